Background: an optimization exercise with open tools, aiming at small area, a short achievable clock period and few clock cycles. Do not read the settings as production practice.
At most, simulation tests tie the RTL to the original design; equivalence was not proved.
Order is by start time. A run may have started before the one above it ended, and the first run may already hold edits.
Not every run is shown, and edits may drop behaviour that the tests do not exercise.
Function not checked in runs 1 to 4, 6 and 7: the RTL went through the layout flow alone.
Power is estimated from default activity; no workload was simulated.

===== flow/config.mk =====
export PLATFORM = sky130hd
export DESIGN_NAME = cine_tp
export DESIGN_NICKNAME = cine_tp
export VERILOG_FILES = /design/flow/design.v
export SDC_FILE = /design/flow/constraint.sdc
export NUM_CORES = 4
export LEC_CHECK = 0
export CAP_MARGIN = 20
export CORE_MARGIN = 2
export CORE_UTILIZATION = 40
export SLEW_MARGIN = 20

===== flow/constraint.sdc =====
create_clock -name core_clock -period 8.0 [get_ports {clk}]
set_input_delay 1.6000 -clock core_clock [delete_from_list [all_inputs] [get_ports {clk}]]
set_output_delay 1.6000 -clock core_clock [all_outputs]
set_load 0.01 [all_outputs]

===== flow/design.v =====
module cine_div (
    input  wire        clk,
    input  wire        rst,
    input  wire        start,
    input  wire [31:0] dividend,
    input  wire [31:0] divisor,
    output reg         done,
    output wire [31:0] quotient
);
    reg [31:0] quo;      
    reg [32:0] rem;
    reg [31:0] dsr;
    reg [5:0]  count;
    reg        busy;
    wire [32:0] rem_shift = {rem[31:0], quo[31]};
    wire [32:0] rem_sub   = rem_shift - {1'b0, dsr};
    wire        fits      = !rem_sub[32];
    assign quotient = quo;
    always @(posedge clk) begin
        if (rst) begin
            quo   <= 32'd0;
            rem   <= 33'd0;
            dsr   <= 32'd0;
            count <= 6'd0;
            busy  <= 1'b0;
            done  <= 1'b0;
        end else begin
            done <= 1'b0;
            if (start) begin
                quo   <= dividend;
                rem   <= 33'd0;
                dsr   <= divisor;
                count <= 6'd32;
                busy  <= 1'b1;
            end else if (busy) begin
                rem   <= fits ? rem_sub : rem_shift;
                quo   <= {quo[30:0], fits};
                count <= count - 6'd1;
                if (count == 6'd1) begin
                    busy <= 1'b0;
                    done <= 1'b1;
                end
            end
        end
    end
endmodule
module cine_tp (
    input  wire        clk,
    input  wire        rst,
    input  wire        ev_valid,
    output wire        ev_ready,
    input  wire [1:0]  ev_kind,      
    input  wire [7:0]  ev_off,
    input  wire [31:0] ev_data,
    output reg         rd_valid,
    output reg  [31:0] rd_data,
    output wire        gate,
    output wire        frame_ready,
    output reg         eoi,
    output wire        mem_req,
    output reg  [31:0] mem_addr,
    input  wire        mem_ack,
    input  wire [15:0] mem_rdata
);
    localparam TICK_W = 16;
    localparam K_WR   = 2'd0;
    localparam K_RD   = 2'd1;
    localparam K_TICK = 2'd2;
    localparam S_IDLE = 2'd0;
    localparam S_EXEC = 2'd1;
    localparam S_DIV  = 2'd2;
    localparam S_MEM  = 2'd3;
    localparam LS_OK       = 2'd0;
    localparam LS_REJECTED = 2'd1;
    localparam LS_FAULTED  = 2'd3;
    localparam F_BADOP   = 0;
    localparam F_BADREG  = 1;
    localparam F_BADCFG  = 2;
    localparam F_DIVZERO = 3;
    localparam F_ADDR    = 6;
    localparam OP_NOP      = 8'h00;
    localparam OP_INSTALL  = 8'h01;
    localparam OP_PWM_PLAY = 8'h10;
    localparam OP_PWM_STOP = 8'h11;
    localparam OP_PRESENT  = 8'h25;
    localparam OP_PAL_MAP  = 8'h28;
    reg [1:0]  state;
    reg [1:0]  cur_kind;
    reg [7:0]  cur_off;
    reg [31:0] cur_data;
    reg        div_is_play;      
    reg [31:0] arg0, arg1, arg2, arg3, arg4;
    reg [1:0]  laststat;
    reg [31:0] result;
    reg [6:0]  fault;
    reg [TICK_W-1:0] tick_counter;
    reg [TICK_W-1:0] frame_phase;   
    reg        frame_flag;
    reg        installed;
    reg        waiting;
    reg [31:0] tick_hz;
    reg [31:0] frame_period;
    reg [31:0] pwm_index;
    reg [31:0] pwm_acc;
    reg [31:0] pwm_tps;
    reg [7:0]  pwm_duty;
    reg [7:0]  pwm_phase;
    reg        playing;
    reg        gate_q;
    reg [31:0] src_base;
    reg [31:0] src_count;
    reg [31:0] src_rate;
    reg        src_fmt;
    assign ev_ready    = (state == S_IDLE);
    assign gate        = gate_q;
    assign frame_ready = frame_flag;
    assign mem_req     = (state == S_MEM);
    wire [31:0] status = {25'd0, 1'b0, waiting, 1'b0, installed,
                          gate_q, playing, frame_flag};
    reg        reg_readable;
    reg        reg_writable;
    reg [31:0] reg_value;
    always @(*) begin
        reg_readable = 1'b1;
        reg_writable = 1'b0;
        reg_value    = 32'd0;
        case (cur_off)
            8'h00: begin reg_readable = 1'b0; reg_writable = 1'b1; end
            8'h04: reg_value = status;
            8'h08: reg_value = {30'd0, laststat};
            8'h0C: reg_value = {25'd0, fault};
            8'h10: reg_value = result;
            8'h20: begin reg_value = arg0; reg_writable = 1'b1; end
            8'h24: begin reg_value = arg1; reg_writable = 1'b1; end
            8'h28: begin reg_value = arg2; reg_writable = 1'b1; end
            8'h2C: begin reg_value = arg3; reg_writable = 1'b1; end
            8'h30: begin reg_value = arg4; reg_writable = 1'b1; end
            8'h40: reg_value = {{(32-TICK_W){1'b0}}, tick_counter};
            8'h44: reg_value = tick_hz;
            8'h48: reg_value = frame_period;
            8'h50: reg_value = pwm_index;
            8'h54: reg_value = pwm_acc;
            8'h58: reg_value = pwm_tps;
            8'h5C: reg_value = {24'd0, pwm_duty};
            8'h60: reg_value = {24'd0, pwm_phase};
            8'h64: reg_value = src_base;
            8'h68: reg_value = src_count;
            8'h6C: reg_value = src_rate;
            8'h70: reg_value = {31'd0, src_fmt};
            8'h80: reg_value = 32'd0;    
            8'h90: reg_value = 32'd0;    
            8'h94: reg_value = 32'd0;    
            8'h98: reg_value = 32'd0;    
            default: reg_readable = 1'b0;
        endcase
    end
    wire [7:0] opcode = cur_data[7:0];
    wire [7:0] opt    = cur_data[15:8];
    reg        op_legal;
    always @(*) begin
        op_legal = 1'b0;
        if (cur_data[31:16] == 16'd0) begin
            case (opcode)
                OP_NOP, OP_INSTALL, OP_PWM_STOP, OP_PRESENT, OP_PAL_MAP:
                    op_legal = (opt == 8'd0);
                OP_PWM_PLAY:
                    op_legal = (opt[7:1] == 7'd0);
                default:
                    op_legal = 1'b0;
            endcase
        end
    end
    wire [33:0] play_bytes = opt[0] ? {1'b0, arg1, 1'b0} : {2'b0, arg1};
    wire [33:0] play_end   = {2'b0, arg0} + play_bytes;
    wire        play_addr_bad = (play_end > 34'h1_0000_0000);
    wire [7:0] pal_r = arg0[7:0];
    wire [7:0] pal_g = arg0[15:8];
    wire [7:0] pal_b = arg0[23:16];
    wire [2:0] pal_rc = (pal_r > 8'd5) ? 3'd5 : pal_r[2:0];
    wire [2:0] pal_gc = (pal_g > 8'd5) ? 3'd5 : pal_g[2:0];
    wire [2:0] pal_bc = (pal_b > 8'd5) ? 3'd5 : pal_b[2:0];
    wire [7:0] pal_index = (pal_rc == 3'd5 && pal_gc == 3'd5 && pal_bc == 3'd5)
                           ? 8'd255
                           : 8'd36 * pal_rc + 8'd6 * pal_gc + {5'd0, pal_bc};
    reg         div_start;
    reg  [31:0] div_dividend;
    reg  [31:0] div_divisor;
    wire        div_done;
    wire [31:0] div_quotient;
    cine_div u_div (
        .clk      (clk),
        .rst      (rst),
        .start    (div_start),
        .dividend (div_dividend),
        .divisor  (div_divisor),
        .done     (div_done),
        .quotient (div_quotient)
    );
    wire [TICK_W-1:0] tick_next  = tick_counter + 1'b1;
    wire [TICK_W:0]   phase_next = {1'b0, frame_phase} + 1'b1;
    wire              frame_hit  = (tick_next == {TICK_W{1'b0}}) ||
                                   ({{(31-TICK_W){1'b0}}, phase_next} == frame_period);
    wire [31:0] acc_next   = pwm_acc + 32'd1;
    wire        advance    = (acc_next >= pwm_tps);
    wire [31:0] index_next = pwm_index + 32'd1;
    wire        at_end     = (index_next >= src_count);
    wire [31:0] sample_addr = src_base + (src_fmt ? {index_next[30:0], 1'b0} : index_next);
    wire [15:0] sample16  = mem_rdata + 16'h8000;
    wire [7:0]  new_duty  = src_fmt ? sample16[15:8] : mem_rdata[7:0];
    wire [7:0]  phase_inc = pwm_phase + 8'd1;
    always @(posedge clk) begin
        if (rst) begin
            state        <= S_IDLE;
            cur_kind     <= K_WR;
            cur_off      <= 8'd0;
            cur_data     <= 32'd0;
            div_is_play  <= 1'b0;
            div_start    <= 1'b0;
            div_dividend <= 32'd0;
            div_divisor  <= 32'd0;
            arg0         <= 32'd0;
            arg1         <= 32'd0;
            arg2         <= 32'd0;
            arg3         <= 32'd0;
            arg4         <= 32'd0;
            laststat     <= LS_OK;
            result       <= 32'd0;
            fault        <= 7'd0;
            tick_counter <= {TICK_W{1'b0}};
            frame_phase  <= {TICK_W{1'b0}};
            frame_flag   <= 1'b0;
            installed    <= 1'b0;
            waiting      <= 1'b0;
            tick_hz      <= 32'd1000;
            frame_period <= 32'd16;
            pwm_index    <= 32'd0;
            pwm_acc      <= 32'd0;
            pwm_tps      <= 32'd1;
            pwm_duty     <= 8'd0;
            pwm_phase    <= 8'd0;
            playing      <= 1'b0;
            gate_q       <= 1'b0;
            src_base     <= 32'd0;
            src_count    <= 32'd0;
            src_rate     <= 32'd0;
            src_fmt      <= 1'b0;
            rd_valid     <= 1'b0;
            rd_data      <= 32'd0;
            eoi          <= 1'b0;
            mem_addr     <= 32'd0;
        end else begin
            rd_valid  <= 1'b0;
            eoi       <= 1'b0;
            div_start <= 1'b0;
            case (state)
            S_IDLE: begin
                if (ev_valid) begin
                    cur_kind <= ev_kind;
                    cur_off  <= ev_off;
                    cur_data <= ev_data;
                    state    <= S_EXEC;
                end
            end
            S_EXEC: begin
                state <= S_IDLE;
                case (cur_kind)
                K_RD: begin
                    rd_valid <= 1'b1;
                    if (cur_off[1:0] == 2'b00 && reg_readable) begin
                        rd_data <= reg_value;
                    end else begin
                        rd_data <= 32'd0;
                        fault[F_BADREG] <= 1'b1;
                    end
                end
                K_WR: begin
                    if (cur_off[1:0] != 2'b00 || !reg_writable) begin
                        fault[F_BADREG] <= 1'b1;
                    end else if (cur_off == 8'h20) begin
                        arg0 <= cur_data;
                    end else if (cur_off == 8'h24) begin
                        arg1 <= cur_data;
                    end else if (cur_off == 8'h28) begin
                        arg2 <= cur_data;
                    end else if (cur_off == 8'h2C) begin
                        arg3 <= cur_data;
                    end else if (cur_off == 8'h30) begin
                        arg4 <= cur_data;
                    end else if (!op_legal) begin
                        fault[F_BADOP] <= 1'b1;
                        laststat       <= LS_FAULTED;
                    end else begin
                        case (opcode)
                        OP_INSTALL: begin
                            if (installed) begin
                                laststat <= LS_REJECTED;
                            end else if (arg0 < 32'd60) begin
                                fault[F_BADCFG] <= 1'b1;
                                laststat        <= LS_FAULTED;
                            end else begin
                                div_start    <= 1'b1;
                                div_dividend <= arg0;
                                div_divisor  <= 32'd60;
                                div_is_play  <= 1'b0;
                                state        <= S_DIV;
                            end
                        end
                        OP_PWM_PLAY: begin
                            if (arg2 == 32'd0) begin
                                fault[F_DIVZERO] <= 1'b1;
                                laststat         <= LS_FAULTED;
                            end else if (play_addr_bad) begin
                                fault[F_ADDR] <= 1'b1;
                                laststat      <= LS_FAULTED;
                            end else begin
                                div_start    <= 1'b1;
                                div_dividend <= tick_hz;
                                div_divisor  <= arg2;
                                div_is_play  <= 1'b1;
                                state        <= S_DIV;
                            end
                        end
                        OP_PWM_STOP: begin
                            pwm_index <= 32'd0;
                            pwm_acc   <= 32'd0;
                            pwm_phase <= 8'd0;
                            playing   <= 1'b0;
                            gate_q    <= 1'b0;
                            laststat  <= LS_OK;
                        end
                        OP_PRESENT: begin
                            if (frame_flag) begin
                                frame_flag <= 1'b0;
                                laststat   <= LS_OK;
                            end else begin
                                waiting <= 1'b1;
                            end
                        end
                        OP_PAL_MAP: begin
                            result   <= {24'd0, pal_index};
                            laststat <= LS_OK;
                        end
                        default: begin   
                            laststat <= LS_OK;
                        end
                        endcase
                    end
                end
                K_TICK: begin
                    if (installed) begin
                        tick_counter <= tick_next;
                        if (frame_hit) begin
                            frame_phase <= {TICK_W{1'b0}};
                            if (waiting) begin
                                waiting    <= 1'b0;
                                frame_flag <= 1'b0;
                                laststat   <= LS_OK;
                            end else begin
                                frame_flag <= 1'b1;
                            end
                        end else begin
                            frame_phase <= phase_next[TICK_W-1:0];
                        end
                        if (playing) begin
                            if (advance) begin
                                pwm_acc   <= 32'd0;
                                pwm_index <= index_next;
                                if (at_end) begin
                                    playing <= 1'b0;
                                    gate_q  <= 1'b0;
                                    eoi     <= 1'b1;
                                end else begin
                                    mem_addr <= sample_addr;
                                    state    <= S_MEM;
                                end
                            end else begin
                                pwm_acc   <= acc_next;
                                pwm_phase <= phase_inc;
                                gate_q    <= (phase_inc < pwm_duty);
                                eoi       <= 1'b1;
                            end
                        end else begin
                            eoi <= 1'b1;
                        end
                    end
                end
                default: ;
                endcase
            end
            S_DIV: begin
                if (div_done) begin
                    state    <= S_IDLE;
                    laststat <= LS_OK;
                    if (div_is_play) begin
                        src_base  <= arg0;
                        src_count <= arg1;
                        src_rate  <= arg2;
                        src_fmt   <= opt[0];
                        pwm_tps   <= (div_quotient == 32'd0) ? 32'd1 : div_quotient;
                        pwm_index <= 32'd0;
                        pwm_acc   <= 32'd0;
                        pwm_phase <= 8'd0;
                        playing   <= 1'b1;
                    end else begin
                        tick_hz      <= arg0;
                        frame_period <= div_quotient;
                        installed    <= 1'b1;
                    end
                end
            end
            S_MEM: begin
                if (mem_ack) begin
                    state     <= S_IDLE;
                    pwm_duty  <= new_duty;
                    pwm_phase <= phase_inc;
                    gate_q    <= (phase_inc < new_duty);
                    eoi       <= 1'b1;
                end
            end
            default: state <= S_IDLE;
            endcase
        end
    end
endmodule

===== flow/run.sh =====
#!/bin/bash
# synth_recipe.tcl (not shown) runs the flow's synth.tcl, then flattens the netlist and writes it again
# the make line also repeats each setting of config.mk as NAME=value (left out here)
make -C /OpenROAD-flow-scripts/flow DESIGN_CONFIG=/design/flow/config.mk WORK_HOME=/design/flow/orfs CLKGATE_MAP_FILE= SYNTH_SCRIPT=/design/flow/synth_recipe.tcl finish

==> results of run 1 <==
## layout by cell type (no fill, tap or decap), drive strengths merged, types with 115 or more instances in the layout
master,netlist,layout
a21oi,605,605
a22oi,166,166
clkbuf,287,129
clkdlybuf4s50,0,130
dfxtp,765,765
ha,197,197
inv,204,207
mux2i,182,182
nand2,941,941
nor2,432,432
o21ai,138,138
xnor2,115,115
## metal layers
| layer | global-route usage, % | vias up | wire, µm |
|---|---|---|---|
| met5 | 0 | - | 25 |
| met1 | 42.1 | 19256 | 70700 |
| met4 | 14.2 | 4 | 8710 |
| met2 | 47.1 | 2172 | 73100 |
| met3 | 6.95 | 428 | 18300 |
| li1 | - | 18613 | - |
## cells by family after synthesis
| family | count (synthesis) | share of synthesized area [%] |
|---|---|---|
| XOR/XNOR | 185 | 3.88 |
| AND/OR/NAND/NOR | 1949 | 20.8 |
| flip-flops | 765 | 36.7 |
| adder cells (fa/ha/maj) | 204 | 6.21 |
| multiplexers | 233 | 5.74 |
| buffers and inverters | 557 | 5.23 |
| AO/OA/AOI/OAI | 1397 | 21.4 |
## tightest hold or removal path, cell delays in order, from the launching register on
cell and delay (ns):
dfxtp_1 0.31, nand2_1 0.05, a21oi_1 0.05
## metrics by stage
stage	worst slack (ns)	hold WS [ns]	instances
2_1_floorplan	2.72	0.429	5290
3_3_place_gp	1.93	0.442	6518
3_5_place_dp	1.82	0.447	6518
4_1_cts	1.76	0.455	6675
5_1_grt	1.39	0.473	6675
6_report	1.65	0.455	6678
## cell type report
cell class,instances,area [µm²],area share [%]
Antenna cell,3,7.51,0.0159
Clock buffer,129,2580,5.47
Clock inverter,28,444,0.942
Inverter,204,766,1.62
Multi-Input combinational cell,3968,24400,51.8
Sequential cell,765,15300,32.5
Tap cell,1380,1730,3.66
Timing Repair Buffer,201,1870,3.96
## cells in the mapped netlist, types with 43 or more instances
library cell,instances
a21o_1,69
a21oi_1,604
a221oi_1,57
a22o_1,59
a22oi_1,166
a31oi_1,48
and3_1,57
clkbuf_1,286
dfxtp_1,765
ha_1,197
inv_1,203
mux2_2,50
mux2i_1,182
nand2_1,940
nand3_1,105
nand4_1,69
nor2_1,432
nor2b_1,44
nor3_1,82
nor4_1,43
o21ai_0,129
xnor2_1,115
xor2_1,70
## final timing paths
path                  to        from  cells after the start  slack (ns)
max reg2reg  mem_addr[2]  pwm_acc[2]                     22        1.65
min reg2reg      arg3[3]     arg3[3]                      2        0.45
max          mem_addr[2]  pwm_acc[2]                     22        1.65
min              arg3[3]     arg3[3]                      2        0.45
## report_power, final
part / switching (mW) / leakage (nW) / internal (mW)
combinational: 0.534 / 9.85 / 0.209
sequential: 0.125 / 6.17 / 3.86
clock: 1.73 / 1.47 / 2.58
total: 2.38 / 17.5 / 6.65
==> flow_results.xml, run 1 <==
<?xml version="1.0" encoding="UTF-8"?>
<metrics>
  <group name="finish">
    <metric name="n_fill_cell" unit="">10348</metric>
    <metric name="fin_area" unit="µm²">47200</metric>
    <metric name="layout_nets" unit="">5494</metric>
    <metric name="post-route-util" unit="%">45.6</metric>
    <metric name="area.growth.synth_to_final" unit="%">12.9</metric>
    <metric name="drive_above_1_share" unit="%">6.38</metric>
  </group>
  <group name="power_and_ir_drop">
    <metric name="ir_drop_worst_vdd" unit="mV">0.151</metric>
    <metric name="power.density_cell_area" unit="nW/µm²">192</metric>
    <metric name="leakage" unit="nW">17.5</metric>
    <metric name="total_power" unit="mW">9.04</metric>
  </group>
  <group name="drt">
    <metric name="remaining_number_of_nets_flagged_by_the_antenna_check_after_routing" unit="">0</metric>
    <metric name="wl_per_cell" unit="µm">25.6</metric>
    <metric name="drt_iter0_markers" unit="">5592</metric>
    <metric name="post_drt_via_cell_ratio" unit="">6.06</metric>
    <metric name="routed_wirelength" unit="µm">171000</metric>
    <metric name="via_count" unit="">40473</metric>
    <metric name="drtPass1Iterations" unit="">7</metric>
    <metric name="post-route-drc-count" unit="">0</metric>
  </group>
  <group name="clock_tree">
    <metric name="postCtsHoldBufs" unit="">0</metric>
    <metric name="cts.sink_count" unit="">765</metric>
    <metric name="htreeDepth" unit="">3</metric>
    <metric name="clock_path_buffers" unit="">3</metric>
    <metric name="tritoncts" unit="">done</metric>
    <metric name="clk_pin_slew" unit="ns">0.06</metric>
    <metric name="cts_setup_buffers" unit="">0</metric>
    <metric name="post_cts.resized_instances" unit="">0</metric>
    <metric name="worst_skew_pair.late_latency" unit="ns">0.68</metric>
    <metric name="cts_root_buf" unit="">clkbuf_16</metric>
    <metric name="cts_made_buffers" unit="">89</metric>
  </group>
  <group name="critical_path">
    <metric name="wp_buf_inv" unit="">2</metric>
    <metric name="crit_path_end_kind" unit="">register</metric>
    <metric name="critPathMaxFanout" unit="">31</metric>
    <metric name="setup.worst_path.start_class" unit="">register</metric>
    <metric name="timing.critical_path.mode_cell" unit="">a21o_1</metric>
    <metric name="cpLargestDelayFamily" unit="">compound AO/OA/AOI/OAI gates</metric>
    <metric name="cell_by_cell_trace_of_the_critical_path" unit="">and3_1 -&gt; and3_1 -&gt; nand4_1 -&gt; nor2_1 -&gt; and3_1 -&gt; nand3_1 -&gt; xnor2_1 -&gt; ha_1 -&gt; a21o_1 -&gt; a21o_1 -&gt; a21o_1 -&gt; a21o_1 -&gt; a21o_1 -&gt; a21o_1 -&gt; a21o_1 -&gt; a221oi_1 -&gt; buf_4 -&gt; nor2_1 -&gt; a21bo_2 -&gt; buf_4 -&gt; mux2i_1 -&gt; nor2_1</metric>
    <metric name="crit_type" unit="">register to register</metric>
    <metric name="worst_endpoint_data_arrival_time" unit="ns">6.87</metric>
    <metric name="cp.required" unit="ns">8.52</metric>
    <metric name="crit_slowest_cell" unit="">a21bo_2</metric>
    <metric name="critical-path-max-stage-delay" unit="ns">0.88</metric>
  </group>
  <group name="placement">
    <metric name="port-buffer-count" unit="">131</metric>
    <metric name="gp_routability_congestion" unit="">0.992</metric>
    <metric name="hpwl" unit="µm">118000</metric>
    <metric name="placement.cell_area" unit="µm²">44100</metric>
  </group>
  <group name="synth">
    <metric name="synthesized_instance_count" unit="">5290</metric>
    <metric name="ys_seq_elements" unit="">765</metric>
    <metric name="synth.top_cell.area_share" unit="%">36.7</metric>
    <metric name="synthTopCellsByArea" unit="">dfxtp_1, nand2_1, a21oi_1</metric>
    <metric name="synth_warnings" unit="">2</metric>
    <metric name="synthDominantAreaCellType" unit="">dfxtp_1</metric>
    <metric name="syn_nets" unit="">5555</metric>
    <metric name="synth.distinct_cells" unit="">95</metric>
    <metric name="synth-async-reset-ratio" unit="%">0</metric>
    <metric name="seq_area_frac_synth" unit="%">36.7</metric>
    <metric name="number_of_synthesized_flops_with_an_enable_pin" unit="">0</metric>
    <metric name="netlist_area" unit="µm²">41800</metric>
    <metric name="synth_area_per_cell" unit="µm²">7.90</metric>
    <metric name="synth-main-ff-cell" unit="">dfxtp_1</metric>
  </group>
  <group name="global_routing">
    <metric name="grt_first_pass_wirelength" unit="µm">252000</metric>
    <metric name="grt_pass1_vias" unit="">37916</metric>
    <metric name="grt_use_total" unit="%">31.1</metric>
    <metric name="grt_overflow" unit="">0</metric>
    <metric name="grt_max_degree" unit="">187</metric>
    <metric name="grt_antenna_before_repair" unit="">6</metric>
  </group>
  <group name="min_path">
    <metric name="worstHoldPathType" unit="">register to register</metric>
  </group>
  <group name="die">
    <metric name="die_w" unit="µm">327</metric>
    <metric name="fp.dieH" unit="µm">327</metric>
    <metric name="rows" unit="">118</metric>
    <metric name="dieArea" unit="µm²">107000</metric>
    <metric name="initial_core_util" unit="%">40.4</metric>
    <metric name="floorplan.core_area" unit="µm²">103000</metric>
    <metric name="io-pin-count" unit="">132</metric>
  </group>
  <group name="sta">
    <metric name="clock-skew-final" unit="ns">0.0340</metric>
    <metric name="timing.setup.tns" unit="ns">0</metric>
    <metric name="min_period" unit="ns">6.35</metric>
    <metric name="slew_headroom" unit="%">18.3</metric>
    <metric name="setup_viol_count_final" unit="">0</metric>
    <metric name="rsz0062_at_grt" unit="">false</metric>
    <metric name="hold_vio_cnt_final" unit="">0</metric>
    <metric name="slew_violations" unit="">0</metric>
    <metric name="clock.fmax" unit="GHz">0.157</metric>
    <metric name="period_share" unit="%">79.4</metric>
    <metric name="timing_worst_slew_pin_value" unit="ns">1.22</metric>
  </group>
  <group name="run_status">
    <metric name="outcome" unit="">no timing/DRC/antenna violations</metric>
  </group>
  <group name="flow_run">
    <metric name="max-cap-violations" unit="">0</metric>
  </group>
</metrics>
==> run 2, diff against run 1 <==
==> flow/design.v (replaced) <==
module cine_div (
    input  wire [5:0] rem,       
    input  wire       din,       
    output wire       qbit,      
    output wire [5:0] rem_next
);
    wire [6:0] t = {rem, din};
    wire [6:0] d = t - 7'd60;
    assign qbit     = (t >= 7'd60);
    assign rem_next = qbit ? d[5:0] : t[5:0];
endmodule
module cine_tp (
    input  wire        clk,
    input  wire        rst,
    input  wire        ev_valid,
    output wire        ev_ready,
    input  wire [1:0]  ev_kind,      
    input  wire [7:0]  ev_off,
    input  wire [31:0] ev_data,
    output reg         rd_valid,
    output reg  [31:0] rd_data,
    output wire        gate,
    output wire        frame_ready,
    output reg         eoi,
    output reg         mem_req,
    output reg  [31:0] mem_addr,
    input  wire        mem_ack,
    input  wire [15:0] mem_rdata
);
    localparam FD = 4;               
    localparam M_PCHK  = 2'd0;       
    localparam M_PDIV  = 2'd1;       
    localparam M_IDIV  = 2'd2;       
    localparam M_TWAIT = 2'd3;       
    reg        busy;
    reg [1:0]  mode;
    reg        play_fmt;             
    reg        dphase_a;             
    reg        dqnz;                 
    reg [4:0]  dcnt;                 
    reg [5:0]  drem;                 
    reg [4:0]  rsel;                 
    reg [31:0] arg0, arg1, arg2, arg3, arg4;
    reg [1:0]  laststat;
    reg [7:0]  result;
    reg        f_badop, f_badreg, f_badcfg, f_divzero, f_addr;
    reg [15:0] tick_counter;
    reg [15:0] frame_phase;          
    reg        frame_flag;
    reg        installed;
    reg        waiting;
    reg [31:0] tick_hz;
    reg [26:0] frame_period;         
    reg [31:0] pwm_index;
    reg [31:0] pwm_acc;
    reg [31:0] pwm_tps;
    reg [7:0]  pwm_duty;
    reg [7:0]  pwm_phase;
    reg        playing;
    reg        gate_q;
    reg [31:0] src_base;
    reg [31:0] src_count;
    reg [31:0] src_rate;
    reg        src_fmt;
    reg [31:0] fr;                   
    reg        stale;                
    reg        ffirst;               
    reg [7:0]  q [0:FD-1];
    reg [2:0]  qn;
    assign ev_ready    = ~busy;
    assign gate        = gate_q;
    assign frame_ready = frame_flag;
    wire [31:0] status = {26'd0, waiting, 1'b0, installed, gate_q, playing, frame_flag};
    always @(*) begin
        case (rsel)
            5'd1:  rd_data = status;
            5'd2:  rd_data = {30'd0, laststat};
            5'd3:  rd_data = {25'd0, f_addr, 2'b00, f_divzero, f_badcfg, f_badreg, f_badop};
            5'd4:  rd_data = {24'd0, result};
            5'd8:  rd_data = arg0;
            5'd9:  rd_data = arg1;
            5'd10: rd_data = arg2;
            5'd11: rd_data = arg3;
            5'd12: rd_data = arg4;
            5'd16: rd_data = {16'd0, tick_counter};
            5'd17: rd_data = tick_hz;
            5'd18: rd_data = {5'd0, frame_period};
            5'd20: rd_data = pwm_index;
            5'd21: rd_data = pwm_acc;
            5'd22: rd_data = pwm_tps;
            5'd23: rd_data = {24'd0, pwm_duty};
            5'd24: rd_data = {24'd0, pwm_phase};
            5'd25: rd_data = src_base;
            5'd26: rd_data = src_count;
            5'd27: rd_data = src_rate;
            5'd28: rd_data = {31'd0, src_fmt};
            default: rd_data = 32'd0;
        endcase
    end
    wire take    = ev_valid & ~busy;
    wire k_wr    = take & (ev_kind == 2'd0);
    wire k_rd    = take & (ev_kind == 2'd1);
    wire k_tick  = take & (ev_kind == 2'd2);
    reg rd_legal;        
    always @(*) begin
        case (ev_off)
            8'h04, 8'h08, 8'h0C, 8'h10, 8'h20, 8'h24, 8'h28, 8'h2C, 8'h30,
            8'h40, 8'h44, 8'h48, 8'h50, 8'h54, 8'h58, 8'h5C, 8'h60, 8'h64,
            8'h68, 8'h6C, 8'h70, 8'h80, 8'h90, 8'h94, 8'h98: rd_legal = 1'b1;
            default: rd_legal = 1'b0;
        endcase
    end
    wire off_arg  = (ev_off[7:5] == 3'b001) & (ev_off[1:0] == 2'b00) &
                    (ev_off[4:2] <= 3'd4);
    wire off_cmd  = (ev_off == 8'h00);
    wire wr_arg   = k_wr & off_arg;
    wire wr_cmd   = k_wr & off_cmd;
    wire bad_reg  = (k_wr & ~off_arg & ~off_cmd) | (k_rd & ~rd_legal);
    wire [7:0] opcode = ev_data[7:0];
    wire [7:0] opt    = ev_data[15:8];
    wire hi_zero  = (ev_data[31:16] == 16'd0);
    wire opt_zero = (opt == 8'd0);
    wire c_nop     = wr_cmd & hi_zero & opt_zero & (opcode == 8'h00);
    wire c_install = wr_cmd & hi_zero & opt_zero & (opcode == 8'h01);
    wire c_play    = wr_cmd & hi_zero & (opt[7:1] == 7'd0) & (opcode == 8'h10);
    wire c_stop    = wr_cmd & hi_zero & opt_zero & (opcode == 8'h11);
    wire c_present = wr_cmd & hi_zero & opt_zero & (opcode == 8'h25);
    wire c_pal     = wr_cmd & hi_zero & opt_zero & (opcode == 8'h28);
    wire c_badop   = wr_cmd & ~(c_nop | c_install | c_play | c_stop | c_present | c_pal);
    wire [2:0] pal_rc = (arg0[7:0]   > 8'd5) ? 3'd5 : arg0[2:0];
    wire [2:0] pal_gc = (arg0[15:8]  > 8'd5) ? 3'd5 : arg0[10:8];
    wire [2:0] pal_bc = (arg0[23:16] > 8'd5) ? 3'd5 : arg0[18:16];
    wire [7:0] pal_index = (pal_rc == 3'd5 && pal_gc == 3'd5 && pal_bc == 3'd5)
                           ? 8'd255
                           : 8'd36 * pal_rc + 8'd6 * pal_gc + {5'd0, pal_bc};
    wire inst_lowhz = (arg0 < 32'd60);
    wire [33:0] play_bytes = play_fmt ? {1'b0, arg1, 1'b0} : {2'b0, arg1};
    wire [33:0] play_end   = {2'b0, arg0} + play_bytes;
    wire        play_addr_bad = (play_end > 34'h1_0000_0000);
    wire        rate_zero = (arg2 == 32'd0);
    wire [15:0] tick_next  = tick_counter + 16'd1;
    wire [16:0] phase_next = {1'b0, frame_phase} + 17'd1;
    wire        frame_hit  = (tick_next == 16'd0) ||
                             ({10'd0, phase_next} == frame_period);
    wire [31:0] acc_next   = pwm_acc + 32'd1;
    wire        advance    = (acc_next == pwm_tps);      
    wire [31:0] index_next = pwm_index + 32'd1;
    wire        at_end     = (index_next == src_count) | (src_count == 32'd0);
    wire [7:0]  phase_inc  = pwm_phase + 8'd1;
    wire        ack_ok = mem_ack & ~stale;
    wire [1:0]  n_in   = ~ack_ok ? 2'd0 :
                         src_fmt ? (ffirst ? 2'd0 : 2'd1) :
                                   (ffirst ? 2'd1 : 2'd2);
    wire [7:0]  b0     = src_fmt ? (mem_rdata[15:8] ^ 8'h80) :
                         ffirst  ? mem_rdata[15:8] : mem_rdata[7:0];
    wire [7:0]  b1     = mem_rdata[15:8];
    wire        q_has  = (qn != 3'd0) | (n_in != 2'd0);
    wire [7:0]  q_head = (qn != 3'd0) ? q[0] : b0;
    reg [7:0] qa [0:FD+1];
    integer i;
    always @(*) begin
        for (i = 0; i < FD + 2; i = i + 1) begin
            if (i < FD && i < qn)  qa[i] = q[i];
            else if (i == qn)      qa[i] = b0;
            else                   qa[i] = b1;
        end
    end
    wire tick_live   = k_tick & installed;
    wire need_sample = tick_live & playing & advance & ~at_end;
    wire twait_done  = busy & (mode == M_TWAIT) & (n_in != 2'd0);
    wire pop         = (need_sample & q_has) | twait_done;
    wire [2:0]  room_in  = src_fmt ? 3'd1 : 3'd2;
    wire [3:0]  qn_after = {1'b0, qn} + {2'b0, n_in};
    wire        can_issue = playing & (fr != 32'd0) &
                            (qn_after + {1'b0, room_in} <= FD);
    wire [31:0] fr_dec = src_fmt ? (fr - 32'd1) :
                         (fr[31:1] == 31'd0) ? 32'd0 : (fr - 32'd2);
    wire [32:0] ddiff = {1'b0, pwm_acc} - {1'b0, src_rate};
    wire        dge   = ~ddiff[32];
    wire        iq;
    wire [5:0]  irem;
    cine_div u_div60 (.rem(drem), .din(frame_period[26]), .qbit(iq), .rem_next(irem));
    wire mem_out  = mem_req & ~mem_ack;
    wire pchk     = busy & (mode == M_PCHK) & ~mem_out;
    wire pchk_ok  = pchk & ~rate_zero & ~play_addr_bad;
    wire end_tick = tick_live & playing & advance & at_end;
    wire flush    = c_stop | end_tick | pchk_ok;
    always @(posedge clk) begin
        if (rst) begin
            busy         <= 1'b0;
            mode         <= M_PCHK;
            rsel         <= 5'd0;
            rd_valid     <= 1'b0;
            eoi          <= 1'b0;
            arg0         <= 32'd0;
            arg1         <= 32'd0;
            arg2         <= 32'd0;
            arg3         <= 32'd0;
            arg4         <= 32'd0;
            laststat     <= 2'd0;
            result       <= 8'd0;
            f_badop      <= 1'b0;
            f_badreg     <= 1'b0;
            f_badcfg     <= 1'b0;
            f_divzero    <= 1'b0;
            f_addr       <= 1'b0;
            tick_counter <= 16'd0;
            frame_phase  <= 16'd0;
            frame_flag   <= 1'b0;
            installed    <= 1'b0;
            waiting      <= 1'b0;
            tick_hz      <= 32'd1000;
            frame_period <= 27'd16;
            pwm_index    <= 32'd0;
            pwm_acc      <= 32'd0;
            pwm_tps      <= 32'd1;
            pwm_duty     <= 8'd0;
            pwm_phase    <= 8'd0;
            playing      <= 1'b0;
            gate_q       <= 1'b0;
            src_base     <= 32'd0;
            src_count    <= 32'd0;
            src_rate     <= 32'd0;
            src_fmt      <= 1'b0;
            fr           <= 32'd0;
            stale        <= 1'b0;
            ffirst       <= 1'b0;
            qn           <= 3'd0;
            mem_req      <= 1'b0;
        end else begin
            rd_valid <= k_rd;
            eoi      <= 1'b0;
            if (k_rd)
                rsel <= (rd_legal & ~ev_off[7]) ? ev_off[6:2] : 5'd0;
            if (bad_reg)
                f_badreg <= 1'b1;
            if (wr_arg) begin
                case (ev_off[4:2])
                    3'd0: arg0 <= ev_data;
                    3'd1: arg1 <= ev_data;
                    3'd2: arg2 <= ev_data;
                    3'd3: arg3 <= ev_data;
                    default: arg4 <= ev_data;
                endcase
            end
            if (c_badop) begin
                f_badop  <= 1'b1;
                laststat <= 2'd3;
            end
            if (c_nop)
                laststat <= 2'd0;
            if (c_install) begin
                if (installed) begin
                    laststat <= 2'd1;
                end else if (inst_lowhz) begin
                    f_badcfg <= 1'b1;
                    laststat <= 2'd3;
                end else begin
                    tick_hz      <= arg0;
                    frame_period <= arg0[26:0];
                    drem         <= {1'b0, arg0[31:27]};
                    dcnt         <= 5'd26;
                    busy         <= 1'b1;
                    mode         <= M_IDIV;
                end
            end
            if (c_play) begin
                play_fmt <= opt[0];
                busy     <= 1'b1;
                mode     <= M_PCHK;
            end
            if (c_stop) begin
                pwm_index <= 32'd0;
                pwm_acc   <= 32'd0;
                pwm_phase <= 8'd0;
                playing   <= 1'b0;
                gate_q    <= 1'b0;
                laststat  <= 2'd0;
                fr        <= 32'd0;
            end
            if (c_present) begin
                if (frame_flag) begin
                    frame_flag <= 1'b0;
                    laststat   <= 2'd0;
                end else begin
                    waiting <= 1'b1;
                end
            end
            if (c_pal) begin
                result   <= pal_index;
                laststat <= 2'd0;
            end
            if (tick_live) begin
                tick_counter <= tick_next;
                if (frame_hit) begin
                    frame_phase <= 16'd0;
                    if (waiting) begin
                        waiting    <= 1'b0;
                        frame_flag <= 1'b0;
                        laststat   <= 2'd0;
                    end else begin
                        frame_flag <= 1'b1;
                    end
                end else begin
                    frame_phase <= phase_next[15:0];
                end
                if (playing) begin
                    if (advance) begin
                        pwm_acc   <= 32'd0;
                        pwm_index <= index_next;
                        if (at_end) begin
                            playing <= 1'b0;
                            gate_q  <= 1'b0;
                            fr      <= 32'd0;
                            eoi     <= 1'b1;
                        end else if (q_has) begin
                            pwm_duty  <= q_head;
                            pwm_phase <= phase_inc;
                            gate_q    <= (phase_inc < q_head);
                            eoi       <= 1'b1;
                        end else begin
                            busy <= 1'b1;
                            mode <= M_TWAIT;
                        end
                    end else begin
                        pwm_acc   <= acc_next;
                        pwm_phase <= phase_inc;
                        gate_q    <= (phase_inc < pwm_duty);
                        eoi       <= 1'b1;
                    end
                end else begin
                    eoi <= 1'b1;
                end
            end
            if (busy) begin
                case (mode)
                M_PCHK: if (!mem_out) begin
                    if (rate_zero) begin
                        f_divzero <= 1'b1;
                        laststat  <= 2'd3;
                        busy      <= 1'b0;
                    end else if (play_addr_bad) begin
                        f_addr   <= 1'b1;
                        laststat <= 2'd3;
                        busy     <= 1'b0;
                    end else begin
                        src_base  <= arg0;
                        src_count <= arg1;
                        src_rate  <= arg2;
                        src_fmt   <= play_fmt;
                        pwm_index <= 32'd0;
                        pwm_acc   <= tick_hz;        
                        pwm_tps   <= 32'd0;          
                        pwm_phase <= 8'd0;
                        playing   <= 1'b1;
                        laststat  <= 2'd0;
                        dphase_a  <= 1'b1;
                        dqnz      <= 1'b0;
                        dcnt      <= 5'd0;
                        fr        <= arg1;
                        mem_addr  <= arg0;
                        ffirst    <= 1'b1;
                        mode      <= M_PDIV;
                    end
                end
                M_PDIV: begin
                    if (dphase_a && dge && !src_rate[31]) begin
                        src_rate <= {src_rate[30:0], 1'b0};
                        dcnt     <= dcnt + 5'd1;
                    end else begin
                        dphase_a <= 1'b0;
                        if (dge) begin
                            pwm_acc <= ddiff[31:0];
                            dqnz    <= 1'b1;
                        end
                        if (dcnt == 5'd0) begin
                            pwm_acc <= 32'd0;
                            pwm_tps <= {pwm_tps[30:0], dge | ~dqnz};
                            busy    <= 1'b0;
                        end else begin
                            pwm_tps  <= {pwm_tps[30:0], dge};
                            src_rate <= {1'b0, src_rate[31:1]};
                            dcnt     <= dcnt - 5'd1;
                        end
                    end
                end
                M_IDIV: begin
                    drem         <= irem;
                    frame_period <= {frame_period[25:0], iq};
                    dcnt         <= dcnt - 5'd1;
                    if (dcnt == 5'd0) begin
                        installed <= 1'b1;
                        laststat  <= 2'd0;
                        busy      <= 1'b0;
                    end
                end
                default: begin   
                    if (n_in != 2'd0) begin
                        pwm_duty  <= b0;
                        pwm_phase <= phase_inc;
                        gate_q    <= (phase_inc < b0);
                        eoi       <= 1'b1;
                        busy      <= 1'b0;
                    end
                end
                endcase
            end
            if (flush) begin
                qn    <= 3'd0;
                stale <= mem_out;
                if (mem_ack)
                    mem_req <= 1'b0;
            end else begin
                if (mem_ack) begin
                    stale <= 1'b0;
                    if (!stale) begin
                        ffirst   <= 1'b0;
                        mem_addr <= mem_addr + 32'd2;
                    end
                end
                for (i = 0; i < FD; i = i + 1)
                    q[i] <= pop ? qa[i + 1] : qa[i];
                qn <= qn_after[2:0] - {2'd0, pop};
                if (!mem_out) begin
                    mem_req <= can_issue;
                    if (can_issue)
                        fr <= fr_dec;
                end
            end
        end
    end
endmodule
==> run 2 against run 1 <==
Compared with the run above: die area shrank 4.3%; fmax shrank 0.46%; highest routed layer unchanged; sequential cell count shrank 159; count of clock-buffer cells in the layout shrank 20; total power shrank 23%; critical endpoint is now rd_data[1]; synthesized cell count shrank 2.2%; register-to-register slack gained 0.28 ns; worst hold slack lost 0.0060 ns; global-route usage grew 4.4 points; sequential power shrank 21%; via count grew 6.9%.
==> flow_results.xml, run 2 <==
<?xml version="1.0" encoding="UTF-8"?>
<metrics>
  <group name="run_status">
    <metric name="outcome" unit="">no timing/DRC/antenna violations</metric>
  </group>
  <group name="global_routing">
    <metric name="grt_first_pass_wirelength" unit="µm">271000</metric>
    <metric name="grt_use_total" unit="%">35.5</metric>
    <metric name="grt_overflow" unit="">0</metric>
    <metric name="grt_max_degree" unit="">144</metric>
    <metric name="grt_antenna_before_repair" unit="">12</metric>
    <metric name="grt_pass1_vias" unit="">38331</metric>
  </group>
  <group name="sta">
    <metric name="rsz0062_at_grt" unit="">false</metric>
    <metric name="hold_vio_cnt_final" unit="">0</metric>
    <metric name="slew_headroom" unit="%">26.8</metric>
    <metric name="clock-skew-final" unit="ns">0.0390</metric>
    <metric name="finalWorstSetupSlack" unit="ns">1.62</metric>
    <metric name="min_period" unit="ns">6.38</metric>
    <metric name="clock.fmax" unit="GHz">0.157</metric>
    <metric name="timing_worst_slew_pin_value" unit="ns">1.09</metric>
    <metric name="period_share" unit="%">79.8</metric>
    <metric name="slew_violations" unit="">0</metric>
    <metric name="timing.setup.tns" unit="ns">0</metric>
    <metric name="setup_viol_count_final" unit="">0</metric>
  </group>
  <group name="critical_path">
    <metric name="crit_slowest_cell" unit="">dfxtp_1</metric>
    <metric name="cp.required" unit="ns">6.40</metric>
    <metric name="critPathMaxFanout" unit="">31</metric>
    <metric name="timing.critical_path.mode_cell" unit="">nand3_1</metric>
    <metric name="worst_endpoint_data_arrival_time" unit="ns">4.78</metric>
    <metric name="reg2reg_slack" unit="ns">1.93</metric>
    <metric name="setup.worst_path.start_class" unit="">register</metric>
    <metric name="critical-path-max-stage-delay" unit="ns">0.77</metric>
    <metric name="crit_type" unit="">register to primary output</metric>
    <metric name="crit_path_end_kind" unit="">primary output</metric>
    <metric name="cell_by_cell_trace_of_the_critical_path" unit="">inv_1 -&gt; nand3_1 -&gt; nor2_2 -&gt; buf_4 -&gt; a22o_1 -&gt; a221oi_1 -&gt; nand3_1 -&gt; nor2_1 -&gt; nand4_1 -&gt; clkdlybuf4s50_1</metric>
  </group>
  <group name="power_and_ir_drop">
    <metric name="power.density_cell_area" unit="nW/µm²">156</metric>
    <metric name="leakage" unit="nW">15.5</metric>
    <metric name="total_power" unit="mW">6.96</metric>
    <metric name="ir_drop_worst_vdd" unit="mV">0.156</metric>
  </group>
  <group name="drt">
    <metric name="remaining_number_of_nets_flagged_by_the_antenna_check_after_routing" unit="">0</metric>
    <metric name="routed_wirelength" unit="µm">190000</metric>
    <metric name="post_drt_via_cell_ratio" unit="">6.73</metric>
    <metric name="drt_iter0_markers" unit="">6845</metric>
    <metric name="drtPass1Iterations" unit="">10</metric>
    <metric name="post-route-drc-count" unit="">0</metric>
    <metric name="wl_per_cell" unit="µm">29.5</metric>
    <metric name="via_count" unit="">43264</metric>
  </group>
  <group name="flow_run">
    <metric name="max-cap-violations" unit="">0</metric>
  </group>
  <group name="finish">
    <metric name="most_common_cell_after_layout_fill_and_taps_aside" unit="">nand2_1</metric>
    <metric name="drive_above_1_share" unit="%">7.78</metric>
    <metric name="final_cell_mix" unit="">nand2_1, dfxtp_1, a21oi_1, nor2_1, o21ai_0</metric>
    <metric name="post-route-util" unit="%">45.3</metric>
    <metric name="area.growth.synth_to_final" unit="%">12.0</metric>
    <metric name="layout_nets" unit="">5273</metric>
  </group>
  <group name="synth">
    <metric name="compound_gate_fraction_of_synth_area" unit="%">27.7</metric>
    <metric name="synth-main-ff-cell" unit="">dfxtp_1</metric>
    <metric name="synth_warnings" unit="">3</metric>
    <metric name="post_synth_mux_area_share" unit="%">2.55</metric>
    <metric name="synthXorXnorAreaFrac" unit="%">4.65</metric>
    <metric name="synth_simple_gate_area_share" unit="%">23.4</metric>
    <metric name="synth-async-reset-ratio" unit="%">0</metric>
    <metric name="synthesized_instance_count" unit="">5171</metric>
    <metric name="synth.distinct_cells" unit="">102</metric>
    <metric name="synth_adder_area_share" unit="%">4.17</metric>
    <metric name="synth_area_per_cell" unit="µm²">7.72</metric>
    <metric name="synth.top_cell.area_share" unit="%">26.5</metric>
    <metric name="syn_nets" unit="">5362</metric>
    <metric name="seq_area_frac_synth" unit="%">32.3</metric>
    <metric name="ys_seq_elements" unit="">606</metric>
    <metric name="netlist_area" unit="µm²">39900</metric>
    <metric name="number_of_synthesized_flops_with_an_enable_pin" unit="">78</metric>
    <metric name="synthDominantAreaCellType" unit="">dfxtp_1</metric>
    <metric name="synthMostInstantiatedCell" unit="">nand2_1</metric>
    <metric name="synthTopCellsByArea" unit="">dfxtp_1, nand2_1, a21oi_1</metric>
    <metric name="synth_comb_area_leader" unit="">compound AO/OA/AOI/OAI gates</metric>
    <metric name="synth_common_cells" unit="">nand2_1, dfxtp_1, a21oi_1</metric>
  </group>
  <group name="die">
    <metric name="rows" unit="">115</metric>
    <metric name="dieArea" unit="µm²">102000</metric>
    <metric name="io-pin-count" unit="">132</metric>
    <metric name="fp.dieH" unit="µm">320</metric>
    <metric name="initial_core_util" unit="%">40.5</metric>
    <metric name="floorplan.core_area" unit="µm²">98700</metric>
    <metric name="die_w" unit="µm">320</metric>
  </group>
  <group name="placement">
    <metric name="port-buffer-count" unit="">131</metric>
    <metric name="hpwl" unit="µm">141000</metric>
    <metric name="gp_routability_congestion" unit="">1.07</metric>
    <metric name="dpl_worst_slack" unit="ns">1.97</metric>
  </group>
  <group name="clock_tree">
    <metric name="cts_root_buf" unit="">clkbuf_16</metric>
    <metric name="clk_pin_slew" unit="ns">0.06</metric>
    <metric name="htreeDepth" unit="">3</metric>
    <metric name="tritoncts" unit="">done</metric>
    <metric name="cts.sink_count" unit="">606</metric>
    <metric name="postCtsHoldBufs" unit="">0</metric>
    <metric name="worst_skew_pair.late_latency" unit="ns">0.65</metric>
    <metric name="post_cts.resized_instances" unit="">0</metric>
    <metric name="cts_made_buffers" unit="">71</metric>
    <metric name="cts_setup_buffers" unit="">0</metric>
    <metric name="clock_path_buffers" unit="">3</metric>
  </group>
  <group name="min_path">
    <metric name="worstHoldPathType" unit="">register to register</metric>
  </group>
</metrics>
[run 2: area by class of cell]
cell class | instances | area, µm²
diodes | 5 | 12.5
clock buffers | 109 | 2170
clock inverters | 21 | 260
fillers | 9928 | 54000
inverters | 126 | 478
multi-input cells | 4033 | 25100
flip-flops and latches | 606 | 12900
well taps | 1287 | 1610
repair buffers | 244 | 2190
[run 2: kinds of logic (layout without fill, tap and decap cells)]
family	count (synthesis)	in the layout
xor gates and xnor gates	212	212
and+or+nand+nor	1968	1968
buffers and inverters	532	500
DFF	606	606
AOI/OAI and AO/OA	1627	1627
muxes	97	97
other	0	5
adders and majority gates	129	129
[run 2: layer usage]
metal	track usage, %	vias up	routed length [µm]
met2	50.6	2978	76900
met5	0	-	72
met3	11.0	580	26000
li1	-	18999	-
met1	47.6	20695	75000
met4	18.8	12	11600
[run 2: per-stage QoR]
step / hold slack [ns] / std cells / cell area (µm²)
after floorplan: 0.426 / 5171 / 39900
after CTS: 0.448 / 6426 / 44700
after global placement: 0.437 / 6296 / 42300
after global routing: 0.466 / 6426 / 44700
after detailed placement: 0.439 / 6296 / 42300
final: 0.449 / 6431 / 44700
[run 2: critical path, delay by kind of cell (launching register included)]
family	cells	cell delay [ns]
AO/OA/AOI/OAI	2	1.11
buffers and inverters	3	1.11
flip-flops	1	0.77
AND/OR/NAND/NOR	5	1.14
[run 2: where the power goes]
part | switching, mW | internal [mW] | leakage [nW]
Combinational | 0.231 | 0.122 | 9.32
Clock | 1.42 | 2.04 | 1.19
Sequential | 0.0254 | 3.12 | 5.01
[run 2: final timing paths]
kind                  from           end  cells past startpoint
setup / recovery   rsel[3]    rd_data[1]                     10
hold / removal     f_badop       f_badop                      2
setup reg to reg  play_fmt  src_rate[31]                     15
hold reg to reg    f_badop       f_badop                      2
==> run 3, diff against run 2 <==
--- a/flow/config.mk
+++ b/flow/config.mk
@@ -5,6 +5,7 @@
 export SDC_FILE = /design/flow/constraint.sdc
 export NUM_CORES = 4
 export LEC_CHECK = 0
+export ABC_AREA = 1
 export CAP_MARGIN = 20
 export CORE_MARGIN = 2
 export CORE_UTILIZATION = 40
==> run 3 against run 2 <==
Compared with the run above: synthesized area grew 4.8%; combinational power rose by 25%; design area grew 5.5%; die area increased by 4.7%; clock power is 9.0% higher; final cell count is 26% higher; non-clock buffer count down 25; via count grew 10%; worst hold slack gained 0.0044 ns; clock skew grew 0.013 ns; register-to-register slack worse by 0.12 ns; largest power group unchanged; highest routed layer unchanged.
==> flow_results.xml, run 3 <==
<?xml version="1.0" encoding="UTF-8"?>
<metrics>
  <group name="global_routing">
    <metric name="global_route.usage.met1" unit="%">52.0</metric>
    <metric name="grt_use_total" unit="%">38.5</metric>
    <metric name="grt_util_met3" unit="%">10.2</metric>
    <metric name="grt_max_degree" unit="">157</metric>
    <metric name="grt_antenna_before_repair" unit="">20</metric>
    <metric name="grt_first_pass_wirelength" unit="µm">302000</metric>
    <metric name="grt_use_met2" unit="%">54.7</metric>
    <metric name="gr-max-usage-layer" unit="">met2</metric>
    <metric name="grt_pass1_vias" unit="">42399</metric>
    <metric name="grt_overflow" unit="">0</metric>
  </group>
  <group name="finish">
    <metric name="finalNonFillerCells" unit="">8102</metric>
    <metric name="area.sequential" unit="µm²">12900</metric>
    <metric name="final_cell_mix" unit="">nand2_1, inv_1, nor2_1, dfxtp_1, a21oi_1</metric>
    <metric name="fin_area" unit="µm²">47200</metric>
    <metric name="most_common_cell_after_layout_fill_and_taps_aside" unit="">nand2_1</metric>
    <metric name="drive_above_1_share" unit="%">4.11</metric>
    <metric name="post-route-util" unit="%">45.5</metric>
    <metric name="n_fill_cell" unit="">11075</metric>
    <metric name="area.growth.synth_to_final" unit="%">12.8</metric>
    <metric name="layout_nets" unit="">6841</metric>
    <metric name="area_used_by_multi_input_combinational_logic" unit="µm²">24200</metric>
  </group>
  <group name="sta">
    <metric name="timing.setup.tns" unit="ns">0</metric>
    <metric name="finalWorstSetupSlack" unit="ns">1.31</metric>
    <metric name="timing_worst_slew_pin_value" unit="ns">1.27</metric>
    <metric name="clock.fmax" unit="GHz">0.150</metric>
    <metric name="rsz0062_at_grt" unit="">false</metric>
    <metric name="period_share" unit="%">83.6</metric>
    <metric name="setup_viol_count_final" unit="">0</metric>
    <metric name="slew_headroom" unit="%">15.1</metric>
    <metric name="clock-skew-final" unit="ns">0.0524</metric>
    <metric name="slew_violations" unit="">0</metric>
    <metric name="min_period" unit="ns">6.69</metric>
    <metric name="hold_vio_cnt_final" unit="">0</metric>
  </group>
  <group name="synth">
    <metric name="seq_area_frac_synth" unit="%">30.9</metric>
    <metric name="synthDominantAreaCellType" unit="">dfxtp_1</metric>
    <metric name="netlist_area" unit="µm²">41800</metric>
    <metric name="synthesized_instance_count" unit="">6639</metric>
    <metric name="ys_seq_elements" unit="">606</metric>
    <metric name="synth.distinct_cells" unit="">59</metric>
    <metric name="synthMostInstantiatedCell" unit="">nand2_1</metric>
    <metric name="synth-async-reset-ratio" unit="%">0</metric>
    <metric name="number_of_synthesized_flops_with_an_enable_pin" unit="">78</metric>
    <metric name="syn_nets" unit="">6830</metric>
    <metric name="synth_area_per_cell" unit="µm²">6.30</metric>
    <metric name="synth-main-ff-cell" unit="">dfxtp_1</metric>
    <metric name="synth.top_cell.area_share" unit="%">25.3</metric>
    <metric name="synth_common_cells" unit="">nand2_1, inv_1, nor2_1</metric>
    <metric name="synthTopCellsByArea" unit="">dfxtp_1, nand2_1, inv_1</metric>
    <metric name="synth_warnings" unit="">3</metric>
  </group>
  <group name="clock_tree">
    <metric name="post_cts.resized_instances" unit="">0</metric>
    <metric name="cts.sink_count" unit="">606</metric>
    <metric name="clock_path_buffers" unit="">3</metric>
    <metric name="cts_root_buf" unit="">clkbuf_16</metric>
    <metric name="cts_made_buffers" unit="">75</metric>
    <metric name="clk_pin_slew" unit="ns">0.06</metric>
    <metric name="worst_skew_pair.late_latency" unit="ns">0.71</metric>
    <metric name="htreeDepth" unit="">3</metric>
    <metric name="cts_setup_buffers" unit="">0</metric>
    <metric name="postCtsHoldBufs" unit="">0</metric>
    <metric name="tritoncts" unit="">done</metric>
  </group>
  <group name="drt">
    <metric name="via_count" unit="">47765</metric>
    <metric name="drtPass1Iterations" unit="">7</metric>
    <metric name="post_drt_via_cell_ratio" unit="">5.90</metric>
    <metric name="routed_wirelength" unit="µm">213000</metric>
    <metric name="post-route-drc-count" unit="">0</metric>
    <metric name="wl_per_cell" unit="µm">26.3</metric>
    <metric name="drt_iter0_markers" unit="">6721</metric>
    <metric name="remaining_number_of_nets_flagged_by_the_antenna_check_after_routing" unit="">0</metric>
  </group>
  <group name="critical_path">
    <metric name="critPathMaxFanout" unit="">10</metric>
    <metric name="crit_path_end_kind" unit="">primary output</metric>
    <metric name="crit_type" unit="">register to primary output</metric>
    <metric name="setup.worst_path.start_class" unit="">register</metric>
    <metric name="worst_endpoint_data_arrival_time" unit="ns">5.09</metric>
    <metric name="cp.required" unit="ns">6.40</metric>
  </group>
  <group name="placement">
    <metric name="post-place-cells" unit="">7951</metric>
    <metric name="port-buffer-count" unit="">131</metric>
    <metric name="hpwl" unit="µm">164000</metric>
    <metric name="placement.cell_area" unit="µm²">44400</metric>
    <metric name="gp_routability_congestion" unit="">1.08</metric>
    <metric name="dpl_worst_slack" unit="ns">1.92</metric>
  </group>
  <group name="power_and_ir_drop">
    <metric name="ir_drop_worst_vdd" unit="mV">0.187</metric>
    <metric name="power.density_cell_area" unit="nW/µm²">156</metric>
    <metric name="leakage" unit="nW">20.3</metric>
  </group>
  <group name="run_status">
    <metric name="outcome" unit="">no timing/DRC/antenna violations</metric>
  </group>
  <group name="die">
    <metric name="initial_core_util" unit="%">40.4</metric>
    <metric name="dieArea" unit="µm²">107000</metric>
    <metric name="io-pin-count" unit="">132</metric>
    <metric name="floorplan.core_area" unit="µm²">104000</metric>
    <metric name="rows" unit="">118</metric>
    <metric name="fp.dieH" unit="µm">327</metric>
    <metric name="die_w" unit="µm">327</metric>
  </group>
  <group name="flow_run">
    <metric name="max-cap-violations" unit="">0</metric>
  </group>
  <group name="min_path">
    <metric name="worstHoldPathType" unit="">register to register</metric>
  </group>
</metrics>
[run 3: cell count changes after synthesis, sizes merged, moves of 70 or more]
| cell | before | now |
|---|---|---|
| a22oi | 98 | 10 |
| nor2 | 301 | 702 |
| o21ai | 243 | 502 |
| o211ai | 122 | 29 |
| inv | 125 | 955 |
| nand2 | 857 | 1619 |
| xnor2 | 124 | 30 |
| o22ai | 23 | 215 |
| clkbuf | 346 | 206 |
| nand3 | 167 | 411 |
| a31oi | 80 | 10 |
[run 3: stage by stage]
stage | power, mW | hold slack, ns
final | 7.38 | 0.453
after global routing | 7.53 | 0.471
after CTS | 7.37 | 0.448
after global placement | 3.66 | 0.433
after floorplan | 3.47 | 0.424
after detailed placement | 3.66 | 0.440
[run 3: area by class of cell]
class	instances	area share [%]
Multi-Input combinational cell	4786	51.3
Timing Repair Buffer	219	4.28
Sequential cell	606	27.4
Clock buffer	116	4.76
Tap cell	1380	3.66
Clock inverter	22	0.907
Inverter	962	7.67
Antenna cell	11	0.0583
[run 3: critical path, cell delays in order (launching register included)]
cell and delay (ns):
dfxtp_1 0.61, nand2_1 0.27, nor2_2 0.56, clkinv_1 0.93, o22ai_1 0.84, a221oi_1 0.21
buf_4 0.25, nand4_1 0.11, clkdlybuf4s50_1 0.57
[run 3: power by group]
group | switching, mW | leakage [nW] | internal, mW | total, mW
Clock | 1.58 | 1.29 | 2.19 | 3.77
Combinational | 0.295 | 14.0 | 0.147 | 0.442
Sequential | 0.0350 | 5.01 | 3.13 | 3.17
Total | 1.91 | 20.3 | 5.47 | 7.38
[run 3: cells by family (layout without fill, tap and decap cells)]
logic type,Yosys count,count (layout),synth area share [%]
AND/OR/NAND/NOR,3036,3036,30.3
AO/OA/AOI/OAI,1462,1462,19.9
buffers and inverters,1247,1319,11.5
flip-flops,606,606,30.9
XOR/XNOR,159,159,3.50
adder cells (fa/ha/maj),129,129,3.98
other,0,11,0
[run 3: final timing paths]
path / cells after the start / endpoint / startpoint / slack (ns)
worst max-delay path: 8 / rd_data[1] / rsel[4] / 1.31
worst min-delay path: 2 / arg3[22] / arg3[22] / 0.45
worst max register to register: 24 / dqnz / play_fmt / 1.81
worst min register to register: 2 / arg3[22] / arg3[22] / 0.45
[run 3: layer usage]
metal | routed length [µm] | vias up
met3 | 26300 | 583
met2 | 85900 | 2888
met5 | 121 | -
li1 | - | 21974
met4 | 14300 | 20
met1 | 86800 | 22300
==> run 4, diff against run 3 <==
--- a/flow/design.v
+++ b/flow/design.v
@@ -28,12 +28,13 @@
     input  wire [15:0] mem_rdata
 );
     localparam FD = 4;               
-    localparam M_PCHK  = 2'd0;       
-    localparam M_PDIV  = 2'd1;       
-    localparam M_IDIV  = 2'd2;       
-    localparam M_TWAIT = 2'd3;       
+    localparam M_PCHK  = 3'd0;       
+    localparam M_PSET  = 3'd4;       
+    localparam M_PDIV  = 3'd1;       
+    localparam M_IDIV  = 3'd2;       
+    localparam M_TWAIT = 3'd3;       
     reg        busy;
-    reg [1:0]  mode;
+    reg [2:0]  mode;
     reg        play_fmt;             
     reg        dphase_a;             
     reg        dqnz;                 
@@ -62,7 +63,6 @@
     reg [31:0] src_count;
     reg [31:0] src_rate;
     reg        src_fmt;
-    reg [31:0] fr;                   
     reg        stale;                
     reg        ffirst;               
     reg [7:0]  q [0:FD-1];
@@ -146,6 +146,7 @@
     wire        advance    = (acc_next == pwm_tps);      
     wire [31:0] index_next = pwm_index + 32'd1;
     wire        at_end     = (index_next == src_count) | (src_count == 32'd0);
+    wire [31:0] left       = src_count - pwm_index;
     wire [7:0]  phase_inc  = pwm_phase + 8'd1;
     wire        ack_ok = mem_ack & ~stale;
     wire [1:0]  n_in   = ~ack_ok ? 2'd0 :
@@ -171,20 +172,20 @@
     wire pop         = (need_sample & q_has) | twait_done;
     wire [2:0]  room_in  = src_fmt ? 3'd1 : 3'd2;
     wire [3:0]  qn_after = {1'b0, qn} + {2'b0, n_in};
-    wire        can_issue = playing & (fr != 32'd0) &
+    wire        twait     = busy & (mode == M_TWAIT);
+    wire [3:0]  thr       = qn_after + 4'd1 - {3'd0, twait};
+    wire        more_left = (left[31:4] != 28'd0) | (left[3:0] > thr);
+    wire        can_issue = playing & more_left & ~(busy & (mode == M_PCHK)) &
                             (qn_after + {1'b0, room_in} <= FD);
-    wire [31:0] fr_dec = src_fmt ? (fr - 32'd1) :
-                         (fr[31:1] == 31'd0) ? 32'd0 : (fr - 32'd2);
     wire [32:0] ddiff = {1'b0, pwm_acc} - {1'b0, src_rate};
     wire        dge   = ~ddiff[32];
     wire        iq;
     wire [5:0]  irem;
     cine_div u_div60 (.rem(drem), .din(frame_period[26]), .qbit(iq), .rem_next(irem));
     wire mem_out  = mem_req & ~mem_ack;
-    wire pchk     = busy & (mode == M_PCHK) & ~mem_out;
-    wire pchk_ok  = pchk & ~rate_zero & ~play_addr_bad;
+    wire pset     = busy & (mode == M_PSET);
     wire end_tick = tick_live & playing & advance & at_end;
-    wire flush    = c_stop | end_tick | pchk_ok;
+    wire flush    = c_stop | end_tick | pset;
     always @(posedge clk) begin
         if (rst) begin
             busy         <= 1'b0;
@@ -222,7 +223,6 @@
             src_count    <= 32'd0;
             src_rate     <= 32'd0;
             src_fmt      <= 1'b0;
-            fr           <= 32'd0;
             stale        <= 1'b0;
             ffirst       <= 1'b0;
             qn           <= 3'd0;
@@ -276,7 +276,6 @@
                 playing   <= 1'b0;
                 gate_q    <= 1'b0;
                 laststat  <= 2'd0;
-                fr        <= 32'd0;
             end
             if (c_present) begin
                 if (frame_flag) begin
@@ -311,7 +310,6 @@
                         if (at_end) begin
                             playing <= 1'b0;
                             gate_q  <= 1'b0;
-                            fr      <= 32'd0;
                             eoi     <= 1'b1;
                         end else if (q_has) begin
                             pwm_duty  <= q_head;
@@ -344,6 +342,10 @@
                         laststat <= 2'd3;
                         busy     <= 1'b0;
                     end else begin
+                        mode      <= M_PSET;
+                    end
+                end
+                M_PSET: begin
                         src_base  <= arg0;
                         src_count <= arg1;
                         src_rate  <= arg2;
@@ -357,11 +359,9 @@
                         dphase_a  <= 1'b1;
                         dqnz      <= 1'b0;
                         dcnt      <= 5'd0;
-                        fr        <= arg1;
                         mem_addr  <= arg0;
                         ffirst    <= 1'b1;
                         mode      <= M_PDIV;
-                    end
                 end
                 M_PDIV: begin
                     if (dphase_a && dge && !src_rate[31]) begin
@@ -423,8 +423,6 @@
                 qn <= qn_after[2:0] - {2'd0, pop};
                 if (!mem_out) begin
                     mem_req <= can_issue;
-                    if (can_issue)
-                        fr <= fr_dec;
                 end
             end
         end
--- a/flow/config.mk
+++ b/flow/config.mk
@@ -5,8 +5,9 @@
 export SDC_FILE = /design/flow/constraint.sdc
 export NUM_CORES = 4
 export LEC_CHECK = 0
-export ABC_AREA = 1
+export ABC_CLOCK_PERIOD_IN_PS = 5000
 export CAP_MARGIN = 20
 export CORE_MARGIN = 2
 export CORE_UTILIZATION = 40
+export SETUP_SLACK_MARGIN = 3
 export SLEW_MARGIN = 20
==> run 4 against run 3 <==
Compared with the run above: sequential cell count is 31 lower; first-iteration DRC count fell by 3.4%; sequential power is 5% lower; synthesized area down 10%; final cell count down 24%; sequential share of layout area rose by 1.4 points; die area down 9.9%; clock power fell by 14%; total power is 11% lower; largest cell class unchanged; largest power group unchanged; highest routed layer unchanged.
==> flow_results.xml, run 4 <==
<?xml version="1.0" encoding="UTF-8"?>
<metrics>
  <group name="run_status">
    <metric name="outcome" unit="">no timing/DRC/antenna violations</metric>
  </group>
  <group name="min_path">
    <metric name="hold-path-cell-count" unit="">2</metric>
    <metric name="worstHoldPathType" unit="">register to register</metric>
    <metric name="timing.hold.worst.start" unit="">f_badop</metric>
    <metric name="whs_endpoint" unit="">f_badop</metric>
  </group>
  <group name="die">
    <metric name="floorplan.core_area" unit="µm²">93300</metric>
    <metric name="rows" unit="">112</metric>
    <metric name="io-pin-count" unit="">132</metric>
    <metric name="die_w" unit="µm">311</metric>
    <metric name="initial_core_util" unit="%">40.3</metric>
    <metric name="dieArea" unit="µm²">96600</metric>
    <metric name="fp.dieH" unit="µm">311</metric>
  </group>
  <group name="power_and_ir_drop">
    <metric name="intPower" unit="mW">4.95</metric>
    <metric name="leakage" unit="nW">15.3</metric>
    <metric name="power_frac_clock" unit="%">49.3</metric>
    <metric name="power_switching" unit="mW">1.62</metric>
    <metric name="total_power" unit="mW">6.57</metric>
    <metric name="ir_drop_worst_vdd" unit="mV">0.144</metric>
    <metric name="power.density_cell_area" unit="nW/µm²">154</metric>
    <metric name="comb_pwr_share" unit="%">5.1</metric>
    <metric name="power.share.sequential" unit="%">45.6</metric>
    <metric name="switching_share" unit="%">24.6</metric>
  </group>
  <group name="sta">
    <metric name="clock-skew-final" unit="ns">0.0323</metric>
    <metric name="timing.setup.tns" unit="ns">0</metric>
    <metric name="timing_worst_slew_pin_value" unit="ns">1.16</metric>
    <metric name="clock.fmax" unit="GHz">0.199</metric>
    <metric name="min_period" unit="ns">5.03</metric>
    <metric name="slew_headroom" unit="%">22.1</metric>
    <metric name="setup_viol_count_final" unit="">0</metric>
    <metric name="rsz0062_at_grt" unit="">true</metric>
    <metric name="period_share" unit="%">62.9</metric>
    <metric name="hold_vio_cnt_final" unit="">0</metric>
    <metric name="slew_violations" unit="">0</metric>
  </group>
  <group name="synth">
    <metric name="synthDominantAreaCellType" unit="">dfxtp_1</metric>
    <metric name="seq_area_frac_synth" unit="%">32.6</metric>
    <metric name="synth_warnings" unit="">3</metric>
    <metric name="syn_nets" unit="">5132</metric>
    <metric name="synthesized_instance_count" unit="">4910</metric>
    <metric name="number_of_synthesized_flops_with_an_enable_pin" unit="">78</metric>
    <metric name="synth_area_per_cell" unit="µm²">7.67</metric>
    <metric name="ys_seq_elements" unit="">575</metric>
    <metric name="synthMostInstantiatedCell" unit="">nand2_1</metric>
    <metric name="synth.top_cell.area_share" unit="%">26.4</metric>
    <metric name="synth.distinct_cells" unit="">92</metric>
    <metric name="synth-async-reset-ratio" unit="%">0</metric>
    <metric name="synth_common_cells" unit="">nand2_1, a21oi_1, dfxtp_1</metric>
    <metric name="synthTopCellsByArea" unit="">dfxtp_1, nand2_1, a21oi_1</metric>
    <metric name="synth-main-ff-cell" unit="">dfxtp_1</metric>
    <metric name="netlist_area" unit="µm²">37700</metric>
  </group>
  <group name="placement">
    <metric name="post-place-cells" unit="">6045</metric>
    <metric name="gp_routability_congestion" unit="">1.01</metric>
    <metric name="hpwl" unit="µm">131000</metric>
    <metric name="port-buffer-count" unit="">131</metric>
  </group>
  <group name="clock_tree">
    <metric name="cts_root_buf" unit="">clkbuf_16</metric>
    <metric name="clock_path_buffers" unit="">3</metric>
    <metric name="cts_made_buffers" unit="">69</metric>
    <metric name="tritoncts" unit="">done</metric>
    <metric name="postCtsHoldBufs" unit="">0</metric>
    <metric name="htreeDepth" unit="">3</metric>
    <metric name="cts.sink_count" unit="">575</metric>
    <metric name="clk_pin_slew" unit="ns">0.06</metric>
    <metric name="worst_skew_pair.late_latency" unit="ns">0.64</metric>
  </group>
  <group name="finish">
    <metric name="finalNonFillerCells" unit="">6191</metric>
    <metric name="final_cell_mix" unit="">nand2_1, a21oi_1, dfxtp_1, nor2_1, o21ai_0</metric>
    <metric name="area.sequential" unit="µm²">12300</metric>
    <metric name="area_used_by_multi_input_combinational_logic" unit="µm²">23900</metric>
    <metric name="layout_nets" unit="">5106</metric>
    <metric name="most_common_cell_after_layout_fill_and_taps_aside" unit="">nand2_1</metric>
    <metric name="drive_above_1_share" unit="%">7.74</metric>
    <metric name="n_fill_cell" unit="">9390</metric>
    <metric name="area.growth.synth_to_final" unit="%">13.6</metric>
  </group>
  <group name="critical_path">
    <metric name="r2r-end" unit="">pwm_acc[30]</metric>
    <metric name="timing.reg2reg.worst_path_depth" unit="">14</metric>
    <metric name="worst_endpoint_data_arrival_time" unit="ns">5.55</metric>
    <metric name="crit_path_end_kind" unit="">register</metric>
    <metric name="setup.worst_path.start_class" unit="">register</metric>
    <metric name="reg2reg_slack" unit="ns">2.97</metric>
    <metric name="crit_type" unit="">register to register</metric>
    <metric name="cp.required" unit="ns">8.52</metric>
    <metric name="critPathMaxFanout" unit="">11</metric>
    <metric name="worstReg2RegStart" unit="">src_rate[3]</metric>
  </group>
  <group name="drt">
    <metric name="post-route-drc-count" unit="">0</metric>
    <metric name="remaining_number_of_nets_flagged_by_the_antenna_check_after_routing" unit="">0</metric>
    <metric name="post_drt_via_cell_ratio" unit="">6.49</metric>
    <metric name="routed_wirelength" unit="µm">178000</metric>
    <metric name="via_count" unit="">40183</metric>
    <metric name="drtPass1Iterations" unit="">12</metric>
    <metric name="wl_per_cell" unit="µm">28.7</metric>
    <metric name="drt_iter0_markers" unit="">6490</metric>
  </group>
  <group name="flow_run">
    <metric name="max-cap-violations" unit="">0</metric>
  </group>
  <group name="global_routing">
    <metric name="grt_antenna_before_repair" unit="">6</metric>
    <metric name="grt_first_pass_wirelength" unit="µm">254000</metric>
    <metric name="grt_pass1_vias" unit="">35697</metric>
    <metric name="grt_use_total" unit="%">35.2</metric>
    <metric name="grt_max_degree" unit="">196</metric>
    <metric name="grt_overflow" unit="">0</metric>
  </group>
</metrics>
-- run 4: power by group through the flow --
stage | sequential (mW) | combinational, mW | clock [mW]
3_3_place_gp | 3.06 | 0.322 | 0
4_1_cts | 3.00 | 0.330 | 3.24
3_5_place_dp | 3.06 | 0.325 | 0
2_1_floorplan | 3.06 | 0.180 | 0
5_1_grt | 3.00 | 0.363 | 3.36
6_report | 3.00 | 0.338 | 3.24
-- run 4: through the flow --
| step | hold slack (ns) | setup slack [ns] | area (µm²) | util, % |
|---|---|---|---|---|
| 2_1_floorplan | 0.425 | 3.09 | 37700 | - |
| 3_3_place_gp | 0.434 | 2.15 | 40000 | 42.8 |
| 3_5_place_dp | 0.438 | 2.05 | 40000 | 42.8 |
| 4_1_cts | 0.447 | 2.99 | 42500 | 45.6 |
| 5_1_grt | 0.463 | 2.93 | 42800 | 45.8 |
| 6_report | 0.447 | 2.97 | 42800 | 45.8 |
-- run 4: worst max-delay path by stage --
stage / start / to / slack, ns / depth (start not counted)
detailed placement: mem_ack / mem_req / 2.05 / 19
global placement: mem_ack / mem_req / 2.15 / 18
floorplan: mem_ack / mem_req / 3.09 / 17
finish: src_rate[3] / pwm_acc[30] / 2.97 / 14
CTS: rsel[4] / rd_data[20] / 2.99 / 9
global route: pwm_index[11] / qn[2] / 2.93 / 14
-- run 4: cell families after synthesis --
| group | Yosys count | share of synthesized area (%) |
|---|---|---|
| xor gates and xnor gates | 253 | 6.00 |
| adders and majority gates | 161 | 5.50 |
| DFF | 575 | 32.6 |
| and+or+nand+nor | 1868 | 22.9 |
| buffers and inverters | 486 | 5.06 |
| muxes | 67 | 1.91 |
| AOI/OAI and AO/OA | 1500 | 25.9 |
-- run 4: worst max-delay path, stage by stage (launching register included) --
cell and delay, ns:
dfxtp_1 0.50, inv_1 0.17, ha_1 0.26, or2_2 0.31
o21ai_0 0.38, a211oi_2 0.20, nor4b_2 0.65, o31ai_2 0.25
a32oi_4 0.30, a21oi_1 0.11, buf_4 0.22, and2_1 0.35
a22oi_1 0.78, nor3_1 0.14, a221o_1 0.29
-- run 4: layout make-up --
type,instances,area share (%)
multi-input cells,3851,55.8
flip-flops and latches,575,28.8
repair buffers,232,5.02
clock buffers,93,4.61
well taps,1254,3.67
inverters,154,1.36
clock inverters,27,0.646
diodes,4,0.0234
repair inverters,1,0.0175
-- run 4: metal layers --
metal	track usage, %	routed length [µm]	vias to the layer above
met3	9.84	23400	481
met4	19.2	11800	2
met2	49.9	71900	2613
met1	47.9	70900	19186
li1	-	-	17901
met5	0	12	-
-- run 4: what timing repair did --
| action | 4_1_cts | 5_1_grt |
|---|---|---|
| pin swaps | 8 | 6 |
| endpoints found under the setup margin | 164 | 196 |
| gates resized for setup | 45 | 56 |
| cloned | 3 | 0 |
| endpoints found under the hold margin | 0 | 0 |
| setup buffers | 13 | 6 |
==> run 5, diff against run 4 <==
==> flow/design.v (replaced) <==
module cine_div (
    input  wire [5:0] rem,       
    input  wire       din,       
    output wire       qbit,      
    output wire [5:0] rem_next
);
    wire [6:0] t = {rem, din};
    wire [6:0] d = t - 7'd60;
    assign qbit     = (t >= 7'd60);
    assign rem_next = qbit ? d[5:0] : t[5:0];
endmodule
module cine_tp (
    input  wire        clk,
    input  wire        rst,
    input  wire        ev_valid,
    output wire        ev_ready,
    input  wire [1:0]  ev_kind,      
    input  wire [7:0]  ev_off,
    input  wire [31:0] ev_data,
    output reg         rd_valid,
    output reg  [31:0] rd_data,
    output wire        gate,
    output wire        frame_ready,
    output reg         eoi,
    output reg         mem_req,
    output reg  [31:0] mem_addr,
    input  wire        mem_ack,
    input  wire [15:0] mem_rdata
);
    localparam FD = 5;               
    localparam M_PCHK  = 3'd0;       
    localparam M_PSET  = 3'd4;       
    localparam M_PDIV  = 3'd1;       
    localparam M_IDIV  = 3'd2;       
    localparam M_TWAIT = 3'd3;       
    localparam M_IFIN  = 3'd6;       
    reg        busy;
    reg [2:0]  mode;
    reg        play_fmt;             
    reg        dphase_a;             
    reg        dqnz;                 
    reg [4:0]  dcnt;                 
    reg [5:0]  drem;                 
    reg [31:0] arg0, arg1, arg2, arg3, arg4;
    reg [1:0]  laststat;
    reg [7:0]  result;
    reg        f_badop, f_badreg, f_badcfg, f_divzero, f_addr;
    reg [15:0] tick_counter;
    reg [15:0] frame_left;           
    reg        frame_flag;
    reg        installed;
    reg        waiting;
    reg [31:0] tick_hz;
    reg [26:0] frame_period;         
    reg [31:0] pwm_index;
    reg [31:0] pwm_acc;
    reg [31:0] pwm_tps;
    reg [7:0]  pwm_duty;
    reg [7:0]  pwm_phase;
    reg        playing;
    reg        last_sample;          
    reg        gate_q;
    reg [31:0] src_base;
    reg [31:0] src_count;
    reg [31:0] src_rate;
    reg        src_fmt;
    reg        ffirst;               
    reg [7:0]  q [0:FD-1];
    reg [2:0]  qn;
    assign ev_ready    = ~busy;
    assign gate        = gate_q;
    assign frame_ready = frame_flag;
    wire [31:0] status = {26'd0, waiting, 1'b0, installed, gate_q, playing, frame_flag};
    reg [31:0] rd_val;
    always @(*) begin
        case (ev_off)
            8'h04: rd_val = status;
            8'h08: rd_val = {30'd0, laststat};
            8'h0C: rd_val = {25'd0, f_addr, 2'b00, f_divzero, f_badcfg, f_badreg, f_badop};
            8'h10: rd_val = {24'd0, result};
            8'h20: rd_val = arg0;
            8'h24: rd_val = arg1;
            8'h28: rd_val = arg2;
            8'h2C: rd_val = arg3;
            8'h30: rd_val = arg4;
            8'h40: rd_val = {16'd0, tick_counter};
            8'h44: rd_val = tick_hz;
            8'h48: rd_val = {5'd0, frame_period};
            8'h50: rd_val = pwm_index;
            8'h54: rd_val = pwm_acc;
            8'h58: rd_val = pwm_tps;
            8'h5C: rd_val = {24'd0, pwm_duty};
            8'h60: rd_val = {24'd0, pwm_phase};
            8'h64: rd_val = src_base;
            8'h68: rd_val = src_count;
            8'h6C: rd_val = src_rate;
            8'h70: rd_val = {31'd0, src_fmt};
            default: rd_val = 32'd0;
        endcase
    end
    wire take    = ev_valid & ~busy;
    wire k_wr    = take & (ev_kind == 2'd0);
    wire k_rd    = take & (ev_kind == 2'd1);
    wire k_tick  = take & (ev_kind == 2'd2);
    reg rd_legal;        
    always @(*) begin
        case (ev_off)
            8'h04, 8'h08, 8'h0C, 8'h10, 8'h20, 8'h24, 8'h28, 8'h2C, 8'h30,
            8'h40, 8'h44, 8'h48, 8'h50, 8'h54, 8'h58, 8'h5C, 8'h60, 8'h64,
            8'h68, 8'h6C, 8'h70, 8'h80, 8'h90, 8'h94, 8'h98: rd_legal = 1'b1;
            default: rd_legal = 1'b0;
        endcase
    end
    wire off_arg  = (ev_off[7:5] == 3'b001) & (ev_off[1:0] == 2'b00) &
                    (ev_off[4:2] <= 3'd4);
    wire off_cmd  = (ev_off == 8'h00);
    wire wr_arg   = k_wr & off_arg;
    wire wr_cmd   = k_wr & off_cmd;
    wire bad_reg  = (k_wr & ~off_arg & ~off_cmd) | (k_rd & ~rd_legal);
    wire [7:0] opcode = ev_data[7:0];
    wire [7:0] opt    = ev_data[15:8];
    wire hi_zero  = (ev_data[31:16] == 16'd0);
    wire opt_zero = (opt == 8'd0);
    wire c_nop     = wr_cmd & hi_zero & opt_zero & (opcode == 8'h00);
    wire c_install = wr_cmd & hi_zero & opt_zero & (opcode == 8'h01);
    wire c_play    = wr_cmd & hi_zero & (opt[7:1] == 7'd0) & (opcode == 8'h10);
    wire c_stop    = wr_cmd & hi_zero & opt_zero & (opcode == 8'h11);
    wire c_present = wr_cmd & hi_zero & opt_zero & (opcode == 8'h25);
    wire c_pal     = wr_cmd & hi_zero & opt_zero & (opcode == 8'h28);
    wire c_badop   = wr_cmd & ~(c_nop | c_install | c_play | c_stop | c_present | c_pal);
    wire [2:0] pal_rc = (arg0[7:0]   > 8'd5) ? 3'd5 : arg0[2:0];
    wire [2:0] pal_gc = (arg0[15:8]  > 8'd5) ? 3'd5 : arg0[10:8];
    wire [2:0] pal_bc = (arg0[23:16] > 8'd5) ? 3'd5 : arg0[18:16];
    wire [7:0] pal_index = (pal_rc == 3'd5 && pal_gc == 3'd5 && pal_bc == 3'd5)
                           ? 8'd255
                           : 8'd36 * pal_rc + 8'd6 * pal_gc + {5'd0, pal_bc};
    wire inst_lowhz = (arg0 < 32'd60);
    wire [33:0] play_bytes = play_fmt ? {1'b0, arg1, 1'b0} : {2'b0, arg1};
    wire [34:0] play_end   = {3'b0, arg0} + {1'b0, play_bytes} + 35'h2_FFFF_FFFF;
    wire        play_addr_bad = play_end[34];
    wire        rate_zero = (arg2 == 32'd0);
    wire [15:0] tick_next  = tick_counter + 16'd1;
    wire        frame_hit  = (tick_counter == 16'hFFFF) || (frame_left == 16'd1);
    wire [15:0] frame_reload = (frame_period[26:16] == 11'd0) ? frame_period[15:0] : 16'd0;
    wire [31:0] acc_next   = pwm_acc + 32'd1;
    wire        advance    = (acc_next == pwm_tps);      
    wire [31:0] index_next = pwm_index + 32'd1;
    wire [32:0] left       = {1'b0, src_count} - {1'b0, pwm_index};
    wire        at_end     = last_sample;
    wire        left_le2   = (left[31:2] == 30'd0) & ~(left[1] & left[0]);
    wire [7:0]  phase_inc  = pwm_phase + 8'd1;
    wire [1:0]  n_in   = ~mem_ack ? 2'd0 :
                         src_fmt ? (ffirst ? 2'd0 : 2'd1) :
                                   (ffirst ? 2'd1 : 2'd2);
    wire [7:0]  b0     = src_fmt ? (mem_rdata[15:8] ^ 8'h80) :
                         ffirst  ? mem_rdata[15:8] : mem_rdata[7:0];
    wire [7:0]  b1     = mem_rdata[15:8];
    wire        q_has  = (qn != 3'd0) | (n_in != 2'd0);
    wire [7:0]  q_head = (qn != 3'd0) ? q[0] : b0;
    reg [7:0] qa [0:FD+1];
    integer i;
    always @(*) begin
        for (i = 0; i < FD + 2; i = i + 1) begin
            if (i < FD && i < qn)  qa[i] = q[i];
            else if (i == qn)      qa[i] = b0;
            else                   qa[i] = b1;
        end
    end
    wire tick_live   = k_tick & installed;
    wire need_sample = tick_live & playing & advance & ~at_end;
    wire twait_done  = busy & (mode == M_TWAIT) & (n_in != 2'd0);
    wire pop         = (need_sample & q_has) | twait_done;
    wire twait       = busy & (mode == M_TWAIT);
    wire [7:0] duty_sel = (advance | twait) ? q_head : pwm_duty;
    wire gate_new    = (phase_inc < duty_sel);
    wire [2:0]  room_in  = src_fmt ? 3'd1 : 3'd2;
    wire [3:0]  qn_after = {1'b0, qn} + {2'b0, n_in};
    wire [3:0]  thr       = qn_after + 4'd1 - {3'd0, twait};
    wire        more_left = (left[31:4] != 28'd0) | (left[3:0] > thr);
    wire        can_issue = playing & more_left & ~(busy & ~mode[1]) &
                            (qn_after + {1'b0, room_in} <= FD);
    wire        dge   = ~left[32];
    wire        iq;
    wire [5:0]  irem;
    cine_div u_div60 (.rem(drem), .din(frame_period[26]), .qbit(iq), .rem_next(irem));
    wire mem_out  = mem_req & ~mem_ack;
    wire pset     = busy & (mode == M_PSET);
    always @(posedge clk) begin
        rd_valid <= k_rd;
        rd_data  <= rd_val;
        eoi      <= 1'b0;
        if (bad_reg)
            f_badreg <= 1'b1;
        if (wr_arg) begin
            case (ev_off[4:2])
                3'd0: arg0 <= ev_data;
                3'd1: arg1 <= ev_data;
                3'd2: arg2 <= ev_data;
                3'd3: arg3 <= ev_data;
                default: arg4 <= ev_data;
            endcase
        end
        if (c_badop) begin
            f_badop  <= 1'b1;
            laststat <= 2'd3;
        end
        if (c_nop)
            laststat <= 2'd0;
        if (c_install) begin
            if (installed) begin
                laststat <= 2'd1;
            end else if (inst_lowhz) begin
                f_badcfg <= 1'b1;
                laststat <= 2'd3;
            end else begin
                tick_hz      <= arg0;
                frame_period <= arg0[26:0];
                drem         <= {1'b0, arg0[31:27]};
                dcnt         <= 5'd26;
                busy         <= 1'b1;
                mode         <= M_IDIV;
            end
        end
        if (c_play) begin
            play_fmt <= opt[0];
            busy     <= 1'b1;
            mode     <= M_PCHK;
        end
        if (c_stop) begin
            pwm_index <= 32'd0;
            pwm_acc   <= 32'd0;
            pwm_phase <= 8'd0;
            playing   <= 1'b0;
            gate_q    <= 1'b0;
            laststat  <= 2'd0;
        end
        if (c_present) begin
            if (frame_flag) begin
                frame_flag <= 1'b0;
                laststat   <= 2'd0;
            end else begin
                waiting <= 1'b1;
            end
        end
        if (c_pal) begin
            result   <= pal_index;
            laststat <= 2'd0;
        end
        if (tick_live) begin
            tick_counter <= tick_next;
            if (frame_hit) begin
                frame_left <= frame_reload;
                if (waiting) begin
                    waiting    <= 1'b0;
                    frame_flag <= 1'b0;
                    laststat   <= 2'd0;
                end else begin
                    frame_flag <= 1'b1;
                end
            end else begin
                frame_left <= frame_left - 16'd1;
            end
            if (playing) begin
                if (advance) begin
                    pwm_acc     <= 32'd0;
                    pwm_index   <= index_next;
                    last_sample <= left_le2;
                    if (at_end) begin
                        playing <= 1'b0;
                        gate_q  <= 1'b0;
                        eoi     <= 1'b1;
                    end else if (q_has) begin
                        pwm_duty  <= duty_sel;
                        pwm_phase <= phase_inc;
                        gate_q    <= gate_new;
                        eoi       <= 1'b1;
                    end else begin
                        busy <= 1'b1;
                        mode <= M_TWAIT;
                    end
                end else begin
                    pwm_acc   <= acc_next;
                    pwm_phase <= phase_inc;
                    gate_q    <= gate_new;
                    eoi       <= 1'b1;
                end
            end else begin
                eoi <= 1'b1;
            end
        end
        if (busy) begin
            case (mode)
            M_PCHK: if (!mem_out) begin
                if (rate_zero) begin
                    f_divzero <= 1'b1;
                    laststat  <= 2'd3;
                    busy      <= 1'b0;
                end else if (play_addr_bad) begin
                    f_addr   <= 1'b1;
                    laststat <= 2'd3;
                    busy     <= 1'b0;
                end else begin
                    mode      <= M_PSET;
                end
            end
            M_PSET: begin
                    src_base  <= arg0;
                    src_count <= tick_hz;        
                    src_rate  <= arg2;
                    src_fmt   <= play_fmt;
                    pwm_index <= arg2;           
                    pwm_acc   <= 32'd0;
                    pwm_tps   <= 32'd0;          
                    pwm_phase <= 8'd0;
                    playing   <= 1'b1;
                    laststat  <= 2'd0;
                    dphase_a  <= 1'b1;
                    dqnz      <= 1'b0;
                    dcnt      <= 5'd0;
                    mem_addr  <= arg0;
                    ffirst    <= 1'b1;
                    mode      <= M_PDIV;
            end
            M_PDIV: begin
                if (dphase_a && dge && !pwm_index[31]) begin
                    pwm_index <= {pwm_index[30:0], 1'b0};
                    dcnt     <= dcnt + 5'd1;
                end else begin
                    dphase_a <= 1'b0;
                    if (dge) begin
                        src_count <= left[31:0];
                        dqnz      <= 1'b1;
                    end
                    if (dcnt == 5'd0) begin
                        src_count   <= arg1;
                        pwm_index   <= 32'd0;
                        last_sample <= (arg1[31:1] == 31'd0);
                        pwm_tps <= {pwm_tps[30:0], dge | ~dqnz};
                        busy    <= 1'b0;
                    end else begin
                        pwm_tps  <= {pwm_tps[30:0], dge};
                        pwm_index <= {1'b0, pwm_index[31:1]};
                        dcnt     <= dcnt - 5'd1;
                    end
                end
            end
            M_IDIV: begin
                drem         <= irem;
                frame_period <= {frame_period[25:0], iq};
                dcnt         <= dcnt - 5'd1;
                if (dcnt == 5'd0)
                    mode <= M_IFIN;
            end
            M_IFIN: begin
                frame_left <= frame_reload;
                installed  <= 1'b1;
                laststat   <= 2'd0;
                busy       <= 1'b0;
            end
            M_TWAIT: begin
                if (n_in != 2'd0) begin
                    pwm_duty  <= duty_sel;
                    pwm_phase <= phase_inc;
                    gate_q    <= gate_new;
                    eoi       <= 1'b1;
                    busy      <= 1'b0;
                end
            end
            endcase
        end
        if (pset) begin
            qn <= 3'd0;
        end else begin
            if (mem_ack) begin
                ffirst   <= 1'b0;
                mem_addr <= mem_addr + 32'd2;
            end
            for (i = 0; i < FD; i = i + 1)
                q[i] <= pop ? qa[i + 1] : qa[i];
            qn <= qn_after[2:0] - {2'd0, pop};
        end
        if (!mem_out)
            mem_req <= can_issue;
        if (rst) begin
            busy         <= 1'b0;
            mode         <= M_PCHK;
            rd_valid     <= 1'b0;
            eoi          <= 1'b0;
            arg0         <= 32'd0;
            arg1         <= 32'd0;
            arg2         <= 32'd0;
            arg3         <= 32'd0;
            arg4         <= 32'd0;
            laststat     <= 2'd0;
            result       <= 8'd0;
            f_badop      <= 1'b0;
            f_badreg     <= 1'b0;
            f_badcfg     <= 1'b0;
            f_divzero    <= 1'b0;
            f_addr       <= 1'b0;
            tick_counter <= 16'd0;
            frame_left   <= 16'd16;
            frame_flag   <= 1'b0;
            installed    <= 1'b0;
            waiting      <= 1'b0;
            tick_hz      <= 32'd1000;
            frame_period <= 27'd16;
            pwm_index    <= 32'd0;
            pwm_acc      <= 32'd0;
            pwm_tps      <= 32'd1;
            pwm_duty     <= 8'd0;
            pwm_phase    <= 8'd0;
            playing      <= 1'b0;
            last_sample  <= 1'b0;
            gate_q       <= 1'b0;
            src_base     <= 32'd0;
            src_count    <= 32'd0;
            src_rate     <= 32'd0;
            src_fmt      <= 1'b0;
            ffirst       <= 1'b0;
            qn           <= 3'd0;
            mem_req      <= 1'b0;
        end
    end
endmodule
==> flow/config.mk (replaced) <==
export PLATFORM = sky130hd
export DESIGN_NAME = cine_tp
export DESIGN_NICKNAME = cine_tp
export VERILOG_FILES = /design/flow/design.v
export SDC_FILE = /design/flow/constraint.sdc
export NUM_CORES = 4
export LEC_CHECK = 0
export CAP_MARGIN = 20
export CORE_MARGIN = 2
export CORE_UTILIZATION = 50
export SETUP_SLACK_MARGIN = 4
export SLEW_MARGIN = 20
==> run 5 against run 4 <==
Compared with the run above: global-route usage increased by 8.2 points; worst hold slack improved by 0.0079 ns; clock power increased by 6%; sequential power increased by 6.7%; count of clock-buffer cells in the layout increased by 8; largest cell class unchanged.
==> flow_results.xml, run 5 <==
<?xml version="1.0" encoding="UTF-8"?>
<metrics>
  <group name="run_status">
    <metric name="outcome" unit="">no timing/DRC/antenna violations</metric>
  </group>
  <group name="placement">
    <metric name="gp_routability_congestion" unit="">1.02</metric>
    <metric name="placement.cell_area" unit="µm²">36900</metric>
    <metric name="hpwl" unit="µm">116000</metric>
    <metric name="port-buffer-count" unit="">131</metric>
  </group>
  <group name="min_path">
    <metric name="hold-path-cell-count" unit="">2</metric>
    <metric name="worstHoldPathType" unit="">register to register</metric>
    <metric name="whs_endpoint" unit="">src_rate[16]</metric>
    <metric name="timing.hold.worst.start" unit="">src_rate[16]</metric>
  </group>
  <group name="finish">
    <metric name="area.sequential" unit="µm²">12700</metric>
    <metric name="area.growth.synth_to_final" unit="%">16.8</metric>
    <metric name="final_cell_mix" unit="">nand2_1, dfxtp_1, a21oi_1, nor2_1, inv_1</metric>
    <metric name="max_reg_flops" unit="">40</metric>
    <metric name="layout_nets" unit="">4795</metric>
    <metric name="most_common_cell_after_layout_fill_and_taps_aside" unit="">nand2_1</metric>
    <metric name="drive_above_1_share" unit="%">10.5</metric>
    <metric name="fin_area" unit="µm²">40800</metric>
    <metric name="area_used_by_multi_input_combinational_logic" unit="µm²">21200</metric>
    <metric name="post-route-util" unit="%">59.3</metric>
    <metric name="largest-register" unit="">q</metric>
    <metric name="n_fill_cell" unit="">6527</metric>
  </group>
  <group name="synth">
    <metric name="netlist_area" unit="µm²">34900</metric>
    <metric name="synth_area_per_cell" unit="µm²">7.68</metric>
    <metric name="synthDominantAreaCellType" unit="">dfxtp_1</metric>
    <metric name="synth_comb_area_leader" unit="">simple AND/OR/NAND/NOR gates</metric>
    <metric name="compound_gate_fraction_of_synth_area" unit="%">22.7</metric>
    <metric name="synthesized_instance_count" unit="">4547</metric>
    <metric name="syn_nets" unit="">4753</metric>
    <metric name="synth-main-ff-cell" unit="">dfxtp_1</metric>
    <metric name="ys_seq_elements" unit="">610</metric>
    <metric name="synth_adder_area_share" unit="%">5.29</metric>
    <metric name="synth_warnings" unit="">3</metric>
    <metric name="seq_area_frac_synth" unit="%">36.2</metric>
    <metric name="number_of_synthesized_flops_with_an_enable_pin" unit="">44</metric>
    <metric name="synthTopCellsByArea" unit="">dfxtp_1, nand2_1, a21oi_1</metric>
    <metric name="synth.distinct_cells" unit="">90</metric>
    <metric name="synth_simple_gate_area_share" unit="%">23.0</metric>
    <metric name="post_synth_mux_area_share" unit="%">3.25</metric>
    <metric name="synth.top_cell.area_share" unit="%">32.4</metric>
    <metric name="synthXorXnorAreaFrac" unit="%">4.04</metric>
    <metric name="synth_common_cells" unit="">nand2_1, dfxtp_1, a21oi_1</metric>
    <metric name="synth-async-reset-ratio" unit="%">0</metric>
    <metric name="synthMostInstantiatedCell" unit="">nand2_1</metric>
  </group>
  <group name="sta">
    <metric name="slew_violations" unit="">0</metric>
    <metric name="rsz0062_at_grt" unit="">true</metric>
    <metric name="fin_hold_ws" unit="ns">0.455</metric>
    <metric name="hold_vio_cnt_final" unit="">0</metric>
    <metric name="clock.fmax" unit="GHz">0.242</metric>
    <metric name="clock-skew-final" unit="ns">0.0260</metric>
    <metric name="setup_viol_count_final" unit="">0</metric>
    <metric name="timing.setup.tns" unit="ns">0</metric>
    <metric name="timing_worst_slew_pin_value" unit="ns">1.11</metric>
    <metric name="slew_headroom" unit="%">26.0</metric>
    <metric name="min_period" unit="ns">4.14</metric>
    <metric name="period_share" unit="%">51.7</metric>
  </group>
  <group name="power_and_ir_drop">
    <metric name="power.density_cell_area" unit="nW/µm²">175</metric>
    <metric name="leakage" unit="nW">15.1</metric>
    <metric name="total_power" unit="mW">7.14</metric>
    <metric name="ir_drop_worst_vdd" unit="mV">0.161</metric>
  </group>
  <group name="critical_path">
    <metric name="reg2reg_slack" unit="ns">3.95</metric>
    <metric name="crit_path_end_kind" unit="">register</metric>
    <metric name="worst_endpoint_data_arrival_time" unit="ns">4.56</metric>
    <metric name="r2r-end" unit="">gate_q</metric>
    <metric name="crit_type" unit="">primary input to register</metric>
    <metric name="setup.worst_path.start_class" unit="">primary input</metric>
    <metric name="cp.required" unit="ns">8.42</metric>
    <metric name="timing.reg2reg.worst_path_depth" unit="">15</metric>
    <metric name="worstReg2RegStart" unit="">pwm_acc[25]</metric>
    <metric name="critPathMaxFanout" unit="">31</metric>
  </group>
  <group name="die">
    <metric name="fp.dieH" unit="µm">268</metric>
    <metric name="io-pin-count" unit="">132</metric>
    <metric name="initial_core_util" unit="%">50.7</metric>
    <metric name="floorplan.core_area" unit="µm²">68800</metric>
    <metric name="dieArea" unit="µm²">72000</metric>
    <metric name="die_w" unit="µm">268</metric>
    <metric name="rows" unit="">96</metric>
  </group>
  <group name="global_routing">
    <metric name="grt_use_total" unit="%">43.4</metric>
    <metric name="grt_pass1_vias" unit="">32764</metric>
    <metric name="grt_overflow" unit="">0</metric>
    <metric name="grt_max_degree" unit="">170</metric>
    <metric name="grt_antenna_before_repair" unit="">12</metric>
    <metric name="grt_first_pass_wirelength" unit="µm">228000</metric>
  </group>
  <group name="clock_tree">
    <metric name="cts_made_buffers" unit="">70</metric>
    <metric name="htreeDepth" unit="">3</metric>
    <metric name="clock_path_buffers" unit="">3</metric>
    <metric name="cts.sink_count" unit="">610</metric>
    <metric name="worst_skew_pair.late_latency" unit="ns">0.65</metric>
    <metric name="cts_root_buf" unit="">clkbuf_16</metric>
    <metric name="postCtsHoldBufs" unit="">0</metric>
    <metric name="tritoncts" unit="">done</metric>
    <metric name="clk_pin_slew" unit="ns">0.06</metric>
  </group>
  <group name="flow_run">
    <metric name="max-cap-violations" unit="">0</metric>
  </group>
  <group name="drt">
    <metric name="remaining_number_of_nets_flagged_by_the_antenna_check_after_routing" unit="">0</metric>
    <metric name="post-route-drc-count" unit="">0</metric>
    <metric name="wl_per_cell" unit="µm">28.7</metric>
    <metric name="drt_iter0_markers" unit="">5592</metric>
    <metric name="via_count" unit="">36861</metric>
    <metric name="drtPass1Iterations" unit="">8</metric>
    <metric name="post_drt_via_cell_ratio" unit="">6.61</metric>
    <metric name="routed_wirelength" unit="µm">160000</metric>
  </group>
</metrics>
==> run 5: critical path, stage by stage <==
cell	delay, ns
clkdlybuf4s15_1	0.52
nor2b_1	0.35
nand2_2	0.18
nor2_2	0.05
buf_4	0.28
a222oi_1	1.04
and3_1	0.31
nand3_2	0.18
==> run 5: kinds of logic after synthesis <==
| family | Yosys count |
|---|---|
| adder cells (fa/ha/maj) | 144 |
| AND/OR/NAND/NOR | 1791 |
| AO/OA/AOI/OAI | 1230 |
| multiplexers | 111 |
| buffers and inverters | 500 |
| XOR/XNOR | 161 |
| flip-flops | 610 |
==> run 5: report_power, final <==
| part | total [mW] | internal, mW | switching, mW | leakage [nW] |
|---|---|---|---|---|
| registers | 3.20 | 3.14 | 0.0537 | 5.05 |
| clock network | 3.42 | 1.98 | 1.44 | 1.18 |
| logic | 0.513 | 0.204 | 0.310 | 8.83 |
| total | 7.14 | 5.33 | 1.81 | 15.1 |
==> run 5: layer usage <==
layer / vias up / track usage, % / routed length (µm)
met4: 14 / 20.5 / 8860
li1: 16371 / - / -
met1: 17654 / 59.4 / 63400
met3: 412 / 13.5 / 22000
met2: 2410 / 61.7 / 65700
met5: - / 0 / 88
==> run 5: cell type report <==
| cell class | count | area share, % |
|---|---|---|
| clock inverter | 27 | 0.850 |
| sequential | 610 | 31.2 |
| clock buffer | 101 | 5.07 |
| multi-input combinational | 3439 | 52.0 |
| inverter | 192 | 1.87 |
| timing repair buffer | 275 | 6.11 |
| antenna | 4 | 0.0245 |
| tap | 931 | 2.86 |
| timing repair inverter | 1 | 0.0215 |
==> run 5: worst max path at each step <==
stage / start / depth (start not counted) / end / slack, ns
finish: ev_off[4] / 8 / rd_data[11] / 3.86
global route: pwm_acc[5] / 15 / gate_q / 3.80
CTS: ev_off[0] / 8 / rd_data[1] / 4.00
detailed placement: ev_off[2] / 10 / pwm_index[11] / 1.62
global placement: ev_kind[1] / 13 / q[0][2] / 1.67
floorplan: pwm_acc[3] / 16 / gate_q / 4.00
==> run 5: timing repair <==
item | 4_1_cts | 5_1_grt
endpoints found under the setup margin | 380 | 266
setup buffers | 40 | 28
gates cloned | 3 | 2
pin swaps | 36 | 25
resized for setup | 200 | 98
==> run 5: through the flow <==
| step | setup WS [ns] | cells |
|---|---|---|
| 2_1_floorplan | 4.00 | 4547 |
| 3_3_place_gp | 1.67 | 5375 |
| 3_5_place_dp | 1.62 | 5375 |
| 4_1_cts | 4.00 | 5546 |
| 5_1_grt | 3.80 | 5577 |
| 6_report | 3.86 | 5580 |
Testbench counts for the RTL of run 5, summed over its fixed seeds: cycles 18,574.
==> run 6, diff against run 5 <==
--- a/flow/design.v
+++ b/flow/design.v
@@ -59,6 +59,7 @@
     reg [7:0]  pwm_phase;
     reg        playing;
     reg        last_sample;          
+    reg        advance;              
     reg        gate_q;
     reg [31:0] src_base;
     reg [31:0] src_count;
@@ -115,6 +116,12 @@
                     (ev_off[4:2] <= 3'd4);
     wire off_cmd  = (ev_off == 8'h00);
     wire wr_arg   = k_wr & off_arg;
+    wire wr_arg0  = wr_arg & (ev_off[4:2] == 3'd0);
+    wire wr_arg1  = wr_arg & (ev_off[4:2] == 3'd1);
+    wire wr_arg2  = wr_arg & (ev_off[4:2] == 3'd2);
+    wire wr_arg3  = wr_arg & (ev_off[4:2] == 3'd3);
+    wire wr_arg4  = wr_arg & (ev_off[4:2] == 3'd4);
+    wire [31:0] arg_wd = ev_data & {32{~rst}};
     wire wr_cmd   = k_wr & off_cmd;
     wire bad_reg  = (k_wr & ~off_arg & ~off_cmd) | (k_rd & ~rd_legal);
     wire [7:0] opcode = ev_data[7:0];
@@ -143,7 +150,9 @@
     wire        frame_hit  = (tick_counter == 16'hFFFF) || (frame_left == 16'd1);
     wire [15:0] frame_reload = (frame_period[26:16] == 11'd0) ? frame_period[15:0] : 16'd0;
     wire [31:0] acc_next   = pwm_acc + 32'd1;
-    wire        advance    = (acc_next == pwm_tps);      
+    wire        adv_inc    = (pwm_acc[0] == pwm_tps[0]) &&
+                             (pwm_acc[31:1] + 31'd1 == pwm_tps[31:1]);
+    wire        tps_one    = (pwm_tps == 32'd1);
     wire [31:0] index_next = pwm_index + 32'd1;
     wire [32:0] left       = {1'b0, src_count} - {1'b0, pwm_index};
     wire        at_end     = last_sample;
@@ -191,15 +200,11 @@
         eoi      <= 1'b0;
         if (bad_reg)
             f_badreg <= 1'b1;
-        if (wr_arg) begin
-            case (ev_off[4:2])
-                3'd0: arg0 <= ev_data;
-                3'd1: arg1 <= ev_data;
-                3'd2: arg2 <= ev_data;
-                3'd3: arg3 <= ev_data;
-                default: arg4 <= ev_data;
-            endcase
-        end
+        if (wr_arg0 | rst) arg0 <= arg_wd;
+        if (wr_arg1 | rst) arg1 <= arg_wd;
+        if (wr_arg2 | rst) arg2 <= arg_wd;
+        if (wr_arg3 | rst) arg3 <= arg_wd;
+        if (wr_arg4 | rst) arg4 <= arg_wd;
         if (c_badop) begin
             f_badop  <= 1'b1;
             laststat <= 2'd3;
@@ -261,6 +266,7 @@
                 frame_left <= frame_left - 16'd1;
             end
             if (playing) begin
+                advance <= advance ? tps_one : adv_inc;
                 if (advance) begin
                     pwm_acc     <= 32'd0;
                     pwm_index   <= index_next;
@@ -336,6 +342,7 @@
                         pwm_index   <= 32'd0;
                         last_sample <= (arg1[31:1] == 31'd0);
                         pwm_tps <= {pwm_tps[30:0], dge | ~dqnz};
+                        advance <= (pwm_tps[30:0] == 31'd0) & (dge | ~dqnz);
                         busy    <= 1'b0;
                     end else begin
                         pwm_tps  <= {pwm_tps[30:0], dge};
@@ -386,11 +393,6 @@
             mode         <= M_PCHK;
             rd_valid     <= 1'b0;
             eoi          <= 1'b0;
-            arg0         <= 32'd0;
-            arg1         <= 32'd0;
-            arg2         <= 32'd0;
-            arg3         <= 32'd0;
-            arg4         <= 32'd0;
             laststat     <= 2'd0;
             result       <= 8'd0;
             f_badop      <= 1'b0;
@@ -408,6 +410,7 @@
             pwm_index    <= 32'd0;
             pwm_acc      <= 32'd0;
             pwm_tps      <= 32'd1;
+            advance      <= 1'b1;
             pwm_duty     <= 8'd0;
             pwm_phase    <= 8'd0;
             playing      <= 1'b0;
--- a/flow/config.mk
+++ b/flow/config.mk
@@ -7,6 +7,6 @@
 export LEC_CHECK = 0
 export CAP_MARGIN = 20
 export CORE_MARGIN = 2
-export CORE_UTILIZATION = 50
-export SETUP_SLACK_MARGIN = 4
+export CORE_UTILIZATION = 55
+export SETUP_SLACK_MARGIN = 4.3
 export SLEW_MARGIN = 20
==> run 6 against run 5 <==
Compared with the run above: still clean on timing, DRC and antenna; core utilization grew 7.8 points; fmax grew 4.0%; via count shrank 5.6%; worst setup slack gained 0.16 ns; first-iteration DRC count shrank 12%; total power grew 8.8%; critical path type unchanged; highest routed layer unchanged.
==> flow_results.xml, run 6 <==
<?xml version="1.0" encoding="UTF-8"?>
<metrics>
  <group name="synth">
    <metric name="synth.distinct_cells" unit="">94</metric>
    <metric name="synth-main-ff-cell" unit="">dfxtp_1</metric>
    <metric name="synthDominantAreaCellType" unit="">dfxtp_1</metric>
    <metric name="syn_nets" unit="">4208</metric>
    <metric name="synth_common_cells" unit="">nand2_1, dfxtp_1, a21oi_1</metric>
    <metric name="synthesized_instance_count" unit="">4001</metric>
    <metric name="synth_warnings" unit="">3</metric>
    <metric name="synth.top_cell.area_share" unit="%">23.7</metric>
    <metric name="synthTopCellsByArea" unit="">dfxtp_1, edfxtp_1, nand2_1</metric>
    <metric name="netlist_area" unit="µm²">34400</metric>
    <metric name="synth_area_per_cell" unit="µm²">8.60</metric>
    <metric name="ys_seq_elements" unit="">611</metric>
    <metric name="seq_area_frac_synth" unit="%">41.5</metric>
    <metric name="synth-async-reset-ratio" unit="%">0</metric>
    <metric name="number_of_synthesized_flops_with_an_enable_pin" unit="">204</metric>
    <metric name="synthMostInstantiatedCell" unit="">nand2_1</metric>
  </group>
  <group name="critical_path">
    <metric name="cell_by_cell_trace_of_the_critical_path" unit="">buf_8 -&gt; nor4_4 -&gt; nand4_1 -&gt; nor3_2 -&gt; buf_4 -&gt; and3_4 -&gt; nor3b_4 -&gt; buf_6 -&gt; buf_12 -&gt; buf_16 -&gt; nand2_4 -&gt; a311oi_2</metric>
    <metric name="crit_type" unit="">primary input to register</metric>
    <metric name="wp_buf_inv" unit="">5</metric>
    <metric name="crit_path_end_kind" unit="">register</metric>
    <metric name="critPathMaxFanout" unit="">5</metric>
    <metric name="crit_slowest_cell" unit="">nand4_1</metric>
    <metric name="critical-path-max-stage-delay" unit="ns">0.58</metric>
    <metric name="setup.worst_path.start_class" unit="">primary input</metric>
    <metric name="worst_endpoint_data_arrival_time" unit="ns">4.51</metric>
    <metric name="cpLargestDelayFamily" unit="">simple AND/OR/NAND/NOR gates</metric>
    <metric name="cp.required" unit="ns">8.53</metric>
  </group>
  <group name="sta">
    <metric name="setup_viol_count_final" unit="">0</metric>
    <metric name="period_share" unit="%">49.7</metric>
    <metric name="hold_vio_cnt_final" unit="">0</metric>
    <metric name="finalWorstSetupSlack" unit="ns">4.02</metric>
    <metric name="timing.setup.tns" unit="ns">0</metric>
    <metric name="min_period" unit="ns">3.98</metric>
    <metric name="timing_worst_slew_pin_value" unit="ns">1.14</metric>
    <metric name="clock.fmax" unit="GHz">0.251</metric>
    <metric name="slew_violations" unit="">0</metric>
    <metric name="fin_hold_ws" unit="ns">0.455</metric>
    <metric name="clock-skew-final" unit="ns">0.0225</metric>
    <metric name="slew_headroom" unit="%">23.6</metric>
    <metric name="rsz0062_at_grt" unit="">true</metric>
  </group>
  <group name="drt">
    <metric name="drtPass1Iterations" unit="">10</metric>
    <metric name="post_drt_via_cell_ratio" unit="">6.94</metric>
    <metric name="remaining_number_of_nets_flagged_by_the_antenna_check_after_routing" unit="">0</metric>
    <metric name="via_count" unit="">34788</metric>
    <metric name="drt_iter0_markers" unit="">4944</metric>
    <metric name="routed_wirelength" unit="µm">149000</metric>
    <metric name="wl_per_cell" unit="µm">29.8</metric>
    <metric name="post-route-drc-count" unit="">0</metric>
  </group>
  <group name="placement">
    <metric name="dpl_worst_slack" unit="ns">2.13</metric>
    <metric name="gp_routability_congestion" unit="">1.00</metric>
    <metric name="placement.cell_area" unit="µm²">36300</metric>
    <metric name="port-buffer-count" unit="">131</metric>
    <metric name="hpwl" unit="µm">101000</metric>
    <metric name="post-place-cells" unit="">4764</metric>
  </group>
  <group name="global_routing">
    <metric name="grt_use_total" unit="%">44.1</metric>
    <metric name="grt_max_degree" unit="">147</metric>
    <metric name="grt_antenna_before_repair" unit="">5</metric>
    <metric name="grt_overflow" unit="">0</metric>
    <metric name="grt_first_pass_wirelength" unit="µm">210000</metric>
    <metric name="grt_pass1_vias" unit="">31965</metric>
  </group>
  <group name="finish">
    <metric name="fin_area" unit="µm²">41400</metric>
    <metric name="post-route-util" unit="%">67.0</metric>
    <metric name="area.sequential" unit="µm²">14300</metric>
    <metric name="n_fill_cell" unit="">5040</metric>
    <metric name="max_reg_flops" unit="">40</metric>
    <metric name="finalNonFillerCells" unit="">5014</metric>
    <metric name="final_cell_mix" unit="">nand2_1, dfxtp_1, a21oi_1, nor2_1, edfxtp_1</metric>
    <metric name="area.growth.synth_to_final" unit="%">20.4</metric>
    <metric name="most_common_cell_after_layout_fill_and_taps_aside" unit="">nand2_1</metric>
    <metric name="largest-register" unit="">q</metric>
    <metric name="area_used_by_multi_input_combinational_logic" unit="µm²">19700</metric>
    <metric name="drive_above_1_share" unit="%">13.8</metric>
    <metric name="layout_nets" unit="">4323</metric>
  </group>
  <group name="die">
    <metric name="initial_core_util" unit="%">55.7</metric>
    <metric name="io-pin-count" unit="">132</metric>
    <metric name="floorplan.core_area" unit="µm²">61800</metric>
    <metric name="rows" unit="">91</metric>
    <metric name="fp.dieH" unit="µm">254</metric>
    <metric name="die_w" unit="µm">254</metric>
    <metric name="dieArea" unit="µm²">64600</metric>
  </group>
  <group name="power_and_ir_drop">
    <metric name="intPower" unit="mW">5.73</metric>
    <metric name="leakage" unit="nW">15.5</metric>
    <metric name="power_frac_clock" unit="%">44.7</metric>
    <metric name="comb_pwr_share" unit="%">9.5</metric>
    <metric name="power_switching" unit="mW">2.03</metric>
    <metric name="ir_drop_worst_vdd" unit="mV">0.207</metric>
    <metric name="power.share.sequential" unit="%">45.8</metric>
    <metric name="switching_share" unit="%">26.2</metric>
    <metric name="power.density_cell_area" unit="nW/µm²">187</metric>
    <metric name="total_power" unit="mW">7.77</metric>
  </group>
  <group name="clock_tree">
    <metric name="cts.sink_count" unit="">611</metric>
    <metric name="clk_pin_slew" unit="ns">0.06</metric>
    <metric name="postCtsHoldBufs" unit="">0</metric>
    <metric name="cts_root_buf" unit="">clkbuf_16</metric>
    <metric name="clock_path_buffers" unit="">3</metric>
    <metric name="tritoncts" unit="">done</metric>
    <metric name="cts_made_buffers" unit="">71</metric>
    <metric name="htreeDepth" unit="">3</metric>
    <metric name="worst_skew_pair.late_latency" unit="ns">0.64</metric>
  </group>
  <group name="flow_run">
    <metric name="max-cap-violations" unit="">0</metric>
  </group>
  <group name="run_status">
    <metric name="outcome" unit="">no timing/DRC/antenna violations</metric>
  </group>
  <group name="min_path">
    <metric name="worstHoldPathType" unit="">register to register</metric>
  </group>
</metrics>
-- run 6: area by class of cell --
class,count,area share (%)
Timing Repair Buffer,305,7.90
Inverter,181,1.66
Multi-Input combinational cell,2945,47.6
Timing Repair inverter,1,0.0121
Sequential cell,611,34.5
Antenna cell,2,0.0121
Clock buffer,95,4.70
Tap cell,837,2.53
Clock inverter,37,1.18
-- run 6: power groups by stage --
stage	logic (mW)	clock network, mW	registers, mW
5_1_grt	0.797	3.58	3.56
3_5_place_dp	0.665	0	3.61
3_3_place_gp	0.635	0	3.60
6_report	0.738	3.47	3.55
4_1_cts	0.695	3.46	3.54
2_1_floorplan	0.379	0	3.54
-- run 6: logic make-up after synthesis --
| logic type | Yosys count | synth area share [%] |
|---|---|---|
| AO/OA/AOI/OAI | 1144 | 22.0 |
| XOR/XNOR | 176 | 4.48 |
| adder cells (fa/ha/maj) | 146 | 5.43 |
| buffers and inverters | 447 | 5.06 |
| flip-flops | 611 | 41.5 |
| multiplexers | 88 | 2.69 |
| AND/OR/NAND/NOR | 1389 | 18.9 |
-- run 6: what timing repair did --
action                                  in CTS  in global routing
pin swaps                                   33                116
cloned                                       8                 11
setup buffers                               45                 52
resized for setup                          142                288
endpoints found under the setup margin     374                323
-- run 6: tightest hold or removal path: stages, from the launching register on --
cell and delay [ns]:
dfxtp_1 0.31, nand2_1 0.05, a21oi_1 0.05
-- run 6: worst paths after layout --
path | startpoint | endpoint | slack, ns | cells past startpoint
max | ev_data[25] | frame_period[22] | 4.02 | 12
min | src_rate[30] | src_rate[30] | 0.46 | 2
max reg2reg | arg0[15] | result[7] | 4.21 | 15
min reg2reg | src_rate[30] | src_rate[30] | 0.46 | 2
-- run 6: per-layer routing --
metal / vias up / GRT usage, % / part of all wire (%)
met5: - / 0 / 0.023
met4: 6 / 34.2 / 9.3
met3: 613 / 13.0 / 13
met2: 2558 / 62.0 / 41
met1: 16679 / 56.9 / 37
li1: 14932 / - / -
==> run 7, diff against run 6 <==
==> flow/flow/run.sh (new file) <==
#!/bin/bash
# The standard layout (standard.sh), with every port buffered by a
# sky130_fd_sc_hd__buf_2 instead of the cell buffer_ports picks by itself.
set -e
export BUFFER_PORTS_ARGS="-buffer_cell sky130_fd_sc_hd__buf_2"
cp standard.sh standard.sh.txt
bash standard.sh > standard.log 2>&1
==> flow/standard.sh (new file) <==
#!/bin/bash
# synth_recipe.tcl (not shown) runs the flow's synth.tcl, then flattens the netlist and writes it again
# the make line also repeats each setting of config.mk as NAME=value (left out here)
make -C /OpenROAD-flow-scripts/flow DESIGN_CONFIG=/design/flow/config.mk WORK_HOME=/design/flow/orfs CLKGATE_MAP_FILE= SYNTH_SCRIPT=/design/flow/synth_recipe.tcl "${@:-finish}"
--- a/flow/config.mk
+++ b/flow/config.mk
@@ -5,8 +5,8 @@
 export SDC_FILE = /design/flow/constraint.sdc
 export NUM_CORES = 4
 export LEC_CHECK = 0
-export CAP_MARGIN = 20
+export CAP_MARGIN = 30
 export CORE_MARGIN = 2
 export CORE_UTILIZATION = 55
 export SETUP_SLACK_MARGIN = 4.3
-export SLEW_MARGIN = 20
+export SLEW_MARGIN = 30
removed: flow/run.sh
==> run 7 against run 6 <==
Compared with the run above: clock power decreased by 9.8%; critical path type unchanged; worst setup slack worse by 0.017 ns; worst hold slack worse by 0.0013 ns; still clean; largest power group unchanged; highest routed layer unchanged; first-iteration DRC count up 12%; clock skew increased by 0.0054 ns; critical path depth is the same; combinational power down 8.4%; sequential power hardly changed; synthesized cell count stayed put; die area unchanged; fmax decreased by 0.44%.
==> flow_results.xml, run 7 <==
<?xml version="1.0" encoding="UTF-8"?>
<metrics>
  <group name="run_status">
    <metric name="outcome" unit="">no timing/DRC/antenna violations</metric>
  </group>
  <group name="min_path">
    <metric name="timing.hold.worst.start" unit="">f_badop</metric>
    <metric name="whs_endpoint" unit="">f_badop</metric>
    <metric name="worstHoldPathType" unit="">register to register</metric>
    <metric name="hold-path-cell-count" unit="">2</metric>
  </group>
  <group name="critical_path">
    <metric name="critical-path-max-stage-delay" unit="ns">0.59</metric>
    <metric name="worst_endpoint_data_arrival_time" unit="ns">4.54</metric>
    <metric name="wp_buf_inv" unit="">5</metric>
    <metric name="crit_path_end_kind" unit="">register</metric>
    <metric name="setup.worst_path.start_class" unit="">primary input</metric>
    <metric name="cp.required" unit="ns">8.54</metric>
    <metric name="timing.critical_path.mode_cell" unit="">buf_6</metric>
    <metric name="cpLargestDelayFamily" unit="">simple AND/OR/NAND/NOR gates</metric>
    <metric name="reg2reg_slack" unit="ns">4.26</metric>
    <metric name="crit_type" unit="">primary input to register</metric>
    <metric name="r2r-end" unit="">result[7]</metric>
    <metric name="cell_by_cell_trace_of_the_critical_path" unit="">buf_6 -&gt; nor4_4 -&gt; nand4_1 -&gt; nor3_2 -&gt; buf_4 -&gt; and3_4 -&gt; nor3b_4 -&gt; buf_6 -&gt; buf_12 -&gt; clkbuf_16 -&gt; nand2_1 -&gt; a311oi_2</metric>
    <metric name="crit_slowest_cell" unit="">nand4_1</metric>
    <metric name="worstReg2RegStart" unit="">arg0[12]</metric>
    <metric name="timing.reg2reg.worst_path_depth" unit="">14</metric>
    <metric name="critPathMaxFanout" unit="">5</metric>
  </group>
  <group name="finish">
    <metric name="post-route-util" unit="%">64.9</metric>
    <metric name="finalNonFillerCells" unit="">4990</metric>
    <metric name="n_fill_cell" unit="">5264</metric>
    <metric name="most_common_cell_after_layout_fill_and_taps_aside" unit="">nand2_1</metric>
    <metric name="layout_nets" unit="">4297</metric>
    <metric name="largest-register" unit="">q</metric>
    <metric name="drive_above_1_share" unit="%">15.2</metric>
    <metric name="final_cell_mix" unit="">nand2_1, dfxtp_1, a21oi_1, nor2_1, edfxtp_1</metric>
    <metric name="max_reg_flops" unit="">40</metric>
    <metric name="area.growth.synth_to_final" unit="%">16.5</metric>
  </group>
  <group name="synth">
    <metric name="synth-main-ff-cell" unit="">dfxtp_1</metric>
    <metric name="synth_area_per_cell" unit="µm²">8.60</metric>
    <metric name="synth.top_cell.area_share" unit="%">23.7</metric>
    <metric name="synthTopCellsByArea" unit="">dfxtp_1, edfxtp_1, nand2_1</metric>
    <metric name="synth_common_cells" unit="">nand2_1, dfxtp_1, a21oi_1</metric>
    <metric name="number_of_synthesized_flops_with_an_enable_pin" unit="">204</metric>
    <metric name="synth-async-reset-ratio" unit="%">0</metric>
    <metric name="synthDominantAreaCellType" unit="">dfxtp_1</metric>
    <metric name="synthMostInstantiatedCell" unit="">nand2_1</metric>
    <metric name="synth.distinct_cells" unit="">94</metric>
    <metric name="netlist_area" unit="µm²">34400</metric>
    <metric name="seq_area_frac_synth" unit="%">41.5</metric>
    <metric name="ys_seq_elements" unit="">611</metric>
    <metric name="syn_nets" unit="">4208</metric>
    <metric name="synthesized_instance_count" unit="">4001</metric>
    <metric name="synth_warnings" unit="">3</metric>
  </group>
  <group name="sta">
    <metric name="slew_violations" unit="">0</metric>
    <metric name="clock.fmax" unit="GHz">0.250</metric>
    <metric name="clock-skew-final" unit="ns">0.0278</metric>
    <metric name="finalWorstSetupSlack" unit="ns">4.00</metric>
    <metric name="fin_hold_ws" unit="ns">0.454</metric>
    <metric name="min_period" unit="ns">4.00</metric>
    <metric name="hold_vio_cnt_final" unit="">0</metric>
    <metric name="slew_headroom" unit="%">27.5</metric>
    <metric name="rsz0062_at_grt" unit="">true</metric>
    <metric name="timing.setup.tns" unit="ns">0</metric>
    <metric name="period_share" unit="%">50.0</metric>
    <metric name="timing_worst_slew_pin_value" unit="ns">1.08</metric>
    <metric name="setup_viol_count_final" unit="">0</metric>
  </group>
  <group name="drt">
    <metric name="post_drt_via_cell_ratio" unit="">6.99</metric>
    <metric name="via_count" unit="">34873</metric>
    <metric name="remaining_number_of_nets_flagged_by_the_antenna_check_after_routing" unit="">0</metric>
    <metric name="routed_wirelength" unit="µm">151000</metric>
    <metric name="drt_iter0_markers" unit="">5554</metric>
    <metric name="post-route-drc-count" unit="">0</metric>
    <metric name="drtPass1Iterations" unit="">6</metric>
    <metric name="wl_per_cell" unit="µm">30.3</metric>
  </group>
  <group name="placement">
    <metric name="port-buffer-count" unit="">131</metric>
    <metric name="post-place-cells" unit="">4768</metric>
    <metric name="dpl_worst_slack" unit="ns">2.53</metric>
    <metric name="hpwl" unit="µm">102000</metric>
    <metric name="gp_routability_congestion" unit="">1.07</metric>
  </group>
  <group name="global_routing">
    <metric name="grt_overflow" unit="">0</metric>
    <metric name="grt_first_pass_wirelength" unit="µm">206000</metric>
    <metric name="grt_antenna_before_repair" unit="">8</metric>
    <metric name="grt_pass1_vias" unit="">30957</metric>
    <metric name="grt_max_degree" unit="">138</metric>
    <metric name="grt_use_total" unit="%">43.4</metric>
  </group>
  <group name="die">
    <metric name="die_w" unit="µm">254</metric>
    <metric name="io-pin-count" unit="">132</metric>
    <metric name="fp.dieH" unit="µm">254</metric>
    <metric name="dieArea" unit="µm²">64600</metric>
    <metric name="initial_core_util" unit="%">55.7</metric>
    <metric name="rows" unit="">91</metric>
    <metric name="floorplan.core_area" unit="µm²">61800</metric>
  </group>
  <group name="power_and_ir_drop">
    <metric name="power.density_cell_area" unit="nW/µm²">183</metric>
    <metric name="leakage" unit="nW">15.1</metric>
    <metric name="ir_drop_worst_vdd" unit="mV">0.201</metric>
  </group>
  <group name="clock_tree">
    <metric name="worst_skew_pair.late_latency" unit="ns">0.66</metric>
    <metric name="cts_root_buf" unit="">clkbuf_16</metric>
    <metric name="tritoncts" unit="">done</metric>
    <metric name="cts_made_buffers" unit="">68</metric>
    <metric name="clock_path_buffers" unit="">3</metric>
    <metric name="htreeDepth" unit="">3</metric>
    <metric name="clk_pin_slew" unit="ns">0.06</metric>
    <metric name="cts.sink_count" unit="">611</metric>
  </group>
  <group name="flow_run">
    <metric name="max-cap-violations" unit="">0</metric>
  </group>
</metrics>
[run 7: cell counts after synthesis]
No cell type changed its count.
[run 7: logic make-up (layout without fill, tap and decap cells)]
kind of cell,after synthesis,in the layout,share of synthesized area [%]
xor+xnor,176,176,4.48
other cells,0,7,0
buf+inv,447,589,5.06
flops,611,611,41.5
compound gates,1144,1144,22.0
mux,88,88,2.69
simple gates,1389,1392,18.9
fa+ha+maj,146,146,5.43
[run 7: timing repair]
action / CTS / global route
cloned: 4 / 21
resized for setup: 80 / 235
hold buffers: 0 / 0
setup buffers: 21 / 41
pin swaps: 21 / 76
endpoints found under the setup margin: 296 / 187
[run 7: worst max-delay path by stage]
stage                     cells after the start  slack, ns         from         endpoint
after floorplan                               4       3.74    ev_off[5]          arg3[0]
after global placement                       11       2.43  ev_data[23]  frame_period[4]
after detailed placement                     10       2.53  ev_data[23]      pwm_acc[14]
after CTS                                    14       4.23  ev_data[24]          dcnt[4]
after global routing                         13       4.03  ev_data[22]          drem[1]
final                                        12       4.00  ev_data[22]  frame_period[3]
[run 7: report_power, final]
| part | switching, mW | internal (mW) |
|---|---|---|
| sequential | 0.185 | 3.37 |
| clock | 1.39 | 1.74 |
| combinational | 0.423 | 0.253 |
| total | 1.99 | 5.36 |
[run 7: cell type report]
| type | count | area (µm²) | share of cell area (%) |
|---|---|---|---|
| Inverter | 181 | 696 | 1.73 |
| Clock inverter | 20 | 176 | 0.440 |
| Sequential cell | 611 | 14300 | 35.6 |
| Antenna cell | 7 | 17.5 | 0.0437 |
| Timing Repair inverter | 1 | 5.00 | 0.0125 |
| Timing Repair Buffer | 281 | 2450 | 6.11 |
| Multi-Input combinational cell | 2946 | 19400 | 48.5 |
| Tap cell | 837 | 1050 | 2.61 |
| Clock buffer | 106 | 2000 | 4.98 |
[run 7: worst reg2reg max path: cells and delay by family, from the launching register on]
| kind | cells | cell delay (ns) |
|---|---|---|
| adder cells (fa/ha/maj) | 3 | 1.16 |
| flip-flops | 1 | 0.43 |
| AO/OA/AOI/OAI | 5 | 0.67 |
| XOR/XNOR | 1 | 0.17 |
| AND/OR/NAND/NOR | 2 | 0.69 |
| buffers and inverters | 3 | 0.47 |
[run 7: metrics by stage]
stage          total power [mW]  area (µm²)
6_report                   7.36       40100
5_1_grt                    7.53       40100
4_1_cts                    7.29       38600
3_5_place_dp               4.22       35800
3_3_place_gp               4.19       35700
2_1_floorplan              3.92       34400
[run 7: per-layer routing]
metal  part of all wire (%)  track usage, %  vias up
met1                     37            56.7    16677
met3                     14            11.6      669
met2                     40            62.1     2655
met4                    9.1            30.7        4
met5                  0.018               0        -
li1                       -               -    14868
==> run 8, diff against run 7 <==
--- a/flow/design.v
+++ b/flow/design.v
@@ -34,6 +34,7 @@
     localparam M_IDIV  = 3'd2;       
     localparam M_TWAIT = 3'd3;       
     localparam M_IFIN  = 3'd6;       
+    localparam M_ICHK  = 3'd7;       
     reg        busy;
     reg [2:0]  mode;
     reg        play_fmt;             
@@ -212,19 +213,8 @@
         if (c_nop)
             laststat <= 2'd0;
         if (c_install) begin
-            if (installed) begin
-                laststat <= 2'd1;
-            end else if (inst_lowhz) begin
-                f_badcfg <= 1'b1;
-                laststat <= 2'd3;
-            end else begin
-                tick_hz      <= arg0;
-                frame_period <= arg0[26:0];
-                drem         <= {1'b0, arg0[31:27]};
-                dcnt         <= 5'd26;
-                busy         <= 1'b1;
-                mode         <= M_IDIV;
-            end
+            busy <= 1'b1;
+            mode <= M_ICHK;
         end
         if (c_play) begin
             play_fmt <= opt[0];
@@ -351,6 +341,22 @@
                     end
                 end
             end
+            M_ICHK: begin
+                if (installed) begin
+                    laststat <= 2'd1;
+                    busy     <= 1'b0;
+                end else if (inst_lowhz) begin
+                    f_badcfg <= 1'b1;
+                    laststat <= 2'd3;
+                    busy     <= 1'b0;
+                end else begin
+                    tick_hz      <= arg0;
+                    frame_period <= arg0[26:0];
+                    drem         <= {1'b0, arg0[31:27]};
+                    dcnt         <= 5'd26;
+                    mode         <= M_IDIV;
+                end
+            end
             M_IDIV: begin
                 drem         <= irem;
                 frame_period <= {frame_period[25:0], iq};
--- a/flow/config.mk
+++ b/flow/config.mk
@@ -8,5 +8,5 @@
 export CAP_MARGIN = 30
 export CORE_MARGIN = 2
 export CORE_UTILIZATION = 55
-export SETUP_SLACK_MARGIN = 4.3
+export SETUP_SLACK_MARGIN = 4.6
 export SLEW_MARGIN = 30
==> run 8 against run 7 <==
Compared with the run above: synthesized area up 0.37%; still clean on timing, DRC and antenna; clock power rose by 2%; sequential cell count did not move; fmax rose by 6.5%; global-route usage grew 0.16 points; count of clock-buffer cells in the layout down 3; first-iteration DRC count decreased by 7.3%; largest power group unchanged; final cell count rose by 1.7%; via count is 0.22% lower.
==> flow_results.xml, run 8 <==
<?xml version="1.0" encoding="UTF-8"?>
<metrics>
  <group name="synth">
    <metric name="synthesized_instance_count" unit="">4068</metric>
    <metric name="synth_common_cells" unit="">nand2_1, dfxtp_1, a21oi_1</metric>
    <metric name="synthTopCellsByArea" unit="">dfxtp_1, edfxtp_1, nand2_1</metric>
    <metric name="synth_area_per_cell" unit="µm²">8.49</metric>
    <metric name="synth-main-ff-cell" unit="">dfxtp_1</metric>
    <metric name="synth.distinct_cells" unit="">91</metric>
    <metric name="synth-async-reset-ratio" unit="%">0</metric>
    <metric name="number_of_synthesized_flops_with_an_enable_pin" unit="">215</metric>
    <metric name="synthMostInstantiatedCell" unit="">nand2_1</metric>
    <metric name="synthDominantAreaCellType" unit="">dfxtp_1</metric>
    <metric name="netlist_area" unit="µm²">34500</metric>
    <metric name="synth.top_cell.area_share" unit="%">22.9</metric>
    <metric name="syn_nets" unit="">4276</metric>
    <metric name="seq_area_frac_synth" unit="%">41.6</metric>
    <metric name="synth_warnings" unit="">3</metric>
    <metric name="ys_seq_elements" unit="">611</metric>
  </group>
  <group name="sta">
    <metric name="timing.setup.tns" unit="ns">0</metric>
    <metric name="clock-skew-final" unit="ns">0.0321</metric>
    <metric name="clock.fmax" unit="GHz">0.266</metric>
    <metric name="min_period" unit="ns">3.75</metric>
    <metric name="fin_hold_ws" unit="ns">0.455</metric>
    <metric name="timing_worst_slew_pin_value" unit="ns">1.10</metric>
    <metric name="rsz0062_at_grt" unit="">true</metric>
    <metric name="hold_vio_cnt_final" unit="">0</metric>
    <metric name="finalWorstSetupSlack" unit="ns">4.25</metric>
    <metric name="slew_headroom" unit="%">26.8</metric>
    <metric name="period_share" unit="%">46.9</metric>
    <metric name="setup_viol_count_final" unit="">0</metric>
    <metric name="slew_violations" unit="">0</metric>
  </group>
  <group name="placement">
    <metric name="placement.cell_area" unit="µm²">36100</metric>
    <metric name="post-place-cells" unit="">4829</metric>
    <metric name="port-buffer-count" unit="">131</metric>
    <metric name="dpl_worst_slack" unit="ns">2.93</metric>
    <metric name="hpwl" unit="µm">97700</metric>
    <metric name="gp_routability_congestion" unit="">0.994</metric>
  </group>
  <group name="critical_path">
    <metric name="worstReg2RegStart" unit="">pwm_acc[1]</metric>
    <metric name="cp.required" unit="ns">8.50</metric>
    <metric name="worst_endpoint_data_arrival_time" unit="ns">4.25</metric>
    <metric name="setup.worst_path.start_class" unit="">primary input</metric>
    <metric name="critPathMaxFanout" unit="">4</metric>
    <metric name="timing.reg2reg.worst_path_depth" unit="">11</metric>
    <metric name="crit_type" unit="">primary input to register</metric>
    <metric name="reg2reg_slack" unit="ns">4.39</metric>
    <metric name="r2r-end" unit="">advance</metric>
    <metric name="crit_path_end_kind" unit="">register</metric>
  </group>
  <group name="clock_tree">
    <metric name="clock_path_buffers" unit="">3</metric>
    <metric name="worst_skew_pair.late_latency" unit="ns">0.65</metric>
    <metric name="tritoncts" unit="">done</metric>
    <metric name="cts.sink_count" unit="">611</metric>
    <metric name="htreeDepth" unit="">3</metric>
    <metric name="cts_made_buffers" unit="">69</metric>
    <metric name="cts_root_buf" unit="">clkbuf_16</metric>
    <metric name="clk_pin_slew" unit="ns">0.06</metric>
    <metric name="postCtsHoldBufs" unit="">0</metric>
  </group>
  <group name="die">
    <metric name="fp.dieH" unit="µm">255</metric>
    <metric name="dieArea" unit="µm²">64800</metric>
    <metric name="die_w" unit="µm">255</metric>
    <metric name="rows" unit="">91</metric>
    <metric name="floorplan.core_area" unit="µm²">61900</metric>
    <metric name="io-pin-count" unit="">132</metric>
    <metric name="initial_core_util" unit="%">55.8</metric>
  </group>
  <group name="drt">
    <metric name="post-route-drc-count" unit="">0</metric>
    <metric name="met1Wirelength" unit="µm">54000</metric>
    <metric name="drtPass1Iterations" unit="">7</metric>
    <metric name="via_count" unit="">34798</metric>
    <metric name="met2RoutedLength" unit="µm">61300</metric>
    <metric name="routed_wirelength" unit="µm">146000</metric>
    <metric name="top_layer" unit="">met5</metric>
    <metric name="met3RoutedLength" unit="µm">20200</metric>
    <metric name="post_drt_via_cell_ratio" unit="">6.86</metric>
    <metric name="drt_iter0_markers" unit="">5151</metric>
    <metric name="remaining_number_of_nets_flagged_by_the_antenna_check_after_routing" unit="">0</metric>
    <metric name="wl_per_cell" unit="µm">28.7</metric>
  </group>
  <group name="power_and_ir_drop">
    <metric name="power_switching" unit="mW">1.96</metric>
    <metric name="comb_pwr_share" unit="%">9.3</metric>
    <metric name="switching_share" unit="%">26.4</metric>
    <metric name="power_frac_clock" unit="%">43.1</metric>
    <metric name="power.share.sequential" unit="%">47.5</metric>
    <metric name="power.density_cell_area" unit="nW/µm²">180</metric>
    <metric name="leakage" unit="nW">15.4</metric>
    <metric name="intPower" unit="mW">5.46</metric>
    <metric name="ir_drop_worst_vdd" unit="mV">0.174</metric>
  </group>
  <group name="finish">
    <metric name="n_fill_cell" unit="">5078</metric>
    <metric name="final_cell_mix" unit="">nand2_1, dfxtp_1, a21oi_1, nor2_1, edfxtp_1</metric>
    <metric name="area.sequential" unit="µm²">14400</metric>
    <metric name="drive_above_1_share" unit="%">18.4</metric>
    <metric name="finalNonFillerCells" unit="">5074</metric>
    <metric name="fin_area" unit="µm²">41300</metric>
    <metric name="max_reg_flops" unit="">40</metric>
    <metric name="area_used_by_multi_input_combinational_logic" unit="µm²">20400</metric>
    <metric name="area.growth.synth_to_final" unit="%">19.5</metric>
    <metric name="largest-register" unit="">q</metric>
    <metric name="most_common_cell_after_layout_fill_and_taps_aside" unit="">nand2_1</metric>
    <metric name="layout_nets" unit="">4384</metric>
  </group>
  <group name="global_routing">
    <metric name="grt_antenna_before_repair" unit="">3</metric>
    <metric name="grt_first_pass_wirelength" unit="µm">209000</metric>
    <metric name="grt_overflow" unit="">0</metric>
    <metric name="grt_pass1_vias" unit="">32308</metric>
    <metric name="grt_use_total" unit="%">43.5</metric>
    <metric name="grt_max_degree" unit="">137</metric>
  </group>
  <group name="min_path">
    <metric name="hold-path-cell-count" unit="">2</metric>
    <metric name="worstHoldPathType" unit="">register to register</metric>
    <metric name="whs_endpoint" unit="">src_rate[6]</metric>
    <metric name="timing.hold.worst.start" unit="">src_rate[6]</metric>
  </group>
  <group name="run_status">
    <metric name="outcome" unit="">no timing/DRC/antenna violations</metric>
  </group>
  <group name="flow_run">
    <metric name="max-cap-violations" unit="">0</metric>
  </group>
</metrics>
-- run 8: changes by cell type in the layout (fill, tap and decap cells not counted), sizes merged, moves of 13 or more --
cell	change
a221oi	-33
nand3	-26
buf	+13
o31ai	+32
o21ai	+39
xnor2	-14
o211ai	-14
a22o	-32
nand2	+114
a21boi	-22
a22oi	+22
a222oi	+20
o22ai	-30
nor2	+13
-- run 8: worst max-delay path by stage --
stage             start  endpoint  slack (ns)  depth (start not counted)
5_1_grt         mem_ack   mem_req        4.17                         15
2_1_floorplan   mem_ack   mem_req        3.97                         15
3_5_place_dp   ev_valid     qn[2]        2.93                         14
4_1_cts         mem_ack   mem_req        4.24                         16
6_report        mem_ack   mem_req        4.25                         15
3_3_place_gp   ev_valid     qn[2]        3.04                         14
-- run 8: final cells by class --
type	instances	share of cell area, %
antenna	4	0.0242
clock buffer	103	4.76
clock inverter	25	0.655
inverter	176	1.68
multi-input combinational	3027	49.4
sequential	611	34.9
tap	837	2.54
timing repair buffer	290	5.98
timing repair inverter	1	0.0212
-- run 8: cells by family after synthesis --
kind of cell | count (synthesis) | synth area share (%)
fa+ha+maj | 149 | 5.50
compound gates | 1098 | 20.6
xor+xnor | 167 | 4.23
buf+inv | 439 | 4.95
mux | 89 | 2.69
simple gates | 1515 | 20.4
flops | 611 | 41.6
-- run 8: critical path, stage by stage --
cell	delay, ns
buf_6	0.09
buf_12	0.14
and2_4	0.15
ha_4	0.16
fa_2	0.37
xnor2_2	0.17
inv_2	0.10
ha_4	0.23
xnor2_2	0.13
ha_1	0.30
a21oi_2	0.14
a41o_1	0.15
and2_1	0.14
nand4_1	0.18
o2bb2ai_1	0.20
-- run 8: per-stage QoR --
stage	util [%]	total power [mW]
after floorplan	-	3.91
after global placement	58.2	4.16
after detailed placement	58.3	4.18
after CTS	64.6	7.38
after global routing	66.6	7.62
final	66.7	7.42
-- run 8: layer usage --
layer	track usage (%)	up-vias
met5	0	-
met4	25.7	2
met3	12.9	536
met2	63.6	2550
met1	57.0	16644
li1	-	15066
-- run 8: repair_timing --
| action | 4_1_cts | 5_1_grt |
|---|---|---|
| setup buffers | 56 | 37 |
| pin swaps | 105 | 103 |
| gates resized for setup | 204 | 184 |
| cloned | 16 | 4 |
| setup endpoints to repair | 278 | 188 |
| hold endpoints to repair | 0 | 0 |
-- run 8: power groups by stage --
stage | clock network [mW] | logic (mW) | registers, mW
after floorplan | 0 | 0.376 | 3.54
after global placement | 0 | 0.577 | 3.58
after detailed placement | 0 | 0.597 | 3.59
after CTS | 3.20 | 0.667 | 3.52
after global routing | 3.32 | 0.758 | 3.54
final | 3.20 | 0.694 | 3.53
Testbench counts for the RTL of run 8, summed over its fixed seeds: cycles 18,595.
==> run 9, diff against run 8 <==
--- a/flow/design.v
+++ b/flow/design.v
@@ -35,11 +35,13 @@
     localparam M_TWAIT = 3'd3;       
     localparam M_IFIN  = 3'd6;       
     localparam M_ICHK  = 3'd7;       
+    localparam M_STOP  = 3'd5;       
     reg        busy;
     reg [2:0]  mode;
     reg        play_fmt;             
     reg        dphase_a;             
     reg        dqnz;                 
+    reg        chk_zero, chk_addr;   
     reg [4:0]  dcnt;                 
     reg [5:0]  drem;                 
     reg [31:0] arg0, arg1, arg2, arg3, arg4;
@@ -159,9 +161,9 @@
     wire        at_end     = last_sample;
     wire        left_le2   = (left[31:2] == 30'd0) & ~(left[1] & left[0]);
     wire [7:0]  phase_inc  = pwm_phase + 8'd1;
-    wire [1:0]  n_in   = ~mem_ack ? 2'd0 :
-                         src_fmt ? (ffirst ? 2'd0 : 2'd1) :
+    wire [1:0]  n_ack  = src_fmt ? (ffirst ? 2'd0 : 2'd1) :
                                    (ffirst ? 2'd1 : 2'd2);
+    wire [1:0]  n_in   = mem_ack ? n_ack : 2'd0;
     wire [7:0]  b0     = src_fmt ? (mem_rdata[15:8] ^ 8'h80) :
                          ffirst  ? mem_rdata[15:8] : mem_rdata[7:0];
     wire [7:0]  b1     = mem_rdata[15:8];
@@ -185,16 +187,20 @@
     wire gate_new    = (phase_inc < duty_sel);
     wire [2:0]  room_in  = src_fmt ? 3'd1 : 3'd2;
     wire [3:0]  qn_after = {1'b0, qn} + {2'b0, n_in};
-    wire [3:0]  thr       = qn_after + 4'd1 - {3'd0, twait};
-    wire        more_left = (left[31:4] != 28'd0) | (left[3:0] > thr);
-    wire        can_issue = playing & more_left & ~(busy & ~mode[1]) &
-                            (qn_after + {1'b0, room_in} <= FD);
+    wire [3:0]  thr0     = {1'b0, qn} + 4'd1 - {3'd0, twait};
+    wire [3:0]  thr1     = thr0 + {2'b0, n_ack};
+    wire [3:0]  room0    = {1'b0, qn} + {1'b0, room_in};
+    wire [3:0]  room1    = room0 + {2'b0, n_ack};
+    wire        left_big = (left[31:4] != 28'd0);
+    wire        can_go   = playing & ~(busy & ~mode[1]);
+    wire        can0     = can_go & (left_big | (left[3:0] > thr0)) & (room0 <= FD);
+    wire        can1     = can_go & (left_big | (left[3:0] > thr1)) & (room1 <= FD);
     wire        dge   = ~left[32];
     wire        iq;
     wire [5:0]  irem;
     cine_div u_div60 (.rem(drem), .din(frame_period[26]), .qbit(iq), .rem_next(irem));
     wire mem_out  = mem_req & ~mem_ack;
-    wire pset     = busy & (mode == M_PSET);
+    wire pset     = busy & (mode == M_PSET) & ~chk_zero & ~chk_addr;
     always @(posedge clk) begin
         rd_valid <= k_rd;
         rd_data  <= rd_val;
@@ -222,12 +228,8 @@
             mode     <= M_PCHK;
         end
         if (c_stop) begin
-            pwm_index <= 32'd0;
-            pwm_acc   <= 32'd0;
-            pwm_phase <= 8'd0;
-            playing   <= 1'b0;
-            gate_q    <= 1'b0;
-            laststat  <= 2'd0;
+            busy <= 1'b1;
+            mode <= M_STOP;
         end
         if (c_present) begin
             if (frame_flag) begin
@@ -287,19 +289,20 @@
         if (busy) begin
             case (mode)
             M_PCHK: if (!mem_out) begin
-                if (rate_zero) begin
+                chk_zero <= rate_zero;
+                chk_addr <= play_addr_bad;
+                mode     <= M_PSET;
+            end
+            M_PSET: begin
+                if (chk_zero) begin
                     f_divzero <= 1'b1;
                     laststat  <= 2'd3;
                     busy      <= 1'b0;
-                end else if (play_addr_bad) begin
+                end else if (chk_addr) begin
                     f_addr   <= 1'b1;
                     laststat <= 2'd3;
                     busy     <= 1'b0;
                 end else begin
-                    mode      <= M_PSET;
-                end
-            end
-            M_PSET: begin
                     src_base  <= arg0;
                     src_count <= tick_hz;        
                     src_rate  <= arg2;
@@ -316,6 +319,7 @@
                     mem_addr  <= arg0;
                     ffirst    <= 1'b1;
                     mode      <= M_PDIV;
+                end
             end
             M_PDIV: begin
                 if (dphase_a && dge && !pwm_index[31]) begin
@@ -341,6 +345,15 @@
                     end
                 end
             end
+            M_STOP: begin
+                pwm_index <= 32'd0;
+                pwm_acc   <= 32'd0;
+                pwm_phase <= 8'd0;
+                playing   <= 1'b0;
+                gate_q    <= 1'b0;
+                laststat  <= 2'd0;
+                busy      <= 1'b0;
+            end
             M_ICHK: begin
                 if (installed) begin
                     laststat <= 2'd1;
@@ -392,8 +405,7 @@
                 q[i] <= pop ? qa[i + 1] : qa[i];
             qn <= qn_after[2:0] - {2'd0, pop};
         end
-        if (!mem_out)
-            mem_req <= can_issue;
+        mem_req <= mem_req ? (~mem_ack | can1) : can0;
         if (rst) begin
             busy         <= 1'b0;
             mode         <= M_PCHK;
--- a/flow/config.mk
+++ b/flow/config.mk
@@ -7,6 +7,6 @@
 export LEC_CHECK = 0
 export CAP_MARGIN = 30
 export CORE_MARGIN = 2
-export CORE_UTILIZATION = 55
-export SETUP_SLACK_MARGIN = 4.6
+export CORE_UTILIZATION = 62
+export SETUP_SLACK_MARGIN = 4.4
 export SLEW_MARGIN = 30
==> run 9 against run 8 <==
Compared with the run above: sequential power increased by 3%; worst setup slack got worse by 0.14 ns; global-route usage increased by 6.5 points; sequential share of layout area rose by 2.0 points; register-to-register slack worse by 0.29 ns; design area down 5.1%; sequential cell count is 2 higher; clock power barely moved; final cell count decreased by 6.8%; clock skew about the same; critical path depth shrank 4; fmax shrank 3.7%; still clean.
==> flow_results.xml, run 9 <==
<?xml version="1.0" encoding="UTF-8"?>
<metrics>
  <group name="die">
    <metric name="floorplan.core_area" unit="µm²">54100</metric>
    <metric name="fp.dieH" unit="µm">239</metric>
    <metric name="rows" unit="">85</metric>
    <metric name="die_w" unit="µm">239</metric>
    <metric name="initial_core_util" unit="%">63.1</metric>
    <metric name="dieArea" unit="µm²">56900</metric>
    <metric name="io-pin-count" unit="">132</metric>
  </group>
  <group name="power_and_ir_drop">
    <metric name="ir_drop_worst_vdd" unit="mV">0.217</metric>
    <metric name="power.density_cell_area" unit="nW/µm²">194</metric>
    <metric name="leakage" unit="nW">14.5</metric>
  </group>
  <group name="drt">
    <metric name="routed_wirelength" unit="µm">148000</metric>
    <metric name="post-route-drc-count" unit="">0</metric>
    <metric name="post_drt_via_cell_ratio" unit="">7.40</metric>
    <metric name="remaining_number_of_nets_flagged_by_the_antenna_check_after_routing" unit="">0</metric>
    <metric name="wl_per_cell" unit="µm">31.4</metric>
    <metric name="drt_iter0_markers" unit="">7296</metric>
    <metric name="via_count" unit="">35031</metric>
    <metric name="drtPass1Iterations" unit="">14</metric>
  </group>
  <group name="sta">
    <metric name="clock.fmax" unit="GHz">0.257</metric>
    <metric name="hold_vio_cnt_final" unit="">0</metric>
    <metric name="setup_viol_count_final" unit="">0</metric>
    <metric name="clock-skew-final" unit="ns">0.0321</metric>
    <metric name="slew_headroom" unit="%">23.7</metric>
    <metric name="period_share" unit="%">48.7</metric>
    <metric name="timing.setup.tns" unit="ns">0</metric>
    <metric name="timing_worst_slew_pin_value" unit="ns">1.14</metric>
    <metric name="fin_hold_ws" unit="ns">0.460</metric>
    <metric name="finalWorstSetupSlack" unit="ns">4.10</metric>
    <metric name="min_period" unit="ns">3.90</metric>
    <metric name="slew_violations" unit="">0</metric>
    <metric name="rsz0062_at_grt" unit="">true</metric>
  </group>
  <group name="flow_run">
    <metric name="max-cap-violations" unit="">0</metric>
  </group>
  <group name="synth">
    <metric name="synth.top_cell.area_share" unit="%">23.2</metric>
    <metric name="ys_seq_elements" unit="">613</metric>
    <metric name="synth.distinct_cells" unit="">87</metric>
    <metric name="synthMostInstantiatedCell" unit="">nand2_1</metric>
    <metric name="synth_common_cells" unit="">nand2_1, dfxtp_1, nor2_1</metric>
    <metric name="number_of_synthesized_flops_with_an_enable_pin" unit="">217</metric>
    <metric name="synth-async-reset-ratio" unit="%">0</metric>
    <metric name="seq_area_frac_synth" unit="%">42.3</metric>
    <metric name="syn_nets" unit="">4106</metric>
    <metric name="synthesized_instance_count" unit="">3890</metric>
    <metric name="synthDominantAreaCellType" unit="">dfxtp_1</metric>
    <metric name="synth-main-ff-cell" unit="">dfxtp_1</metric>
    <metric name="netlist_area" unit="µm²">34100</metric>
    <metric name="synth_warnings" unit="">3</metric>
    <metric name="synthTopCellsByArea" unit="">dfxtp_1, edfxtp_1, nand2_1</metric>
    <metric name="synth_area_per_cell" unit="µm²">8.77</metric>
  </group>
  <group name="min_path">
    <metric name="hold-path-cell-count" unit="">2</metric>
    <metric name="worstHoldPathType" unit="">register to register</metric>
  </group>
  <group name="critical_path">
    <metric name="crit_type" unit="">register to register</metric>
    <metric name="worst_endpoint_data_arrival_time" unit="ns">4.47</metric>
    <metric name="crit_path_end_kind" unit="">register</metric>
    <metric name="setup.worst_path.start_class" unit="">register</metric>
    <metric name="critPathMaxFanout" unit="">6</metric>
    <metric name="cp.required" unit="ns">8.57</metric>
    <metric name="timing.reg2reg.worst_path_depth" unit="">11</metric>
  </group>
  <group name="clock_tree">
    <metric name="cts_made_buffers" unit="">67</metric>
    <metric name="postCtsHoldBufs" unit="">0</metric>
    <metric name="clk_pin_slew" unit="ns">0.07</metric>
    <metric name="worst_skew_pair.late_latency" unit="ns">0.65</metric>
    <metric name="cts.sink_count" unit="">613</metric>
    <metric name="clock_path_buffers" unit="">3</metric>
    <metric name="cts_root_buf" unit="">clkbuf_16</metric>
    <metric name="tritoncts" unit="">done</metric>
    <metric name="htreeDepth" unit="">3</metric>
  </group>
  <group name="global_routing">
    <metric name="grt_first_pass_wirelength" unit="µm">209000</metric>
    <metric name="grt_max_degree" unit="">75</metric>
    <metric name="grt_overflow" unit="">0</metric>
    <metric name="grt_pass1_vias" unit="">32007</metric>
    <metric name="global_route.usage.met1" unit="%">64.4</metric>
    <metric name="grt_antenna_before_repair" unit="">12</metric>
    <metric name="grt_util_met3" unit="%">24.0</metric>
    <metric name="grt_use_total" unit="%">50.0</metric>
    <metric name="gr-max-usage-layer" unit="">met2</metric>
    <metric name="grt_use_met2" unit="%">68.6</metric>
  </group>
  <group name="finish">
    <metric name="layout_nets" unit="">4194</metric>
    <metric name="max_reg_flops" unit="">40</metric>
    <metric name="n_fill_cell" unit="">4057</metric>
    <metric name="largest-register" unit="">q</metric>
    <metric name="area.growth.synth_to_final" unit="%">14.9</metric>
    <metric name="final_cell_mix" unit="">nand2_1, dfxtp_1, nor2_1, a21oi_1, edfxtp_1</metric>
    <metric name="most_common_cell_after_layout_fill_and_taps_aside" unit="">nand2_1</metric>
    <metric name="drive_above_1_share" unit="%">13.9</metric>
  </group>
  <group name="placement">
    <metric name="dpl_worst_slack" unit="ns">2.97</metric>
    <metric name="hpwl" unit="µm">102000</metric>
    <metric name="port-buffer-count" unit="">131</metric>
    <metric name="gp_routability_congestion" unit="">1.04</metric>
  </group>
  <group name="run_status">
    <metric name="outcome" unit="">no timing/DRC/antenna violations</metric>
  </group>
</metrics>
[run 9: cell count changes after synthesis, moves of 34 or more]
| cell | change |
|---|---|
| mux2i_1 | +38 |
| nor2_1 | +48 |
| xnor2_1 | +34 |
| nand2_1 | -118 |
| a21oi_1 | -109 |
| o21ai_0 | -57 |
[run 9: worst paths after layout]
| check | startpoint | endpoint | slack, ns |
|---|---|---|---|
| worst max-delay path | pwm_acc[1] | advance | 4.10 |
| worst min-delay path | src_rate[15] | src_rate[15] | 0.46 |
| worst max register to register | pwm_acc[1] | advance | 4.10 |
| worst min register to register | src_rate[15] | src_rate[15] | 0.46 |
[run 9: cell type report]
class                           instances  area, µm²  area share, %
Sequential cell                       613      14500           36.9
Multi-Input combinational cell       2858      19100           48.7
Inverter                              184        693           1.77
Clock inverter                         29        329          0.839
Tap cell                              696        871           2.22
Antenna cell                            4       10.0         0.0255
Timing Repair Buffer                  254       1850           4.71
Clock buffer                           93       1880           4.78
[run 9: where the power goes]
part           internal (mW)  switching, mW
Clock                   1.80           1.40
Sequential              3.43          0.198
Combinational          0.281          0.504
Total                   5.51           2.10
[run 9: metrics by stage]
| step | cell area [µm²] | power (mW) | cells | util [%] |
|---|---|---|---|---|
| 6_report | 39200 | 7.61 | 4731 | 72.4 |
| 3_3_place_gp | 35500 | 4.37 | 4536 | 65.5 |
| 3_5_place_dp | 35500 | 4.40 | 4536 | 65.6 |
| 2_1_floorplan | 34400 | 4.09 | 3890 | - |
| 5_1_grt | 39200 | 7.76 | 4729 | 72.4 |
| 4_1_cts | 38400 | 7.51 | 4689 | 71.0 |
[run 9: repair_timing]
action,4_1_cts,5_1_grt
setup buffers,23,35
endpoints found under the setup margin,146,123
gates cloned,8,2
pin swaps,10,36
gates resized for setup,85,106
[run 9: critical path, cell delays in order (launching register included)]
cell and delay, ns:
dfxtp_1 0.48, ha_1 0.29, nand3_1 0.20, nor2_2 0.35, nor4b_4 0.46, nand2_1 0.20
xnor2_2 0.44, nand4_1 0.27, nor4_2 0.38, nand4_1 0.36, a22o_1 0.31, nand3_1 0.07
[run 9: cell families (layout without fill, tap and decap cells)]
group	Yosys count	in the layout	share of synthesized area (%)
AOI/OAI and AO/OA	973	973	19.5
buffers and inverters	423	560	4.79
adders and majority gates	155	155	5.85
other	0	4	0
DFF	613	613	42.3
and+or+nand+nor	1416	1420	19.2
muxes	96	96	2.82
xor gates and xnor gates	214	214	5.49
[run 9: metal layers]
layer	share of wire [%]	up-vias
li1	-	14447
met1	34	16376
met2	39	3420
met3	19	780
met4	7.6	8
met5	0.13	-
Testbench counts for the RTL of run 9, summed over its fixed seeds: cycles 18,606.
==> run 10, diff against run 9 <==
==> flow/design.v: back to that of run 8 <==
==> run 10 against run 9 <==
Compared with the run above: still clean; via count increased by 2.6%; sequential share of layout area is 0.95 points lower; fmax is 3.9% higher; wire length fell by 2.9%; clock power about the same; total power decreased by 2.9%; synthesized cell count up 4.6%; register-to-register slack better by 0.27 ns; core utilization grew 0.25 points; worst setup slack better by 0.15 ns; largest cell class unchanged.
==> flow_results.xml, run 10 <==
<?xml version="1.0" encoding="UTF-8"?>
<metrics>
  <group name="run_status">
    <metric name="outcome" unit="">no timing/DRC/antenna violations</metric>
  </group>
  <group name="critical_path">
    <metric name="cell_by_cell_trace_of_the_critical_path" unit="">buf_2 -&gt; nor4_2 -&gt; nand4_1 -&gt; nor2_4 -&gt; nand2_2 -&gt; or3_4 -&gt; or3_4 -&gt; buf_12 -&gt; nand2_8 -&gt; a21oi_2 -&gt; o21ai_1 -&gt; a31oi_1</metric>
    <metric name="crit_slowest_cell" unit="">nand4_1</metric>
    <metric name="critical-path-max-stage-delay" unit="ns">0.40</metric>
    <metric name="timing.critical_path.mode_cell" unit="">or3_4</metric>
    <metric name="critPathMaxFanout" unit="">8</metric>
    <metric name="setup.worst_path.start_class" unit="">primary input</metric>
    <metric name="timing.critical_path.from" unit="">ev_data[21]</metric>
    <metric name="crit_path_end_kind" unit="">register</metric>
    <metric name="cp.required" unit="ns">8.47</metric>
    <metric name="worst_endpoint_data_arrival_time" unit="ns">4.22</metric>
    <metric name="crit_type" unit="">primary input to register</metric>
    <metric name="worstReg2RegStart" unit="">src_fmt</metric>
  </group>
  <group name="drt">
    <metric name="wl_per_cell" unit="µm">29.2</metric>
    <metric name="post-route-drc-count" unit="">0</metric>
    <metric name="via_count" unit="">35936</metric>
    <metric name="routed_wirelength" unit="µm">144000</metric>
    <metric name="remaining_number_of_nets_flagged_by_the_antenna_check_after_routing" unit="">0</metric>
    <metric name="drt_iter0_markers" unit="">6785</metric>
    <metric name="post_drt_via_cell_ratio" unit="">7.28</metric>
    <metric name="drtPass1Iterations" unit="">8</metric>
  </group>
  <group name="global_routing">
    <metric name="grt_use_total" unit="%">48.4</metric>
    <metric name="grt_max_degree" unit="">90</metric>
    <metric name="grt_antenna_before_repair" unit="">10</metric>
    <metric name="grt_overflow" unit="">0</metric>
    <metric name="grt_pass1_vias" unit="">32973</metric>
    <metric name="grt_first_pass_wirelength" unit="µm">209000</metric>
  </group>
  <group name="finish">
    <metric name="layout_nets" unit="">4343</metric>
    <metric name="drive_above_1_share" unit="%">16.1</metric>
    <metric name="area.growth.synth_to_final" unit="%">15.9</metric>
    <metric name="largest-register" unit="">q</metric>
    <metric name="most_common_cell_after_layout_fill_and_taps_aside" unit="">nand2_1</metric>
    <metric name="finalNonFillerCells" unit="">4937</metric>
    <metric name="max_reg_flops" unit="">40</metric>
    <metric name="final_cell_mix" unit="">nand2_1, dfxtp_1, a21oi_1, nor2_1, edfxtp_1</metric>
    <metric name="fin_area" unit="µm²">40000</metric>
  </group>
  <group name="sta">
    <metric name="slew_violations" unit="">0</metric>
    <metric name="hold_vio_cnt_final" unit="">0</metric>
    <metric name="timing.setup.tns" unit="ns">0</metric>
    <metric name="clock-skew-final" unit="ns">0.0289</metric>
    <metric name="finalWorstSetupSlack" unit="ns">4.25</metric>
    <metric name="slew_headroom" unit="%">28.5</metric>
    <metric name="rsz0062_at_grt" unit="">true</metric>
    <metric name="timing_worst_slew_pin_value" unit="ns">1.07</metric>
    <metric name="clock.fmax" unit="GHz">0.267</metric>
    <metric name="period_share" unit="%">46.9</metric>
    <metric name="setup_viol_count_final" unit="">0</metric>
    <metric name="min_period" unit="ns">3.75</metric>
  </group>
  <group name="die">
    <metric name="initial_core_util" unit="%">62.7</metric>
    <metric name="rows" unit="">86</metric>
    <metric name="fp.dieH" unit="µm">240</metric>
    <metric name="dieArea" unit="µm²">57600</metric>
    <metric name="io-pin-count" unit="">132</metric>
    <metric name="die_w" unit="µm">240</metric>
    <metric name="floorplan.core_area" unit="µm²">55100</metric>
  </group>
  <group name="synth">
    <metric name="synthesized_instance_count" unit="">4068</metric>
    <metric name="synth_area_per_cell" unit="µm²">8.49</metric>
    <metric name="synth-main-ff-cell" unit="">dfxtp_1</metric>
    <metric name="netlist_area" unit="µm²">34500</metric>
    <metric name="seq_area_frac_synth" unit="%">41.6</metric>
    <metric name="synthMostInstantiatedCell" unit="">nand2_1</metric>
    <metric name="synth_common_cells" unit="">nand2_1, dfxtp_1, a21oi_1</metric>
    <metric name="synth-async-reset-ratio" unit="%">0</metric>
    <metric name="number_of_synthesized_flops_with_an_enable_pin" unit="">215</metric>
    <metric name="synth.top_cell.area_share" unit="%">22.9</metric>
    <metric name="ys_seq_elements" unit="">611</metric>
    <metric name="syn_nets" unit="">4276</metric>
    <metric name="synthDominantAreaCellType" unit="">dfxtp_1</metric>
    <metric name="synth_warnings" unit="">3</metric>
    <metric name="synthTopCellsByArea" unit="">dfxtp_1, edfxtp_1, nand2_1</metric>
    <metric name="synth.distinct_cells" unit="">91</metric>
  </group>
  <group name="power_and_ir_drop">
    <metric name="power.density_cell_area" unit="nW/µm²">185</metric>
    <metric name="ir_drop_worst_vdd" unit="mV">0.233</metric>
    <metric name="leakage" unit="nW">15.0</metric>
    <metric name="total_power" unit="mW">7.39</metric>
  </group>
  <group name="placement">
    <metric name="dpl_worst_slack" unit="ns">2.39</metric>
    <metric name="port-buffer-count" unit="">131</metric>
    <metric name="hpwl" unit="µm">98000</metric>
    <metric name="post-place-cells" unit="">4744</metric>
    <metric name="gp_routability_congestion" unit="">1.05</metric>
    <metric name="placement.cell_area" unit="µm²">35900</metric>
  </group>
  <group name="clock_tree">
    <metric name="tritoncts" unit="">done</metric>
    <metric name="cts_root_buf" unit="">clkbuf_16</metric>
    <metric name="worst_skew_pair.late_latency" unit="ns">0.64</metric>
    <metric name="postCtsHoldBufs" unit="">0</metric>
    <metric name="cts_made_buffers" unit="">66</metric>
    <metric name="clock_path_buffers" unit="">3</metric>
    <metric name="clk_pin_slew" unit="ns">0.06</metric>
    <metric name="cts.sink_count" unit="">611</metric>
    <metric name="htreeDepth" unit="">3</metric>
  </group>
  <group name="flow_run">
    <metric name="max-cap-violations" unit="">0</metric>
  </group>
  <group name="min_path">
    <metric name="worstHoldPathType" unit="">register to register</metric>
    <metric name="timing.hold.worst.start" unit="">src_rate[1]</metric>
  </group>
</metrics>
==> run 10: cell count changes after synthesis, sizes merged, moves of 14 or more <==
cell    change
o221ai     -27
xnor2      -34
o21ai      +49
nor2b      +14
a22oi      -23
mux2i      -38
a22o       -17
o31ai      +33
nand3      +32
a21oi     +109
clkbuf     +15
nor2       -50
mux2       +31
nand2     +121
==> run 10: critical path: cells and delay by family <==
family / cells / cell delay, ns
AOI/OAI and AO/OA: 3 / 0.30
and+or+nand+nor: 7 / 1.99
buffers and inverters: 2 / 0.31
==> run 10: cell families after synthesis <==
| family | count (synthesis) | share of synthesized area (%) |
|---|---|---|
| compound gates | 1098 | 20.6 |
| xor+xnor | 167 | 4.23 |
| fa+ha+maj | 149 | 5.50 |
| buf+inv | 439 | 4.95 |
| flops | 611 | 41.6 |
| mux | 89 | 2.69 |
| simple gates | 1515 | 20.4 |
==> run 10: power breakdown <==
part,internal [mW],switching [mW],total [mW]
Clock,1.79,1.39,3.18
Combinational,0.255,0.416,0.671
Sequential,3.37,0.167,3.54
Total,5.42,1.97,7.39
==> run 10: worst paths after layout <==
check	endpoint	slack, ns	depth (start not counted)
max	pwm_index[26]	4.25	12
min	src_rate[1]	0.45	2
max reg2reg	mem_req	4.37	15
min reg2reg	src_rate[1]	0.45	2
==> run 10: cell type report <==
class,count,area [µm²]
fillers,4037,15100
clock buffers,89,1830
flip-flops and latches,611,14400
diodes,2,5.00
clock inverters,31,343
multi-input cells,3024,20000
well taps,748,936
repair buffers,256,1860
inverters,176,687
==> run 10: through the flow <==
step | hold WS, ns | utilization (%)
2_1_floorplan | 0.418 | -
3_3_place_gp | 0.438 | 65.0
3_5_place_dp | 0.447 | 65.1
4_1_cts | 0.455 | 71.1
5_1_grt | 0.471 | 72.7
6_report | 0.454 | 72.7
==> run 10: repair_timing <==
action                                  in CTS  in global routing
gates resized for setup                    169                157
pin swaps                                   49                 66
setup buffers                               30                 31
endpoints found under the setup margin     370                150
cloned                                       7                  1
==> run 10: per-layer routing <==
layer  share of wire (%)  track usage, %  up-vias
met3                  16            16.1      794
li1                    -               -    14968
met4                 7.6            28.1        8
met5               0.042               0        -
met2                  41            70.3     3277
met1                  35            63.0    16889
Testbench counts for the RTL of run 10, summed over its fixed seeds: cycles 18,595.
==> run 11, diff against run 10 <==
--- a/flow/design.v
+++ b/flow/design.v
@@ -35,11 +35,13 @@
     localparam M_TWAIT = 3'd3;       
     localparam M_IFIN  = 3'd6;       
     localparam M_ICHK  = 3'd7;       
+    localparam M_STOP  = 3'd5;       
     reg        busy;
     reg [2:0]  mode;
     reg        play_fmt;             
     reg        dphase_a;             
     reg        dqnz;                 
+    reg        chk_zero, chk_addr;   
     reg [4:0]  dcnt;                 
     reg [5:0]  drem;                 
     reg [31:0] arg0, arg1, arg2, arg3, arg4;
@@ -151,17 +153,24 @@
     wire        frame_hit  = (tick_counter == 16'hFFFF) || (frame_left == 16'd1);
     wire [15:0] frame_reload = (frame_period[26:16] == 11'd0) ? frame_period[15:0] : 16'd0;
     wire [31:0] acc_next   = pwm_acc + 32'd1;
+    reg  [30:0] acc_ones;
+    integer k;
+    always @(*) begin
+        acc_ones[0] = 1'b1;
+        for (k = 1; k < 31; k = k + 1)
+            acc_ones[k] = acc_ones[k-1] & pwm_acc[k];
+    end
     wire        adv_inc    = (pwm_acc[0] == pwm_tps[0]) &&
-                             (pwm_acc[31:1] + 31'd1 == pwm_tps[31:1]);
+                             ((pwm_acc[31:1] ^ pwm_tps[31:1]) == acc_ones);
     wire        tps_one    = (pwm_tps == 32'd1);
     wire [31:0] index_next = pwm_index + 32'd1;
     wire [32:0] left       = {1'b0, src_count} - {1'b0, pwm_index};
     wire        at_end     = last_sample;
     wire        left_le2   = (left[31:2] == 30'd0) & ~(left[1] & left[0]);
     wire [7:0]  phase_inc  = pwm_phase + 8'd1;
-    wire [1:0]  n_in   = ~mem_ack ? 2'd0 :
-                         src_fmt ? (ffirst ? 2'd0 : 2'd1) :
+    wire [1:0]  n_ack  = src_fmt ? (ffirst ? 2'd0 : 2'd1) :
                                    (ffirst ? 2'd1 : 2'd2);
+    wire [1:0]  n_in   = mem_ack ? n_ack : 2'd0;
     wire [7:0]  b0     = src_fmt ? (mem_rdata[15:8] ^ 8'h80) :
                          ffirst  ? mem_rdata[15:8] : mem_rdata[7:0];
     wire [7:0]  b1     = mem_rdata[15:8];
@@ -185,16 +194,24 @@
     wire gate_new    = (phase_inc < duty_sel);
     wire [2:0]  room_in  = src_fmt ? 3'd1 : 3'd2;
     wire [3:0]  qn_after = {1'b0, qn} + {2'b0, n_in};
-    wire [3:0]  thr       = qn_after + 4'd1 - {3'd0, twait};
-    wire        more_left = (left[31:4] != 28'd0) | (left[3:0] > thr);
-    wire        can_issue = playing & more_left & ~(busy & ~mode[1]) &
-                            (qn_after + {1'b0, room_in} <= FD);
+    wire [3:0]  thr0     = {1'b0, qn} + 4'd1 - {3'd0, twait};
+    wire [3:0]  thr1     = thr0 + {2'b0, n_ack};
+    wire [3:0]  room0    = {1'b0, qn} + {1'b0, room_in};
+    wire [3:0]  room1    = room0 + {2'b0, n_ack};
+    wire        left_big = (left[31:4] != 28'd0);
+    wire        pdiv     = busy & (mode == M_PDIV);
+    wire        arg_big  = (arg1[31:4] != 28'd0);
+    wire        more0    = pdiv ? arg_big : (left_big | (left[3:0] > thr0));
+    wire        more1    = pdiv ? arg_big : (left_big | (left[3:0] > thr1));
+    wire        can_go   = playing & ~(busy & ~mode[1] & ~mode[0]);
+    wire        can0     = can_go & more0 & (room0 <= FD);
+    wire        can1     = can_go & more1 & (room1 <= FD);
     wire        dge   = ~left[32];
     wire        iq;
     wire [5:0]  irem;
     cine_div u_div60 (.rem(drem), .din(frame_period[26]), .qbit(iq), .rem_next(irem));
     wire mem_out  = mem_req & ~mem_ack;
-    wire pset     = busy & (mode == M_PSET);
+    wire pset     = busy & (mode == M_PSET) & ~chk_zero & ~chk_addr;
     always @(posedge clk) begin
         rd_valid <= k_rd;
         rd_data  <= rd_val;
@@ -222,12 +239,8 @@
             mode     <= M_PCHK;
         end
         if (c_stop) begin
-            pwm_index <= 32'd0;
-            pwm_acc   <= 32'd0;
-            pwm_phase <= 8'd0;
-            playing   <= 1'b0;
-            gate_q    <= 1'b0;
-            laststat  <= 2'd0;
+            busy <= 1'b1;
+            mode <= M_STOP;
         end
         if (c_present) begin
             if (frame_flag) begin
@@ -287,19 +300,20 @@
         if (busy) begin
             case (mode)
             M_PCHK: if (!mem_out) begin
-                if (rate_zero) begin
+                chk_zero <= rate_zero;
+                chk_addr <= play_addr_bad;
+                mode     <= M_PSET;
+            end
+            M_PSET: begin
+                if (chk_zero) begin
                     f_divzero <= 1'b1;
                     laststat  <= 2'd3;
                     busy      <= 1'b0;
-                end else if (play_addr_bad) begin
+                end else if (chk_addr) begin
                     f_addr   <= 1'b1;
                     laststat <= 2'd3;
                     busy     <= 1'b0;
                 end else begin
-                    mode      <= M_PSET;
-                end
-            end
-            M_PSET: begin
                     src_base  <= arg0;
                     src_count <= tick_hz;        
                     src_rate  <= arg2;
@@ -316,6 +330,7 @@
                     mem_addr  <= arg0;
                     ffirst    <= 1'b1;
                     mode      <= M_PDIV;
+                end
             end
             M_PDIV: begin
                 if (dphase_a && dge && !pwm_index[31]) begin
@@ -341,6 +356,15 @@
                     end
                 end
             end
+            M_STOP: begin
+                pwm_index <= 32'd0;
+                pwm_acc   <= 32'd0;
+                pwm_phase <= 8'd0;
+                playing   <= 1'b0;
+                gate_q    <= 1'b0;
+                laststat  <= 2'd0;
+                busy      <= 1'b0;
+            end
             M_ICHK: begin
                 if (installed) begin
                     laststat <= 2'd1;
@@ -384,7 +408,7 @@
         if (pset) begin
             qn <= 3'd0;
         end else begin
-            if (mem_ack) begin
+            if (mem_ack || (ffirst && src_fmt && busy && mode == M_PDIV)) begin
                 ffirst   <= 1'b0;
                 mem_addr <= mem_addr + 32'd2;
             end
@@ -392,8 +416,7 @@
                 q[i] <= pop ? qa[i + 1] : qa[i];
             qn <= qn_after[2:0] - {2'd0, pop};
         end
-        if (!mem_out)
-            mem_req <= can_issue;
+        mem_req <= mem_req ? (~mem_ack | can1) : can0;
         if (rst) begin
             busy         <= 1'b0;
             mode         <= M_PCHK;
--- a/flow/config.mk
+++ b/flow/config.mk
@@ -8,5 +8,6 @@
 export CAP_MARGIN = 30
 export CORE_MARGIN = 2
 export CORE_UTILIZATION = 62
+export CTS_BUF_LIST = sky130_fd_sc_hd__clkbuf_8
 export SETUP_SLACK_MARGIN = 4.4
 export SLEW_MARGIN = 30
==> run 11 against run 10 <==
Compared with the run above: still clean; wire length fell by 1.2%; total power fell by 1.3%; clock power fell by 9.4%; worst hold slack improved by 0.00087 ns; die area fell by 0.32%; largest cell class unchanged; core utilization fell by 1.6 points; synthesized cell count fell by 3.6%; combinational power rose by 17%; count of clock-buffer cells in the layout rose by 26; synthesized area fell by 0.33%; first-iteration DRC count fell by 12%.
==> flow_results.xml, run 11 <==
<?xml version="1.0" encoding="UTF-8"?>
<metrics>
  <group name="run_status">
    <metric name="outcome" unit="">no timing/DRC/antenna violations</metric>
  </group>
  <group name="sta">
    <metric name="fin_hold_ws" unit="ns">0.455</metric>
    <metric name="rsz0062_at_grt" unit="">true</metric>
    <metric name="period_share" unit="%">46.0</metric>
    <metric name="clock-skew-final" unit="ns">0.0742</metric>
    <metric name="min_period" unit="ns">3.68</metric>
    <metric name="slew_violations" unit="">0</metric>
    <metric name="slew_headroom" unit="%">25.2</metric>
    <metric name="timing.setup.tns" unit="ns">0</metric>
    <metric name="timing_worst_slew_pin_value" unit="ns">1.12</metric>
    <metric name="setup_viol_count_final" unit="">0</metric>
    <metric name="hold_vio_cnt_final" unit="">0</metric>
    <metric name="clock.fmax" unit="GHz">0.272</metric>
  </group>
  <group name="placement">
    <metric name="port-buffer-count" unit="">131</metric>
    <metric name="hpwl" unit="µm">100000</metric>
    <metric name="gp_routability_congestion" unit="">1.02</metric>
    <metric name="placement.cell_area" unit="µm²">35700</metric>
  </group>
  <group name="finish">
    <metric name="layout_nets" unit="">4237</metric>
    <metric name="largest-register" unit="">q</metric>
    <metric name="drive_above_1_share" unit="%">14.5</metric>
    <metric name="final_cell_mix" unit="">nand2_1, dfxtp_1, nor2_1, a21oi_1, edfxtp_1</metric>
    <metric name="most_common_cell_after_layout_fill_and_taps_aside" unit="">nand2_1</metric>
    <metric name="post-route-util" unit="%">71.1</metric>
    <metric name="area.growth.synth_to_final" unit="%">13.5</metric>
    <metric name="area.sequential" unit="µm²">14500</metric>
    <metric name="n_fill_cell" unit="">4102</metric>
    <metric name="area_used_by_multi_input_combinational_logic" unit="µm²">19100</metric>
    <metric name="max_reg_flops" unit="">40</metric>
    <metric name="fin_area" unit="µm²">39100</metric>
  </group>
  <group name="critical_path">
    <metric name="crit_type" unit="">primary input to register</metric>
    <metric name="worst_endpoint_data_arrival_time" unit="ns">4.22</metric>
    <metric name="cp.required" unit="ns">8.54</metric>
    <metric name="critPathMaxFanout" unit="">40</metric>
    <metric name="reg2reg_slack" unit="ns">4.34</metric>
    <metric name="setup.worst_path.start_class" unit="">primary input</metric>
    <metric name="timing.reg2reg.worst_path_depth" unit="">12</metric>
    <metric name="crit_path_end_kind" unit="">register</metric>
    <metric name="r2r-end" unit="">gate_q</metric>
    <metric name="worstReg2RegStart" unit="">src_fmt</metric>
  </group>
  <group name="synth">
    <metric name="netlist_area" unit="µm²">34400</metric>
    <metric name="synth-async-reset-ratio" unit="%">0</metric>
    <metric name="seq_area_frac_synth" unit="%">41.9</metric>
    <metric name="number_of_synthesized_flops_with_an_enable_pin" unit="">217</metric>
    <metric name="synthMostInstantiatedCell" unit="">nand2_1</metric>
    <metric name="synth_area_per_cell" unit="µm²">8.78</metric>
    <metric name="synth.distinct_cells" unit="">89</metric>
    <metric name="synth_warnings" unit="">3</metric>
    <metric name="synthesized_instance_count" unit="">3921</metric>
    <metric name="synthTopCellsByArea" unit="">dfxtp_1, edfxtp_1, ha_1</metric>
    <metric name="syn_nets" unit="">4137</metric>
    <metric name="synth_common_cells" unit="">nand2_1, dfxtp_1, nor2_1</metric>
    <metric name="synthDominantAreaCellType" unit="">dfxtp_1</metric>
    <metric name="synth.top_cell.area_share" unit="%">23.0</metric>
    <metric name="ys_seq_elements" unit="">613</metric>
    <metric name="synth-main-ff-cell" unit="">dfxtp_1</metric>
  </group>
  <group name="min_path">
    <metric name="whs_endpoint" unit="">src_rate[17]</metric>
    <metric name="hold-path-cell-count" unit="">2</metric>
    <metric name="timing.hold.worst.start" unit="">src_rate[17]</metric>
    <metric name="worstHoldPathType" unit="">register to register</metric>
  </group>
  <group name="global_routing">
    <metric name="gr-max-usage-layer" unit="">met2</metric>
    <metric name="grt_first_pass_wirelength" unit="µm">204000</metric>
    <metric name="grt_util_met3" unit="%">21.1</metric>
    <metric name="grt_antenna_before_repair" unit="">5</metric>
    <metric name="grt_overflow" unit="">0</metric>
    <metric name="grt_max_degree" unit="">143</metric>
    <metric name="global_route.usage.met1" unit="%">64.5</metric>
    <metric name="grt_pass1_vias" unit="">31769</metric>
    <metric name="grt_use_total" unit="%">47.7</metric>
    <metric name="grt_use_met2" unit="%">65.5</metric>
  </group>
  <group name="power_and_ir_drop">
    <metric name="intPower" unit="mW">5.19</metric>
    <metric name="ir_drop_worst_vdd" unit="mV">0.221</metric>
    <metric name="power.density_cell_area" unit="nW/µm²">187</metric>
    <metric name="power_frac_clock" unit="%">39.4</metric>
    <metric name="leakage" unit="nW">14.7</metric>
    <metric name="power_switching" unit="mW">2.11</metric>
    <metric name="power.share.sequential" unit="%">49.9</metric>
    <metric name="comb_pwr_share" unit="%">10.7</metric>
    <metric name="switching_share" unit="%">28.9</metric>
  </group>
  <group name="die">
    <metric name="die_w" unit="µm">240</metric>
    <metric name="fp.dieH" unit="µm">240</metric>
    <metric name="initial_core_util" unit="%">62.6</metric>
    <metric name="floorplan.core_area" unit="µm²">55000</metric>
    <metric name="dieArea" unit="µm²">57400</metric>
    <metric name="io-pin-count" unit="">132</metric>
    <metric name="rows" unit="">86</metric>
  </group>
  <group name="clock_tree">
    <metric name="cts.sink_count" unit="">613</metric>
    <metric name="htreeDepth" unit="">3</metric>
    <metric name="worst_skew_pair.late_latency" unit="ns">0.78</metric>
    <metric name="cts_made_buffers" unit="">98</metric>
    <metric name="tritoncts" unit="">done</metric>
    <metric name="cts_root_buf" unit="">clkbuf_8</metric>
    <metric name="clk_pin_slew" unit="ns">0.07</metric>
    <metric name="clock_path_buffers" unit="">3</metric>
  </group>
  <group name="drt">
    <metric name="drtPass1Iterations" unit="">10</metric>
    <metric name="post_drt_via_cell_ratio" unit="">7.12</metric>
    <metric name="via_count" unit="">34585</metric>
    <metric name="drt_iter0_markers" unit="">5969</metric>
    <metric name="post-route-drc-count" unit="">0</metric>
    <metric name="routed_wirelength" unit="µm">142000</metric>
    <metric name="remaining_number_of_nets_flagged_by_the_antenna_check_after_routing" unit="">0</metric>
    <metric name="wl_per_cell" unit="µm">29.3</metric>
  </group>
  <group name="flow_run">
    <metric name="max-cap-violations" unit="">0</metric>
  </group>
</metrics>
==> run 11: metal layers <==
layer | vias up | share of wire, %
met1 | 16322 | 37
met3 | 529 | 18
met4 | 4 | 5.4
li1 | 14631 | -
met2 | 3099 | 40
met5 | - | 0.017
==> run 11: worst max-delay path by stage <==
stage	startpoint	to	slack, ns	cells after the start
2_1_floorplan	ev_off[5]	arg0[0]	3.74	5
3_3_place_gp	ev_kind[0]	qn[2]	3.18	17
3_5_place_dp	ev_kind[0]	qn[2]	3.17	17
4_1_cts	ev_kind[0]	qn[2]	4.41	17
5_1_grt	src_fmt	gate_q	4.26	12
6_report	ev_off[3]	rd_data[11]	4.32	9
==> run 11: layout make-up <==
| type | count | area share [%] |
|---|---|---|
| Multi-Input combinational cell | 2871 | 48.7 |
| Sequential cell | 613 | 37.0 |
| Timing Repair Buffer | 253 | 4.73 |
| Clock buffer | 115 | 4.05 |
| Tap cell | 748 | 2.39 |
| Inverter | 184 | 1.79 |
| Clock inverter | 70 | 1.24 |
| Antenna cell | 2 | 0.0128 |
==> run 11: critical path, stage by stage <==
cell and delay [ns]:
buf_2 0.09, buf_6 0.38, nor2b_1 0.21, nand2_1 0.27
nor2_2 0.05, buf_4 0.29, a22o_1 0.30, a221oi_1 0.58
nand4_1 0.39
==> run 11: stage by stage <==
step | cells | setup slack [ns] | total power [mW]
5_1_grt | 4855 | 4.26 | 7.47
2_1_floorplan | 3921 | 3.74 | 4.08
3_5_place_dp | 4605 | 3.17 | 4.41
6_report | 4856 | 4.32 | 7.29
4_1_cts | 4813 | 4.41 | 7.21
3_3_place_gp | 4602 | 3.18 | 4.35
==> run 11: logic make-up (layout without fill, tap and decap cells) <==
logic type	after synthesis	count (layout)	synth area share, %
simple gates	1356	1356	18.3
fa+ha+maj	157	157	5.86
buf+inv	438	622	4.96
mux	92	92	2.92
compound gates	1081	1082	21.4
other cells	0	2	0
flops	613	613	41.9
xor+xnor	184	184	4.68
==> run 11: what timing repair did <==
item	CTS	global route
pin swaps	13	35
gates cloned	3	3
resized for setup	67	106
endpoints found under the setup margin	197	113
endpoints found under the hold margin	0	0
hold buffers	0	0
setup buffers	20	38
==> run 11: power by group through the flow <==
stage | registers, mW | logic [mW] | clock network (mW)
floorplan | 3.61 | 0.473 | 0
global placement | 3.67 | 0.682 | 0
detailed placement | 3.68 | 0.725 | 0
CTS | 3.62 | 0.740 | 2.85
global route | 3.64 | 0.846 | 2.98
finish | 3.64 | 0.782 | 2.88
Testbench counts for the RTL of run 11, summed over its fixed seeds: cycles 18,532.
==> run 12, diff against run 11 <==
--- a/flow/design.v
+++ b/flow/design.v
@@ -153,15 +153,8 @@
     wire        frame_hit  = (tick_counter == 16'hFFFF) || (frame_left == 16'd1);
     wire [15:0] frame_reload = (frame_period[26:16] == 11'd0) ? frame_period[15:0] : 16'd0;
     wire [31:0] acc_next   = pwm_acc + 32'd1;
-    reg  [30:0] acc_ones;
-    integer k;
-    always @(*) begin
-        acc_ones[0] = 1'b1;
-        for (k = 1; k < 31; k = k + 1)
-            acc_ones[k] = acc_ones[k-1] & pwm_acc[k];
-    end
     wire        adv_inc    = (pwm_acc[0] == pwm_tps[0]) &&
-                             ((pwm_acc[31:1] ^ pwm_tps[31:1]) == acc_ones);
+                             (pwm_acc[31:1] + 31'd1 == pwm_tps[31:1]);
     wire        tps_one    = (pwm_tps == 32'd1);
     wire [31:0] index_next = pwm_index + 32'd1;
     wire [32:0] left       = {1'b0, src_count} - {1'b0, pwm_index};
@@ -199,13 +192,9 @@
     wire [3:0]  room0    = {1'b0, qn} + {1'b0, room_in};
     wire [3:0]  room1    = room0 + {2'b0, n_ack};
     wire        left_big = (left[31:4] != 28'd0);
-    wire        pdiv     = busy & (mode == M_PDIV);
-    wire        arg_big  = (arg1[31:4] != 28'd0);
-    wire        more0    = pdiv ? arg_big : (left_big | (left[3:0] > thr0));
-    wire        more1    = pdiv ? arg_big : (left_big | (left[3:0] > thr1));
-    wire        can_go   = playing & ~(busy & ~mode[1] & ~mode[0]);
-    wire        can0     = can_go & more0 & (room0 <= FD);
-    wire        can1     = can_go & more1 & (room1 <= FD);
+    wire        can_go   = playing & ~(busy & ~mode[1]);
+    wire        can0     = can_go & (left_big | (left[3:0] > thr0)) & (room0 <= FD);
+    wire        can1     = can_go & (left_big | (left[3:0] > thr1)) & (room1 <= FD);
     wire        dge   = ~left[32];
     wire        iq;
     wire [5:0]  irem;
@@ -408,7 +397,7 @@
         if (pset) begin
             qn <= 3'd0;
         end else begin
-            if (mem_ack || (ffirst && src_fmt && busy && mode == M_PDIV)) begin
+            if (mem_ack) begin
                 ffirst   <= 1'b0;
                 mem_addr <= mem_addr + 32'd2;
             end
==> run 12 against run 11 <==
Compared with the run above: worst hold slack gained 0.0062 ns; sequential power about the same; synthesized area decreased by 0.89%; count of clock-buffer cells in the layout up 1; global-route usage grew 1.9 points; register-to-register slack better by 0.05 ns; wire length up 3.1%; via count increased by 1.1%; core utilization is 0.67 points higher; die area decreased by 0.87%; critical endpoint is now chk_addr; largest cell class unchanged.
==> flow_results.xml, run 12 <==
<?xml version="1.0" encoding="UTF-8"?>
<metrics>
  <group name="run_status">
    <metric name="outcome" unit="">no timing/DRC/antenna violations</metric>
  </group>
  <group name="critical_path">
    <metric name="cp.required" unit="ns">8.55</metric>
    <metric name="critical-path-max-stage-delay" unit="ns">0.66</metric>
    <metric name="crit_slowest_cell" unit="">edfxtp_1</metric>
    <metric name="wp_buf_inv" unit="">2</metric>
    <metric name="crit_type" unit="">register to register</metric>
    <metric name="crit_path_end_kind" unit="">register</metric>
    <metric name="cpLargestDelayFamily" unit="">compound AO/OA/AOI/OAI gates</metric>
    <metric name="setup.worst_path.start_class" unit="">register</metric>
    <metric name="cell_by_cell_trace_of_the_critical_path" unit="">inv_1 -&gt; ha_1 -&gt; inv_1 -&gt; ha_1 -&gt; nand2b_1 -&gt; o21bai_1 -&gt; a21o_1 -&gt; a21o_1 -&gt; a21oi_1 -&gt; o21a_1 -&gt; o31ai_2 -&gt; a31oi_1 -&gt; o31ai_4</metric>
    <metric name="critPathMaxFanout" unit="">6</metric>
    <metric name="worst_endpoint_data_arrival_time" unit="ns">4.16</metric>
  </group>
  <group name="synth">
    <metric name="synthTopCellsByArea" unit="">dfxtp_1, edfxtp_1, nand2_1</metric>
    <metric name="netlist_area" unit="µm²">34100</metric>
    <metric name="synth_warnings" unit="">3</metric>
    <metric name="synthDominantAreaCellType" unit="">dfxtp_1</metric>
    <metric name="synth.top_cell.area_share" unit="%">23.2</metric>
    <metric name="synthesized_instance_count" unit="">3890</metric>
    <metric name="synth_common_cells" unit="">nand2_1, dfxtp_1, nor2_1</metric>
    <metric name="synth.distinct_cells" unit="">87</metric>
    <metric name="synthMostInstantiatedCell" unit="">nand2_1</metric>
    <metric name="ys_seq_elements" unit="">613</metric>
    <metric name="seq_area_frac_synth" unit="%">42.3</metric>
    <metric name="synth-main-ff-cell" unit="">dfxtp_1</metric>
    <metric name="synth-async-reset-ratio" unit="%">0</metric>
    <metric name="syn_nets" unit="">4106</metric>
    <metric name="synth_area_per_cell" unit="µm²">8.77</metric>
    <metric name="number_of_synthesized_flops_with_an_enable_pin" unit="">217</metric>
  </group>
  <group name="global_routing">
    <metric name="grt_first_pass_wirelength" unit="µm">208000</metric>
    <metric name="grt_overflow" unit="">0</metric>
    <metric name="grt_antenna_before_repair" unit="">11</metric>
    <metric name="grt_max_degree" unit="">75</metric>
    <metric name="grt_use_total" unit="%">49.6</metric>
    <metric name="grt_pass1_vias" unit="">31939</metric>
  </group>
  <group name="placement">
    <metric name="hpwl" unit="µm">102000</metric>
    <metric name="gp_routability_congestion" unit="">1.04</metric>
    <metric name="port-buffer-count" unit="">131</metric>
    <metric name="post-place-cells" unit="">4536</metric>
    <metric name="placement.cell_area" unit="µm²">35500</metric>
  </group>
  <group name="sta">
    <metric name="clock-skew-final" unit="ns">0.0570</metric>
    <metric name="slew_violations" unit="">0</metric>
    <metric name="rsz0062_at_grt" unit="">true</metric>
    <metric name="clock.fmax" unit="GHz">0.277</metric>
    <metric name="slew_headroom" unit="%">31.9</metric>
    <metric name="timing.setup.tns" unit="ns">0</metric>
    <metric name="hold_vio_cnt_final" unit="">0</metric>
    <metric name="timing_worst_slew_pin_value" unit="ns">1.01</metric>
    <metric name="setup_viol_count_final" unit="">0</metric>
    <metric name="min_period" unit="ns">3.61</metric>
    <metric name="period_share" unit="%">45.2</metric>
  </group>
  <group name="finish">
    <metric name="final_cell_mix" unit="">nand2_1, dfxtp_1, nor2_1, a21oi_1, edfxtp_1</metric>
    <metric name="fin_area" unit="µm²">38800</metric>
    <metric name="area.growth.synth_to_final" unit="%">13.8</metric>
    <metric name="largest-register" unit="">q</metric>
    <metric name="drive_above_1_share" unit="%">14.2</metric>
    <metric name="n_fill_cell" unit="">4119</metric>
    <metric name="most_common_cell_after_layout_fill_and_taps_aside" unit="">nand2_1</metric>
    <metric name="max_reg_flops" unit="">40</metric>
    <metric name="finalNonFillerCells" unit="">4785</metric>
    <metric name="layout_nets" unit="">4211</metric>
  </group>
  <group name="drt">
    <metric name="routed_wirelength" unit="µm">147000</metric>
    <metric name="remaining_number_of_nets_flagged_by_the_antenna_check_after_routing" unit="">0</metric>
    <metric name="via_count" unit="">34981</metric>
    <metric name="drtPass1Iterations" unit="">16</metric>
    <metric name="wl_per_cell" unit="µm">30.7</metric>
    <metric name="drt_iter0_markers" unit="">6726</metric>
    <metric name="post_drt_via_cell_ratio" unit="">7.31</metric>
    <metric name="post-route-drc-count" unit="">0</metric>
  </group>
  <group name="clock_tree">
    <metric name="tritoncts" unit="">done</metric>
    <metric name="clock_path_buffers" unit="">3</metric>
    <metric name="cts_made_buffers" unit="">102</metric>
    <metric name="worst_skew_pair.late_latency" unit="ns">0.79</metric>
    <metric name="postCtsHoldBufs" unit="">0</metric>
    <metric name="cts_root_buf" unit="">clkbuf_8</metric>
    <metric name="cts.sink_count" unit="">613</metric>
    <metric name="htreeDepth" unit="">3</metric>
    <metric name="clk_pin_slew" unit="ns">0.07</metric>
  </group>
  <group name="die">
    <metric name="rows" unit="">85</metric>
    <metric name="initial_core_util" unit="%">63.1</metric>
    <metric name="floorplan.core_area" unit="µm²">54100</metric>
    <metric name="dieArea" unit="µm²">56900</metric>
    <metric name="die_w" unit="µm">239</metric>
    <metric name="fp.dieH" unit="µm">239</metric>
    <metric name="io-pin-count" unit="">132</metric>
  </group>
  <group name="power_and_ir_drop">
    <metric name="leakage" unit="nW">14.5</metric>
    <metric name="ir_drop_worst_vdd" unit="mV">0.188</metric>
    <metric name="power.density_cell_area" unit="nW/µm²">188</metric>
  </group>
  <group name="min_path">
    <metric name="worstHoldPathType" unit="">register to register</metric>
  </group>
  <group name="flow_run">
    <metric name="max-cap-violations" unit="">0</metric>
  </group>
</metrics>
-- run 12: final cells by class --
class                      instances  area (µm²)  area share, %
antenna                            7        17.5         0.0451
inverter                         184         698           1.80
clock inverter                    75         489           1.26
clock buffer                     116        1600           4.11
timing repair buffer             236        1660           4.28
sequential                       613       14500           37.3
multi-input combinational       2858       19000           49.0
tap                              696         871           2.24
-- run 12: layer usage --
metal | track usage (%) | routed length (µm) | vias to the layer above
met5 | 0 | 60 | -
met4 | 26.8 | 11200 | 8
met3 | 23.2 | 27300 | 758
met2 | 68.4 | 57200 | 3288
met1 | 64.1 | 51100 | 16441
li1 | - | - | 14486
-- run 12: tightest hold or removal path: stages, from the launching register on --
cell and delay, ns:
dfxtp_1 0.31, nand2_1 0.05, a21oi_1 0.05
-- run 12: what timing repair did --
item,4_1_cts,5_1_grt
setup buffers,23,17
cloned,5,5
gates resized for setup,66,103
setup endpoints to repair,142,120
pin swaps,12,25
-- run 12: final timing paths --
check	from	end	slack, ns	cells after the start
worst max register to register	arg0[2]	chk_addr	4.39	13
worst min-delay path	src_rate[26]	src_rate[26]	0.46	2
worst max-delay path	arg0[2]	chk_addr	4.39	13
worst min register to register	src_rate[26]	src_rate[26]	0.46	2
-- run 12: where the power goes --
group	total (mW)	switching [mW]	leakage, nW	internal [mW]
Clock	2.91	1.43	1.22	1.48
Combinational	0.777	0.499	7.99	0.278
Sequential	3.63	0.198	5.33	3.43
-- run 12: through the flow --
| stage | total power, mW | setup slack, ns | utilization (%) | hold WS, ns |
|---|---|---|---|---|
| floorplan | 4.09 | 4.02 | - | 0.436 |
| global placement | 4.37 | 2.98 | 65.5 | 0.441 |
| detailed placement | 4.40 | 2.97 | 65.6 | 0.448 |
| CTS | 7.22 | 4.28 | 70.5 | 0.458 |
| global route | 7.48 | 4.22 | 71.7 | 0.473 |
| finish | 7.32 | 4.39 | 71.8 | 0.461 |
-- run 12: logic make-up after synthesis --
family | Yosys count | share of synthesized area [%]
simple gates | 1416 | 19.2
compound gates | 973 | 19.5
flops | 613 | 42.3
buf+inv | 423 | 4.79
xor+xnor | 214 | 5.49
fa+ha+maj | 155 | 5.85
mux | 96 | 2.82
Testbench counts for the RTL of run 12, summed over its fixed seeds: cycles 18,606.
==> run 13, diff against run 12 <==
--- a/flow/design.v
+++ b/flow/design.v
@@ -153,8 +153,15 @@
     wire        frame_hit  = (tick_counter == 16'hFFFF) || (frame_left == 16'd1);
     wire [15:0] frame_reload = (frame_period[26:16] == 11'd0) ? frame_period[15:0] : 16'd0;
     wire [31:0] acc_next   = pwm_acc + 32'd1;
+    reg  [30:0] acc_ones;
+    integer k;
+    always @(*) begin
+        acc_ones[0] = 1'b1;
+        for (k = 1; k < 31; k = k + 1)
+            acc_ones[k] = acc_ones[k-1] & pwm_acc[k];
+    end
     wire        adv_inc    = (pwm_acc[0] == pwm_tps[0]) &&
-                             (pwm_acc[31:1] + 31'd1 == pwm_tps[31:1]);
+                             ((pwm_acc[31:1] ^ pwm_tps[31:1]) == acc_ones);
     wire        tps_one    = (pwm_tps == 32'd1);
     wire [31:0] index_next = pwm_index + 32'd1;
     wire [32:0] left       = {1'b0, src_count} - {1'b0, pwm_index};
@@ -192,9 +199,13 @@
     wire [3:0]  room0    = {1'b0, qn} + {1'b0, room_in};
     wire [3:0]  room1    = room0 + {2'b0, n_ack};
     wire        left_big = (left[31:4] != 28'd0);
-    wire        can_go   = playing & ~(busy & ~mode[1]);
-    wire        can0     = can_go & (left_big | (left[3:0] > thr0)) & (room0 <= FD);
-    wire        can1     = can_go & (left_big | (left[3:0] > thr1)) & (room1 <= FD);
+    wire        pdiv     = busy & (mode == M_PDIV);
+    wire        arg_big  = (arg1[31:4] != 28'd0);
+    wire        more0    = pdiv ? arg_big : (left_big | (left[3:0] > thr0));
+    wire        more1    = pdiv ? arg_big : (left_big | (left[3:0] > thr1));
+    wire        can_go   = playing & ~(busy & ~mode[1] & ~mode[0]);
+    wire        can0     = can_go & more0 & (room0 <= FD);
+    wire        can1     = can_go & more1 & (room1 <= FD);
     wire        dge   = ~left[32];
     wire        iq;
     wire [5:0]  irem;
@@ -397,7 +408,7 @@
         if (pset) begin
             qn <= 3'd0;
         end else begin
-            if (mem_ack) begin
+            if (mem_ack || (ffirst && src_fmt && busy && mode == M_PDIV)) begin
                 ffirst   <= 1'b0;
                 mem_addr <= mem_addr + 32'd2;
             end
--- a/flow/config.mk
+++ b/flow/config.mk
@@ -8,6 +8,6 @@
 export CAP_MARGIN = 30
 export CORE_MARGIN = 2
 export CORE_UTILIZATION = 62
-export CTS_BUF_LIST = sky130_fd_sc_hd__clkbuf_8
+export CTS_BUF_LIST = sky130_fd_sc_hd__clkbuf_4
 export SETUP_SLACK_MARGIN = 4.4
 export SLEW_MARGIN = 30
==> run 13 against run 12 <==
Compared with the run above: combinational power barely moved; critical path depth is 11 lower; core utilization decreased by 0.97 points; final cell count grew 3.7%; global-route usage shrank 1.6 points; synthesized area rose by 0.89%; largest power group unchanged.
==> flow_results.xml, run 13 <==
<?xml version="1.0" encoding="UTF-8"?>
<metrics>
  <group name="sta">
    <metric name="hold_vio_cnt_final" unit="">0</metric>
    <metric name="clock.fmax" unit="GHz">0.278</metric>
    <metric name="timing.setup.tns" unit="ns">0</metric>
    <metric name="slew_violations" unit="">0</metric>
    <metric name="clock-skew-final" unit="ns">0.0798</metric>
    <metric name="timing_worst_slew_pin_value" unit="ns">1.03</metric>
    <metric name="period_share" unit="%">44.9</metric>
    <metric name="setup_viol_count_final" unit="">0</metric>
    <metric name="min_period" unit="ns">3.59</metric>
    <metric name="slew_headroom" unit="%">30.9</metric>
    <metric name="rsz0062_at_grt" unit="">true</metric>
  </group>
  <group name="synth">
    <metric name="synthMostInstantiatedCell" unit="">nand2_1</metric>
    <metric name="ys_seq_elements" unit="">613</metric>
    <metric name="synthDominantAreaCellType" unit="">dfxtp_1</metric>
    <metric name="synthTopCellsByArea" unit="">dfxtp_1, edfxtp_1, ha_1</metric>
    <metric name="synth.distinct_cells" unit="">89</metric>
    <metric name="synth_area_per_cell" unit="µm²">8.78</metric>
    <metric name="netlist_area" unit="µm²">34400</metric>
    <metric name="synth.top_cell.area_share" unit="%">23.0</metric>
    <metric name="seq_area_frac_synth" unit="%">41.9</metric>
    <metric name="synth-main-ff-cell" unit="">dfxtp_1</metric>
    <metric name="synth_warnings" unit="">3</metric>
    <metric name="number_of_synthesized_flops_with_an_enable_pin" unit="">217</metric>
    <metric name="synth_common_cells" unit="">nand2_1, dfxtp_1, nor2_1</metric>
    <metric name="syn_nets" unit="">4137</metric>
    <metric name="synthesized_instance_count" unit="">3921</metric>
    <metric name="synth-async-reset-ratio" unit="%">0</metric>
  </group>
  <group name="clock_tree">
    <metric name="worst_skew_pair.late_latency" unit="ns">1.08</metric>
    <metric name="cts_root_buf" unit="">clkbuf_4</metric>
    <metric name="postCtsHoldBufs" unit="">0</metric>
    <metric name="clk_pin_slew" unit="ns">0.07</metric>
    <metric name="cts.sink_count" unit="">613</metric>
    <metric name="htreeDepth" unit="">4</metric>
    <metric name="clock_path_buffers" unit="">3</metric>
    <metric name="cts_made_buffers" unit="">162</metric>
    <metric name="tritoncts" unit="">done</metric>
  </group>
  <group name="finish">
    <metric name="area.growth.synth_to_final" unit="%">13.0</metric>
    <metric name="fin_area" unit="µm²">38900</metric>
    <metric name="largest-register" unit="">q</metric>
    <metric name="drive_above_1_share" unit="%">16.6</metric>
    <metric name="layout_nets" unit="">4292</metric>
    <metric name="most_common_cell_after_layout_fill_and_taps_aside" unit="">nand2_1</metric>
    <metric name="final_cell_mix" unit="">nand2_1, dfxtp_1, nor2_1, a21oi_1, clkbuf_4</metric>
    <metric name="max_reg_flops" unit="">40</metric>
    <metric name="post-route-util" unit="%">70.8</metric>
  </group>
  <group name="die">
    <metric name="rows" unit="">86</metric>
    <metric name="io-pin-count" unit="">132</metric>
    <metric name="dieArea" unit="µm²">57400</metric>
    <metric name="initial_core_util" unit="%">62.6</metric>
    <metric name="floorplan.core_area" unit="µm²">55000</metric>
    <metric name="die_w" unit="µm">240</metric>
    <metric name="fp.dieH" unit="µm">240</metric>
  </group>
  <group name="critical_path">
    <metric name="crit_path_end_kind" unit="">primary output</metric>
    <metric name="worst_endpoint_data_arrival_time" unit="ns">1.99</metric>
    <metric name="crit_slowest_cell" unit="">dfxtp_4</metric>
    <metric name="cp.required" unit="ns">6.40</metric>
    <metric name="wp_buf_inv" unit="">2</metric>
    <metric name="cpLargestDelayFamily" unit="">flip-flops</metric>
    <metric name="critPathMaxFanout" unit="">16</metric>
    <metric name="cell_by_cell_trace_of_the_critical_path" unit="">inv_1 -&gt; buf_2</metric>
    <metric name="critical-path-max-stage-delay" unit="ns">0.53</metric>
    <metric name="crit_type" unit="">register to primary output</metric>
    <metric name="setup.worst_path.start_class" unit="">register</metric>
  </group>
  <group name="drt">
    <metric name="routed_wirelength" unit="µm">143000</metric>
    <metric name="wl_per_cell" unit="µm">28.7</metric>
    <metric name="remaining_number_of_nets_flagged_by_the_antenna_check_after_routing" unit="">0</metric>
    <metric name="post_drt_via_cell_ratio" unit="">7.10</metric>
    <metric name="post-route-drc-count" unit="">0</metric>
    <metric name="drt_iter0_markers" unit="">6329</metric>
    <metric name="drtPass1Iterations" unit="">8</metric>
    <metric name="via_count" unit="">35231</metric>
  </group>
  <group name="global_routing">
    <metric name="grt_pass1_vias" unit="">32376</metric>
    <metric name="grt_max_degree" unit="">143</metric>
    <metric name="grt_first_pass_wirelength" unit="µm">204000</metric>
    <metric name="grt_use_total" unit="%">48.0</metric>
    <metric name="grt_overflow" unit="">0</metric>
    <metric name="grt_antenna_before_repair" unit="">9</metric>
  </group>
  <group name="power_and_ir_drop">
    <metric name="intPower" unit="mW">5.14</metric>
    <metric name="switching_share" unit="%">29.5</metric>
    <metric name="leakage" unit="nW">14.6</metric>
    <metric name="power_frac_clock" unit="%">39.5</metric>
    <metric name="power_switching" unit="mW">2.15</metric>
    <metric name="comb_pwr_share" unit="%">10.6</metric>
    <metric name="power.density_cell_area" unit="nW/µm²">187</metric>
    <metric name="ir_drop_worst_vdd" unit="mV">0.194</metric>
    <metric name="power.share.sequential" unit="%">49.8</metric>
  </group>
  <group name="placement">
    <metric name="port-buffer-count" unit="">131</metric>
    <metric name="placement.cell_area" unit="µm²">35700</metric>
    <metric name="gp_routability_congestion" unit="">1.02</metric>
    <metric name="hpwl" unit="µm">100000</metric>
  </group>
  <group name="run_status">
    <metric name="outcome" unit="">no timing/DRC/antenna violations</metric>
  </group>
  <group name="flow_run">
    <metric name="max-cap-violations" unit="">0</metric>
  </group>
  <group name="min_path">
    <metric name="worstHoldPathType" unit="">register to register</metric>
  </group>
</metrics>
run 13: changes by cell type after synthesis, moves of 29 or more:
cell	delta
xnor2_1	-33
o21ai_0	+32
a211oi_1	+40
a221oi_1	+61
a22o_1	+31
a22oi_1	-48
a21oi_1	+51
mux2i_1	-36
nand2_1	-29
run 13: cell families (layout without fill, tap and decap cells):
kind of cell / Yosys count / count (layout) / share of synthesized area (%)
AOI/OAI and AO/OA: 1081 / 1082 / 21.4
xor gates and xnor gates: 184 / 184 / 4.68
adders and majority gates: 157 / 157 / 5.86
buffers and inverters: 438 / 724 / 4.96
DFF: 613 / 613 / 41.9
muxes: 92 / 92 / 2.92
other: 0 / 8 / 0
and+or+nand+nor: 1356 / 1356 / 18.3
run 13: stage by stage:
step / std cells / power, mW / setup slack [ns] / hold slack, ns
detailed placement: 4605 / 4.41 / 3.17 / 0.434
finish: 4964 / 7.29 / 4.41 / 0.451
global placement: 4602 / 4.35 / 3.18 / 0.436
CTS: 4917 / 7.21 / 4.37 / 0.447
floorplan: 3921 / 4.08 / 3.74 / 0.421
global route: 4958 / 7.50 / 4.31 / 0.479
run 13: power groups by stage:
| stage | clock (mW) | sequential [mW] | combinational (mW) |
|---|---|---|---|
| after floorplan | 0 | 3.61 | 0.473 |
| after global placement | 0 | 3.67 | 0.682 |
| after detailed placement | 0 | 3.68 | 0.725 |
| after CTS | 2.86 | 3.61 | 0.736 |
| after global routing | 3.02 | 3.64 | 0.839 |
| final | 2.88 | 3.63 | 0.775 |
run 13: metal layers:
metal,routed length [µm],track usage [%],vias to the layer above
met5,93,0,-
li1,-,-,14834
met1,52600,64.3,16666
met3,25800,21.9,529
met2,56500,65.2,3194
met4,7580,23.0,8
run 13: worst min-delay path, cell delays in order, from the launching register on:
cell      delay [ns]
edfxtp_1        0.32
nand2_1         0.05
nand4_1         0.06
run 13: cell type report:
type | instances | area [µm²]
timing repair buffer | 244 | 1710
sequential | 613 | 14500
fill | 4170 | 16100
clock buffer | 241 | 1810
inverter | 184 | 699
antenna | 8 | 20.0
clock inverter | 55 | 292
tap | 748 | 936
multi-input combinational | 2871 | 19000
run 13: timing repair:
item | 4_1_cts | 5_1_grt
pin swaps | 10 | 29
setup buffers | 15 | 35
hold endpoints to repair | 0 | 0
gates cloned | 1 | 4
resized for setup | 48 | 97
setup endpoints to repair | 182 | 125
run 13: path summary, 6_finish.rpt:
kind                               startpoint           end  cells past startpoint  slack (ns)
worst max-delay path                     busy      ev_ready                      2        4.41
worst min-delay path                 arg4[13]   rd_data[13]                      2        0.45
worst max register to register  pwm_index[11]  src_count[5]                     15        4.42
worst min register to register       arg4[13]   rd_data[13]                      2        0.45
Testbench counts for the RTL of run 13, summed over its fixed seeds: cycles 18,532.
==> run 14, diff against run 13 <==
--- a/flow/config.mk
+++ b/flow/config.mk
@@ -9,5 +9,5 @@
 export CORE_MARGIN = 2
 export CORE_UTILIZATION = 62
 export CTS_BUF_LIST = sky130_fd_sc_hd__clkbuf_4
-export SETUP_SLACK_MARGIN = 4.4
+export SETUP_SLACK_MARGIN = 4.6
 export SLEW_MARGIN = 30
==> run 14 against run 13 <==
Compared with the run above: total power increased by 0.69%; clock power about the same; worst setup slack improved by 0.038 ns; sequential share of layout area decreased by 0.77 points; final cell count increased by 0.93%; design area increased by 2.3%; sequential cell count unchanged; core utilization increased by 1.7 points.
==> flow_results.xml, run 14 <==
<?xml version="1.0" encoding="UTF-8"?>
<metrics>
  <group name="run_status">
    <metric name="outcome" unit="">no timing/DRC/antenna violations</metric>
  </group>
  <group name="global_routing">
    <metric name="grt_first_pass_wirelength" unit="µm">209000</metric>
    <metric name="grt_max_degree" unit="">103</metric>
    <metric name="grt_antenna_before_repair" unit="">12</metric>
    <metric name="gr-max-usage-layer" unit="">met2</metric>
    <metric name="grt_use_met2" unit="%">66.4</metric>
    <metric name="grt_overflow" unit="">0</metric>
    <metric name="global_route.usage.met1" unit="%">65.9</metric>
    <metric name="grt_pass1_vias" unit="">32726</metric>
    <metric name="grt_util_met3" unit="%">22.9</metric>
    <metric name="grt_use_total" unit="%">49.4</metric>
  </group>
  <group name="clock_tree">
    <metric name="tritoncts" unit="">done</metric>
    <metric name="worst_skew_pair.late_latency" unit="ns">1.14</metric>
    <metric name="cts_made_buffers" unit="">161</metric>
    <metric name="clk_pin_slew" unit="ns">0.07</metric>
    <metric name="htreeDepth" unit="">4</metric>
    <metric name="clock_path_buffers" unit="">3</metric>
    <metric name="cts.sink_count" unit="">613</metric>
    <metric name="cts_root_buf" unit="">clkbuf_4</metric>
    <metric name="postCtsHoldBufs" unit="">0</metric>
  </group>
  <group name="power_and_ir_drop">
    <metric name="power_switching" unit="mW">2.26</metric>
    <metric name="leakage" unit="nW">14.9</metric>
    <metric name="intPower" unit="mW">5.08</metric>
    <metric name="power_frac_clock" unit="%">38.8</metric>
    <metric name="power.density_cell_area" unit="nW/µm²">184</metric>
    <metric name="comb_pwr_share" unit="%">11.7</metric>
    <metric name="total_power" unit="mW">7.34</metric>
    <metric name="power.share.sequential" unit="%">49.5</metric>
    <metric name="switching_share" unit="%">30.8</metric>
    <metric name="ir_drop_worst_vdd" unit="mV">0.202</metric>
  </group>
  <group name="flow_run">
    <metric name="max-cap-violations" unit="">0</metric>
  </group>
  <group name="synth">
    <metric name="synth_area_per_cell" unit="µm²">8.78</metric>
    <metric name="synthMostInstantiatedCell" unit="">nand2_1</metric>
    <metric name="synth.distinct_cells" unit="">89</metric>
    <metric name="syn_nets" unit="">4137</metric>
    <metric name="synth-async-reset-ratio" unit="%">0</metric>
    <metric name="synth.top_cell.area_share" unit="%">23.0</metric>
    <metric name="number_of_synthesized_flops_with_an_enable_pin" unit="">217</metric>
    <metric name="synth_warnings" unit="">3</metric>
    <metric name="synthesized_instance_count" unit="">3921</metric>
    <metric name="synthTopCellsByArea" unit="">dfxtp_1, edfxtp_1, ha_1</metric>
    <metric name="synth_common_cells" unit="">nand2_1, dfxtp_1, nor2_1</metric>
    <metric name="seq_area_frac_synth" unit="%">41.9</metric>
    <metric name="ys_seq_elements" unit="">613</metric>
    <metric name="synth-main-ff-cell" unit="">dfxtp_1</metric>
    <metric name="synthDominantAreaCellType" unit="">dfxtp_1</metric>
    <metric name="netlist_area" unit="µm²">34400</metric>
  </group>
  <group name="critical_path">
    <metric name="setup.worst_path.start_class" unit="">register</metric>
    <metric name="critPathMaxFanout" unit="">7</metric>
    <metric name="cp.required" unit="ns">8.98</metric>
    <metric name="cpLargestDelayFamily" unit="">compound AO/OA/AOI/OAI gates</metric>
    <metric name="crit_slowest_cell" unit="">edfxtp_1</metric>
    <metric name="crit_path_end_kind" unit="">register</metric>
    <metric name="timing.critical_path.mode_cell" unit="">a21oi_2</metric>
    <metric name="cell_by_cell_trace_of_the_critical_path" unit="">a211oi_1 -&gt; nand4_1 -&gt; or2_2 -&gt; fa_1 -&gt; ha_4 -&gt; a21o_1 -&gt; a21oi_2 -&gt; o21bai_1 -&gt; a21oi_2 -&gt; xnor2_2 -&gt; a211oi_2</metric>
    <metric name="critical-path-max-stage-delay" unit="ns">0.62</metric>
    <metric name="worst_endpoint_data_arrival_time" unit="ns">4.54</metric>
    <metric name="crit_type" unit="">register to register</metric>
    <metric name="wp_buf_inv" unit="">0</metric>
  </group>
  <group name="sta">
    <metric name="period_share" unit="%">44.5</metric>
    <metric name="slew_violations" unit="">0</metric>
    <metric name="slew_headroom" unit="%">28.0</metric>
    <metric name="setup_viol_count_final" unit="">0</metric>
    <metric name="finalWorstSetupSlack" unit="ns">4.44</metric>
    <metric name="timing_worst_slew_pin_value" unit="ns">1.08</metric>
    <metric name="fin_hold_ws" unit="ns">0.457</metric>
    <metric name="timing.setup.tns" unit="ns">0</metric>
    <metric name="clock.fmax" unit="GHz">0.281</metric>
    <metric name="hold_vio_cnt_final" unit="">0</metric>
    <metric name="rsz0062_at_grt" unit="">true</metric>
    <metric name="min_period" unit="ns">3.56</metric>
    <metric name="clock-skew-final" unit="ns">0.107</metric>
  </group>
  <group name="drt">
    <metric name="routed_wirelength" unit="µm">150000</metric>
    <metric name="post-route-drc-count" unit="">0</metric>
    <metric name="drtPass1Iterations" unit="">10</metric>
    <metric name="wl_per_cell" unit="µm">29.9</metric>
    <metric name="post_drt_via_cell_ratio" unit="">7.21</metric>
    <metric name="via_count" unit="">36136</metric>
    <metric name="remaining_number_of_nets_flagged_by_the_antenna_check_after_routing" unit="">0</metric>
    <metric name="drt_iter0_markers" unit="">7065</metric>
  </group>
  <group name="finish">
    <metric name="finalNonFillerCells" unit="">5010</metric>
    <metric name="drive_above_1_share" unit="%">19.6</metric>
    <metric name="largest-register" unit="">q</metric>
    <metric name="max_reg_flops" unit="">40</metric>
    <metric name="most_common_cell_after_layout_fill_and_taps_aside" unit="">nand2_1</metric>
    <metric name="area.growth.synth_to_final" unit="%">15.7</metric>
    <metric name="layout_nets" unit="">4334</metric>
    <metric name="fin_area" unit="µm²">39800</metric>
    <metric name="post-route-util" unit="%">72.4</metric>
    <metric name="final_cell_mix" unit="">nand2_1, dfxtp_1, nor2_1, a21oi_1, clkbuf_4</metric>
  </group>
  <group name="placement">
    <metric name="placement.cell_area" unit="µm²">35700</metric>
    <metric name="post-place-cells" unit="">4601</metric>
    <metric name="gp_routability_congestion" unit="">1.04</metric>
    <metric name="port-buffer-count" unit="">131</metric>
    <metric name="hpwl" unit="µm">101000</metric>
    <metric name="dpl_worst_slack" unit="ns">3.17</metric>
  </group>
  <group name="die">
    <metric name="floorplan.core_area" unit="µm²">55000</metric>
    <metric name="fp.dieH" unit="µm">240</metric>
    <metric name="io-pin-count" unit="">132</metric>
    <metric name="initial_core_util" unit="%">62.6</metric>
    <metric name="dieArea" unit="µm²">57400</metric>
    <metric name="die_w" unit="µm">240</metric>
    <metric name="rows" unit="">86</metric>
  </group>
  <group name="min_path">
    <metric name="worstHoldPathType" unit="">register to register</metric>
  </group>
</metrics>
==> run 14: cell counts after synthesis <==
Identical to the previous run, type by type.
==> run 14: kinds of logic (layout without fill, tap and decap cells) <==
kind of cell	count (synthesis)	in the layout	share of synthesized area, %
simple gates	1356	1356	18.3
fa+ha+maj	157	157	5.86
flops	613	613	41.9
buf+inv	438	766	4.96
other cells	0	10	0
mux	92	92	2.92
xor+xnor	184	184	4.68
compound gates	1081	1084	21.4
==> run 14: per-layer routing <==
metal  vias up  routed length [µm]
met2      3629               58800
met5         -                 124
met3       725               28600
met4         8                9270
li1      14918                   -
met1     16856               53100
==> run 14: layout make-up <==
type | instances | area [µm²]
Multi-Input combinational cell | 2873 | 19500
Fill cell | 3983 | 15200
Sequential cell | 613 | 14500
Timing Repair Buffer | 285 | 2110
Clock buffer | 226 | 1700
Tap cell | 748 | 936
Inverter | 184 | 722
Clock inverter | 71 | 368
Antenna cell | 10 | 25.0
==> run 14: power groups by stage <==
| stage | combinational, mW | clock, mW | sequential [mW] |
|---|---|---|---|
| 2_1_floorplan | 0.480 | 0 | 3.61 |
| 3_3_place_gp | 0.695 | 0 | 3.67 |
| 3_5_place_dp | 0.737 | 0 | 3.68 |
| 4_1_cts | 0.764 | 2.80 | 3.61 |
| 5_1_grt | 0.913 | 2.98 | 3.63 |
| 6_report | 0.859 | 2.85 | 3.63 |
==> run 14: worst reg2reg max path: cells and delay by family, from the launching register on <==
kind	cells	cell delay (ns)
AO/OA/AOI/OAI	6	1.22
adder cells (fa/ha/maj)	2	0.79
AND/OR/NAND/NOR	2	0.60
flip-flops	1	0.62
XOR/XNOR	1	0.17
==> run 14: final timing paths <==
| check | startpoint | to | slack (ns) | depth (start not counted) |
|---|---|---|---|---|
| worst max-delay path | arg0[6] | result[7] | 4.44 | 11 |
| worst min-delay path | src_rate[3] | src_rate[3] | 0.46 | 2 |
| worst max register to register | arg0[6] | result[7] | 4.44 | 11 |
| worst min register to register | src_rate[3] | src_rate[3] | 0.46 | 2 |
==> run 14: what timing repair did <==
action / 4_1_cts / 5_1_grt
pin swaps: 30 / 70
gates resized for setup: 133 / 139
gates cloned: 3 / 5
setup buffers: 37 / 56
endpoints found under the setup margin: 214 / 133
==> run 15, diff against run 14 <==
--- a/flow/config.mk
+++ b/flow/config.mk
@@ -7,7 +7,7 @@
 export LEC_CHECK = 0
 export CAP_MARGIN = 30
 export CORE_MARGIN = 2
-export CORE_UTILIZATION = 62
+export CORE_UTILIZATION = 64
 export CTS_BUF_LIST = sky130_fd_sc_hd__clkbuf_4
-export SETUP_SLACK_MARGIN = 4.6
+export SETUP_SLACK_MARGIN = 4.5
 export SLEW_MARGIN = 30
==> run 15 against run 14 <==
Compared with the run above: still clean; wire length up 5.3%; synthesized area unchanged; die area down 3.1%; count of clock-buffer cells in the layout up 20; design area down 1.7%; combinational power up 3.0%; register-to-register slack worse by 0.39 ns; worst hold slack better by 0.0040 ns; synthesized cell count unchanged; critical path depth up 4; core utilization up 0.72 points; total power up 2.8%; largest power group unchanged.
==> flow_results.xml, run 15 <==
<?xml version="1.0" encoding="UTF-8"?>
<metrics>
  <group name="run_status">
    <metric name="outcome" unit="">no timing/DRC/antenna violations</metric>
  </group>
  <group name="synth">
    <metric name="syn_nets" unit="">4137</metric>
    <metric name="number_of_synthesized_flops_with_an_enable_pin" unit="">217</metric>
    <metric name="synthesized_instance_count" unit="">3921</metric>
    <metric name="synthDominantAreaCellType" unit="">dfxtp_1</metric>
    <metric name="synth_common_cells" unit="">nand2_1, dfxtp_1, nor2_1</metric>
    <metric name="synth_warnings" unit="">3</metric>
    <metric name="synth-async-reset-ratio" unit="%">0</metric>
    <metric name="netlist_area" unit="µm²">34400</metric>
    <metric name="seq_area_frac_synth" unit="%">41.9</metric>
    <metric name="synthMostInstantiatedCell" unit="">nand2_1</metric>
    <metric name="synth.top_cell.area_share" unit="%">23.0</metric>
    <metric name="ys_seq_elements" unit="">613</metric>
    <metric name="synthTopCellsByArea" unit="">dfxtp_1, edfxtp_1, ha_1</metric>
    <metric name="synth.distinct_cells" unit="">89</metric>
    <metric name="synth_area_per_cell" unit="µm²">8.78</metric>
    <metric name="synth-main-ff-cell" unit="">dfxtp_1</metric>
  </group>
  <group name="die">
    <metric name="io-pin-count" unit="">132</metric>
    <metric name="fp.dieH" unit="µm">236</metric>
    <metric name="floorplan.core_area" unit="µm²">53500</metric>
    <metric name="dieArea" unit="µm²">55700</metric>
    <metric name="rows" unit="">85</metric>
    <metric name="die_w" unit="µm">236</metric>
    <metric name="initial_core_util" unit="%">64.4</metric>
  </group>
  <group name="global_routing">
    <metric name="grt_use_total" unit="%">53.0</metric>
    <metric name="grt_first_pass_wirelength" unit="µm">220000</metric>
    <metric name="grt_overflow" unit="">0</metric>
    <metric name="grt_antenna_before_repair" unit="">10</metric>
    <metric name="grt_max_degree" unit="">186</metric>
    <metric name="grt_pass1_vias" unit="">33948</metric>
  </group>
  <group name="sta">
    <metric name="setup_viol_count_final" unit="">0</metric>
    <metric name="hold_vio_cnt_final" unit="">0</metric>
    <metric name="rsz0062_at_grt" unit="">true</metric>
    <metric name="clock-skew-final" unit="ns">0.112</metric>
    <metric name="fin_hold_ws" unit="ns">0.461</metric>
    <metric name="slew_violations" unit="">0</metric>
    <metric name="slew_headroom" unit="%">24.4</metric>
    <metric name="min_period" unit="ns">3.94</metric>
    <metric name="period_share" unit="%">49.3</metric>
    <metric name="clock.fmax" unit="GHz">0.254</metric>
    <metric name="timing.setup.tns" unit="ns">0</metric>
    <metric name="timing_worst_slew_pin_value" unit="ns">1.13</metric>
  </group>
  <group name="power_and_ir_drop">
    <metric name="intPower" unit="mW">5.17</metric>
    <metric name="power_frac_clock" unit="%">39.8</metric>
    <metric name="leakage" unit="nW">14.6</metric>
    <metric name="power.share.sequential" unit="%">48.5</metric>
    <metric name="power.density_cell_area" unit="nW/µm²">193</metric>
    <metric name="ir_drop_worst_vdd" unit="mV">0.270</metric>
    <metric name="switching_share" unit="%">31.6</metric>
    <metric name="comb_pwr_share" unit="%">11.7</metric>
    <metric name="power_switching" unit="mW">2.38</metric>
  </group>
  <group name="clock_tree">
    <metric name="postCtsHoldBufs" unit="">0</metric>
    <metric name="cts_root_buf" unit="">clkbuf_4</metric>
    <metric name="tritoncts" unit="">done</metric>
    <metric name="cts.sink_count" unit="">613</metric>
    <metric name="htreeDepth" unit="">4</metric>
    <metric name="clock_path_buffers" unit="">3</metric>
    <metric name="clk_pin_slew" unit="ns">0.08</metric>
    <metric name="worst_skew_pair.late_latency" unit="ns">1.19</metric>
    <metric name="cts_made_buffers" unit="">162</metric>
  </group>
  <group name="finish">
    <metric name="area.growth.synth_to_final" unit="%">13.6</metric>
    <metric name="max_reg_flops" unit="">40</metric>
    <metric name="n_fill_cell" unit="">3682</metric>
    <metric name="layout_nets" unit="">4294</metric>
    <metric name="largest-register" unit="">q</metric>
    <metric name="most_common_cell_after_layout_fill_and_taps_aside" unit="">nand2_1</metric>
    <metric name="drive_above_1_share" unit="%">17.9</metric>
    <metric name="final_cell_mix" unit="">nand2_1, dfxtp_1, nor2_1, a21oi_1, clkbuf_4</metric>
  </group>
  <group name="critical_path">
    <metric name="wp_buf_inv" unit="">2</metric>
    <metric name="worst_endpoint_data_arrival_time" unit="ns">5.01</metric>
    <metric name="setup.worst_path.start_class" unit="">register</metric>
    <metric name="critPathMaxFanout" unit="">2</metric>
    <metric name="cpLargestDelayFamily" unit="">adder cells</metric>
    <metric name="crit_slowest_cell" unit="">fa_2</metric>
    <metric name="crit_path_end_kind" unit="">register</metric>
    <metric name="critical-path-max-stage-delay" unit="ns">0.49</metric>
    <metric name="cell_by_cell_trace_of_the_critical_path" unit="">inv_1 -&gt; nand4_1 -&gt; nor3_2 -&gt; nand2_1 -&gt; inv_2 -&gt; ha_2 -&gt; fa_2 -&gt; ha_4 -&gt; ha_4 -&gt; a21o_1 -&gt; a21oi_2 -&gt; o21bai_1 -&gt; a21oi_2 -&gt; xnor2_2 -&gt; a211oi_2</metric>
    <metric name="crit_type" unit="">register to register</metric>
    <metric name="cp.required" unit="ns">9.06</metric>
  </group>
  <group name="drt">
    <metric name="post_drt_via_cell_ratio" unit="">7.57</metric>
    <metric name="drtPass1Iterations" unit="">17</metric>
    <metric name="post-route-drc-count" unit="">0</metric>
    <metric name="remaining_number_of_nets_flagged_by_the_antenna_check_after_routing" unit="">0</metric>
    <metric name="drt_iter0_markers" unit="">8795</metric>
    <metric name="via_count" unit="">37203</metric>
    <metric name="wl_per_cell" unit="µm">32.1</metric>
    <metric name="routed_wirelength" unit="µm">158000</metric>
  </group>
  <group name="placement">
    <metric name="port-buffer-count" unit="">131</metric>
    <metric name="hpwl" unit="µm">102000</metric>
    <metric name="gp_routability_congestion" unit="">1.05</metric>
  </group>
  <group name="min_path">
    <metric name="worstHoldPathType" unit="">register to register</metric>
  </group>
  <group name="flow_run">
    <metric name="max-cap-violations" unit="">0</metric>
  </group>
</metrics>
==> run 15: logic make-up after synthesis <==
family / after synthesis / synth area share, %
compound gates: 1081 / 21.4
xor+xnor: 184 / 4.68
fa+ha+maj: 157 / 5.86
buf+inv: 438 / 4.96
flops: 613 / 41.9
mux: 92 / 2.92
simple gates: 1356 / 18.3
==> run 15: per-stage QoR <==
| step | area [µm²] | worst slack [ns] | instances | power, mW | util, % |
|---|---|---|---|---|---|
| 3_3_place_gp | 35600 | 3.25 | 4541 | 4.35 | 66.5 |
| 2_1_floorplan | 34600 | 4.13 | 3921 | 4.09 | - |
| 5_1_grt | 39100 | 4.19 | 4911 | 7.65 | 73.1 |
| 4_1_cts | 38300 | 4.50 | 4871 | 7.29 | 71.7 |
| 3_5_place_dp | 35700 | 3.19 | 4545 | 4.41 | 66.7 |
| 6_report | 39100 | 4.06 | 4914 | 7.55 | 73.2 |
==> run 15: worst min-delay path, cell delays in order, from the launching register on <==
cell,delay (ns)
dfxtp_1,0.32
nand2_1,0.05
a21oi_1,0.05
==> run 15: path summary, 6_finish.rpt <==
path | startpoint | end | slack, ns | cells after the start
worst min register to register | src_rate[3] | src_rate[3] | 0.46 | 2
worst max-delay path | arg0[13] | result[7] | 4.06 | 15
worst max register to register | arg0[13] | result[7] | 4.06 | 15
worst min-delay path | src_rate[3] | src_rate[3] | 0.46 | 2
==> run 15: power by group through the flow <==
stage	sequential (mW)	clock, mW	combinational (mW)
2_1_floorplan	3.61	0	0.478
3_3_place_gp	3.67	0	0.682
3_5_place_dp	3.68	0	0.732
4_1_cts	3.62	2.90	0.779
5_1_grt	3.65	3.08	0.918
6_report	3.66	3.00	0.885
==> run 15: metal layers <==
| metal | share of wire (%) | track usage [%] | wire [µm] | vias to the layer above |
|---|---|---|---|---|
| met1 | 34 | 68.7 | 53100 | 17102 |
| met4 | 7.9 | 26.5 | 12500 | 16 |
| li1 | - | - | - | 14846 |
| met3 | 20 | 25.8 | 31200 | 1100 |
| met2 | 39 | 73.0 | 61000 | 4139 |
| met5 | 0.10 | 0 | 161 | - |
==> run 15: final cells by class <==
class / instances / area (µm²) / area share (%)
diodes: 7 / 17.5 / 0.0448
well taps: 696 / 871 / 2.23
repair buffers: 244 / 1740 / 4.44
clock buffers: 246 / 1850 / 4.72
clock inverters: 51 / 290 / 0.742
flip-flops and latches: 613 / 14500 / 37.1
multi-input cells: 2873 / 19200 / 48.9
inverters: 184 / 711 / 1.82
==> run 15: timing repair <==
| action | 4_1_cts | 5_1_grt |
|---|---|---|
| hold endpoints to repair | 0 | 0 |
| pin swaps | 12 | 42 |
| resized for setup | 75 | 115 |
| setup buffers | 26 | 33 |
| gates cloned | 3 | 2 |
| setup endpoints to repair | 251 | 105 |
==> run 16, diff against run 15 <==
--- a/flow/config.mk
+++ b/flow/config.mk
@@ -7,7 +7,7 @@
 export LEC_CHECK = 0
 export CAP_MARGIN = 30
 export CORE_MARGIN = 2
-export CORE_UTILIZATION = 64
-export CTS_BUF_LIST = sky130_fd_sc_hd__clkbuf_4
+export CORE_UTILIZATION = 60
+export CTS_BUF_LIST = sky130_fd_sc_hd__clkbuf_8
 export SETUP_SLACK_MARGIN = 4.5
 export SLEW_MARGIN = 30
==> run 16 against run 15 <==
Compared with the run above: sequential cell count is the same; clock skew down 0.067 ns; fmax up 12%; sequential share of layout area decreased by 0.14 points; highest routed layer unchanged; critical path type is now primary input to register; combinational power is 11% lower; critical endpoint is now busy; via count fell by 6.1%; synthesized cell count unchanged; critical path depth fell by 3.
==> flow_results.xml, run 16 <==
<?xml version="1.0" encoding="UTF-8"?>
<metrics>
  <group name="run_status">
    <metric name="outcome" unit="">no timing/DRC/antenna violations</metric>
  </group>
  <group name="finish">
    <metric name="drive_above_1_share" unit="%">15.8</metric>
    <metric name="layout_nets" unit="">4241</metric>
    <metric name="most_common_cell_after_layout_fill_and_taps_aside" unit="">nand2_1</metric>
    <metric name="n_fill_cell" unit="">4280</metric>
    <metric name="area.growth.synth_to_final" unit="%">14.0</metric>
    <metric name="final_cell_mix" unit="">nand2_1, dfxtp_1, nor2_1, a21oi_1, edfxtp_1</metric>
    <metric name="largest-register" unit="">q</metric>
    <metric name="max_reg_flops" unit="">40</metric>
  </group>
  <group name="power_and_ir_drop">
    <metric name="power_frac_clock" unit="%">38.7</metric>
    <metric name="total_power" unit="mW">7.22</metric>
    <metric name="leakage" unit="nW">14.7</metric>
    <metric name="comb_pwr_share" unit="%">11.0</metric>
    <metric name="switching_share" unit="%">28.8</metric>
    <metric name="ir_drop_worst_vdd" unit="mV">0.237</metric>
    <metric name="power_switching" unit="mW">2.08</metric>
    <metric name="power.share.sequential" unit="%">50.3</metric>
    <metric name="intPower" unit="mW">5.14</metric>
    <metric name="power.density_cell_area" unit="nW/µm²">184</metric>
  </group>
  <group name="synth">
    <metric name="syn_nets" unit="">4137</metric>
    <metric name="synthTopCellsByArea" unit="">dfxtp_1, edfxtp_1, ha_1</metric>
    <metric name="synth_common_cells" unit="">nand2_1, dfxtp_1, nor2_1</metric>
    <metric name="synthDominantAreaCellType" unit="">dfxtp_1</metric>
    <metric name="number_of_synthesized_flops_with_an_enable_pin" unit="">217</metric>
    <metric name="synth_warnings" unit="">3</metric>
    <metric name="seq_area_frac_synth" unit="%">41.9</metric>
    <metric name="netlist_area" unit="µm²">34400</metric>
    <metric name="synth.distinct_cells" unit="">89</metric>
    <metric name="ys_seq_elements" unit="">613</metric>
    <metric name="synth_area_per_cell" unit="µm²">8.78</metric>
    <metric name="synth-main-ff-cell" unit="">dfxtp_1</metric>
    <metric name="synth-async-reset-ratio" unit="%">0</metric>
    <metric name="synthesized_instance_count" unit="">3921</metric>
    <metric name="synthMostInstantiatedCell" unit="">nand2_1</metric>
    <metric name="synth.top_cell.area_share" unit="%">23.0</metric>
  </group>
  <group name="drt">
    <metric name="routed_wirelength" unit="µm">145000</metric>
    <metric name="drtPass1Iterations" unit="">13</metric>
    <metric name="post-route-drc-count" unit="">0</metric>
    <metric name="wl_per_cell" unit="µm">29.9</metric>
    <metric name="post_drt_via_cell_ratio" unit="">7.18</metric>
    <metric name="via_count" unit="">34923</metric>
    <metric name="remaining_number_of_nets_flagged_by_the_antenna_check_after_routing" unit="">0</metric>
    <metric name="drt_iter0_markers" unit="">6115</metric>
  </group>
  <group name="sta">
    <metric name="timing.setup.tns" unit="ns">0</metric>
    <metric name="period_share" unit="%">44.2</metric>
    <metric name="min_period" unit="ns">3.54</metric>
    <metric name="hold_vio_cnt_final" unit="">0</metric>
    <metric name="timing_worst_slew_pin_value" unit="ns">1.10</metric>
    <metric name="clock-skew-final" unit="ns">0.0452</metric>
    <metric name="slew_violations" unit="">0</metric>
    <metric name="setup_viol_count_final" unit="">0</metric>
    <metric name="rsz0062_at_grt" unit="">true</metric>
    <metric name="slew_headroom" unit="%">25.5</metric>
    <metric name="clock.fmax" unit="GHz">0.283</metric>
  </group>
  <group name="global_routing">
    <metric name="grt_overflow" unit="">0</metric>
    <metric name="grt_use_total" unit="%">46.9</metric>
    <metric name="grt_max_degree" unit="">164</metric>
    <metric name="grt_pass1_vias" unit="">32212</metric>
    <metric name="grt_first_pass_wirelength" unit="µm">208000</metric>
    <metric name="grt_antenna_before_repair" unit="">10</metric>
  </group>
  <group name="die">
    <metric name="floorplan.core_area" unit="µm²">56600</metric>
    <metric name="io-pin-count" unit="">132</metric>
    <metric name="dieArea" unit="µm²">59300</metric>
    <metric name="fp.dieH" unit="µm">244</metric>
    <metric name="initial_core_util" unit="%">60.8</metric>
    <metric name="die_w" unit="µm">244</metric>
    <metric name="rows" unit="">87</metric>
  </group>
  <group name="critical_path">
    <metric name="r2r-end" unit="">dcnt[3]</metric>
    <metric name="cp.required" unit="ns">8.65</metric>
    <metric name="crit_type" unit="">primary input to register</metric>
    <metric name="setup.worst_path.start_class" unit="">primary input</metric>
    <metric name="worstReg2RegStart" unit="">pwm_index[23]</metric>
    <metric name="worst_endpoint_data_arrival_time" unit="ns">4.19</metric>
    <metric name="reg2reg_slack" unit="ns">4.47</metric>
    <metric name="crit_path_end_kind" unit="">register</metric>
    <metric name="critPathMaxFanout" unit="">40</metric>
    <metric name="timing.reg2reg.worst_path_depth" unit="">15</metric>
  </group>
  <group name="min_path">
    <metric name="whs_endpoint" unit="">src_rate[11]</metric>
    <metric name="worstHoldPathType" unit="">register to register</metric>
    <metric name="timing.hold.worst.start" unit="">src_rate[11]</metric>
    <metric name="hold-path-cell-count" unit="">2</metric>
  </group>
  <group name="placement">
    <metric name="hpwl" unit="µm">103000</metric>
    <metric name="gp_routability_congestion" unit="">1.03</metric>
    <metric name="port-buffer-count" unit="">131</metric>
  </group>
  <group name="clock_tree">
    <metric name="cts_root_buf" unit="">clkbuf_8</metric>
    <metric name="worst_skew_pair.late_latency" unit="ns">0.76</metric>
    <metric name="tritoncts" unit="">done</metric>
    <metric name="cts_made_buffers" unit="">100</metric>
    <metric name="clk_pin_slew" unit="ns">0.07</metric>
    <metric name="htreeDepth" unit="">3</metric>
    <metric name="postCtsHoldBufs" unit="">0</metric>
    <metric name="cts.sink_count" unit="">613</metric>
    <metric name="clock_path_buffers" unit="">3</metric>
  </group>
  <group name="flow_run">
    <metric name="max-cap-violations" unit="">0</metric>
  </group>
</metrics>
[run 16: cell counts after synthesis]
Identical to the previous run, type by type.
[run 16: cell type report]
class                      count  area [µm²]  share of cell area, %
multi-input combinational   2871       19200                   49.0
sequential                   613       14500                   36.9
clock inverter                67         415                   1.06
tap                          756         946                   2.41
clock buffer                 114        1570                   4.00
timing repair inverter         1        11.3                 0.0287
inverter                     184         729                   1.86
timing repair buffer         254        1850                   4.71
antenna                        7        17.5                 0.0446
[run 16: worst max-delay path: stages]
cell and delay, ns:
buf_2 0.10, buf_6 0.23, or2_4 0.36, nor2_4 0.12, nand4_1 0.25, buf_4 0.24
nor3_1 0.21, nand4_1 0.28, inv_1 0.29, nor2_1 0.14, a31o_2 0.27, a21oi_1 0.10
[run 16: through the flow]
| step | instance area [µm²] | instances | util, % | worst slack (ns) | hold WS (ns) |
|---|---|---|---|---|---|
| final | 39300 | 4867 | 69.4 | 4.46 | 0.457 |
| after global routing | 39300 | 4860 | 69.4 | 4.38 | 0.477 |
| after CTS | 38400 | 4821 | 67.8 | 4.47 | 0.454 |
| after global placement | 35700 | 4608 | 63.1 | 3.23 | 0.437 |
| after floorplan | 34600 | 3921 | - | 4.13 | 0.421 |
| after detailed placement | 35700 | 4609 | 63.2 | 3.18 | 0.444 |
[run 16: cells by family after synthesis]
| family | count (synthesis) | synth area share, % |
|---|---|---|
| flip-flops | 613 | 41.9 |
| adder cells (fa/ha/maj) | 157 | 5.86 |
| multiplexers | 92 | 2.92 |
| buffers and inverters | 438 | 4.96 |
| XOR/XNOR | 184 | 4.68 |
| AO/OA/AOI/OAI | 1081 | 21.4 |
| AND/OR/NAND/NOR | 1356 | 18.3 |
[run 16: how the worst max path moves through the flow]
stage	startpoint	end	slack (ns)	depth (start not counted)
after global placement	ev_kind[0]	qn[2]	3.23	16
after detailed placement	ev_kind[0]	qn[2]	3.18	16
final	ev_off[2]	busy	4.46	12
after global routing	pwm_index[23]	dcnt[2]	4.38	15
after floorplan	ev_kind[0]	qn[2]	4.13	16
after CTS	pwm_acc[10]	advance	4.47	10
[run 16: layer usage]
metal,vias to the layer above,wire [µm],GRT usage [%]
li1,14639,-,-
met1,16711,54400,63.1
met2,3055,57500,64.7
met3,508,25900,21.7
met4,10,7500,19.5
met5,-,102,0
[run 16: power by group through the flow]
stage	clock [mW]	combinational, mW	sequential (mW)
floorplan	0	0.478	3.61
global placement	0	0.691	3.67
detailed placement	0	0.732	3.68
CTS	2.77	0.747	3.61
global route	2.91	0.855	3.64
finish	2.79	0.790	3.63
[run 16: what timing repair did]
item                                    in CTS  in global routing
pin swaps                                   11                 44
gates cloned                                 2                  4
setup buffers                               29                 34
resized for setup                           98                136
endpoints found under the setup margin     276                123

==> port drivers added, routing unchanged <==
No port has a modelled driver above. Below, the same layouts with a new extraction and two added sets of constraints. Step 1 assumes that a clkbuf_16 drives the clock port and a buf_2 every other input. Step 2 moves the port delays by t, midway between the first and last clock arrival at a register: inputs arrive t later, outputs are due t later. That takes back most of the time a late clock gives input paths. Slacks: no drivers / after step 1 / after step 2; pairs: no drivers / after step 1.
run	shift t [ns]	slack for setup (ns)	slew at the worst register clock pin (ns)
run 1	0.742	1.647 / 1.647 / 1.647	0.06 / 0.06
run 2	0.696	1.618 / 1.549 / 1.884	0.07 / 0.07
run 3	0.766	1.311 / 1.228 / 1.810	0.07 / 0.07
run 4	0.692	2.970 / 2.943 / 2.555	0.07 / 0.07
run 5	0.708	3.860 / 3.862 / 3.154	0.07 / 0.07
run 6	0.698	4.021 / 4.029 / 3.332	0.07 / 0.07
run 7	0.710	4.004 / 4.040 / 3.330	0.07 / 0.07
run 8	0.707	4.247 / 4.286 / 3.579	0.07 / 0.07
run 9	0.703	4.103 / 4.103 / 3.516	0.07 / 0.07
run 10	0.689	4.250 / 4.267 / 3.578	0.07 / 0.07
run 11	0.802	4.322 / 4.341 / 3.560	0.07 / 0.07
run 12	0.823	4.385 / 4.359 / 3.633	0.07 / 0.07
run 13	1.103	4.406 / 4.349 / 3.368	0.08 / 0.08
run 14	1.147	4.444 / 4.444 / 3.557	0.09 / 0.09
run 15	1.196	4.055 / 4.055 / 3.515	0.11 / 0.11
run 16	0.803	4.463 / 4.469 / 3.706	0.07 / 0.07
After both steps setup and hold are still met in every run listed. For run 13, which loses most, drivers alone change the setup slack by -0.057 ns; drivers and shift together by -1.038 ns.
